This design comes from an exercise in tuning for small area, a short achievable clock period and few clock cycles on the open sky130 flow, not from production work. RTL that was checked went through simulation tests only; none was proved equivalent to the original. Runs are listed by start time; runs that overlapped did not see each other's results, and the first one shown may already differ from the original design. Not every run is shown, and edits may drop behaviour that the tests do not exercise. Only the layout flow was run in runs 14 and 18; the RTL was not checked for function there.

==> design/flow/config.mk <==
export PLATFORM = sky130hd
export DESIGN_NAME = mms_asc
export DESIGN_NICKNAME = mms_asc
export VERILOG_FILES = /design/flow/design.v
export SDC_FILE = /design/flow/constraint.sdc
export NUM_CORES = 4
export LEC_CHECK = 0
export CAP_MARGIN = 20
export CORE_MARGIN = 2
export CORE_UTILIZATION = 30
export PLACE_DENSITY = 0.5
export SLEW_MARGIN = 20
==> design/flow/constraint.sdc <==
create_clock -name core_clock -period 25.0 [get_ports {clk}]
set_input_delay 5.0000 -clock core_clock [delete_from_list [all_inputs] [get_ports {clk}]]
set_output_delay 5.0000 -clock core_clock [all_outputs]
set_load 0.01 [all_outputs]
==> design/flow/design.v <==
module mms_sine_rom (
    input  wire        [7:0]  idx,
    output reg  signed [15:0] sine_rom
);
    always @(*) begin
        case (idx)
            8'd0: sine_rom = 16'sd0;
            8'd1: sine_rom = 16'sd804;
            8'd2: sine_rom = 16'sd1608;
            8'd3: sine_rom = 16'sd2410;
            8'd4: sine_rom = 16'sd3212;
            8'd5: sine_rom = 16'sd4011;
            8'd6: sine_rom = 16'sd4808;
            8'd7: sine_rom = 16'sd5602;
            8'd8: sine_rom = 16'sd6393;
            8'd9: sine_rom = 16'sd7179;
            8'd10: sine_rom = 16'sd7962;
            8'd11: sine_rom = 16'sd8739;
            8'd12: sine_rom = 16'sd9512;
            8'd13: sine_rom = 16'sd10278;
            8'd14: sine_rom = 16'sd11039;
            8'd15: sine_rom = 16'sd11793;
            8'd16: sine_rom = 16'sd12539;
            8'd17: sine_rom = 16'sd13279;
            8'd18: sine_rom = 16'sd14010;
            8'd19: sine_rom = 16'sd14732;
            8'd20: sine_rom = 16'sd15446;
            8'd21: sine_rom = 16'sd16151;
            8'd22: sine_rom = 16'sd16846;
            8'd23: sine_rom = 16'sd17530;
            8'd24: sine_rom = 16'sd18204;
            8'd25: sine_rom = 16'sd18868;
            8'd26: sine_rom = 16'sd19519;
            8'd27: sine_rom = 16'sd20159;
            8'd28: sine_rom = 16'sd20787;
            8'd29: sine_rom = 16'sd21403;
            8'd30: sine_rom = 16'sd22005;
            8'd31: sine_rom = 16'sd22594;
            8'd32: sine_rom = 16'sd23170;
            8'd33: sine_rom = 16'sd23731;
            8'd34: sine_rom = 16'sd24279;
            8'd35: sine_rom = 16'sd24811;
            8'd36: sine_rom = 16'sd25329;
            8'd37: sine_rom = 16'sd25832;
            8'd38: sine_rom = 16'sd26319;
            8'd39: sine_rom = 16'sd26790;
            8'd40: sine_rom = 16'sd27245;
            8'd41: sine_rom = 16'sd27683;
            8'd42: sine_rom = 16'sd28105;
            8'd43: sine_rom = 16'sd28510;
            8'd44: sine_rom = 16'sd28898;
            8'd45: sine_rom = 16'sd29268;
            8'd46: sine_rom = 16'sd29621;
            8'd47: sine_rom = 16'sd29956;
            8'd48: sine_rom = 16'sd30273;
            8'd49: sine_rom = 16'sd30571;
            8'd50: sine_rom = 16'sd30852;
            8'd51: sine_rom = 16'sd31113;
            8'd52: sine_rom = 16'sd31356;
            8'd53: sine_rom = 16'sd31580;
            8'd54: sine_rom = 16'sd31785;
            8'd55: sine_rom = 16'sd31971;
            8'd56: sine_rom = 16'sd32137;
            8'd57: sine_rom = 16'sd32285;
            8'd58: sine_rom = 16'sd32412;
            8'd59: sine_rom = 16'sd32521;
            8'd60: sine_rom = 16'sd32609;
            8'd61: sine_rom = 16'sd32678;
            8'd62: sine_rom = 16'sd32728;
            8'd63: sine_rom = 16'sd32757;
            8'd64: sine_rom = 16'sd32767;
            8'd65: sine_rom = 16'sd32757;
            8'd66: sine_rom = 16'sd32728;
            8'd67: sine_rom = 16'sd32678;
            8'd68: sine_rom = 16'sd32609;
            8'd69: sine_rom = 16'sd32521;
            8'd70: sine_rom = 16'sd32412;
            8'd71: sine_rom = 16'sd32285;
            8'd72: sine_rom = 16'sd32137;
            8'd73: sine_rom = 16'sd31971;
            8'd74: sine_rom = 16'sd31785;
            8'd75: sine_rom = 16'sd31580;
            8'd76: sine_rom = 16'sd31356;
            8'd77: sine_rom = 16'sd31113;
            8'd78: sine_rom = 16'sd30852;
            8'd79: sine_rom = 16'sd30571;
            8'd80: sine_rom = 16'sd30273;
            8'd81: sine_rom = 16'sd29956;
            8'd82: sine_rom = 16'sd29621;
            8'd83: sine_rom = 16'sd29268;
            8'd84: sine_rom = 16'sd28898;
            8'd85: sine_rom = 16'sd28510;
            8'd86: sine_rom = 16'sd28105;
            8'd87: sine_rom = 16'sd27683;
            8'd88: sine_rom = 16'sd27245;
            8'd89: sine_rom = 16'sd26790;
            8'd90: sine_rom = 16'sd26319;
            8'd91: sine_rom = 16'sd25832;
            8'd92: sine_rom = 16'sd25329;
            8'd93: sine_rom = 16'sd24811;
            8'd94: sine_rom = 16'sd24279;
            8'd95: sine_rom = 16'sd23731;
            8'd96: sine_rom = 16'sd23170;
            8'd97: sine_rom = 16'sd22594;
            8'd98: sine_rom = 16'sd22005;
            8'd99: sine_rom = 16'sd21403;
            8'd100: sine_rom = 16'sd20787;
            8'd101: sine_rom = 16'sd20159;
            8'd102: sine_rom = 16'sd19519;
            8'd103: sine_rom = 16'sd18868;
            8'd104: sine_rom = 16'sd18204;
            8'd105: sine_rom = 16'sd17530;
            8'd106: sine_rom = 16'sd16846;
            8'd107: sine_rom = 16'sd16151;
            8'd108: sine_rom = 16'sd15446;
            8'd109: sine_rom = 16'sd14732;
            8'd110: sine_rom = 16'sd14010;
            8'd111: sine_rom = 16'sd13279;
            8'd112: sine_rom = 16'sd12539;
            8'd113: sine_rom = 16'sd11793;
            8'd114: sine_rom = 16'sd11039;
            8'd115: sine_rom = 16'sd10278;
            8'd116: sine_rom = 16'sd9512;
            8'd117: sine_rom = 16'sd8739;
            8'd118: sine_rom = 16'sd7962;
            8'd119: sine_rom = 16'sd7179;
            8'd120: sine_rom = 16'sd6393;
            8'd121: sine_rom = 16'sd5602;
            8'd122: sine_rom = 16'sd4808;
            8'd123: sine_rom = 16'sd4011;
            8'd124: sine_rom = 16'sd3212;
            8'd125: sine_rom = 16'sd2410;
            8'd126: sine_rom = 16'sd1608;
            8'd127: sine_rom = 16'sd804;
            8'd128: sine_rom = 16'sd0;
            8'd129: sine_rom = -16'sd804;
            8'd130: sine_rom = -16'sd1608;
            8'd131: sine_rom = -16'sd2410;
            8'd132: sine_rom = -16'sd3212;
            8'd133: sine_rom = -16'sd4011;
            8'd134: sine_rom = -16'sd4808;
            8'd135: sine_rom = -16'sd5602;
            8'd136: sine_rom = -16'sd6393;
            8'd137: sine_rom = -16'sd7179;
            8'd138: sine_rom = -16'sd7962;
            8'd139: sine_rom = -16'sd8739;
            8'd140: sine_rom = -16'sd9512;
            8'd141: sine_rom = -16'sd10278;
            8'd142: sine_rom = -16'sd11039;
            8'd143: sine_rom = -16'sd11793;
            8'd144: sine_rom = -16'sd12539;
            8'd145: sine_rom = -16'sd13279;
            8'd146: sine_rom = -16'sd14010;
            8'd147: sine_rom = -16'sd14732;
            8'd148: sine_rom = -16'sd15446;
            8'd149: sine_rom = -16'sd16151;
            8'd150: sine_rom = -16'sd16846;
            8'd151: sine_rom = -16'sd17530;
            8'd152: sine_rom = -16'sd18204;
            8'd153: sine_rom = -16'sd18868;
            8'd154: sine_rom = -16'sd19519;
            8'd155: sine_rom = -16'sd20159;
            8'd156: sine_rom = -16'sd20787;
            8'd157: sine_rom = -16'sd21403;
            8'd158: sine_rom = -16'sd22005;
            8'd159: sine_rom = -16'sd22594;
            8'd160: sine_rom = -16'sd23170;
            8'd161: sine_rom = -16'sd23731;
            8'd162: sine_rom = -16'sd24279;
            8'd163: sine_rom = -16'sd24811;
            8'd164: sine_rom = -16'sd25329;
            8'd165: sine_rom = -16'sd25832;
            8'd166: sine_rom = -16'sd26319;
            8'd167: sine_rom = -16'sd26790;
            8'd168: sine_rom = -16'sd27245;
            8'd169: sine_rom = -16'sd27683;
            8'd170: sine_rom = -16'sd28105;
            8'd171: sine_rom = -16'sd28510;
            8'd172: sine_rom = -16'sd28898;
            8'd173: sine_rom = -16'sd29268;
            8'd174: sine_rom = -16'sd29621;
            8'd175: sine_rom = -16'sd29956;
            8'd176: sine_rom = -16'sd30273;
            8'd177: sine_rom = -16'sd30571;
            8'd178: sine_rom = -16'sd30852;
            8'd179: sine_rom = -16'sd31113;
            8'd180: sine_rom = -16'sd31356;
            8'd181: sine_rom = -16'sd31580;
            8'd182: sine_rom = -16'sd31785;
            8'd183: sine_rom = -16'sd31971;
            8'd184: sine_rom = -16'sd32137;
            8'd185: sine_rom = -16'sd32285;
            8'd186: sine_rom = -16'sd32412;
            8'd187: sine_rom = -16'sd32521;
            8'd188: sine_rom = -16'sd32609;
            8'd189: sine_rom = -16'sd32678;
            8'd190: sine_rom = -16'sd32728;
            8'd191: sine_rom = -16'sd32757;
            8'd192: sine_rom = -16'sd32767;
            8'd193: sine_rom = -16'sd32757;
            8'd194: sine_rom = -16'sd32728;
            8'd195: sine_rom = -16'sd32678;
            8'd196: sine_rom = -16'sd32609;
            8'd197: sine_rom = -16'sd32521;
            8'd198: sine_rom = -16'sd32412;
            8'd199: sine_rom = -16'sd32285;
            8'd200: sine_rom = -16'sd32137;
            8'd201: sine_rom = -16'sd31971;
            8'd202: sine_rom = -16'sd31785;
            8'd203: sine_rom = -16'sd31580;
            8'd204: sine_rom = -16'sd31356;
            8'd205: sine_rom = -16'sd31113;
            8'd206: sine_rom = -16'sd30852;
            8'd207: sine_rom = -16'sd30571;
            8'd208: sine_rom = -16'sd30273;
            8'd209: sine_rom = -16'sd29956;
            8'd210: sine_rom = -16'sd29621;
            8'd211: sine_rom = -16'sd29268;
            8'd212: sine_rom = -16'sd28898;
            8'd213: sine_rom = -16'sd28510;
            8'd214: sine_rom = -16'sd28105;
            8'd215: sine_rom = -16'sd27683;
            8'd216: sine_rom = -16'sd27245;
            8'd217: sine_rom = -16'sd26790;
            8'd218: sine_rom = -16'sd26319;
            8'd219: sine_rom = -16'sd25832;
            8'd220: sine_rom = -16'sd25329;
            8'd221: sine_rom = -16'sd24811;
            8'd222: sine_rom = -16'sd24279;
            8'd223: sine_rom = -16'sd23731;
            8'd224: sine_rom = -16'sd23170;
            8'd225: sine_rom = -16'sd22594;
            8'd226: sine_rom = -16'sd22005;
            8'd227: sine_rom = -16'sd21403;
            8'd228: sine_rom = -16'sd20787;
            8'd229: sine_rom = -16'sd20159;
            8'd230: sine_rom = -16'sd19519;
            8'd231: sine_rom = -16'sd18868;
            8'd232: sine_rom = -16'sd18204;
            8'd233: sine_rom = -16'sd17530;
            8'd234: sine_rom = -16'sd16846;
            8'd235: sine_rom = -16'sd16151;
            8'd236: sine_rom = -16'sd15446;
            8'd237: sine_rom = -16'sd14732;
            8'd238: sine_rom = -16'sd14010;
            8'd239: sine_rom = -16'sd13279;
            8'd240: sine_rom = -16'sd12539;
            8'd241: sine_rom = -16'sd11793;
            8'd242: sine_rom = -16'sd11039;
            8'd243: sine_rom = -16'sd10278;
            8'd244: sine_rom = -16'sd9512;
            8'd245: sine_rom = -16'sd8739;
            8'd246: sine_rom = -16'sd7962;
            8'd247: sine_rom = -16'sd7179;
            8'd248: sine_rom = -16'sd6393;
            8'd249: sine_rom = -16'sd5602;
            8'd250: sine_rom = -16'sd4808;
            8'd251: sine_rom = -16'sd4011;
            8'd252: sine_rom = -16'sd3212;
            8'd253: sine_rom = -16'sd2410;
            8'd254: sine_rom = -16'sd1608;
            8'd255: sine_rom = -16'sd804;
            default: sine_rom = 16'sd0;
        endcase
    end
endmodule
module mms_div #(
    parameter NW = 56,
    parameter DW = 32
) (
    input  wire          clk,
    input  wire          rst,
    input  wire          start,
    input  wire [NW-1:0] num,
    input  wire [DW-1:0] den,
    output reg           done,
    output wire [NW-1:0] quo
);
    reg [NW-1:0] q;
    reg [DW-1:0] r;
    reg [DW-1:0] d;
    reg [6:0]    cnt;
    reg          busy;
    wire [DW:0]  r_sh = {r, q[NW-1]};
    wire [DW+1:0] diff = {1'b0, r_sh} - {2'b00, d};
    wire         fits = ~diff[DW+1];
    assign quo = q;
    always @(posedge clk) begin
        if (rst) begin
            busy <= 1'b0;
            done <= 1'b0;
            cnt  <= 7'd0;
            q    <= {NW{1'b0}};
            r    <= {DW{1'b0}};
            d    <= {DW{1'b0}};
        end else begin
            done <= 1'b0;
            if (start) begin
                busy <= 1'b1;
                q    <= num;
                r    <= {DW{1'b0}};
                d    <= den;
                cnt  <= NW[6:0];
            end else if (busy) begin
                if (fits) begin
                    r <= diff[DW-1:0];
                    q <= {q[NW-2:0], 1'b1};
                end else begin
                    r <= r_sh[DW-1:0];
                    q <= {q[NW-2:0], 1'b0};
                end
                cnt <= cnt - 7'd1;
                if (cnt == 7'd1) begin
                    busy <= 1'b0;
                    done <= 1'b1;
                end
            end
        end
    end
endmodule
module mms_asc (
    input  wire        clk,
    input  wire        rst,
    input  wire        tick,
    input  wire        cmd_valid,
    input  wire [31:0] cmd_word,
    output wire        ready,
    output reg  [31:0] rd_data,
    output wire [15:0] pwm_duty
);
    localparam [31:0] SR = 32'd20000;
    localparam [2:0] E_IDLE = 3'd0, E_ATTACK = 3'd1, E_DECAY = 3'd2,
                     E_SUSTAIN = 3'd3, E_RELEASE = 3'd4;
    localparam [2:0] ERR_ILLEGAL = 3'd1, ERR_PORT = 3'd2, ERR_RESV = 3'd3,
                     ERR_RANGE = 3'd4;
    localparam [3:0] S_IDLE       = 4'd0,
                     S_ENV_WAIT   = 4'd1,
                     S_SCALE      = 4'd2,
                     S_SCALE_WAIT = 4'd3,
                     S_LP         = 4'd4,
                     S_OUT        = 4'd5,
                     S_FREQ_WAIT  = 4'd6,
                     S_COMP       = 4'd7,
                     S_COMP_WAIT  = 4'd8,
                     S_CLIP       = 4'd9,
                     S_WAVE       = 4'd10;
    reg [31:0] phase_acc;
    reg [31:0] phase_inc;
    reg [23:0] freq_hz;
    reg [2:0]  wave_sel;
    reg [15:0] noise_lfsr;
    reg [2:0]  env_state;
    reg [9:0]  env_amp;
    reg [31:0] env_elapsed;
    reg [9:0]  env_rel_start;
    reg [15:0] attack_ms;
    reg [15:0] decay_ms;
    reg [9:0]  sustain_lvl;
    reg [15:0] release_ms;
    reg [31:0] env_a_ticks;
    reg [31:0] env_d_ticks;
    reg [9:0]  env_s_lvl;
    reg [31:0] env_r_ticks;
    reg [7:0]  gain;
    reg [15:0] sc_ctrl;
    reg [3:0]  lp_shift;
    reg signed [15:0] lp_prev;
    reg [15:0] pwm_max;
    reg [15:0] pwm_center;
    reg [15:0] pwm_duty_r;
    reg signed [15:0] sample_out;
    reg        err;
    reg [2:0]  err_code;
    reg [31:0] err_word;
    reg [3:0]  fsm;
    reg [7:0]  comp_q7;       
    reg [2:0]  env_op;        
    reg signed [15:0] raw_r;         
    reg signed [15:0] scaled;
    reg        scale_neg;
    assign ready    = (fsm == S_IDLE);
    assign pwm_duty = pwm_duty_r;
    reg         div_start;
    reg  [55:0] div_num;
    reg  [31:0] div_den;
    wire        div_done;
    wire [55:0] div_quo;
    mms_div #(.NW(56), .DW(32)) u_div (
        .clk   (clk),
        .rst   (rst),
        .start (div_start),
        .num   (div_num),
        .den   (div_den),
        .done  (div_done),
        .quo   (div_quo)
    );
    wire [7:0]  op  = cmd_word[31:24];
    wire [23:0] arg = cmd_word[23:0];
    reg        op_known;
    reg        resv_bad;
    reg        range_bad;
    always @(*) begin
        op_known  = 1'b1;
        resv_bad  = 1'b0;
        range_bad = 1'b0;
        case (op)
            8'h00: resv_bad = (arg != 24'd0);
            8'h01: range_bad = (arg == 24'd0);
            8'h02: begin resv_bad = (arg[23:3] != 0); range_bad = (arg[2:0] > 3'd4); end
            8'h03, 8'h04, 8'h06, 8'h08, 8'h0A, 8'h0B: resv_bad = (arg[23:16] != 0);
            8'h05: begin resv_bad = (arg[23:10] != 0); range_bad = (arg[9:0] > 10'd1000); end
            8'h07: resv_bad = (arg[23:8] != 0);
            8'h09: resv_bad = (arg[23:4] != 0);
            8'h10: resv_bad = (arg[23:1] != 0);
            8'h11, 8'h12: resv_bad = (arg != 24'd0);
            8'h20: begin resv_bad = (arg[23:5] != 0); range_bad = (arg[4:0] > 5'h1A); end
            default: op_known = 1'b0;
        endcase
    end
    wire       cmd_wrong_port = (op == 8'h80);
    wire [2:0] cmd_err_code = cmd_wrong_port ? ERR_PORT :
                              !op_known      ? ERR_ILLEGAL :
                              resv_bad       ? ERR_RESV :
                              range_bad      ? ERR_RANGE : 3'd0;
    wire       cmd_ok = (cmd_err_code == 3'd0);
    reg [31:0] rd_mux;
    always @(*) begin
        case (arg[4:0])
            5'h00: rd_mux = {21'd0, err_code, 3'd0, err, 1'b0, env_state};
            5'h01: rd_mux = phase_acc;
            5'h02: rd_mux = phase_inc;
            5'h03: rd_mux = {8'd0, freq_hz};
            5'h04: rd_mux = {29'd0, wave_sel};
            5'h05: rd_mux = {16'd0, noise_lfsr};
            5'h06: rd_mux = {29'd0, env_state};
            5'h07: rd_mux = {22'd0, env_amp};
            5'h08: rd_mux = env_elapsed;
            5'h09: rd_mux = {22'd0, env_rel_start};
            5'h0A: rd_mux = {16'd0, attack_ms};
            5'h0B: rd_mux = {16'd0, decay_ms};
            5'h0C: rd_mux = {22'd0, sustain_lvl};
            5'h0D: rd_mux = {16'd0, release_ms};
            5'h0E: rd_mux = env_a_ticks;
            5'h0F: rd_mux = env_d_ticks;
            5'h10: rd_mux = {22'd0, env_s_lvl};
            5'h11: rd_mux = env_r_ticks;
            5'h12: rd_mux = {24'd0, gain};
            5'h13: rd_mux = {16'd0, sc_ctrl};
            5'h14: rd_mux = {28'd0, lp_shift};
            5'h15: rd_mux = {{16{lp_prev[15]}}, lp_prev};
            5'h16: rd_mux = {16'd0, pwm_max};
            5'h17: rd_mux = {16'd0, pwm_center};
            5'h18: rd_mux = {16'd0, pwm_duty_r};
            5'h19: rd_mux = {{16{sample_out[15]}}, sample_out};
            5'h1A: rd_mux = err_word;
            default: rd_mux = 32'd0;
        endcase
    end
    wire [31:0] phase_next = phase_acc + phase_inc;
    wire [15:0] lfsr_next  = noise_lfsr[0] ? ((noise_lfsr >> 1) ^ 16'hB400)
                                           : (noise_lfsr >> 1);
    wire [7:0] idx = phase_acc[31:24];
    wire signed [15:0] sine_val;
    mms_sine_rom u_rom (.idx(idx), .sine_rom(sine_val));
    wire [6:0]  tri_v   = idx[7] ? ~idx[6:0] : idx[6:0];      
    wire [22:0] tri_num = {16'd0, tri_v} * 23'd65535;
    wire [22:0] tri_q   = tri_num / 23'd127;
    reg signed [15:0] raw;
    always @(*) begin
        case (wave_sel)
            3'd0:    raw = sine_val;
            3'd1:    raw = idx[7] ? 16'sh8000 : 16'sh7FFF;
            3'd2:    raw = $signed({idx, idx} ^ 16'h8000);          
            3'd3:    raw = $signed(tri_q[15:0] ^ 16'h8000);         
            default: raw = $signed(noise_lfsr);
        endcase
    end
    wire [31:0] e_new = (env_elapsed == 32'hFFFFFFFF) ? env_elapsed : env_elapsed + 32'd1;
    wire [9:0]  decay_span = 10'd1000 - env_s_lvl;
    wire signed [26:0] scale_prod = raw_r * $signed({1'b0, env_amp});
    wire        [26:0] scale_mag  = scale_prod[26] ? -scale_prod : scale_prod;
    wire signed [16:0] lp_d   = scaled - lp_prev;
    wire        [16:0] lp_ad  = lp_d[16] ? -lp_d : lp_d;
    wire        [17:0] lp_rnd = {1'b0, lp_ad} + ((18'd1 << lp_shift) - 18'd1);
    wire        [17:0] lp_m   = lp_rnd >> lp_shift;
    wire signed [16:0] lp_y   = (lp_d == 17'sd0) ? lp_prev :
                                lp_d[16] ? (lp_prev - $signed(lp_m[16:0]))
                                         : (lp_prev + $signed(lp_m[16:0]));
    wire [15:0]        ge      = (gain * comp_q7) >> 7;
    wire signed [25:0] g_prod  = lp_prev * $signed({1'b0, ge[8:0]});
    wire signed [25:0] g_shift = g_prod >>> 7;
    wire signed [15:0] gained  = (g_shift > 26'sd32767)  ? 16'sd32767 :
                                 (g_shift < -26'sd32768) ? -16'sd32768 : g_shift[15:0];
    wire [14:0]        thresh = sc_ctrl[14:0];
    wire               sym    = sc_ctrl[15];
    wire signed [16:0] x17    = gained;
    wire signed [16:0] t17    = $signed({2'b00, thresh});
    wire        [16:0] mag    = gained[15] ? -x17 : x17;
    reg  signed [16:0] clip17;
    always @(*) begin
        if (!sym) begin
            if (x17 <= t17) clip17 = x17;
            else            clip17 = t17 + ((x17 - t17) >>> 1);
        end else begin
            if ($signed(mag) <= t17) clip17 = x17;
            else if (gained[15])     clip17 = -(t17 + (($signed(mag) - t17) >>> 1));
            else                     clip17 = t17 + (($signed(mag) - t17) >>> 1);
        end
    end
    wire signed [15:0] clipped = clip17[15:0];
    wire signed [32:0] p_prod = sample_out * $signed({1'b0, pwm_max});
    wire signed [16:0] p_off  = p_prod >>> 16;
    wire signed [18:0] p_sum  = $signed({3'b000, pwm_center}) + p_off;
    wire        [15:0] duty   = p_sum[18]                          ? 16'd0 :
                                (p_sum > $signed({3'b000, pwm_max})) ? pwm_max : p_sum[15:0];
    wire [23:0] f_min_reg = (freq_hz > 24'd4000) ? 24'd4000 : freq_hz;
    always @(*) begin
        div_start = 1'b0;
        div_num   = 56'd0;
        div_den   = 32'd1;
        case (fsm)
            S_IDLE: begin
                if (tick) begin
                    case (env_state)
                        E_ATTACK: if (e_new < env_a_ticks) begin
                            div_start = 1'b1;
                            div_num   = e_new * 56'd1000;
                            div_den   = env_a_ticks;
                        end
                        E_DECAY: if (e_new < env_d_ticks) begin
                            div_start = 1'b1;
                            div_num   = e_new * {46'd0, decay_span};
                            div_den   = env_d_ticks;
                        end
                        E_RELEASE: if (e_new < env_r_ticks) begin
                            div_start = 1'b1;
                            div_num   = e_new * {46'd0, env_rel_start};
                            div_den   = env_r_ticks;
                        end
                        default: ;
                    endcase
                end else if (cmd_valid && cmd_ok && op == 8'h01 && arg < SR[23:0]) begin
                    div_start = 1'b1;
                    div_num   = {arg, 32'd0};
                    div_den   = SR;
                end
            end
            S_SCALE: begin
                div_start = 1'b1;
                div_num   = {29'd0, scale_mag};
                div_den   = 32'd1000;
            end
            S_COMP: begin
                div_start = 1'b1;
                div_num   = {32'd0, f_min_reg} * 56'd64;
                div_den   = 32'd4000;
            end
            default: ;
        endcase
    end
    always @(posedge clk) begin
        if (rst) begin
            fsm           <= S_IDLE;
            phase_acc     <= 32'd0;
            phase_inc     <= 32'd0;
            freq_hz       <= 24'd0;
            comp_q7       <= 8'd128;
            wave_sel      <= 3'd0;
            noise_lfsr    <= 16'hACE1;
            env_state     <= E_IDLE;
            env_amp       <= 10'd0;
            env_elapsed   <= 32'd0;
            env_rel_start <= 10'd0;
            attack_ms     <= 16'd10;
            decay_ms      <= 16'd50;
            sustain_lvl   <= 10'd700;
            release_ms    <= 16'd200;
            env_a_ticks   <= 32'd0;
            env_d_ticks   <= 32'd0;
            env_s_lvl     <= 10'd0;
            env_r_ticks   <= 32'd0;
            gain          <= 8'd128;
            sc_ctrl       <= 16'h6000;
            lp_shift      <= 4'd1;
            lp_prev       <= 16'sd0;
            pwm_max       <= 16'd1023;
            pwm_center    <= 16'd512;
            pwm_duty_r    <= 16'd512;
            sample_out    <= 16'sd0;
            err           <= 1'b0;
            err_code      <= 3'd0;
            err_word      <= 32'd0;
            rd_data       <= 32'd0;
            env_op        <= E_IDLE;
            scaled        <= 16'sd0;
            raw_r         <= 16'sd0;
            scale_neg     <= 1'b0;
        end else begin
            case (fsm)
                S_IDLE: begin
                    if (tick) begin
                        phase_acc  <= phase_next;
                        noise_lfsr <= lfsr_next;
                        env_op     <= env_state;
                        fsm        <= S_WAVE;
                        case (env_state)
                            E_IDLE: begin
                                env_amp     <= 10'd0;
                                env_elapsed <= e_new;
                            end
                            E_ATTACK: begin
                                if (e_new >= env_a_ticks) begin
                                    env_amp     <= 10'd1000;
                                    env_state   <= E_DECAY;
                                    env_elapsed <= 32'd0;
                                end else begin
                                    env_elapsed <= e_new;
                                    fsm         <= S_ENV_WAIT;
                                end
                            end
                            E_DECAY: begin
                                if (e_new >= env_d_ticks) begin
                                    env_amp     <= env_s_lvl;
                                    env_state   <= E_SUSTAIN;
                                    env_elapsed <= 32'd0;
                                end else begin
                                    env_elapsed <= e_new;
                                    fsm         <= S_ENV_WAIT;
                                end
                            end
                            E_SUSTAIN: begin
                                env_amp     <= env_s_lvl;
                                env_elapsed <= e_new;
                            end
                            default: begin  
                                if (e_new >= env_r_ticks) begin
                                    env_amp     <= 10'd0;
                                    env_state   <= E_IDLE;
                                    env_elapsed <= 32'd0;
                                end else begin
                                    env_elapsed <= e_new;
                                    fsm         <= S_ENV_WAIT;
                                end
                            end
                        endcase
                    end else if (cmd_valid) begin
                        if (!cmd_ok) begin
                            if (!err) begin
                                err      <= 1'b1;
                                err_code <= cmd_err_code;
                                err_word <= cmd_word;
                            end
                            if (op == 8'h20)
                                rd_data <= 32'd0;
                        end else begin
                            case (op)
                                8'h01: begin
                                    freq_hz <= arg;
                                    if (arg < SR[23:0]) begin
                                        fsm <= S_FREQ_WAIT;
                                    end else begin
                                        phase_inc <= 32'hFFFFFFFF;
                                        fsm       <= S_COMP;
                                    end
                                end
                                8'h02: wave_sel    <= arg[2:0];
                                8'h03: attack_ms   <= arg[15:0];
                                8'h04: decay_ms    <= arg[15:0];
                                8'h05: sustain_lvl <= arg[9:0];
                                8'h06: release_ms  <= arg[15:0];
                                8'h07: gain        <= arg[7:0];
                                8'h08: sc_ctrl     <= arg[15:0];
                                8'h09: lp_shift    <= arg[3:0];
                                8'h0A: pwm_max     <= arg[15:0];
                                8'h0B: pwm_center  <= arg[15:0];
                                8'h10: begin
                                    env_a_ticks <= attack_ms  * 32'd20;
                                    env_d_ticks <= decay_ms   * 32'd20;
                                    env_r_ticks <= release_ms * 32'd20;
                                    env_s_lvl   <= sustain_lvl;
                                    env_state   <= E_ATTACK;
                                    env_elapsed <= 32'd0;
                                    env_amp     <= 10'd0;
                                    if (arg[0])
                                        lp_prev <= 16'sd0;
                                end
                                8'h11: begin
                                    if (env_state == E_ATTACK || env_state == E_DECAY ||
                                        env_state == E_SUSTAIN) begin
                                        env_rel_start <= env_amp;
                                        env_state     <= E_RELEASE;
                                        env_elapsed   <= 32'd0;
                                    end
                                end
                                8'h12: lp_prev <= 16'sd0;
                                8'h20: rd_data <= rd_mux;
                                default: ;  
                            endcase
                        end
                    end
                end
                S_ENV_WAIT: begin
                    if (div_done) begin
                        case (env_op)
                            E_ATTACK: env_amp <= div_quo[9:0];
                            E_DECAY:  env_amp <= 10'd1000 - div_quo[9:0];
                            default:  env_amp <= env_rel_start - div_quo[9:0];
                        endcase
                        fsm <= S_WAVE;
                    end
                end
                S_WAVE: begin
                    raw_r <= raw;
                    fsm   <= S_SCALE;
                end
                S_SCALE: begin
                    scale_neg <= scale_prod[26];
                    fsm       <= S_SCALE_WAIT;
                end
                S_SCALE_WAIT: begin
                    if (div_done) begin
                        scaled <= scale_neg ? -$signed(div_quo[15:0]) : $signed(div_quo[15:0]);
                        fsm    <= S_LP;
                    end
                end
                S_LP: begin
                    lp_prev <= lp_y[15:0];
                    fsm     <= S_CLIP;
                end
                S_CLIP: begin
                    sample_out <= clipped;
                    fsm        <= S_OUT;
                end
                S_OUT: begin
                    pwm_duty_r <= duty;
                    fsm        <= S_IDLE;
                end
                S_FREQ_WAIT: begin
                    if (div_done) begin
                        phase_inc <= div_quo[31:0];
                        fsm       <= S_COMP;
                    end
                end
                S_COMP: begin
                    fsm <= S_COMP_WAIT;
                end
                S_COMP_WAIT: begin
                    if (div_done) begin
                        comp_q7 <= 8'd128 + div_quo[7:0];
                        fsm     <= S_IDLE;
                    end
                end
                default: fsm <= S_IDLE;
            endcase
        end
    end
endmodule
==> design/flow/run.sh <==
#!/bin/bash
# synth_recipe.tcl (not shown) runs the flow's synth.tcl, then flattens the netlist and writes it again
# the make line also repeats each setting of config.mk as NAME=value (left out here)
make -C /OpenROAD-flow-scripts/flow DESIGN_CONFIG=/design/flow/config.mk WORK_HOME=/design/flow/orfs CLKGATE_MAP_FILE= SYNTH_SCRIPT=/design/flow/synth_recipe.tcl finish
==> results of run 1 <==
==> kinds of logic (layout without fill, tap and decap cells) <==
group	Yosys count	count (layout)	share of synthesized area
muxes	169	169	0.01859
AOI/OAI and AO/OA	2624	2624	0.1760
adders and majority gates	2053	2053	0.3509
xor gates and xnor gates	543	543	0.04903
DFF	644	644	0.1327
other	0	15	0
buffers and inverters	2278	2036	0.08842
and+or+nand+nor	3968	3968	0.1844
==> Yosys cell counts, types with 51 or more instances <==
library cell  number
a21o_1           165
xnor2_1          368
ha_1             932
inv_1           1570
nor3_1           247
xor2_1           174
clkbuf_1         639
o21bai_1         132
a22oi_1          156
and3_1            51
and2_1           409
nand2_1         1642
nor2b_1           77
nand2b_1          78
nor2_1          1024
o21ai_0          416
fa_1            1119
a31oi_1           84
a221oi_1          94
nand4_1           56
a211oi_1         154
nand3_1          145
o211ai_1          66
mux2i_1          134
a22o_1            52
dfxtp_1          644
a21oi_1          880
==> cells in the final DEF (no fill, tap or decap), types with 156 or more instances in the layout <==
cell type / netlist / routed
nor3_1: 247 / 236
a22oi_1: 156 / 156
and2_1: 409 / 407
nor2_1: 1024 / 1017
ha_1: 932 / 931
buf_4: 0 / 228
fa_1: 1119 / 1119
inv_1: 1570 / 1567
xnor2_1: 368 / 349
nand2_1: 1642 / 1636
a21o_1: 165 / 165
dfxtp_1: 644 / 639
a21oi_1: 880 / 879
o21ai_0: 416 / 415
==> critical path: cells and delay by family (launching register included) <==
kind / cells / cell delay (ns)
AO/OA/AOI/OAI: 31 / 8.08
XOR/XNOR: 3 / 0.45
adder cells (fa/ha/maj): 14 / 5.98
buffers and inverters: 7 / 0.53
flip-flops: 1 / 0.61
multiplexers: 3 / 0.81
AND/OR/NAND/NOR: 17 / 3.13
==> layer usage <==
layer / vias to the layer above / wire [um]
met3: 676 / 27150
met1: 43041 / 164000
li1: 40210 / -
met4: 2 / 19420
met2: 3206 / 166700
met5: - / 13
==> path summary, 6_finish.rpt <==
kind                 from        endpoint  slack (ns)  cells after the start
max               gain[3]  sample_out[15]        5.30                     75
min reg2reg  err_word[23]    err_word[23]        0.46                      2
min          err_word[23]    err_word[23]        0.46                      2
max reg2reg       gain[3]  sample_out[15]        5.30                     75
==> area by class of cell <==
type	instances	area [sq um]
multi-input cells	9357	76190
diodes	15	37.54
flip-flops and latches	644	12900
repair buffers	316	2604
clock inverters	32	381.6
fillers	34521	215900
well taps	4305	5386
inverters	1576	5916
clock buffers	112	2308
==> metrics by stage <==
stage	instances	instance area [sq um]
4_1_cts	16340	105700
5_1_grt	16348	105700
3_3_place_gp	16195	103000
6_report	16357	105700
2_1_floorplan	12279	97140
3_5_place_dp	16196	103000
==> out/qor.csv, run 1 <==
metric;value;unit
status;no timing/DRC/antenna violations;
num_vias;87135;
dr.pass1.iters;7;
use_met2;0.3559;
grt_remaining_overflow;0;
regMostFlops;u_div.q;
layout-drive-gt1-share;0.04843;
pin_count;85;
finalCritPeriodShare;0.7879;
synth_edf_count;0;
top_usage_layer;met2;
hold_class;register to register;
worstMarginPinSlew;1.439;ns
gp_congestion;0.9910;
port_buffers;84;
yosysSeqAreaShare;0.1327;
grtUsageTotal;0.2255;
rsz0062_at_grt;false;
cts_setup_buffers;0;
ys_async_sr_fraction;0;
drtIter0Drc;8735;
grt_pass1_wl;565700;um
die_w;573.0;um
crit_top_cell;a21oi_1;
antenna_found_initial;24;
hold_slack;0.4566;ns
fin_skew;0.03597;ns
insertion_delay;0.73;ns
slew_headroom;0.04078;
syn_avg_cell_area;7.911;sq um
post-route-util;0.3287;
synth_top_cell_by_area;fa_1;
crit_type;register to register;
worst_slack;5.302;ns
grt_max_degree;141;
cts_buffer_depth;3;
slowest_stage;o21a_1;
numCtsBuffers;83;
drtAntennaViolNets;0;
totalWireLength;377300;um
hold_violations;0;
cp-start-kind;register;
cts.sinks;644;
cts-resized-gates;0;
finalCriticalPeriod;19.70;ns
syn_inst;12279;
crit_path_end_kind;register;
rows;208;
slowest_delay;0.66;ns
cts_tree;built;
dp_worst_setup_slack;5.606;ns
cap_violations;0;
finalSetupTns;0;ns
syn_to_final_growth;8.836;%
hold_buffers;0;
required;25.62;ns
synth_top_area_share;0.2306;
path_clk_slew;0.06;ns
met3_usage;0.03103;
dp_hpwl;289100;um
core_area;0.3217;sq mm
synth_cell_types;123;
synth_ff_type;dfxtp_1;
worstPathArrival;20.31;ns
avgRoutedWirePerCell;23.07;um
synth.area.top_cells;fa_1 (23%), dfxtp_1 (13%), ha_1 (12%);
initial_core_util;0.3020;
drc;0;
clock.fmax;50.77;MHz
ys_warn_count;3;
nets;14065;
ys_ff_latch;644;
slew_viol_final;0;
die_h;573.0;um
grt_use_met1;0.3072;
die_area;0.3284;sq mm
grt_pass1_vias;85137;
vias_per_cell;5.327;
synth.cell_area;0.09714;sq mm
cts_max_level;3;
cts-root-buf;clkbuf_16;
setup_viol;0;
worstPathMaxFanout;17;
largest_reg_flops;56;
Testbench counts, summed over its fixed seeds: cycles 2,323,255.
Power of run 1 is not shown: the default activity estimate is doubtful for this run.
==> run 2: changes to the inputs <==
==> design/flow/design.v (replaced) <==
module mms_sine_rom (
    input  wire [7:0]  idx,
    output reg  [14:0] mag,
    output wire        neg
);
    wire [6:0] j = idx[6] ? (7'd64 - {1'b0, idx[5:0]}) : {1'b0, idx[5:0]};
    assign neg = idx[7];
    always @(*) begin
        case (j)
            7'd0: mag = 15'd0;
            7'd1: mag = 15'd804;
            7'd2: mag = 15'd1608;
            7'd3: mag = 15'd2410;
            7'd4: mag = 15'd3212;
            7'd5: mag = 15'd4011;
            7'd6: mag = 15'd4808;
            7'd7: mag = 15'd5602;
            7'd8: mag = 15'd6393;
            7'd9: mag = 15'd7179;
            7'd10: mag = 15'd7962;
            7'd11: mag = 15'd8739;
            7'd12: mag = 15'd9512;
            7'd13: mag = 15'd10278;
            7'd14: mag = 15'd11039;
            7'd15: mag = 15'd11793;
            7'd16: mag = 15'd12539;
            7'd17: mag = 15'd13279;
            7'd18: mag = 15'd14010;
            7'd19: mag = 15'd14732;
            7'd20: mag = 15'd15446;
            7'd21: mag = 15'd16151;
            7'd22: mag = 15'd16846;
            7'd23: mag = 15'd17530;
            7'd24: mag = 15'd18204;
            7'd25: mag = 15'd18868;
            7'd26: mag = 15'd19519;
            7'd27: mag = 15'd20159;
            7'd28: mag = 15'd20787;
            7'd29: mag = 15'd21403;
            7'd30: mag = 15'd22005;
            7'd31: mag = 15'd22594;
            7'd32: mag = 15'd23170;
            7'd33: mag = 15'd23731;
            7'd34: mag = 15'd24279;
            7'd35: mag = 15'd24811;
            7'd36: mag = 15'd25329;
            7'd37: mag = 15'd25832;
            7'd38: mag = 15'd26319;
            7'd39: mag = 15'd26790;
            7'd40: mag = 15'd27245;
            7'd41: mag = 15'd27683;
            7'd42: mag = 15'd28105;
            7'd43: mag = 15'd28510;
            7'd44: mag = 15'd28898;
            7'd45: mag = 15'd29268;
            7'd46: mag = 15'd29621;
            7'd47: mag = 15'd29956;
            7'd48: mag = 15'd30273;
            7'd49: mag = 15'd30571;
            7'd50: mag = 15'd30852;
            7'd51: mag = 15'd31113;
            7'd52: mag = 15'd31356;
            7'd53: mag = 15'd31580;
            7'd54: mag = 15'd31785;
            7'd55: mag = 15'd31971;
            7'd56: mag = 15'd32137;
            7'd57: mag = 15'd32285;
            7'd58: mag = 15'd32412;
            7'd59: mag = 15'd32521;
            7'd60: mag = 15'd32609;
            7'd61: mag = 15'd32678;
            7'd62: mag = 15'd32728;
            7'd63: mag = 15'd32757;
            7'd64: mag = 15'd32767;
            default: mag = 15'd0;
        endcase
    end
endmodule
module mms_div #(
    parameter W = 10,
    parameter K = 4,
    parameter D = 625
) (
    input  wire [W-1:0] r_in,
    input  wire [K-1:0] bits,
    output reg  [W-1:0] r_out,
    output reg  [K-1:0] q
);
    reg [W:0] t;
    integer i;
    always @(*) begin
        r_out = r_in;
        q     = {K{1'b0}};
        for (i = K - 1; i >= 0; i = i - 1) begin
            t = {r_out, bits[i]};
            if (t >= D) begin
                r_out = t - D;
                q[i]  = 1'b1;
            end else begin
                r_out = t[W-1:0];
            end
        end
    end
endmodule
module mms_asc (
    input  wire        clk,
    input  wire        rst,
    input  wire        tick,
    input  wire        cmd_valid,
    input  wire [31:0] cmd_word,
    output wire        ready,
    output wire [31:0] rd_data,
    output wire [15:0] pwm_duty
);
    localparam [2:0] E_IDLE = 3'd0, E_ATTACK = 3'd1, E_DECAY = 3'd2,
                     E_SUSTAIN = 3'd3, E_RELEASE = 3'd4;
    localparam [2:0] ERR_ILLEGAL = 3'd1, ERR_PORT = 3'd2, ERR_RESV = 3'd3,
                     ERR_RANGE = 3'd4;
    localparam integer DK = 4;
    localparam [2:0] DLAST = 32 / DK - 1;
    localparam [2:0] CLAST = 8 / DK - 1;
    reg [31:0] phase_acc;
    reg [31:0] phase_inc;
    reg [23:0] freq_hz;
    reg [2:0]  wave_sel;
    reg [15:0] noise_lfsr;
    reg [2:0]  env_state;
    reg [9:0]  env_amp;
    reg [31:0] env_elapsed;
    reg [9:0]  env_rel_start;
    reg [15:0] attack_ms;
    reg [15:0] decay_ms;
    reg [9:0]  sustain_lvl;
    reg [15:0] release_ms;
    reg [15:0] a_ms;           
    reg [15:0] d_ms;           
    reg [15:0] r_ms;           
    reg [9:0]  env_s_lvl;
    reg [7:0]  gain;
    reg [15:0] sc_ctrl;
    reg [3:0]  lp_shift;
    reg signed [15:0] lp_prev;
    reg [15:0] pwm_max;
    reg [15:0] pwm_center;
    reg signed [15:0] sample_out;
    reg        err;
    reg [2:0]  err_code;
    reg [31:0] err_word;
    reg [7:0]  comp;           
    reg        div_busy;
    reg [2:0]  div_cnt;
    reg        comp_run;
    reg [9:0]  div_r;
    reg [6:0]  comp_r;
    reg [2:0]  pc;             
    reg        need_dec;       
    reg [5:0]  sc1_n20;        
    reg [4:0]  sc1_nm;         
    reg [5:0]  sc1_m;          
    reg        sc1_big;        
    reg [20:0] sc1_t;          
    reg [20:0] dec_t;          
    reg [5:0]  dec_qs;
    reg [9:0]  dec_rs;
    reg [15:0] s2_wmag;        
    reg        s2_wneg;        
    reg [1:0]  pl;             
    reg [20:0] env_t;          
    reg [5:0]  env_qs;         
    reg [9:0]  env_rs;         
    reg [20:0] env_r;          
    reg [2:0]  s1_state;
    reg [9:0]  s1_amp;
    reg [31:0] s1_elapsed;
    reg [20:0] s1_r;
    reg [31:0] s2_phase;
    reg [15:0] s2_lfsr;
    reg [2:0]  s2_state;
    reg [9:0]  s2_amp;
    reg [31:0] s2_elapsed;
    reg [20:0] s2_r;
    reg        sq_neg;
    reg [15:0] sq_mag;
    reg        hold;           
    reg        hold_tick;      
    reg [4:0]  rd_addr;
    reg        rd_zero;
    reg        frz;            
    reg [15:0] duty_reg;
    reg [8:0]  ge_r;
    wire full = (pl == 2'd2);
    wire env_pend = (pc != 3'd0);
    assign ready = ~hold;
    wire acc      = ready & ~rst;
    wire tick_acc = acc & tick;
    wire cmd_acc  = acc & ~tick & cmd_valid;
    wire tick_go  = (tick_acc | hold_tick) & full;
    wire refill0  = (pl == 2'd0) & ~env_pend & ~div_busy;
    wire advance  = (pl == 2'd1) | tick_go;
    wire [7:0]  op  = cmd_word[31:24];
    wire [23:0] arg = cmd_word[23:0];
    reg        op_known;
    reg        resv_bad;
    reg        range_bad;
    always @(*) begin
        op_known  = 1'b1;
        resv_bad  = 1'b0;
        range_bad = 1'b0;
        case (op)
            8'h00: resv_bad = (arg != 24'd0);
            8'h01: range_bad = (arg == 24'd0);
            8'h02: begin resv_bad = (arg[23:3] != 0); range_bad = (arg[2:0] > 3'd4); end
            8'h03, 8'h04, 8'h06, 8'h08, 8'h0A, 8'h0B: resv_bad = (arg[23:16] != 0);
            8'h05: begin resv_bad = (arg[23:10] != 0); range_bad = (arg[9:0] > 10'd1000); end
            8'h07: resv_bad = (arg[23:8] != 0);
            8'h09: resv_bad = (arg[23:4] != 0);
            8'h10: resv_bad = (arg[23:1] != 0);
            8'h11, 8'h12: resv_bad = (arg != 24'd0);
            8'h20: begin resv_bad = (arg[23:5] != 0); range_bad = (arg[4:0] > 5'h1A); end
            default: op_known = 1'b0;
        endcase
    end
    wire       cmd_wrong_port = (op == 8'h80);
    wire [2:0] cmd_err_code = cmd_wrong_port ? ERR_PORT :
                              !op_known      ? ERR_ILLEGAL :
                              resv_bad       ? ERR_RESV :
                              range_bad      ? ERR_RANGE : 3'd0;
    wire       cmd_ok = (cmd_err_code == 3'd0);
    wire       do_cmd = cmd_acc & cmd_ok;
    wire signed [32:0] p_prod = sample_out * $signed({1'b0, pwm_max});
    wire signed [16:0] p_off  = p_prod[32:16];
    wire signed [17:0] p_cm   = $signed({2'b00, pwm_center}) - $signed({2'b00, pwm_max});
    wire signed [18:0] p_sum  = $signed({3'b000, pwm_center}) + p_off;
    wire signed [18:0] p_dif  = p_cm + p_off;                    
    wire        [15:0] duty   = p_sum[18]  ? 16'd0 :
                                ~p_dif[18] && p_dif != 19'sd0 ? pwm_max : p_sum[15:0];
    wire        [15:0] pwm_out = frz ? duty_reg : duty;
    assign pwm_duty = pwm_out;
    reg  [15:0] rd_ms;
    always @(*) begin
        case (rd_addr[1:0])
            2'b10:   rd_ms = a_ms;       
            2'b11:   rd_ms = d_ms;       
            default: rd_ms = r_ms;       
        endcase
    end
    wire [20:0] rd_ticks = {rd_ms, 4'd0} + {2'd0, rd_ms, 2'd0};
    reg [31:0] rd_mux;
    always @(*) begin
        case (rd_addr)
            5'h00: rd_mux = {21'd0, err_code, 3'd0, err, 1'b0, env_state};
            5'h01: rd_mux = phase_acc;
            5'h02: rd_mux = phase_inc;
            5'h03: rd_mux = {8'd0, freq_hz};
            5'h04: rd_mux = {29'd0, wave_sel};
            5'h05: rd_mux = {16'd0, noise_lfsr};
            5'h06: rd_mux = {29'd0, env_state};
            5'h07: rd_mux = {22'd0, env_amp};
            5'h08: rd_mux = env_elapsed;
            5'h09: rd_mux = {22'd0, env_rel_start};
            5'h0A: rd_mux = {16'd0, attack_ms};
            5'h0B: rd_mux = {16'd0, decay_ms};
            5'h0C: rd_mux = {22'd0, sustain_lvl};
            5'h0D: rd_mux = {16'd0, release_ms};
            5'h0E, 5'h0F, 5'h11: rd_mux = {11'd0, rd_ticks};
            5'h10: rd_mux = {22'd0, env_s_lvl};
            5'h12: rd_mux = {24'd0, gain};
            5'h13: rd_mux = {16'd0, sc_ctrl};
            5'h14: rd_mux = {28'd0, lp_shift};
            5'h15: rd_mux = {{16{lp_prev[15]}}, lp_prev};
            5'h16: rd_mux = {16'd0, pwm_max};
            5'h17: rd_mux = {16'd0, pwm_center};
            5'h18: rd_mux = {16'd0, duty_reg};    
            5'h19: rd_mux = {{16{sample_out[15]}}, sample_out};
            5'h1A: rd_mux = err_word;
            default: rd_mux = 32'd0;
        endcase
    end
    assign rd_data = rd_zero ? 32'd0 : rd_mux;
    wire [9:0]    div_r_n;
    wire [DK-1:0] div_q;
    mms_div #(.W(10), .K(DK), .D(625)) u_div_inc (
        .r_in(div_r), .bits(phase_inc[31:32-DK]), .r_out(div_r_n), .q(div_q));
    wire [6:0]    comp_r_n;
    wire [DK-1:0] comp_q;
    mms_div #(.W(7), .K(DK), .D(125)) u_div_comp (
        .r_in(comp_r), .bits(comp[7:8-DK]), .r_out(comp_r_n), .q(comp_q));
    reg  [9:0]  sc_n;
    reg  [15:0] sc_m;
    always @(*) begin
        if (pc != 3'd3 && env_state == E_RELEASE) begin
            sc_n = env_rel_start;
            sc_m = r_ms;
        end else if (pc != 3'd3 && env_state == E_ATTACK) begin
            sc_n = 10'd1000;
            sc_m = a_ms;
        end else begin
            sc_n = 10'd1000 - env_s_lvl;
            sc_m = d_ms;
        end
    end
    wire [17:0] sc_n5  = sc_n[9:2] * 10'd205;
    wire [5:0]  sc_n20 = sc_n5[15:10];                    
    wire [4:0]  sc_nm  = sc_n[4:0] - {sc_n20[2:0], 2'b00} - {sc_n20[0], 4'b0000};  
    wire [20:0] sc_t   = {sc_m, 4'd0} + {2'd0, sc_m, 2'd0};
    reg  [5:0]  sc_q;
    reg  [5:0]  sc_rm;
    reg  [6:0]  sc_tr;
    integer     si;
    always @(*) begin
        sc_q  = 6'd0;
        sc_rm = 6'd0;
        if (sc1_big) begin
            sc_rm = sc1_n20;
        end else begin
            for (si = 5; si >= 0; si = si - 1) begin
                sc_tr = {sc_rm, sc1_n20[si]};
                if (sc_tr >= {1'b0, sc1_m}) begin
                    sc_rm    = sc_tr[5:0] - sc1_m;
                    sc_q[si] = 1'b1;
                end else begin
                    sc_rm = sc_tr[5:0];
                end
            end
        end
    end
    wire [9:0]  sc_rs = {5'd0, sc1_nm} + {sc_rm, 4'd0} + {2'd0, sc_rm, 2'd0};
    wire [2:0]  x_state   = refill0 ? env_state   : s2_state;
    wire [9:0]  x_amp     = refill0 ? env_amp     : s2_amp;
    wire [31:0] x_elapsed = refill0 ? env_elapsed : s2_elapsed;
    wire [20:0] x_r       = refill0 ? env_r       : s2_r;
    wire [31:0] e_new  = (x_elapsed == 32'hFFFFFFFF) ? x_elapsed : x_elapsed + 32'd1;
    wire        e_end  = (e_new >= {11'd0, env_t});
    wire [21:0] r_sum  = {1'b0, x_r} + {12'd0, env_rs};
    wire [21:0] r_dif  = r_sum - {1'b0, env_t};
    wire        r_c    = ~r_dif[21];
    wire [20:0] r_next = r_c ? r_dif[20:0] : r_sum[20:0];
    wire [9:0]  stepv  = {4'd0, env_qs} + {9'd0, r_c};
    reg  [9:0]  amp_n;
    reg  [2:0]  state_n;
    reg  [31:0] elapsed_n;
    reg  [20:0] envr_n;
    reg         ramp_a2d;
    always @(*) begin
        amp_n     = x_amp;
        state_n   = x_state;
        elapsed_n = e_new;
        envr_n    = r_next;
        ramp_a2d  = 1'b0;
        case (x_state)
            E_IDLE: amp_n = 10'd0;
            E_ATTACK: begin
                if (e_end) begin
                    amp_n     = 10'd1000;
                    state_n   = E_DECAY;
                    elapsed_n = 32'd0;
                    envr_n    = 21'd0;
                    ramp_a2d  = 1'b1;
                end else begin
                    amp_n = x_amp + stepv;
                end
            end
            E_DECAY: begin
                if (e_end) begin
                    amp_n     = env_s_lvl;
                    state_n   = E_SUSTAIN;
                    elapsed_n = 32'd0;
                end else begin
                    amp_n = x_amp - stepv;
                end
            end
            E_SUSTAIN: amp_n = env_s_lvl;
            default: begin  
                if (e_end) begin
                    amp_n     = 10'd0;
                    state_n   = E_IDLE;
                    elapsed_n = 32'd0;
                end else begin
                    amp_n = x_amp - stepv;
                end
            end
        endcase
    end
    wire [31:0] phase_n  = phase_acc + phase_inc;
    wire [15:0] lfsr_n   = noise_lfsr[0] ? ((noise_lfsr >> 1) ^ 16'hB400)
                                         : (noise_lfsr >> 1);
    wire [31:0] s2_phase_n = (refill0 ? phase_acc : s2_phase) + phase_inc;
    wire [15:0] x_lfsr   = refill0 ? noise_lfsr : s2_lfsr;
    wire [15:0] s2_lfsr_n = x_lfsr[0] ? ((x_lfsr >> 1) ^ 16'hB400) : (x_lfsr >> 1);
    wire [7:0]  idx     = s2_phase_n[31:24];
    wire [14:0] sine_mag;
    wire        sine_neg;
    mms_sine_rom u_rom (.idx(idx), .mag(sine_mag), .neg(sine_neg));
    wire [6:0]  tri_v  = idx[7] ? ~idx[6:0] : idx[6:0];
    wire [1:0]  tri_f  = (tri_v == 7'd127) ? 2'd3 : (tri_v >= 7'd85) ? 2'd2 :
                         (tri_v >= 7'd43) ? 2'd1 : 2'd0;
    wire [15:0] tri_u  = {tri_v, 9'd0} + {7'd0, tri_v, 2'd0} + {14'd0, tri_f};
    reg  signed [15:0] raw;
    always @(*) begin
        case (wave_sel)
            3'd1:    raw = idx[7] ? 16'sh8000 : 16'sh7FFF;
            3'd2:    raw = $signed({idx, idx} ^ 16'h8000);          
            3'd3:    raw = $signed(tri_u ^ 16'h8000);               
            default: raw = $signed(s2_lfsr_n);
        endcase
    end
    wire        is_sine = (wave_sel == 3'd0);
    wire        w_neg   = is_sine ? sine_neg : raw[15];
    wire [15:0] w_mag   = is_sine ? {1'b0, sine_mag} : (raw[15] ? -raw : raw);
    wire [25:0] s_prod = s2_wmag * s2_amp;                       
    wire [44:0] s_mul  = s_prod[24:3] * 23'd4294968;            
    wire [15:0] s_q    = s_mul[44:29];
    wire signed [16:0] scaled = sq_neg ? -$signed({1'b0, sq_mag}) : $signed({1'b0, sq_mag});
    wire signed [17:0] lp_ms  = sq_neg ? ~{2'b00, sq_mag} : {2'b00, sq_mag};
    wire signed [17:0] lp_dm1 = lp_ms + ~{{2{lp_prev[15]}}, lp_prev} + {17'd0, sq_neg};
    wire signed [17:0] lp_sh  = lp_dm1 >>> lp_shift;
    wire        [15:0] lp_low = ~(16'hFFFF << lp_shift);
    wire               lp_cin = ~lp_dm1[17] | ((lp_dm1[15:0] & lp_low) == lp_low);
    wire signed [17:0] lp_y   = {{2{lp_prev[15]}}, lp_prev} + lp_sh + {17'd0, lp_cin};
    wire        set_gain = do_cmd & (op == 8'h07);
    wire [7:0]         ge_g    = set_gain ? arg[7:0] : gain;
    wire [14:0]        gc      = ge_g * comp[6:0];
    wire [8:0]         ge      = {1'b0, ge_g} + {1'b0, gc[14:7]};
    wire signed [25:0] g_prod  = $signed(lp_y[15:0]) * $signed({1'b0, ge_r});
    wire signed [18:0] g_shift = g_prod[25:7];
    wire signed [15:0] gained  = (g_shift[18:15] == 4'b0000 || g_shift[18:15] == 4'b1111) ?
                                 g_shift[15:0] : (g_shift[18] ? -16'sd32768 : 16'sd32767);
    wire [14:0]        thresh = sc_ctrl[14:0];
    wire               sym    = sc_ctrl[15];
    wire signed [16:0] x17    = gained;
    wire signed [16:0] t17    = $signed({2'b00, thresh});
    wire signed [16:0] t1m    = 17'sd1 - t17;
    wire signed [16:0] c_u    = x17 + t17;
    wire signed [16:0] c_v    = x17 + t1m;
    wire signed [16:0] c_w    = t17 - x17;
    reg  signed [16:0] clip17;
    always @(*) begin
        if (!gained[15] || !sym)
            clip17 = c_w[16] ? (c_u >>> 1) : x17;
        else
            clip17 = c_u[16] ? (c_v >>> 1) : x17;
    end
    always @(posedge clk) begin
        if (rst) begin
            phase_acc     <= 32'd0;
            phase_inc     <= 32'd0;
            freq_hz       <= 24'd0;
            wave_sel      <= 3'd0;
            noise_lfsr    <= 16'hACE1;
            env_state     <= E_IDLE;
            env_amp       <= 10'd0;
            env_elapsed   <= 32'd0;
            env_rel_start <= 10'd0;
            attack_ms     <= 16'd10;
            decay_ms      <= 16'd50;
            sustain_lvl   <= 10'd700;
            release_ms    <= 16'd200;
            a_ms          <= 16'd0;
            d_ms          <= 16'd0;
            r_ms          <= 16'd0;
            env_s_lvl     <= 10'd0;
            gain          <= 8'd128;
            sc_ctrl       <= 16'h6000;
            lp_shift      <= 4'd1;
            lp_prev       <= 16'sd0;
            pwm_max       <= 16'd1023;
            pwm_center    <= 16'd512;
            sample_out    <= 16'sd0;
            err           <= 1'b0;
            err_code      <= 3'd0;
            err_word      <= 32'd0;
            comp          <= 8'd0;
            div_busy      <= 1'b0;
            div_cnt       <= 3'd0;
            comp_run      <= 1'b0;
            div_r         <= 10'd0;
            comp_r        <= 7'd0;
            pc            <= 3'd0;
            need_dec      <= 1'b0;
            pl            <= 2'd0;
            env_r         <= 21'd0;
            hold          <= 1'b0;
            hold_tick     <= 1'b0;
            rd_addr       <= 5'd0;
            rd_zero       <= 1'b1;
            frz           <= 1'b0;
            ge_r          <= 9'd128;
        end else begin
            ge_r <= ge;
            if (div_busy) begin
                div_r     <= div_r_n;
                phase_inc <= {phase_inc[31-DK:0], div_q};
                div_cnt   <= div_cnt + 3'd1;
                if (div_cnt == DLAST)
                    div_busy <= 1'b0;
                if (comp_run) begin
                    comp_r <= comp_r_n;
                    comp   <= {comp[7-DK:0], comp_q};
                    if (div_cnt == CLAST)
                        comp_run <= 1'b0;
                end
            end
            case (pc)
                3'd1, 3'd3: begin
                    sc1_n20 <= sc_n20;
                    sc1_nm  <= sc_nm;
                    sc1_m   <= sc_m[5:0];
                    sc1_big <= (sc_m[15:6] != 10'd0);
                    sc1_t   <= sc_t;
                    pc      <= pc + 3'd1;
                end
                3'd2: begin
                    env_t  <= sc1_t;
                    env_qs <= sc_q;
                    env_rs <= sc_rs;
                    pc     <= need_dec ? 3'd3 : 3'd0;
                end
                3'd4: begin
                    dec_t    <= sc1_t;
                    dec_qs   <= sc_q;
                    dec_rs   <= sc_rs;
                    need_dec <= 1'b0;
                    pc       <= 3'd0;
                end
                default: ;
            endcase
            if ((refill0 || advance) && ramp_a2d) begin
                env_t  <= dec_t;
                env_qs <= dec_qs;
                env_rs <= dec_rs;
            end
            if (refill0 || advance) begin
                s2_phase   <= s2_phase_n;
                s2_lfsr    <= s2_lfsr_n;
                s2_state   <= state_n;
                s2_amp     <= amp_n;
                s2_elapsed <= elapsed_n;
                s2_r       <= envr_n;
                s2_wmag    <= w_mag;
                s2_wneg    <= w_neg;
            end
            if (advance) begin
                s1_state   <= s2_state;
                s1_amp     <= s2_amp;
                s1_elapsed <= s2_elapsed;
                s1_r       <= s2_r;
                sq_neg     <= s2_wneg;
                sq_mag     <= s_q;
            end
            if (refill0)
                pl <= 2'd1;
            else if (pl == 2'd1)
                pl <= 2'd2;
            if (hold && (hold_tick ? full : !div_busy)) begin
                hold      <= 1'b0;
                hold_tick <= 1'b0;
            end
            if (tick_acc && !full) begin
                hold      <= 1'b1;
                hold_tick <= 1'b1;
            end
            if (tick_go) begin
                phase_acc   <= phase_n;
                noise_lfsr  <= lfsr_n;
                env_state   <= s1_state;
                env_amp     <= s1_amp;
                env_elapsed <= s1_elapsed;
                env_r       <= s1_r;
                lp_prev     <= lp_y[15:0];
                sample_out  <= clip17[15:0];
                frz         <= 1'b0;
            end
            if (cmd_acc) begin
                if (!cmd_ok) begin
                    if (!err) begin
                        err      <= 1'b1;
                        err_code <= cmd_err_code;
                        err_word <= cmd_word;
                    end
                    if (op == 8'h20)
                        rd_zero <= 1'b1;
                end else begin
                    case (op)
                        8'h01: begin
                            freq_hz  <= arg;
                            pl       <= 2'd0;
                            pc       <= 3'd1;
                            if (arg < 24'd20000) begin
                                div_busy  <= 1'b1;
                                div_cnt   <= 3'd0;
                                div_r     <= arg[14:5];
                                phase_inc <= {arg[4:0], 27'd0};
                                if (arg < 24'd4000) begin
                                    comp_run <= 1'b1;
                                    comp_r   <= {2'b00, arg[11:7]};
                                    comp     <= {arg[6:0], 1'b0};
                                end else begin
                                    comp_run <= 1'b0;
                                    comp     <= 8'd64;
                                end
                            end else begin
                                div_busy  <= 1'b0;
                                comp_run  <= 1'b0;
                                phase_inc <= 32'hFFFFFFFF;
                                comp      <= 8'd64;
                            end
                        end
                        8'h02: begin
                            wave_sel <= arg[2:0];
                            pl       <= 2'd0;
                            pc       <= 3'd1;
                        end
                        8'h03: attack_ms   <= arg[15:0];
                        8'h04: decay_ms    <= arg[15:0];
                        8'h05: sustain_lvl <= arg[9:0];
                        8'h06: release_ms  <= arg[15:0];
                        8'h07: gain        <= arg[7:0];
                        8'h08: sc_ctrl     <= arg[15:0];
                        8'h09: lp_shift    <= arg[3:0];
                        8'h0A, 8'h0B: begin
                            if (op == 8'h0A) pwm_max    <= arg[15:0];
                            else             pwm_center <= arg[15:0];
                            if (!frz) begin
                                duty_reg <= duty;
                                frz      <= 1'b1;
                            end
                        end
                        8'h10: begin
                            a_ms        <= attack_ms;
                            d_ms        <= decay_ms;
                            r_ms        <= release_ms;
                            env_s_lvl   <= sustain_lvl;
                            env_state   <= E_ATTACK;
                            env_elapsed <= 32'd0;
                            env_amp     <= 10'd0;
                            env_r       <= 21'd0;
                            pl          <= 2'd0;
                            pc          <= 3'd1;
                            need_dec    <= 1'b1;
                            if (arg[0])
                                lp_prev <= 16'sd0;
                        end
                        8'h11: begin
                            if (env_state == E_ATTACK || env_state == E_DECAY ||
                                env_state == E_SUSTAIN) begin
                                env_rel_start <= env_amp;
                                env_state     <= E_RELEASE;
                                env_elapsed   <= 32'd0;
                                env_r         <= 21'd0;
                                pl            <= 2'd0;
                                pc            <= 3'd1;
                            end
                        end
                        8'h12: lp_prev <= 16'sd0;
                        8'h20: begin
                            rd_addr <= arg[4:0];
                            rd_zero <= 1'b0;
                            if (arg[4:0] == 5'h18 && !frz) begin
                                duty_reg <= duty;
                                frz      <= 1'b1;
                            end
                            if (div_busy)
                                hold <= 1'b1;
                        end
                        default: ;  
                    endcase
                end
            end
        end
    end
endmodule
==> run 2 against run 1 <==
Compared with the run above: worst setup slack improved by 1.4 ns; flip-flop and latch count rose by 172; hold slack got worse by 0.019 ns; area after synthesis fell by 15%; critical path type unchanged.
==> out/qor.csv, run 2 <==
metric;value;unit
grt_max_degree;80;
rows;192;
avgRoutedWirePerCell;22.80;um
worstPathArrival;19.01;ns
insertion_delay;0.78;ns
crit_path_end_kind;register;
syn_inst;9659;
totalWireLength;301800;um
synth_edf_count;335;
fin_skew;0.06269;ns
synth_top_cells_by_count;nand2_1 (1477), inv_1 (1101), ha_1 (851);
antenna_found_initial;11;
status;no timing/DRC/antenna violations;
cts-root-buf;clkbuf_16;
path_clk_slew;0.07;ns
final_common_cell;nand2_1;
ys_async_sr_fraction;0;
ff2ff_setup_slack;6.69;ns
worstMarginPinSlew;1.218;ns
syn_to_final_growth;10.34;%
hp-start;sustain_lvl[2];
port_buffers;84;
nFillCells;28533;
multi_input_area;0.05702;sq mm
nets;11026;
hold_buffers;0;
cts_setup_buffers;0;
regArea;0.01969;sq mm
cp-start-kind;register;
cts_tree;built;
yosysSeqAreaShare;0.2392;
slowest_delay;0.85;ns
r2r_cells;63;
drtIter0Drc;6254;
required;25.70;ns
numCtsBuffers;101;
die_area;0.2786;sq mm
grt_remaining_overflow;0;
crit_top_cell;o21ai_0;
ys_ff_latch;816;
gp_congestion;0.9756;
setup_viol;0;
cts_max_level;3;
whs_path_depth;2;
mostFrequentLayoutCells;nand2_1 (1476), inv_1 (1100), ha_1 (851);
die_h;527.8;um
synthMostInstantiatedCell;nand2_1;
core_area;0.2734;sq mm
slew_viol_final;0;
vias_per_cell;5.332;
slew_headroom;0.1791;
layout-drive-gt1-share;0.05684;
rsz0062_at_grt;false;
synth.area.top_cells;fa_1 (14%), ha_1 (13%), edfxtp_1 (12%);
cts-resized-gates;0;
hold_end;env_s_lvl[2];
grt_pass1_vias;69735;
dp_hpwl;231800;um
ys_warn_count;4;
cts_buffer_depth;3;
initial_core_util;0.3011;
finalCritPeriodShare;0.7323;
synth.cell_area;0.08231;sq mm
clock.fmax;54.62;MHz
synth_ff_type;dfxtp_1;
die_w;527.8;um
synth_top_area_share;0.1420;
grt_pass1_wl;450900;um
cts.sinks;816;
pin_count;85;
drc;0;
finalSetupTns;0;ns
synth_cell_types;111;
slowest_stage;edfxtp_1;
hold_violations;0;
num_vias;70557;
worstPathMaxFanout;17;
crit_type;register to register;
rr_endpoint;sample_out[6];
grtUsageTotal;0.2116;
synth_top_cell_by_area;fa_1;
dr.pass1.iters;9;
r2r_start;sq_neg;
hold_class;register to register;
drtAntennaViolNets;0;
syn_avg_cell_area;8.522;sq um
finalCriticalPeriod;18.31;ns
cap_violations;0;
[run 2: changes by cell type after synthesis, sizes merged, moves of 81 or more]
cell / before / now
ha: 932 / 851
xnor2: 369 / 278
a21oi: 885 / 677
nand2: 1643 / 1477
fa: 1119 / 584
mux2i: 135 / 273
dfxtp: 644 / 481
clkbuf: 639 / 402
nor3: 248 / 156
edfxtp: 0 / 335
inv: 1573 / 1102
and2: 414 / 268
o21ai: 432 / 311
nor2: 1024 / 594
[run 2: through the flow]
stage	instance area (sq um)	utilization	std cells	setup slack, ns	hold WS, ns
floorplan	82310	-	9659	9.311	0.4003
global placement	87410	0.3197	13040	7.165	0.4275
detailed placement	87410	0.3197	13040	6.938	0.4313
CTS	90780	0.3321	13229	6.854	0.4320
global route	90820	0.3322	13230	4.923	0.4486
finish	90820	0.3322	13233	6.693	0.4379
[run 2: worst max-delay path: cells and delay by family (launching register included)]
family | cells | cell delay (ns)
AOI/OAI and AO/OA | 32 | 8.27
xor gates and xnor gates | 4 | 1.43
adders and majority gates | 9 | 3.96
buffers and inverters | 7 | 0.96
DFF | 1 | 0.85
muxes | 2 | 0.38
and+or+nand+nor | 9 | 2.33
[run 2: worst max path at each step]
stage	startpoint	end	slack (ns)	cells after the start
4_1_cts	sq_neg	sample_out[6]	6.85	63
5_1_grt	sq_neg	sample_out[6]	4.92	63
6_report	sq_neg	sample_out[6]	6.69	63
3_5_place_dp	sq_neg	sample_out[6]	6.94	63
3_3_place_gp	sq_neg	sample_out[2]	7.16	64
2_1_floorplan	sample_out[6]	pwm_duty[10]	9.31	40
[run 2: per-layer routing]
metal | GRT usage | part of all wire
met5 | 0 | 0.00014
met4 | 0.07658 | 0.042
met3 | 0.02586 | 0.058
met2 | 0.3450 | 0.46
met1 | 0.2863 | 0.44
[run 2: area by class of cell]
type	count	area share
Timing Repair Buffer	246	0.02292
Inverter	1108	0.04579
Tap cell	3589	0.04944
Clock buffer	129	0.02999
Antenna cell	3	0.00008266
Clock inverter	60	0.007136
Sequential cell	816	0.2168
Multi-Input combinational cell	7282	0.6278
[run 2: cell families after synthesis]
| group | Yosys count | synth area share |
|---|---|---|
| simple gates | 3075 | 0.1688 |
| compound gates | 1971 | 0.1559 |
| fa+ha+maj | 1435 | 0.2714 |
| flops | 816 | 0.2392 |
| xor+xnor | 439 | 0.04714 |
| buf+inv | 1561 | 0.07168 |
| mux | 362 | 0.04587 |
Testbench counts for the RTL of run 2, summed over its fixed seeds: cycles 33,198.
Power of run 2 is not shown: default switching activity piles up to over one toggle a cycle in this logic, so the estimate is an artifact.
==> run 3: changes to the inputs <==
--- a/design/flow/design.v
+++ b/design/flow/design.v
@@ -159,6 +159,4 @@
     reg [5:0]  sc1_m;          
     reg        sc1_big;        
-    reg [20:0] sc1_t;          
-    reg [20:0] dec_t;          
     reg [5:0]  dec_qs;
     reg [9:0]  dec_rs;
@@ -172,14 +170,11 @@
     reg [2:0]  s1_state;
     reg [9:0]  s1_amp;
-    reg [31:0] s1_elapsed;
     reg [20:0] s1_r;
     reg [31:0] s2_phase;
-    reg [15:0] s2_lfsr;
     reg [2:0]  s2_state;
     reg [9:0]  s2_amp;
     reg [31:0] s2_elapsed;
     reg [20:0] s2_r;
-    reg        sq_neg;
-    reg [15:0] sq_mag;
+    reg signed [16:0] sq;
     reg        hold;           
     reg        hold_tick;      
@@ -190,4 +185,5 @@
     reg [8:0]  ge_r;
     wire full = (pl == 2'd2);
+    wire [31:0] s1_elapsed;
     wire env_pend = (pc != 3'd0);
     assign ready = ~hold;
@@ -304,4 +300,5 @@
     wire [4:0]  sc_nm  = sc_n[4:0] - {sc_n20[2:0], 2'b00} - {sc_n20[0], 4'b0000};  
     wire [20:0] sc_t   = {sc_m, 4'd0} + {2'd0, sc_m, 2'd0};
+    wire [20:0] dec_t20 = {d_ms, 4'd0} + {2'd0, d_ms, 2'd0};
     reg  [5:0]  sc_q;
     reg  [5:0]  sc_rm;
@@ -386,6 +383,9 @@
                                          : (noise_lfsr >> 1);
     wire [31:0] s2_phase_n = (refill0 ? phase_acc : s2_phase) + phase_inc;
-    wire [15:0] x_lfsr   = refill0 ? noise_lfsr : s2_lfsr;
-    wire [15:0] s2_lfsr_n = x_lfsr[0] ? ((x_lfsr >> 1) ^ 16'hB400) : (x_lfsr >> 1);
+    wire [15:0] lfsr_2  = lfsr_n[0] ? ((lfsr_n >> 1) ^ 16'hB400) : (lfsr_n >> 1);
+    wire [15:0] lfsr_3  = lfsr_2[0] ? ((lfsr_2 >> 1) ^ 16'hB400) : (lfsr_2 >> 1);
+    wire [15:0] s2_lfsr_n = refill0 ? lfsr_n : (pl == 2'd1) ? lfsr_2 : lfsr_3;
+    assign s1_elapsed = (s1_state != env_state) ? 32'd0 :
+                        (env_elapsed == 32'hFFFFFFFF) ? env_elapsed : env_elapsed + 32'd1;
     wire [7:0]  idx     = s2_phase_n[31:24];
     wire [14:0] sine_mag;
@@ -409,13 +409,16 @@
     wire [15:0] w_mag   = is_sine ? {1'b0, sine_mag} : (raw[15] ? -raw : raw);
     wire [25:0] s_prod = s2_wmag * s2_amp;                       
-    wire [44:0] s_mul  = s_prod[24:3] * 23'd4294968;            
-    wire [15:0] s_q    = s_mul[44:29];
-    wire signed [16:0] scaled = sq_neg ? -$signed({1'b0, sq_mag}) : $signed({1'b0, sq_mag});
-    wire signed [17:0] lp_ms  = sq_neg ? ~{2'b00, sq_mag} : {2'b00, sq_mag};
-    wire signed [17:0] lp_dm1 = lp_ms + ~{{2{lp_prev[15]}}, lp_prev} + {17'd0, sq_neg};
+    wire [21:0] s_y    = s_prod[24:3];
+    wire [27:0] s_acc  = {1'b0, s_y, 5'd0} + {7'd0, s_y[21:1]} + {8'd0, s_y[21:2]} +
+                         {12'd0, s_y[21:6]} + {15'd0, s_y[21:9]} + {18'd0, s_y[21:12]} +
+                         {19'd0, s_y[21:13]} + {20'd0, s_y[21:14]} + 28'd8;
+    wire [15:0] s_q    = s_acc[27:12];
+    wire signed [16:0] s_sq   = s2_wneg ? -$signed({1'b0, s_q}) : $signed({1'b0, s_q});
+    wire signed [17:0] lp_dm1 = {sq[16], sq} + ~{{2{lp_prev[15]}}, lp_prev};
     wire signed [17:0] lp_sh  = lp_dm1 >>> lp_shift;
     wire        [15:0] lp_low = ~(16'hFFFF << lp_shift);
     wire               lp_cin = ~lp_dm1[17] | ((lp_dm1[15:0] & lp_low) == lp_low);
-    wire signed [17:0] lp_y   = {{2{lp_prev[15]}}, lp_prev} + lp_sh + {17'd0, lp_cin};
+    wire signed [17:0] lp_p   = {{2{lp_prev[15]}}, lp_prev};
+    wire signed [17:0] lp_y   = lp_cin ? (lp_p - ~lp_sh) : (lp_p + lp_sh);
     wire        set_gain = do_cmd & (op == 8'h07);
     wire [7:0]         ge_g    = set_gain ? arg[7:0] : gain;
@@ -424,9 +427,8 @@
     wire signed [25:0] g_prod  = $signed(lp_y[15:0]) * $signed({1'b0, ge_r});
     wire signed [18:0] g_shift = g_prod[25:7];
-    wire signed [15:0] gained  = (g_shift[18:15] == 4'b0000 || g_shift[18:15] == 4'b1111) ?
-                                 g_shift[15:0] : (g_shift[18] ? -16'sd32768 : 16'sd32767);
+    wire               g_ovf   = !(g_shift[18:15] == 4'b0000 || g_shift[18:15] == 4'b1111);
     wire [14:0]        thresh = sc_ctrl[14:0];
     wire               sym    = sc_ctrl[15];
-    wire signed [16:0] x17    = gained;
+    wire signed [16:0] x17    = {g_shift[15], g_shift[15:0]};
     wire signed [16:0] t17    = $signed({2'b00, thresh});
     wire signed [16:0] t1m    = 17'sd1 - t17;
@@ -434,11 +436,16 @@
     wire signed [16:0] c_v    = x17 + t1m;
     wire signed [16:0] c_w    = t17 - x17;
-    reg  signed [16:0] clip17;
+    reg  signed [16:0] clip_x;
     always @(*) begin
-        if (!gained[15] || !sym)
-            clip17 = c_w[16] ? (c_u >>> 1) : x17;
+        if (!x17[16] || !sym)
+            clip_x = c_w[16] ? (c_u >>> 1) : x17;
         else
-            clip17 = c_u[16] ? (c_v >>> 1) : x17;
+            clip_x = c_u[16] ? (c_v >>> 1) : x17;
     end
+    wire signed [16:0] cp_u   = 17'sd32767 + t17;
+    wire signed [16:0] clip_p = (thresh == 15'h7FFF) ? 17'sd32767 : (cp_u >>> 1);
+    wire signed [16:0] cn_v   = -17'sd32767 - t17;
+    wire signed [16:0] clip_n = sym ? (cn_v >>> 1) : -17'sd32768;
+    wire signed [16:0] clip17 = !g_ovf ? clip_x : g_shift[18] ? clip_n : clip_p;
     always @(posedge clk) begin
         if (rst) begin
@@ -507,9 +514,8 @@
                     sc1_m   <= sc_m[5:0];
                     sc1_big <= (sc_m[15:6] != 10'd0);
-                    sc1_t   <= sc_t;
                     pc      <= pc + 3'd1;
                 end
                 3'd2: begin
-                    env_t  <= sc1_t;
+                    env_t  <= sc_t;
                     env_qs <= sc_q;
                     env_rs <= sc_rs;
@@ -517,5 +523,4 @@
                 end
                 3'd4: begin
-                    dec_t    <= sc1_t;
                     dec_qs   <= sc_q;
                     dec_rs   <= sc_rs;
@@ -526,5 +531,5 @@
             endcase
             if ((refill0 || advance) && ramp_a2d) begin
-                env_t  <= dec_t;
+                env_t  <= dec_t20;
                 env_qs <= dec_qs;
                 env_rs <= dec_rs;
@@ -532,5 +537,4 @@
             if (refill0 || advance) begin
                 s2_phase   <= s2_phase_n;
-                s2_lfsr    <= s2_lfsr_n;
                 s2_state   <= state_n;
                 s2_amp     <= amp_n;
@@ -543,8 +547,6 @@
                 s1_state   <= s2_state;
                 s1_amp     <= s2_amp;
-                s1_elapsed <= s2_elapsed;
                 s1_r       <= s2_r;
-                sq_neg     <= s2_wneg;
-                sq_mag     <= s_q;
+                sq         <= s_sq;
             end
             if (refill0)
@@ -565,5 +567,5 @@
                 env_state   <= s1_state;
                 env_amp     <= s1_amp;
-                env_elapsed <= s1_elapsed;
+                env_elapsed <= s1_elapsed;    
                 env_r       <= s1_r;
                 lp_prev     <= lp_y[15:0];
--- a/design/flow/config.mk
+++ b/design/flow/config.mk
@@ -6,4 +6,5 @@
 export NUM_CORES = 4
 export LEC_CHECK = 0
+export ABC_AREA = 1
 export CAP_MARGIN = 20
 export CORE_MARGIN = 2
==> run 3 against run 2 <==
Compared with the run above: hold slack improved by 0.013 ns; final cell count rose by 9.6%; sequential share of layout area fell by 2.1 points; area after synthesis shrank 3.3%; clock skew fell by 0.013 ns; synthesized cell count rose by 14%; first-iteration DRC count grew 5.6%; wire length rose by 1.1%; flip-flop and latch count down 84; register-to-register slack better by 3.7 ns; highest routed layer unchanged.
==> out/qor.csv, run 3 <==
metric;value;unit
finalCriticalPeriod;16.02;ns
hold_class;register to register;
synth.cell_area;0.07963;sq mm
die_w;519.2;um
core_area;0.2646;sq mm
crit_path_end_kind;output pin;
post-place-cells;14317;
insertion_delay;0.76;ns
synth_ff_type;dfxtp_1;
clock.fmax;62.42;MHz
grtUsageTotal;0.2212;
drtAntennaViolNets;0;
final_common_cell;nand2_1;
syn_to_final_growth;9.995;%
cts_max_level;3;
nets;12217;
synth_cell_types;72;
status;no timing/DRC/antenna violations;
finalSetupTns;0;ns
synth_top_cells_by_count;nand2_1 (2164), inv_1 (1952), nor2_1 (843);
fin_skew;0.04972;ns
synth_top_area_share;0.1398;
drc;0;
slew_viol_final;0;
required;20.00;ns
finalCritPeriodShare;0.6408;
cts_tree;built;
antenna_found_initial;25;
yosysSeqAreaShare;0.2156;
synth_edf_count;251;
cap_violations;0;
totalWireLength;305000;um
synthMostInstantiatedCell;nand2_1;
final_cell_area;0.08759;sq mm
num_vias;74394;
dp_hpwl;242000;um
rows;189;
slowest_delay;1.06;ns
mostFrequentLayoutCells;nand2_1 (2161), inv_1 (1950), nor2_1 (840), o21ai_0 (840), a21oi_1 (789);
crit_top_cell;nand2_1;
final_cells;14498;
numCtsBuffers;92;
syn_inst;10974;
nFillCells;28210;
worstPathArrival;11.02;ns
hold_buffers;0;
grt_pass1_vias;72427;
synth_top_cell_by_area;fa_1;
synth.area.top_cells;fa_1 (14%), dfxtp_1 (12%), ha_1 (12%);
grt_remaining_overflow;0;
crit_type;register to output pin;
worstPathMaxFanout;31;
cp-start-kind;register;
hold_violations;0;
cts-root-buf;clkbuf_16;
cts-resized-gates;0;
grt_max_degree;83;
vias_per_cell;5.131;
rsz0062_at_grt;false;
initial_core_util;0.3009;
grt_pass1_wl;459200;um
gp_congestion;0.9560;
ys_warn_count;4;
cts_buffer_depth;3;
dr.pass1.iters;7;
slowest_stage;dfxtp_1;
port_buffers;84;
die_area;0.2696;sq mm
ys_ff_latch;732;
avgRoutedWirePerCell;21.04;um
cts.sinks;732;
pin_count;85;
drtIter0Drc;6602;
slew_headroom;0.2322;
syn_avg_cell_area;7.256;sq um
place_area;0.08438;sq mm
ys_async_sr_fraction;0;
layout-drive-gt1-share;0.03961;
path_clk_slew;0.07;ns
worstMarginPinSlew;1.143;ns
die_h;519.2;um
cts_setup_buffers;0;
setup_viol;0;
## run 3: cell count changes in the layout (fill, tap and decap cells not counted), moves of 143 or more
cell	change
and2_1	-263
mux2i_1	-252
nor2_1	+257
nand3_1	+253
xor2_1	+143
inv_1	+850
nand2_1	+685
o21ai_0	+543
## run 3: stage by stage
stage / setup slack (ns) / hold slack [ns] / util
after floorplan: 11.83 / 0.4183 / -
after global placement: 9.736 / 0.4272 / 0.3189
after detailed placement: 9.713 / 0.4343 / 0.3189
after CTS: 8.883 / 0.4497 / 0.3309
after global routing: 7.987 / 0.4620 / 0.3310
final: 8.980 / 0.4506 / 0.3310
## run 3: final timing paths
check                           startpoint      endpoint  slack (ns)  cells after the start
worst max-delay path            pwm_max[2]  pwm_duty[15]        8.98                     42
worst min-delay path              s2_r[11]      s1_r[11]        0.45                      0
worst max register to register    sc1_m[1]     env_rs[9]       10.38                     70
worst min register to register    s2_r[11]      s1_r[11]        0.45                      0
## run 3: cells by family (layout without fill, tap and decap cells)
group	after synthesis	after routing	synth area share
other	0	7	0
AO/OA/AOI/OAI	2280	2280	0.1636
buffers and inverters	2389	2373	0.1134
AND/OR/NAND/NOR	3802	3802	0.1982
flip-flops	732	732	0.2156
multiplexers	21	21	0.002655
XOR/XNOR	447	447	0.04940
adder cells (fa/ha/maj)	1303	1303	0.2572
## run 3: final cells by class
cell class                 instances  area (sq um)  area share
antenna                            7         17.52   0.0002000
clock buffer                     127          2576     0.02941
clock inverter                    47         614.3    0.007014
inverter                        1989          7476     0.08535
multi-input combinational       7853         53530      0.6112
sequential                       732         17170      0.1960
tap                             3533          4420     0.05047
timing repair buffer             210          1784     0.02037
## run 3: critical path, delay by kind of cell, from the launching register on
kind                     cells  cell delay, ns
buffers and inverters        5            0.82
AO/OA/AOI/OAI               16            3.17
AND/OR/NAND/NOR             12            1.59
adder cells (fa/ha/maj)      8            3.40
flip-flops                   1            1.06
XOR/XNOR                     1            0.18
## run 3: per-layer routing
layer | share of wire | track usage
met5 | 0.00012 | 0
met4 | 0.044 | 0.08685
met1 | 0.44 | 0.2974
met3 | 0.064 | 0.03118
met2 | 0.45 | 0.3563
Testbench counts for the RTL of run 3, summed over its fixed seeds: cycles 33,198.
Power of run 3 is left out for the same reason.
==> run 4: changes to the inputs <==
--- a/design/flow/design.v
+++ b/design/flow/design.v
@@ -103,4 +103,70 @@
     end
 endmodule
+module mms_pwm (
+    input  wire signed [15:0] s,
+    input  wire        [15:0] max,
+    input  wire        [15:0] center,
+    output wire        [15:0] duty
+);
+    localparam integer W = 36;
+    wire [18:0] mx = {2'b00, max, 1'b0};
+    reg  [11*W-1:0] rows;
+    reg  [W-1:0] cor;
+    reg  [W-1:0] cst;
+    reg  [17:0]  pp;
+    reg  [2:0]   dg;
+    reg          neg;
+    integer j;
+    always @(*) begin
+        cor  = {W{1'b0}};
+        rows = {11*W{1'b0}};
+        for (j = 0; j < 9; j = j + 1) begin
+            dg  = mx[2*j +: 3];
+            neg = dg[2] & ~(dg[1] & dg[0]);
+            case (dg)
+                3'b001, 3'b010, 3'b101, 3'b110: pp = {{2{s[15]}}, s};         
+                3'b011, 3'b100:                 pp = {s[15], s, 1'b0};        
+                default:                        pp = 18'd0;
+            endcase
+            if (neg) pp = ~pp;
+            rows[j*W +: W] = {{(W-18){1'b0}}, ~pp[17], pp[16:0]} << (2 * j);
+            cor[2 * j] = neg;
+        end
+        cst = {W{1'b0}};
+        for (j = 0; j < 9; j = j + 1)
+            cst = cst - ({{(W-1){1'b0}}, 1'b1} << (17 + 2 * j));
+        rows[9*W +: W]  = cst;
+        rows[10*W +: W] = cor;
+    end
+    function [2*W-1:0] csa (input [W-1:0] a, input [W-1:0] b, input [W-1:0] c);
+        csa = {((a & b) | (a & c) | (b & c)) << 1, a ^ b ^ c};
+    endfunction
+    wire [2*W-1:0] l1a = csa(rows[0*W +: W], rows[1*W +: W], rows[2*W +: W]);
+    wire [2*W-1:0] l1b = csa(rows[3*W +: W], rows[4*W +: W], rows[5*W +: W]);
+    wire [2*W-1:0] l1c = csa(rows[6*W +: W], rows[7*W +: W], rows[8*W +: W]);
+    wire [2*W-1:0] l1d = csa(rows[9*W +: W], rows[10*W +: W], {W{1'b0}});
+    wire [2*W-1:0] l2a = csa(l1a[W-1:0], l1a[2*W-1:W], l1b[W-1:0]);
+    wire [2*W-1:0] l2b = csa(l1b[2*W-1:W], l1c[W-1:0], l1c[2*W-1:W]);
+    wire [2*W-1:0] l3a = csa(l2a[W-1:0], l2a[2*W-1:W], l2b[W-1:0]);
+    wire [2*W-1:0] l3b = csa(l2b[2*W-1:W], l1d[W-1:0], l1d[2*W-1:W]);
+    wire [2*W-1:0] l4a = csa(l3a[W-1:0], l3a[2*W-1:W], l3b[W-1:0]);
+    wire [2*W-1:0] l5a = csa(l4a[W-1:0], l4a[2*W-1:W], l3b[2*W-1:W]);
+    wire [W-1:0]   ps  = l5a[W-1:0];
+    wire [W-1:0]   pc  = l5a[2*W-1:W];
+    wire [16:0] lo  = {1'b0, ps[15:0]} + {1'b0, pc[15:0]};
+    wire        c16 = lo[16];
+    wire [18:0] cm  = {3'b000, center} - {3'b000, max};
+    wire [18:0] h_s = ps[34:16];
+    wire [18:0] h_c = pc[34:16];
+    function [37:0] csa19 (input [18:0] a, input [18:0] b, input [18:0] c);
+        csa19 = {((a & b) | (a & c) | (b & c)) << 1, a ^ b ^ c};
+    endfunction
+    wire [37:0] x1  = csa19(h_s, h_c, {3'b000, center});
+    wire [37:0] x2  = csa19(h_s, h_c, cm);
+    wire [18:0] p_sum = x1[18:0] + x1[37:19] + {18'd0, c16};    
+    wire [18:0] p_dif = x2[18:0] + x2[37:19] + {18'd0, c16};    
+    assign duty = p_sum[18] ? 16'd0 :
+                  (!p_dif[18] && p_dif != 19'd0) ? max : p_sum[15:0];
+endmodule
 module mms_asc (
     input  wire        clk,
@@ -155,5 +221,7 @@
     reg [2:0]  pc;             
     reg        need_dec;       
-    reg [5:0]  sc1_n20;        
+    reg [2:0]  sc1_nlo;        
+    reg [5:0]  sc1_rm;         
+    reg [2:0]  sc1_qh;         
     reg [4:0]  sc1_nm;         
     reg [5:0]  sc1_m;          
@@ -184,4 +252,5 @@
     reg [15:0] duty_reg;
     reg [8:0]  ge_r;
+    reg        ge_wait;
     wire full = (pl == 2'd2);
     wire [31:0] s1_elapsed;
@@ -191,5 +260,6 @@
     wire tick_acc = acc & tick;
     wire cmd_acc  = acc & ~tick & cmd_valid;
-    wire tick_go  = (tick_acc | hold_tick) & full;
+    wire go_ok    = full & ~ge_wait;
+    wire tick_go  = (tick_acc | hold_tick) & go_ok;
     wire refill0  = (pl == 2'd0) & ~env_pend & ~div_busy;
     wire advance  = (pl == 2'd1) | tick_go;
@@ -224,11 +294,6 @@
     wire       cmd_ok = (cmd_err_code == 3'd0);
     wire       do_cmd = cmd_acc & cmd_ok;
-    wire signed [32:0] p_prod = sample_out * $signed({1'b0, pwm_max});
-    wire signed [16:0] p_off  = p_prod[32:16];
-    wire signed [17:0] p_cm   = $signed({2'b00, pwm_center}) - $signed({2'b00, pwm_max});
-    wire signed [18:0] p_sum  = $signed({3'b000, pwm_center}) + p_off;
-    wire signed [18:0] p_dif  = p_cm + p_off;                    
-    wire        [15:0] duty   = p_sum[18]  ? 16'd0 :
-                                ~p_dif[18] && p_dif != 19'sd0 ? pwm_max : p_sum[15:0];
+    wire        [15:0] duty;
+    mms_pwm u_pwm (.s(sample_out), .max(pwm_max), .center(pwm_center), .duty(duty));
     wire        [15:0] pwm_out = frz ? duty_reg : duty;
     assign pwm_duty = pwm_out;
@@ -300,5 +365,23 @@
     wire [4:0]  sc_nm  = sc_n[4:0] - {sc_n20[2:0], 2'b00} - {sc_n20[0], 4'b0000};  
     wire [20:0] sc_t   = {sc_m, 4'd0} + {2'd0, sc_m, 2'd0};
+    wire        sc1_bigv = (sc_m[15:6] != 10'd0);
     wire [20:0] dec_t20 = {d_ms, 4'd0} + {2'd0, d_ms, 2'd0};
+    reg  [2:0]  sc_qa;
+    reg  [5:0]  sc_ra;
+    reg  [6:0]  sc_ta;
+    integer     sa;
+    always @(*) begin
+        sc_qa = 3'd0;
+        sc_ra = 6'd0;
+        for (sa = 5; sa >= 3; sa = sa - 1) begin
+            sc_ta = {sc_ra, sc_n20[sa]};
+            if (sc_ta >= {1'b0, sc_m[5:0]}) begin
+                sc_ra     = sc_ta[5:0] - sc_m[5:0];
+                sc_qa[sa - 3] = 1'b1;
+            end else begin
+                sc_ra = sc_ta[5:0];
+            end
+        end
+    end
     reg  [5:0]  sc_q;
     reg  [5:0]  sc_rm;
@@ -306,19 +389,19 @@
     integer     si;
     always @(*) begin
-        sc_q  = 6'd0;
-        sc_rm = 6'd0;
-        if (sc1_big) begin
-            sc_rm = sc1_n20;
-        end else begin
-            for (si = 5; si >= 0; si = si - 1) begin
-                sc_tr = {sc_rm, sc1_n20[si]};
-                if (sc_tr >= {1'b0, sc1_m}) begin
-                    sc_rm    = sc_tr[5:0] - sc1_m;
-                    sc_q[si] = 1'b1;
-                end else begin
-                    sc_rm = sc_tr[5:0];
-                end
+        sc_q  = {sc1_qh, 3'd0};
+        sc_rm = sc1_rm;
+        for (si = 2; si >= 0; si = si - 1) begin
+            sc_tr = {sc_rm, sc1_nlo[si]};
+            if (sc_tr >= {1'b0, sc1_m}) begin
+                sc_rm    = sc_tr[5:0] - sc1_m;
+                sc_q[si] = 1'b1;
+            end else begin
+                sc_rm = sc_tr[5:0];
             end
         end
+        if (sc1_big) begin
+            sc_q  = 6'd0;
+            sc_rm = {sc1_qh[0], sc1_rm[1:0], sc1_nlo};    
+        end
     end
     wire [9:0]  sc_rs = {5'd0, sc1_nm} + {sc_rm, 4'd0} + {2'd0, sc_rm, 2'd0};
@@ -421,8 +504,6 @@
     wire signed [17:0] lp_p   = {{2{lp_prev[15]}}, lp_prev};
     wire signed [17:0] lp_y   = lp_cin ? (lp_p - ~lp_sh) : (lp_p + lp_sh);
-    wire        set_gain = do_cmd & (op == 8'h07);
-    wire [7:0]         ge_g    = set_gain ? arg[7:0] : gain;
-    wire [14:0]        gc      = ge_g * comp[6:0];
-    wire [8:0]         ge      = {1'b0, ge_g} + {1'b0, gc[14:7]};
+    wire [14:0]        gc      = gain * comp[6:0];
+    wire [8:0]         ge      = {1'b0, gain} + {1'b0, gc[14:7]};
     wire signed [25:0] g_prod  = $signed(lp_y[15:0]) * $signed({1'b0, ge_r});
     wire signed [18:0] g_shift = g_prod[25:7];
@@ -493,6 +574,8 @@
             frz           <= 1'b0;
             ge_r          <= 9'd128;
+            ge_wait       <= 1'b0;
         end else begin
-            ge_r <= ge;
+            ge_r    <= ge;
+            ge_wait <= 1'b0;
             if (div_busy) begin
                 div_r     <= div_r_n;
@@ -510,8 +593,10 @@
             case (pc)
                 3'd1, 3'd3: begin
-                    sc1_n20 <= sc_n20;
+                    sc1_nlo <= sc_n20[2:0];
+                    sc1_qh  <= sc1_bigv ? {2'b00, sc_n20[5]} : sc_qa;
+                    sc1_rm  <= sc1_bigv ? {4'd0, sc_n20[4:3]} : sc_ra;
                     sc1_nm  <= sc_nm;
                     sc1_m   <= sc_m[5:0];
-                    sc1_big <= (sc_m[15:6] != 10'd0);
+                    sc1_big <= sc1_bigv;
                     pc      <= pc + 3'd1;
                 end
@@ -554,9 +639,9 @@
             else if (pl == 2'd1)
                 pl <= 2'd2;
-            if (hold && (hold_tick ? full : !div_busy)) begin
+            if (hold && (hold_tick ? go_ok : !div_busy)) begin
                 hold      <= 1'b0;
                 hold_tick <= 1'b0;
             end
-            if (tick_acc && !full) begin
+            if (tick_acc && !go_ok) begin
                 hold      <= 1'b1;
                 hold_tick <= 1'b1;
@@ -617,5 +702,8 @@
                         8'h05: sustain_lvl <= arg[9:0];
                         8'h06: release_ms  <= arg[15:0];
-                        8'h07: gain        <= arg[7:0];
+                        8'h07: begin
+                            gain    <= arg[7:0];
+                            ge_wait <= 1'b1;
+                        end
                         8'h08: sc_ctrl     <= arg[15:0];
                         8'h09: lp_shift    <= arg[3:0];
==> run 4 against run 3 <==
Compared with the run above: now fails the layout checks on capacitance limit, slew limit; global-route usage rose by 0.075 points; clock skew rose by 0.021 ns; worst setup slack got worse by 1.2 ns.
==> out/qor.csv, run 4 <==
metric;value;unit
die_h;517.5;um
crit_path_end_kind;output pin;
cts.sinks;739;
die_w;517.5;um
antenna_found_initial;10;
rsz0062_at_grt;false;
cts_buffer_depth;3;
slowest_delay;0.97;ns
layout-drive-gt1-share;0.04117;
port_buffers;84;
synthMostInstantiatedCell;nand2_1;
avgRoutedWirePerCell;21.26;um
ys_async_sr_fraction;0;
grt_pass1_wl;458700;um
cts_max_level;3;
numCtsBuffers;91;
drtAntennaViolNets;0;
grt_remaining_overflow;0;
cts_tree;built;
critPathBufInv;9;
crit_top_cell;nand2_1;
cts_setup_buffers;0;
insertion_delay;0.75;ns
initial_core_util;0.3017;
hold_class;register to register;
cp-start-kind;register;
worstPathArrival;12.24;ns
syn_inst;10891;
synth_top_area_share;0.1290;
ff2ff_setup_slack;10.54;ns
cap_violations;1;
gp_congestion;0.9541;
grtUsageTotal;0.2219;
finalSetupTns;0;ns
path_clk_slew;0.06;ns
r2r_cells;76;
syn_avg_cell_area;7.264;sq um
yosysSeqAreaShare;0.2195;
drc;0;
required;20.00;ns
crit_family;adder cells;
num_vias;74309;
synth.cell_area;0.07912;sq mm
slew_viol_final;1;
setup_viol;0;
synth.area.top_cells;fa_1 (13%), dfxtp_1 (12%), ha_1 (11%);
mostFrequentLayoutCells;nand2_1 (1964), inv_1 (1791), nor2_1 (924);
synth_cell_types;73;
synth_ff_type;dfxtp_1;
dr.pass1.iters;6;
synth_top_cells_by_count;nand2_1 (1966), inv_1 (1793), nor2_1 (929);
worstMarginPinSlew;1.467;ns
die_area;0.2678;sq mm
pin_count;85;
ys_ff_latch;739;
hold_violations;0;
violations;capacitance limit, slew limit;
final_common_cell;nand2_1;
fin_skew;0.07060;ns
finalCritPeriodShare;0.6894;
whs_path_depth;0;
grt_pass1_vias;72566;
slowest_stage;nand2_1;
nets;12047;
worstSetupPathDepth;45;
drtIter0Drc;6384;
cts-root-buf;clkbuf_16;
hold_buffers;0;
dp_hpwl;242400;um
worstPathMaxFanout;17;
slew_headroom;-0.003250;
synth_top_cell_by_area;fa_1;
status;finished with violations;
ys_warn_count;5;
rows;188;
clock.fmax;58.02;MHz
synth_edf_count;257;
core_area;0.2623;sq mm
finalCriticalPeriod;17.24;ns
syn_to_final_growth;10.05;%
vias_per_cell;5.168;
cts-resized-gates;0;
totalWireLength;305700;um
grt_max_degree;80;
crit_type;register to output pin;
-- run 4: worst paths after layout --
path                                  start              to
worst max-delay path             pwm_max[1]     pwm_duty[0]
worst min-delay path            s2_state[0]     s1_state[0]
worst max register to register   lp_prev[0]  sample_out[10]
worst min register to register  s2_state[0]     s1_state[0]
-- run 4: cell type report --
type,instances,area [sq um]
Antenna cell,6,15.01
Clock buffer,120,2594
Clock inverter,45,608.1
Fill cell,28096,175200
Inverter,1858,6988
Multi-Input combinational cell,7889,53310
Sequential cell,739,17370
Tap cell,3515,4398
Timing Repair Buffer,207,1782
-- run 4: through the flow --
stage	hold WS (ns)	area (sq um)	setup slack (ns)	util	cells
after global placement	0.4217	83820	8.484	0.3196	14207
after CTS	0.4127	87020	7.719	0.3318	14372
after detailed placement	0.4257	83820	8.542	0.3196	14207
after floorplan	0.4183	79120	11.67	-	10891
after global routing	0.4336	87050	6.795	0.3319	14374
final	0.4117	87070	7.765	0.3320	14379
-- run 4: kinds of logic (layout without fill, tap and decap cells) --
logic type | Yosys count | after routing | synth area share
XOR/XNOR | 565 | 565 | 0.06278
adder cells (fa/ha/maj) | 1225 | 1225 | 0.2421
flip-flops | 739 | 739 | 0.2195
AND/OR/NAND/NOR | 3745 | 3745 | 0.1983
buffers and inverters | 2263 | 2230 | 0.1084
AO/OA/AOI/OAI | 2354 | 2354 | 0.1690
other | 0 | 6 | 0
-- run 4: routing by layer --
| metal | GRT usage | wire length [um] |
|---|---|---|
| met5 | 0 | 13 |
| met2 | 0.3587 | 137500 |
| met3 | 0.02736 | 18660 |
| met1 | 0.3011 | 136700 |
| met4 | 0.08426 | 12840 |
Testbench counts for the RTL of run 4, summed over its fixed seeds: cycles 33,231.
Power of run 4 is left out for the same reason.
==> run 5: changes to the inputs <==
--- a/design/flow/config.mk
+++ b/design/flow/config.mk
@@ -9,5 +9,5 @@
 export CAP_MARGIN = 20
 export CORE_MARGIN = 2
-export CORE_UTILIZATION = 30
-export PLACE_DENSITY = 0.5
+export CORE_UTILIZATION = 55
+export PLACE_DENSITY = 0.7
 export SLEW_MARGIN = 20
==> run 5 against run 4 <==
Compared with the run above: now clean on timing, DRC and antenna; non-clock buffer count decreased by 5; design area decreased by 2.7%; global-route usage increased by 18 points; first-iteration DRC count increased by 26%; critical path type unchanged.
==> out/qor.csv, run 5 <==
metric;value;unit
status;no timing/DRC/antenna violations;
avgRoutedWirePerCell;23.13;um
die_w;383.3;um
ys_warn_count;5;
synth.cell_area;0.07912;sq mm
cp-start-kind;register;
dr.pass1.iters;8;
grt_pass1_vias;73416;
finalSetupTns;0;ns
synthAdderAreaFrac;0.2421;
cts_setup_buffers;0;
numCtsBuffers;83;
syn_to_final_growth;7.025;%
rows;139;
worstPathMaxFanout;17;
grtUsageTotal;0.3969;
slew_viol_final;0;
hold_class;register to register;
crit_top_cell;nand2_1;
crit_path_end_kind;output pin;
fin_skew;0.02962;ns
path_clk_slew;0.07;ns
dr_wl_met2;132300;um
hold_buffers;0;
synth_edf_count;257;
cts-root-buf;clkbuf_16;
synth_comb_area_leader;adder cells;
muxShareOfSynthArea;0;
synth_top_cell_by_area;fa_1;
synth_top_cells_by_count;nand2_1 (1966), inv_1 (1793), nor2_1 (929);
crit_start;pwm_max[0];
core_area;0.1431;sq mm
synthMostInstantiatedCell;nand2_1;
required;20.00;ns
yosysSeqAreaShare;0.2195;
ys_async_sr_fraction;0;
hp-start;s2_r[4];
regArea;0.01737;sq mm
insertion_delay;0.71;ns
totalWireLength;295000;um
multi_input_area;0.05333;sq mm
cts_buffer_depth;3;
die_h;383.3;um
cts-resized-gates;0;
rsz0062_at_grt;false;
antenna_found_initial;26;
grt_remaining_overflow;0;
pin_count;85;
gp_congestion;1.033;
nets;12034;
cts_max_level;3;
clock.fmax;59.12;MHz
synth.area.top_cells;fa_1 (13%), dfxtp_1 (12%), ha_1 (11%);
synth_ff_type;dfxtp_1;
num_vias;76158;
port_buffers;84;
r2r_start;lp_prev[0];
drt-met1-wl;115400;um
finalCriticalPeriod;16.91;ns
syn_inst;10891;
drtAntennaViolNets;0;
syn_avg_cell_area;7.264;sq um
synth_cell_types;73;
synth_xor_area_frac;0.06278;
grt_pass1_wl;445400;um
synthSimpleGateAreaFrac;0.1983;
grt_max_degree;181;
drtIter0Drc;8039;
ys_ff_latch;739;
worstPathArrival;11.91;ns
synth_top_area_share;0.1290;
slowest_stage;nand2_1;
drc;0;
slew_headroom;0.09445;
initial_core_util;0.5527;
finalCritPeriodShare;0.6766;
vias_per_cell;5.971;
cts.sinks;739;
wl_met3;27530;um
nFillCells;13454;
layout-drive-gt1-share;0.03957;
worstMarginPinSlew;1.324;ns
mostFrequentLayoutCells;nand2_1 (1964), inv_1 (1791), nor2_1 (921);
crit_type;register to output pin;
setup_viol;0;
dp_hpwl;232800;um
final_common_cell;nand2_1;
cts_tree;built;
die_area;0.1469;sq mm
cap_violations;0;
synth_compound_area_frac;0.1690;
hold_violations;0;
slowest_delay;0.78;ns
route.top_layer_used;met5;
==> run 5: path summary, 6_finish.rpt <==
check | slack (ns) | cells after the start | end
max | 8.09 | 43 | pwm_duty[0]
min reg2reg | 0.45 | 0 | s1_r[4]
max reg2reg | 10.18 | 61 | sample_out[10]
min | 0.45 | 0 | s1_r[4]
==> run 5: cell families after synthesis <==
kind of cell             count (synthesis)
AO/OA/AOI/OAI                         2354
XOR/XNOR                               565
adder cells (fa/ha/maj)               1225
buffers and inverters                 2263
flip-flops                             739
AND/OR/NAND/NOR                       3745
==> run 5: through the flow <==
stage | cells | hold slack (ns) | setup slack (ns) | util | cell area (sq um)
2_1_floorplan | 10891 | 0.4183 | 11.67 | - | 79120
3_3_place_gp | 12588 | 0.4255 | 9.066 | 0.5712 | 81760
3_5_place_dp | 12588 | 0.4342 | 8.973 | 0.5712 | 81760
4_1_cts | 12741 | 0.4473 | 8.179 | 0.5910 | 84580
5_1_grt | 12748 | 0.4657 | 7.548 | 0.5914 | 84660
6_report | 12755 | 0.4518 | 8.086 | 0.5916 | 84670
==> run 5: final cells by class <==
type                    instances  share of cell area
diodes                         11           0.0003251
clock inverters                42            0.005837
multi-input cells            7889              0.6299
repair buffers                202             0.02075
well taps                    1903             0.02812
inverters                    1858             0.08250
flip-flops and latches        739              0.2051
clock buffers                 111             0.02747
==> run 5: critical path: cells and delay by family, from the launching register on <==
family                     cells  cell delay (ns)
adders and majority gates      8             3.46
and+or+nand+nor               15             3.21
xor gates and xnor gates       2             0.34
buffers and inverters          8             1.82
AOI/OAI and AO/OA             10             1.95
DFF                            1             0.41
==> run 5: routing by layer <==
layer  track usage  vias to the layer above
met5             0                        -
met4        0.2302                       14
met3       0.08015                      883
met2        0.6373                     3541
met1        0.4953                    36278
li1              -                    35442
Power of run 5 is left out for the same reason.
==> run 6: changes to the inputs <==
--- a/design/flow/design.v
+++ b/design/flow/design.v
@@ -109,8 +109,7 @@
     output wire        [15:0] duty
 );
-    localparam integer W = 36;
+    localparam integer W = 35;
     wire [18:0] mx = {2'b00, max, 1'b0};
-    reg  [11*W-1:0] rows;
-    reg  [W-1:0] cor;
+    reg  [9*W-1:0] rows;
     reg  [W-1:0] cst;
     reg  [17:0]  pp;
@@ -119,24 +118,22 @@
     integer j;
     always @(*) begin
-        cor  = {W{1'b0}};
-        rows = {11*W{1'b0}};
+        rows = {9*W{1'b0}};
+        cst  = {W{1'b0}};
         for (j = 0; j < 9; j = j + 1) begin
             dg  = mx[2*j +: 3];
             neg = dg[2] & ~(dg[1] & dg[0]);
             case (dg)
-                3'b001, 3'b010, 3'b101, 3'b110: pp = {{2{s[15]}}, s};         
-                3'b011, 3'b100:                 pp = {s[15], s, 1'b0};        
+                3'b001, 3'b010, 3'b101, 3'b110: pp = {{2{s[15]}}, s};
+                3'b011, 3'b100:                 pp = {s[15], s, 1'b0};
                 default:                        pp = 18'd0;
             endcase
             if (neg) pp = ~pp;
             rows[j*W +: W] = {{(W-18){1'b0}}, ~pp[17], pp[16:0]} << (2 * j);
-            cor[2 * j] = neg;
+            cst = cst - ({{(W-1){1'b0}}, 1'b1} << (17 + 2 * j))
+                      + ({{(W-1){1'b0}}, neg} << (2 * j));
         end
-        cst = {W{1'b0}};
-        for (j = 0; j < 9; j = j + 1)
-            cst = cst - ({{(W-1){1'b0}}, 1'b1} << (17 + 2 * j));
-        rows[9*W +: W]  = cst;
-        rows[10*W +: W] = cor;
     end
+    wire [W-1:0] ad1 = cst + {3'b000, center, 16'd0};
+    wire [W-1:0] ad2 = cst + {3'b000, center, 16'd0} - {3'b000, max, 16'd0} - {{(W-17){1'b0}}, 1'b1, 16'd0};
     function [2*W-1:0] csa (input [W-1:0] a, input [W-1:0] b, input [W-1:0] c);
         csa = {((a & b) | (a & c) | (b & c)) << 1, a ^ b ^ c};
@@ -145,27 +142,86 @@
     wire [2*W-1:0] l1b = csa(rows[3*W +: W], rows[4*W +: W], rows[5*W +: W]);
     wire [2*W-1:0] l1c = csa(rows[6*W +: W], rows[7*W +: W], rows[8*W +: W]);
-    wire [2*W-1:0] l1d = csa(rows[9*W +: W], rows[10*W +: W], {W{1'b0}});
     wire [2*W-1:0] l2a = csa(l1a[W-1:0], l1a[2*W-1:W], l1b[W-1:0]);
     wire [2*W-1:0] l2b = csa(l1b[2*W-1:W], l1c[W-1:0], l1c[2*W-1:W]);
     wire [2*W-1:0] l3a = csa(l2a[W-1:0], l2a[2*W-1:W], l2b[W-1:0]);
-    wire [2*W-1:0] l3b = csa(l2b[2*W-1:W], l1d[W-1:0], l1d[2*W-1:W]);
-    wire [2*W-1:0] l4a = csa(l3a[W-1:0], l3a[2*W-1:W], l3b[W-1:0]);
-    wire [2*W-1:0] l5a = csa(l4a[W-1:0], l4a[2*W-1:W], l3b[2*W-1:W]);
-    wire [W-1:0]   ps  = l5a[W-1:0];
-    wire [W-1:0]   pc  = l5a[2*W-1:W];
-    wire [16:0] lo  = {1'b0, ps[15:0]} + {1'b0, pc[15:0]};
-    wire        c16 = lo[16];
-    wire [18:0] cm  = {3'b000, center} - {3'b000, max};
-    wire [18:0] h_s = ps[34:16];
-    wire [18:0] h_c = pc[34:16];
-    function [37:0] csa19 (input [18:0] a, input [18:0] b, input [18:0] c);
-        csa19 = {((a & b) | (a & c) | (b & c)) << 1, a ^ b ^ c};
+    wire [2*W-1:0] l4a = csa(l3a[W-1:0], l3a[2*W-1:W], l2b[2*W-1:W]);
+    wire [2*W-1:0] x1  = csa(l4a[W-1:0], l4a[2*W-1:W], ad1);
+    wire [2*W-1:0] x2  = csa(l4a[W-1:0], l4a[2*W-1:W], ad2);
+    wire [W-1:0]   f1  = x1[W-1:0] + x1[2*W-1:W];       
+    wire [W-1:0]   f2  = x2[W-1:0] + x2[2*W-1:W];       
+    wire           lo0 = f1[W-1];                       
+    wire           hi  = ~f2[W-1];                      
+    assign duty = lo0 ? 16'd0 : hi ? max : f1[31:16];
+endmodule
+module mms_bcmul (
+    input  wire signed [15:0] p,
+    input  wire signed [17:0] sh,
+    input  wire               cin,
+    input  wire        [8:0]  ge,
+    output wire        [18:0] gs
+);
+    localparam integer W = 28;
+    wire [11:0] gx = {2'b00, ge, 1'b0};
+    reg  [W-1:0] rp0, rp1, rp2, rp3, rp4, rs0, rs1, rs2, rs3, rs4, rcst, rcin, rcs4;
+    reg  [16:0]  ppp;
+    reg  [18:0]  pps;
+    reg  [2:0]   dg;
+    reg          ng;
+    reg  [4:0]   cp, cs;
+    reg  [W-1:0] tp, ts;
+    integer j;
+    always @(*) begin
+        rp0 = 0; rp1 = 0; rp2 = 0; rp3 = 0; rp4 = 0;
+        rs0 = 0; rs1 = 0; rs2 = 0; rs3 = 0; rs4 = 0;
+        cp = 0; cs = 0;
+        for (j = 0; j < 5; j = j + 1) begin
+            dg = gx[2*j +: 3];
+            ng = dg[2] & ~(dg[1] & dg[0]);
+            case (dg)
+                3'b001, 3'b010, 3'b101, 3'b110: begin ppp = {p[15], p};   pps = {sh[17], sh};  end
+                3'b011, 3'b100:                 begin ppp = {p, 1'b0};    pps = {sh, 1'b0};    end
+                default:                        begin ppp = 17'd0;        pps = 19'd0;         end
+            endcase
+            if (ng) begin ppp = ~ppp; pps = ~pps; end
+            tp = {{(W-17){1'b0}}, ~ppp[16], ppp[15:0]} << (2 * j);
+            ts = {{(W-19){1'b0}}, ~pps[18], pps[17:0]} << (2 * j);
+            if (j > 0) begin
+                tp[2*j-2] = cp[j-1];
+                ts[2*j-2] = cs[j-1];
+            end
+            cp[j] = ng;
+            cs[j] = ng;
+            case (j)
+                0: begin rp0 = tp; rs0 = ts; end
+                1: begin rp1 = tp; rs1 = ts; end
+                2: begin rp2 = tp; rs2 = ts; end
+                3: begin rp3 = tp; rs3 = ts; end
+                default: begin rp4 = tp; rs4 = ts; end
+            endcase
+        end
+        rcst = 0;
+        for (j = 0; j < 5; j = j + 1)
+            rcst = rcst - ({{(W-1){1'b0}}, 1'b1} << (16 + 2 * j))
+                        - ({{(W-1){1'b0}}, 1'b1} << (18 + 2 * j));
+        rcst[8] = cp[4];
+        rcs4    = {{(W-9){1'b0}}, cs[4], 8'd0};
+        rcin    = cin ? {{(W-9){1'b0}}, ge} : {W{1'b0}};
+    end
+    function [2*W-1:0] csa (input [W-1:0] a, input [W-1:0] b, input [W-1:0] c);
+        csa = {((a & b) | (a & c) | (b & c)) << 1, a ^ b ^ c};
     endfunction
-    wire [37:0] x1  = csa19(h_s, h_c, {3'b000, center});
-    wire [37:0] x2  = csa19(h_s, h_c, cm);
-    wire [18:0] p_sum = x1[18:0] + x1[37:19] + {18'd0, c16};    
-    wire [18:0] p_dif = x2[18:0] + x2[37:19] + {18'd0, c16};    
-    assign duty = p_sum[18] ? 16'd0 :
-                  (!p_dif[18] && p_dif != 19'd0) ? max : p_sum[15:0];
+    wire [2*W-1:0] e1 = csa(rp0, rp1, rp2);
+    wire [2*W-1:0] e2 = csa(rp3, rp4, rcst);
+    wire [2*W-1:0] e3 = csa(e1[W-1:0], e1[2*W-1:W], e2[W-1:0]);
+    wire [2*W-1:0] e4 = csa(e3[W-1:0], e3[2*W-1:W], e2[2*W-1:W]);
+    wire [2*W-1:0] a1 = csa(rs0, rs1, rs2);
+    wire [2*W-1:0] a2 = csa(rs3, rs4, rcin);
+    wire [2*W-1:0] a3 = csa(rcs4, e4[W-1:0], e4[2*W-1:W]);
+    wire [2*W-1:0] b1 = csa(a1[W-1:0], a1[2*W-1:W], a2[W-1:0]);
+    wire [2*W-1:0] b2 = csa(a2[2*W-1:W], a3[W-1:0], a3[2*W-1:W]);
+    wire [2*W-1:0] c1 = csa(b1[W-1:0], b1[2*W-1:W], b2[W-1:0]);
+    wire [2*W-1:0] d1 = csa(c1[W-1:0], c1[2*W-1:W], b2[2*W-1:W]);
+    wire [25:0]    g  = d1[25:0] + d1[W+25:W];
+    assign gs = g[25:7];
 endmodule
 module mms_asc (
@@ -503,9 +559,10 @@
     wire               lp_cin = ~lp_dm1[17] | ((lp_dm1[15:0] & lp_low) == lp_low);
     wire signed [17:0] lp_p   = {{2{lp_prev[15]}}, lp_prev};
-    wire signed [17:0] lp_y   = lp_cin ? (lp_p - ~lp_sh) : (lp_p + lp_sh);
+    wire signed [17:0] lp_y   = lp_p + lp_sh + {17'd0, lp_cin};
     wire [14:0]        gc      = gain * comp[6:0];
     wire [8:0]         ge      = {1'b0, gain} + {1'b0, gc[14:7]};
-    wire signed [25:0] g_prod  = $signed(lp_y[15:0]) * $signed({1'b0, ge_r});
-    wire signed [18:0] g_shift = g_prod[25:7];
+    wire        [18:0] g_gs;
+    mms_bcmul u_bc (.p(lp_prev), .sh(lp_sh), .cin(lp_cin), .ge(ge_r), .gs(g_gs));
+    wire signed [18:0] g_shift = g_gs;
     wire               g_ovf   = !(g_shift[18:15] == 4'b0000 || g_shift[18:15] == 4'b1111);
     wire [14:0]        thresh = sc_ctrl[14:0];
--- a/design/flow/config.mk
+++ b/design/flow/config.mk
@@ -7,7 +7,7 @@
 export LEC_CHECK = 0
 export ABC_AREA = 1
-export CAP_MARGIN = 20
+export CAP_MARGIN = 30
 export CORE_MARGIN = 2
-export CORE_UTILIZATION = 55
-export PLACE_DENSITY = 0.7
-export SLEW_MARGIN = 20
+export CORE_UTILIZATION = 30
+export PLACE_DENSITY = 0.5
+export SLEW_MARGIN = 30
==> run 6 against run 5 <==
Compared with the run above: sequential share of layout area fell by 1.5 points; wire length grew 6.3%; first-iteration DRC count fell by 15%; via count up 0.91%; utilization shrank 26 points; critical path depth shrank 17; design area grew 7.9%; maximum frequency is 16% higher; global-route usage shrank 18 points; clock skew grew 0.050 ns; clock-buffer cell count up 30; hold slack got worse by 0.0080 ns; largest cell class unchanged.
==> out/qor.csv, run 6 <==
metric;value;unit
ys_warn_count;6;
final_common_cell;nand2_1;
syn_to_final_growth;9.820;%
yosysSeqAreaShare;0.2088;
synth_top_cells_by_count;nand2_1 (1941), inv_1 (1926), nor2_1 (880);
hold_class;register to register;
path_clk_slew;0.06;ns
synthMostInstantiatedCell;nand2_1;
numCtsBuffers;94;
synth_cell_types;78;
die_area;0.2814;sq mm
clock.fmax;68.30;MHz
ys_ff_latch;739;
final_cell_area;0.09133;sq mm
nFillCells;29852;
whs_path_depth;0;
cap_violations;0;
drtIter0Drc;6844;
finalCriticalPeriod;14.64;ns
cts_tree;built;
synth_compound_area_frac;0.1820;
synth_xor_area_frac;0.07226;
synth_ff_type;dfxtp_1;
slew_viol_final;0;
dp_worst_setup_slack;11.14;ns
ff2ff_setup_slack;12.06;ns
worstPathArrival;9.64;ns
synthAdderAreaFrac;0.2425;
hold_violations;0;
status;no timing/DRC/antenna violations;
finalCritPeriodShare;0.5856;
r2r_start;lp_prev[3];
worst_slack;10.36;ns
crit_type;register to output pin;
insertion_delay;0.75;ns
cts_max_level;3;
syn_inst;11424;
grt_pass1_vias;74458;
synth.cell_area;0.08316;sq mm
place_area;0.08813;sq mm
dr.pass1.iters;7;
rows;193;
die_h;530.5;um
rr_endpoint;sample_out[12];
grtUsageTotal;0.2183;
dp_hpwl;246600;um
grt_pass1_wl;472000;um
synth_top_cell_by_area;fa_1;
gp_congestion;0.9417;
hold_end;s1_state[1];
core_area;0.2760;sq mm
hp-start;s2_state[1];
antenna_found_initial;11;
layout-drive-gt1-share;0.04315;
pin_count;85;
grt_max_degree;171;
cts.sinks;739;
totalWireLength;313500;um
worstMarginPinSlew;1.170;ns
setup_viol;0;
grt_remaining_overflow;0;
synth_comb_area_leader;adder cells;
synth.area.top_cells;fa_1 (12%), ha_1 (12%), dfxtp_1 (12%);
avgRoutedWirePerCell;20.78;um
synthSimpleGateAreaFrac;0.1809;
drc;0;
slew_headroom;0.2187;
synth_edf_count;257;
cts-root-buf;clkbuf_16;
initial_core_util;0.3013;
die_w;530.5;um
crit_path_end_kind;output pin;
synth_top_area_share;0.1240;
mostFrequentLayoutCells;nand2_1 (1939), inv_1 (1921), nor2_1 (868);
worstPathMaxFanout;24;
hold_buffers;0;
port_buffers;84;
cts_setup_buffers;0;
r2r_cells;52;
nets;12636;
fin_skew;0.07980;ns
cts_buffer_depth;3;
syn_avg_cell_area;7.280;sq um
muxShareOfSynthArea;0.0007222;
finalSetupTns;0;ns
cts-resized-gates;0;
ys_async_sr_fraction;0;
drtAntennaViolNets;0;
num_vias;76850;
rsz0062_at_grt;false;
required;20.00;ns
cp-start-kind;register;
vias_per_cell;5.093;
==> run 6: changes by cell type after synthesis, moves of 18 or more <==
cell,change
o22ai_1,+149
inv_1,+133
xor2_1,+111
ha_1,+72
o21ai_0,+56
nor2_1,-49
nand3_1,-42
o211ai_1,+36
a21oi_1,-31
clkbuf_1,+30
or2_2,-30
inv_2,+26
nand2_1,-25
a31oi_1,+18
==> run 6: layer usage <==
metal	wire length (um)	up-vias	share of wire	track usage
li1	-	37389	-	-
met1	138700	36460	0.44	0.2928
met2	138200	2435	0.44	0.3471
met3	18250	558	0.058	0.02300
met4	18300	8	0.058	0.1093
met5	61	-	0.00019	0
==> run 6: worst max-delay path by stage <==
| stage | start | to | slack, ns | cells after the start |
|---|---|---|---|---|
| after global routing | pwm_center[1] | pwm_duty[10] | 9.84 | 32 |
| after global placement | pwm_max[3] | pwm_duty[10] | 11.18 | 26 |
| after detailed placement | pwm_max[3] | pwm_duty[10] | 11.14 | 26 |
| after floorplan | pwm_max[9] | pwm_duty[14] | 13.14 | 32 |
| after CTS | pwm_max[3] | pwm_duty[10] | 10.36 | 26 |
| final | pwm_max[3] | pwm_duty[9] | 10.36 | 26 |
==> run 6: cell families after synthesis <==
group,after synthesis
and+or+nand+nor,3600
muxes,6
xor gates and xnor gates,684
buffers and inverters,2465
DFF,739
AOI/OAI and AO/OA,2626
adders and majority gates,1303
other,1
==> run 6: cell type report <==
type                    count  area [sq um]  share of cell area
diodes                      4         10.01           0.0001096
clock buffers             141          2725             0.02984
clock inverters            36         440.4            0.004822
inverters                2013          7574             0.08292
multi-input cells        8223         56640              0.6201
flip-flops and latches    739         17370              0.1902
well taps                3705          4636             0.05076
repair buffers            227          1939             0.02123
==> run 6: metrics by stage <==
| stage | utilization | hold WS, ns | std cells |
|---|---|---|---|
| 2_1_floorplan | - | 0.4183 | 11427 |
| 3_3_place_gp | 0.3191 | 0.4272 | 14905 |
| 3_5_place_dp | 0.3193 | 0.4313 | 14906 |
| 4_1_cts | 0.3308 | 0.4452 | 15083 |
| 5_1_grt | 0.3309 | 0.4507 | 15085 |
| 6_report | 0.3309 | 0.4437 | 15088 |
==> run 6: critical path, stage by stage (launching register included) <==
cell             delay, ns
dfxtp_1               0.72
inv_1                 0.30
nor2_1                0.63
buf_4                 0.29
clkinv_1              0.25
xor2_1                0.29
fa_1                  0.48
fa_1                  0.54
fa_1                  0.55
inv_1                 0.06
fa_1                  0.55
inv_1                 0.08
fa_1                  0.53
inv_1                 0.04
ha_1                  0.31
nand4_1               0.13
o41ai_1               0.67
nand2_1               0.12
nand2_1               0.10
nand2_1               0.05
nand2_1               0.07
xnor2_1               0.35
inv_1                 0.54
nand2_1               0.16
o211ai_1              0.10
o21ai_0               0.36
clkdlybuf4s50_1       0.63
Testbench counts for the RTL of run 6, summed over its fixed seeds: cycles 33,231.
Power of run 6 is left out for the same reason.
==> run 7: changes to the inputs <==
==> design/flow/flow/run.sh (new file) <==
#!/bin/bash
set -e
cp standard.sh standard_sh_copy.log
export SETUP_SLACK_MARGIN=10
bash standard.sh > standard.log 2>&1
==> design/flow/standard.sh (new file) <==
#!/bin/bash
# synth_recipe.tcl (not shown) runs the flow's synth.tcl, then flattens the netlist and writes it again
# the make line also repeats each setting of config.mk as NAME=value (left out here)
make -C /OpenROAD-flow-scripts/flow DESIGN_CONFIG=/design/flow/config.mk WORK_HOME=/design/flow/orfs CLKGATE_MAP_FILE= SYNTH_SCRIPT=/design/flow/synth_recipe.tcl "${@:-finish}"
removed: design/flow/run.sh
==> run 7 against run 6 <==
Compared with the run above: wire length barely moved; worst setup slack improved by 0.30 ns; clock skew fell by 0.0015 ns; clock-buffer cell count did not move; sequential share of layout area barely moved; register-to-register slack barely moved; die area did not move; critical endpoint is now pwm_duty[14].
==> out/qor.csv, run 7 <==
metric;value;unit
status;no timing/DRC/antenna violations;
drc;0;
muxShareOfSynthArea;0.0007222;
layout-drive-gt1-share;0.04341;
ys_ff_latch;739;
final_common_cell;nand2_1;
hold_class;register to register;
cts-root-buf;clkbuf_16;
core_area;0.2760;sq mm
synthSimpleGateAreaFrac;0.1809;
cts_setup_buffers;0;
die_h;530.5;um
path_clk_slew;0.06;ns
grtUsageTotal;0.2183;
crit_type;register to output pin;
finalCriticalPeriod;14.34;ns
port_buffers;84;
dr_wl_met2;138100;um
synth.area.top_cells;fa_1 (12%), ha_1 (12%), dfxtp_1 (12%);
die_w;530.5;um
ys_warn_count;6;
rows;193;
synth_compound_area_frac;0.1820;
setup_viol;0;
synth_top_area_share;0.1240;
die_area;0.2814;sq mm
finalSetupTns;0;ns
avgRoutedWirePerCell;20.77;um
cap_violations;0;
fin_skew;0.07826;ns
finalCritPeriodShare;0.5737;
clock.fmax;69.72;MHz
crit_path_end_kind;output pin;
route.top_layer_used;met5;
cts_tree;built;
grt_max_degree;171;
slew_headroom;0.2102;
cp-start-kind;register;
dp_hpwl;246600;um
num_vias;76999;
syn_avg_cell_area;7.280;sq um
numCtsBuffers;94;
drtAntennaViolNets;0;
grt_pass1_wl;472000;um
drt-met1-wl;139200;um
synth_cell_types;78;
yosysSeqAreaShare;0.2088;
worstPathArrival;9.34;ns
worstMarginPinSlew;1.182;ns
vias_per_cell;5.103;
grt_pass1_vias;74458;
cts.sinks;739;
mostFrequentLayoutCells;nand2_1 (1939), inv_1 (1920), nor2_1 (867);
syn_to_final_growth;9.843;%
initial_core_util;0.3013;
hold_violations;0;
worstPathMaxFanout;7;
slew_viol_final;0;
slowest_stage;dfxtp_1;
drtIter0Drc;6836;
synth.cell_area;0.08316;sq mm
slowest_delay;0.73;ns
gp_congestion;0.9417;
synth_edf_count;257;
nets;12636;
wl_met3;17820;um
synthAdderAreaFrac;0.2425;
totalWireLength;313500;um
syn_inst;11424;
synth_comb_area_leader;adder cells;
cts_max_level;3;
synth_top_cells_by_count;nand2_1 (1941), inv_1 (1926), nor2_1 (880);
grt_remaining_overflow;0;
synthMostInstantiatedCell;nand2_1;
antenna_found_initial;11;
ys_async_sr_fraction;0;
synth_top_cell_by_area;fa_1;
synth_ff_type;dfxtp_1;
cts_buffer_depth;3;
insertion_delay;0.75;ns
synth_xor_area_frac;0.07226;
required;20.00;ns
pin_count;85;
dr.pass1.iters;7;
rsz0062_at_grt;false;
-- run 7: logic make-up after synthesis --
kind of cell,count (synthesis)
AO/OA/AOI/OAI,2626
XOR/XNOR,684
adder cells (fa/ha/maj),1303
buffers and inverters,2465
flip-flops,739
multiplexers,6
other,1
AND/OR/NAND/NOR,3600
-- run 7: layout make-up --
class	instances	area (sq um)
Tap cell	3705	4636
Clock buffer	141	2725
Clock inverter	36	440.4
Sequential cell	739	17370
Timing Repair Buffer	227	1939
Multi-Input combinational cell	8223	56650
Antenna cell	6	15.01
Inverter	2013	7577
Fill cell	29851	184700
-- run 7: per-layer routing --
layer | vias up | GRT usage
li1 | 37400 | -
met1 | 36591 | 0.2928
met2 | 2451 | 0.3471
met3 | 549 | 0.02300
met4 | 8 | 0.1093
met5 | - | 0
-- run 7: per-stage QoR --
step / hold slack [ns] / area (sq um) / instances / util / setup WS [ns]
final: 0.4437 / 91350 / 15090 / 0.3310 / 10.66
after global routing: 0.4507 / 91340 / 15085 / 0.3309 / 10.09
after CTS: 0.4452 / 91300 / 15083 / 0.3308 / 10.36
after detailed placement: 0.4313 / 88130 / 14906 / 0.3193 / 11.14
after global placement: 0.4272 / 88070 / 14905 / 0.3191 / 11.18
after floorplan: 0.4183 / 83170 / 11427 / - / 13.14
-- run 7: worst max-delay path: cells and delay by family, from the launching register on --
kind,cells,cell delay (ns)
compound gates,9,1.83
xor+xnor,1,0.29
simple gates,7,1.12
fa+ha+maj,6,2.98
flops,1,0.73
buf+inv,8,1.70
-- run 7: worst paths after layout --
check	endpoint	start	cells after the start	slack, ns
min reg2reg	s1_state[1]	s2_state[1]	0	0.44
max reg2reg	sample_out[12]	lp_prev[3]	55	12.05
max	pwm_duty[14]	pwm_max[3]	31	10.66
min	s1_state[1]	s2_state[1]	0	0.44
-- run 7: what timing repair did --
action,in CTS,in global routing
hold buffers,0,0
setup endpoints to repair,0,9
gates resized for setup,0,3
hold endpoints to repair,0,0
Power of run 7 is left out for the same reason.
==> run 8: changes to the inputs <==
--- a/design/flow/design.v
+++ b/design/flow/design.v
@@ -318,5 +318,6 @@
     wire go_ok    = full & ~ge_wait;
     wire tick_go  = (tick_acc | hold_tick) & go_ok;
-    wire refill0  = (pl == 2'd0) & ~env_pend & ~div_busy;
+    wire refill0  = (pl == 2'd0) & ~div_busy &
+                    ((pc == 3'd0) | (((pc == 3'd3) | (pc == 3'd4)) & (a_ms != 16'd0)));
     wire advance  = (pl == 2'd1) | tick_go;
     wire [7:0]  op  = cmd_word[31:24];
@@ -417,4 +418,66 @@
         end
     end
+    reg  [5:0]  at_q;
+    reg  [9:0]  at_r;
+    always @(*) begin
+        at_q = 6'd0;
+        at_r = 10'd1000;
+        if (attack_ms[15:6] == 10'd0) begin
+            case (attack_ms[5:0])
+                6'd1: begin at_q = 6'd50; at_r = 10'd0; end
+                6'd2: begin at_q = 6'd25; at_r = 10'd0; end
+                6'd3: begin at_q = 6'd16; at_r = 10'd40; end
+                6'd4: begin at_q = 6'd12; at_r = 10'd40; end
+                6'd5: begin at_q = 6'd10; at_r = 10'd0; end
+                6'd6: begin at_q = 6'd8; at_r = 10'd40; end
+                6'd7: begin at_q = 6'd7; at_r = 10'd20; end
+                6'd8: begin at_q = 6'd6; at_r = 10'd40; end
+                6'd9: begin at_q = 6'd5; at_r = 10'd100; end
+                6'd10: begin at_q = 6'd5; at_r = 10'd0; end
+                6'd11: begin at_q = 6'd4; at_r = 10'd120; end
+                6'd12: begin at_q = 6'd4; at_r = 10'd40; end
+                6'd13: begin at_q = 6'd3; at_r = 10'd220; end
+                6'd14: begin at_q = 6'd3; at_r = 10'd160; end
+                6'd15: begin at_q = 6'd3; at_r = 10'd100; end
+                6'd16: begin at_q = 6'd3; at_r = 10'd40; end
+                6'd17: begin at_q = 6'd2; at_r = 10'd320; end
+                6'd18: begin at_q = 6'd2; at_r = 10'd280; end
+                6'd19: begin at_q = 6'd2; at_r = 10'd240; end
+                6'd20: begin at_q = 6'd2; at_r = 10'd200; end
+                6'd21: begin at_q = 6'd2; at_r = 10'd160; end
+                6'd22: begin at_q = 6'd2; at_r = 10'd120; end
+                6'd23: begin at_q = 6'd2; at_r = 10'd80; end
+                6'd24: begin at_q = 6'd2; at_r = 10'd40; end
+                6'd25: begin at_q = 6'd2; at_r = 10'd0; end
+                6'd26: begin at_q = 6'd1; at_r = 10'd480; end
+                6'd27: begin at_q = 6'd1; at_r = 10'd460; end
+                6'd28: begin at_q = 6'd1; at_r = 10'd440; end
+                6'd29: begin at_q = 6'd1; at_r = 10'd420; end
+                6'd30: begin at_q = 6'd1; at_r = 10'd400; end
+                6'd31: begin at_q = 6'd1; at_r = 10'd380; end
+                6'd32: begin at_q = 6'd1; at_r = 10'd360; end
+                6'd33: begin at_q = 6'd1; at_r = 10'd340; end
+                6'd34: begin at_q = 6'd1; at_r = 10'd320; end
+                6'd35: begin at_q = 6'd1; at_r = 10'd300; end
+                6'd36: begin at_q = 6'd1; at_r = 10'd280; end
+                6'd37: begin at_q = 6'd1; at_r = 10'd260; end
+                6'd38: begin at_q = 6'd1; at_r = 10'd240; end
+                6'd39: begin at_q = 6'd1; at_r = 10'd220; end
+                6'd40: begin at_q = 6'd1; at_r = 10'd200; end
+                6'd41: begin at_q = 6'd1; at_r = 10'd180; end
+                6'd42: begin at_q = 6'd1; at_r = 10'd160; end
+                6'd43: begin at_q = 6'd1; at_r = 10'd140; end
+                6'd44: begin at_q = 6'd1; at_r = 10'd120; end
+                6'd45: begin at_q = 6'd1; at_r = 10'd100; end
+                6'd46: begin at_q = 6'd1; at_r = 10'd80; end
+                6'd47: begin at_q = 6'd1; at_r = 10'd60; end
+                6'd48: begin at_q = 6'd1; at_r = 10'd40; end
+                6'd49: begin at_q = 6'd1; at_r = 10'd20; end
+                6'd50: begin at_q = 6'd1; at_r = 10'd0; end
+                default: ;
+            endcase
+        end
+    end
+    wire [20:0] at_t = {attack_ms, 4'd0} + {2'd0, attack_ms, 2'd0};
     wire [17:0] sc_n5  = sc_n[9:2] * 10'd205;
     wire [5:0]  sc_n20 = sc_n5[15:10];                    
@@ -518,4 +581,6 @@
         endcase
     end
+    wire p_ok     = (pc == 3'd0) & ~((refill0 | advance) & ramp_a2d) &
+                    ((pl == 2'd0) | (env_state == s2_state));
     wire [31:0] phase_n  = phase_acc + phase_inc;
     wire [15:0] lfsr_n   = noise_lfsr[0] ? ((noise_lfsr >> 1) ^ 16'hB400)
@@ -729,5 +794,6 @@
                             freq_hz  <= arg;
                             pl       <= 2'd0;
-                            pc       <= 3'd1;
+                            if (!p_ok)
+                                pc   <= 3'd1;
                             if (arg < 24'd20000) begin
                                 div_busy  <= 1'b1;
@@ -753,5 +819,6 @@
                             wave_sel <= arg[2:0];
                             pl       <= 2'd0;
-                            pc       <= 3'd1;
+                            if (!p_ok)
+                                pc   <= 3'd1;
                         end
                         8'h03: attack_ms   <= arg[15:0];
@@ -783,6 +850,9 @@
                             env_r       <= 21'd0;
                             pl          <= 2'd0;
-                            pc          <= 3'd1;
+                            pc          <= 3'd3;
                             need_dec    <= 1'b1;
+                            env_t       <= at_t;
+                            env_qs      <= at_q;
+                            env_rs      <= at_r;
                             if (arg[0])
                                 lp_prev <= 16'sd0;
==> design/flow/flow/run.sh (replaced) <==
#!/bin/bash
set -e
cp standard.sh standard_sh_copy.log
export SETUP_SLACK_MARGIN=13
bash standard.sh > standard.log 2>&1
==> run 8 against run 7 <==
Compared with the run above: still clean; area after synthesis is 3.4% higher; design area is 6.9% higher; flip-flop and latch count is 16 higher; non-clock buffer count is 203 higher; clock-buffer cell count is 7 lower; utilization is 1.1 points higher; largest cell class unchanged.
==> out/qor.csv, run 8 <==
metric;value;unit
hold_class;register to register;
status;no timing/DRC/antenna violations;
finalCriticalPeriod;12.19;ns
synth_compound_area_frac;0.1889;
final_cells;15891;
crit_path_end_kind;output pin;
dp_worst_setup_slack;11.69;ns
ys_warn_count;6;
num_vias;82637;
clock.fmax;82.04;MHz
core_area;0.2852;sq mm
initial_core_util;0.3014;
crit_family;adder cells;
slowest_stage;fa_1;
grt_pass1_vias;78299;
worst_slack;12.81;ns
muxShareOfSynthArea;0.0003493;
cts_tree;built;
grt_remaining_overflow;0;
syn_to_final_growth;13.60;%
setup_viol;0;
insertion_delay;0.79;ns
die_area;0.2909;sq mm
hold_buffers;0;
worstPathMaxFanout;8;
path_clk_slew;0.06;ns
crit_type;register to output pin;
synthAdderAreaFrac;0.2386;
rows;196;
slew_viol_final;0;
totalWireLength;345300;um
worstSetupPathDepth;30;
antenna_found_initial;10;
die_h;539.3;um
whs_path_depth;0;
synth_comb_area_leader;adder cells;
slew_headroom;0.2776;
met3_usage;0.03872;
r2r_cells;53;
synth.cell_area;0.08597;sq mm
avgRoutedWirePerCell;21.73;um
finalCritPeriodShare;0.4876;
syn_avg_cell_area;7.167;sq um
vias_per_cell;5.200;
synth_cell_types;69;
grt_pass1_wl;511000;um
drtAntennaViolNets;0;
syn_inst;11996;
rsz0062_at_grt;true;
numCtsBuffers;96;
port_buffers;84;
worstMarginPinSlew;1.056;ns
crit_top_cell;fa_1;
fin_skew;0.07476;ns
cp-start-kind;register;
grt_use_met1;0.3213;
cts_buffer_depth;3;
critPathBufInv;9;
drtIter0Drc;8154;
mostFrequentLayoutCells;inv_1 (2100), nand2_1 (2089), o21ai_0 (944);
cts-root-buf;clkbuf_16;
dr.pass1.iters;9;
ys_async_sr_fraction;0;
hold_violations;0;
dp_hpwl;269500;um
die_w;539.3;um
slowest_delay;0.58;ns
synth_top_cells_by_count;inv_1 (2142), nand2_1 (2132), o21ai_0 (980);
synthMostInstantiatedCell;inv_1;
ys_ff_latch;755;
top_usage_layer;met2;
cap_violations;0;
gp_congestion;0.9734;
cts.sinks;755;
synth_edf_count;259;
required;20.00;ns
synth_ff_type;dfxtp_1;
synth.area.top_cells;fa_1 (12%), ha_1 (12%), dfxtp_1 (12%);
cts_max_level;3;
finalSetupTns;0;ns
grtUsageTotal;0.2294;
final_common_cell;inv_1;
synth_top_area_share;0.1206;
layout-drive-gt1-share;0.07781;
synthSimpleGateAreaFrac;0.1782;
yosysSeqAreaShare;0.2060;
pin_count;85;
use_met2;0.3526;
grt_max_degree;163;
worstPathArrival;7.19;ns
post-place-cells;15510;
synth_xor_area_frac;0.06939;
nets;13403;
drc;0;
synth_top_cell_by_area;fa_1;
run 8: cell count changes in the layout (fill, tap and decap cells not counted), sizes merged, moves of 21 or more:
cell,previous run,this run
nand3,399,421
inv,1973,2154
a2111oi,41,20
a21oi,821,882
buf,144,363
o21ai,899,1004
ha,787,811
nor2,896,781
o211ai,98,162
nand2,1987,2151
run 8: cell families (layout without fill, tap and decap cells):
group,count (synthesis),count (layout)
AND/OR/NAND/NOR,3697,3697
AO/OA/AOI/OAI,2838,2838
buffers and inverters,2694,2815
adder cells (fa/ha/maj),1329,1329
flip-flops,755,755
XOR/XNOR,679,679
multiplexers,3,3
other,1,13
run 8: final timing paths:
| kind | endpoint | startpoint | slack, ns |
|---|---|---|---|
| setup / recovery | pwm_duty[3] | pwm_max[12] | 12.81 |
| hold reg to reg | s1_r[3] | s2_r[3] | 0.44 |
| setup reg to reg | sq[15] | s2_amp[2] | 13.61 |
| hold / removal | s1_r[3] | s2_r[3] | 0.44 |
run 8: what timing repair did:
action / 4_1_cts / 5_1_grt
resized for setup: 285 / 205
setup buffers: 101 / 81
endpoints found under the setup margin: 36 / 43
pin swaps: 65 / 131
cloned: 5 / 1
run 8: per-layer routing:
| layer | vias to the layer above | part of all wire | routed length [um] |
|---|---|---|---|
| met1 | 39503 | 0.45 | 155600 |
| met4 | 4 | 0.041 | 14140 |
| met3 | 506 | 0.079 | 27320 |
| met2 | 3080 | 0.43 | 148200 |
| li1 | 39544 | - | - |
| met5 | - | 0.000061 | 21 |
run 8: cell type report:
class / instances / area (sq um)
Multi-Input combinational cell: 8550 / 59640
Timing Repair inverter: 3 / 20.02
Clock buffer: 134 / 2729
Fill cell: 30743 / 187500
Inverter: 2202 / 8408
Clock inverter: 46 / 661.9
Timing Repair Buffer: 430 / 3712
Antenna cell: 9 / 22.52
Sequential cell: 755 / 17770
Tap cell: 3762 / 4707
run 8: per-stage QoR:
step / hold WS [ns] / instance area, sq um / utilization
6_report: 0.4388 / 97670 / 0.3425
3_3_place_gp: 0.4231 / 90950 / 0.3189
5_1_grt: 0.4315 / 97650 / 0.3424
3_5_place_dp: 0.4301 / 91050 / 0.3192
2_1_floorplan: 0.4183 / 85990 / -
4_1_cts: 0.4286 / 96010 / 0.3366
Testbench counts for the RTL of run 8, summed over its fixed seeds: cycles 32,908.
Power of run 8 is left out for the same reason.
==> run 9: changes to the inputs <==
==> design/flow/flow/run.sh (replaced) <==
#!/bin/bash
set -e
cp standard.sh standard_sh_copy.log
export SETUP_SLACK_MARGIN=16
bash standard.sh > standard.log 2>&1
==> run 9 against run 8 <==
Compared with the run above: critical endpoint is now pwm_duty[15]; largest cell class unchanged; sequential share of layout area fell by 1.2 points; clock-buffer cell count increased by 7; critical path type unchanged; register-to-register slack better by 1.6 ns; still clean on timing, DRC and antenna.
==> out/qor.csv, run 9 <==
metric;value;unit
worstPathMaxFanout;5;
syn_to_final_growth;21.84;%
dr_wl_met2;152300;um
status;no timing/DRC/antenna violations;
synth.area.top_cells;fa_1 (12%), ha_1 (12%), dfxtp_1 (12%);
cp-start-kind;register;
die_area;0.2909;sq mm
hold_buffers;0;
syn_inst;11996;
cts_max_level;3;
worstMarginPinSlew;1.061;ns
port_buffers;84;
dp_hpwl;267000;um
avgRoutedWirePerCell;21.80;um
crit_type;register to output pin;
synth_edf_count;259;
finalCritPeriodShare;0.4844;
worstPathArrival;7.11;ns
slowest_delay;0.55;ns
nFillCells;30016;
dr.pass1.iters;8;
grt_pass1_vias;79766;
final_common_cell;inv_1;
drtIter0Drc;7767;
core_area;0.2852;sq mm
numCtsBuffers;97;
path_clk_slew;0.06;ns
synth_top_cells_by_count;inv_1 (2142), nand2_1 (2132), o21ai_0 (980);
dp_worst_setup_slack;12.16;ns
rsz0062_at_grt;true;
crit_family;adder cells;
slowest_stage;fa_1;
finalSetupTns;0;ns
final_cell_area;0.1047;sq mm
critPathBufInv;8;
place_area;0.09176;sq mm
worst_slack;12.89;ns
cts.sinks;755;
drc;0;
grt_remaining_overflow;0;
clock.fmax;82.57;MHz
slew_headroom;0.2746;
insertion_delay;0.77;ns
fin_skew;0.06621;ns
drt-met1-wl;157900;um
slew_viol_final;0;
ys_warn_count;6;
nets;13714;
ys_ff_latch;755;
crit_top_cell;fa_1;
grt_pass1_wl;521700;um
vias_per_cell;5.202;
pin_count;85;
die_w;539.3;um
layout-drive-gt1-share;0.1565;
grt_max_degree;98;
ys_async_sr_fraction;0;
hold_violations;0;
gp_congestion;0.9609;
grtUsageTotal;0.2337;
syn_avg_cell_area;7.167;sq um
hold_class;register to register;
synth_ff_type;dfxtp_1;
cts_tree;built;
rows;196;
required;20.00;ns
synthMostInstantiatedCell;inv_1;
yosysSeqAreaShare;0.2060;
initial_core_util;0.3014;
drtAntennaViolNets;0;
die_h;539.3;um
totalWireLength;353300;um
finalCriticalPeriod;12.11;ns
cap_violations;0;
regArea;0.01784;sq mm
synth_top_cell_by_area;fa_1;
multi_input_area;0.06370;sq mm
cts_buffer_depth;3;
synth_cell_types;69;
setup_viol;0;
synth.cell_area;0.08597;sq mm
num_vias;84311;
route.top_layer_used;met5;
cts-root-buf;clkbuf_16;
crit_path_end_kind;output pin;
antenna_found_initial;25;
synth_top_area_share;0.1206;
wl_met3;26270;um
mostFrequentLayoutCells;inv_1 (2014), nand2_1 (1996), o21ai_0 (845);
[run 9: cell counts after synthesis]
No cell type changed its count.
[run 9: cell type report]
| cell class | instances | area share |
|---|---|---|
| Timing Repair inverter | 2 | 0.0001194 |
| Clock inverter | 40 | 0.003870 |
| Inverter | 2202 | 0.08207 |
| Multi-Input combinational cell | 8554 | 0.6081 |
| Clock buffer | 141 | 0.02686 |
| Tap cell | 3762 | 0.04494 |
| Sequential cell | 755 | 0.1703 |
| Timing Repair Buffer | 737 | 0.06344 |
| Antenna cell | 13 | 0.0003106 |
[run 9: worst register-to-register path, delay by kind of cell, from the launching register on]
family | cells | cell delay (ns)
AOI/OAI and AO/OA | 22 | 3.32
and+or+nand+nor | 9 | 1.35
buffers and inverters | 11 | 1.24
adders and majority gates | 8 | 3.04
DFF | 1 | 0.43
xor gates and xnor gates | 2 | 0.26
[run 9: final timing paths]
check	startpoint	end	slack (ns)	depth (start not counted)
worst max-delay path	pwm_max[5]	pwm_duty[15]	12.89	28
worst min-delay path	s2_r[0]	s1_r[0]	0.45	0
worst max register to register	sq[0]	sample_out[1]	15.22	52
worst min register to register	s2_r[0]	s1_r[0]	0.45	0
[run 9: stage by stage]
stage	cells	util	hold WS, ns
after floorplan	11999	-	0.4183
after global placement	15504	0.3214	0.4308
after detailed placement	15508	0.3217	0.4346
after CTS	16053	0.3560	0.4447
after global routing	16204	0.3673	0.4578
final	16206	0.3673	0.4458
[run 9: layer usage]
| metal | global-route usage | up-vias |
|---|---|---|
| met5 | 0 | - |
| met4 | 0.09515 | 8 |
| met2 | 0.3615 | 3182 |
| met1 | 0.3236 | 40300 |
| met3 | 0.03511 | 641 |
| li1 | - | 40180 |
[run 9: what timing repair did]
action,4_1_cts,5_1_grt
gates resized for setup,989,493
setup buffers,353,138
gates cloned,11,2
setup endpoints to repair,297,226
pin swaps,248,324
[run 9: cell families (layout without fill, tap and decap cells)]
logic type / after synthesis / after routing / synth area share
other cells: 1 / 17 / 0.00004362
fa+ha+maj: 1329 / 1329 / 0.2386
buf+inv: 2694 / 3122 / 0.1185
flops: 755 / 755 / 0.2060
mux: 3 / 3 / 0.0003493
simple gates: 3697 / 3700 / 0.1782
xor+xnor: 679 / 679 / 0.06939
compound gates: 2838 / 2839 / 0.1889
Power of run 9 is left out for the same reason.
==> run 10: changes to the inputs <==
==> design/flow/flow/run.sh (replaced) <==
#!/bin/bash
set -e
cp standard.sh standard_sh_copy.log
export SETUP_SLACK_MARGIN=13
bash standard.sh > standard.log 2>&1
--- a/design/flow/config.mk
+++ b/design/flow/config.mk
@@ -9,5 +9,5 @@
 export CAP_MARGIN = 30
 export CORE_MARGIN = 2
-export CORE_UTILIZATION = 30
-export PLACE_DENSITY = 0.5
+export CORE_UTILIZATION = 45
+export PLACE_DENSITY = 0.6
 export SLEW_MARGIN = 30
==> run 10 against run 9 <==
Compared with the run above: global-route usage grew 9.4 points; flip-flop and latch count unchanged; still clean on timing, DRC and antenna; design area fell by 9.3%; hold slack better by 0.0012 ns.
==> out/qor.csv, run 10 <==
metric;value;unit
initial_core_util;0.4525;
rows;160;
cts_buffer_depth;3;
grt_pass1_wl;490700;um
hold_violations;0;
setup_viol;0;
slowest_stage;fa_1;
synth_top_cells_by_count;inv_1 (2142), nand2_1 (2132), o21ai_0 (980);
crit_start;pwm_max[7];
num_vias;83992;
die_area;0.1946;sq mm
synth_top_area_share;0.1206;
crit_top_cell;fa_1;
hold_buffers;0;
numCtsBuffers;91;
rr_endpoint;sample_out[11];
crit_type;register to output pin;
wl_met3;27560;um
layout-drive-gt1-share;0.07162;
totalWireLength;326000;um
crit_path_end_kind;output pin;
worstPathArrival;7.18;ns
worstPathMaxFanout;6;
r2r_start;lp_prev[3];
grt_remaining_overflow;0;
drtAntennaViolNets;0;
synth.cell_area;0.08597;sq mm
synth_top_cell_by_area;fa_1;
vias_per_cell;5.767;
mostFrequentLayoutCells;inv_1 (2104), nand2_1 (2095), o21ai_0 (940);
route.top_layer_used;met5;
drtIter0Drc;8890;
slew_headroom;0.2039;
required;20.00;ns
insertion_delay;0.77;ns
crit_end;pwm_duty[2];
dp_hpwl;251100;um
ys_ff_latch;755;
slowest_delay;0.53;ns
pin_count;85;
synth_ff_type;dfxtp_1;
drt-met1-wl;135900;um
dr.pass1.iters;6;
rsz0062_at_grt;true;
final_cell_area;0.09505;sq mm
finalCritPeriodShare;0.4872;
die_w;441.1;um
nets;13341;
syn_inst;11996;
synth.area.top_cells;fa_1 (12%), ha_1 (12%), dfxtp_1 (12%);
syn_to_final_growth;10.56;%
core_area;0.1900;sq mm
grt_pass1_vias;80682;
syn_avg_cell_area;7.167;sq um
finalCriticalPeriod;12.18;ns
gp_congestion;1.001;
final_common_cell;inv_1;
slew_viol_final;0;
synth_cell_types;69;
dr_wl_met2;145400;um
post-route-util;0.5003;
fin_skew;0.07054;ns
finalSetupTns;0;ns
hold_class;register to register;
r2r_cells;54;
ys_warn_count;6;
ys_async_sr_fraction;0;
synthMostInstantiatedCell;inv_1;
cts-root-buf;clkbuf_16;
cap_violations;0;
clock.fmax;82.11;MHz
status;no timing/DRC/antenna violations;
port_buffers;84;
cts_max_level;3;
whs_path_depth;0;
cts_tree;built;
worstMarginPinSlew;1.164;ns
avgRoutedWirePerCell;22.39;um
ff2ff_setup_slack;13.82;ns
place_area;0.08942;sq mm
grt_max_degree;181;
path_clk_slew;0.06;ns
synth_edf_count;259;
antenna_found_initial;11;
yosysSeqAreaShare;0.2060;
cp-start-kind;register;
die_h;441.1;um
drc;0;
cts.sinks;755;
grtUsageTotal;0.3274;
run 10: how the worst min path moves through the flow:
stage	startpoint	endpoint	slack, ns
after global routing	s2_r[15]	s1_r[15]	0.45
after global placement	s2_r[20]	s1_r[20]	0.43
after floorplan	s2_r[10]	s1_r[10]	0.42
after CTS	s2_r[15]	s1_r[15]	0.45
final	s2_r[15]	s1_r[15]	0.45
after detailed placement	s2_r[17]	s1_r[17]	0.44
run 10: final cells by class:
type / instances / area (sq um)
antenna: 3 / 7.507
timing repair inverter: 2 / 15.01
sequential: 755 / 17770
timing repair buffer: 372 / 3087
tap: 2511 / 3142
clock inverter: 53 / 678.2
inverter: 2202 / 8397
clock buffer: 113 / 2481
fill: 18935 / 94930
multi-input combinational: 8552 / 59480
run 10: logic make-up after synthesis:
family / after synthesis / synth area share
AND/OR/NAND/NOR: 3697 / 0.1782
AO/OA/AOI/OAI: 2838 / 0.1889
buffers and inverters: 2694 / 0.1185
adder cells (fa/ha/maj): 1329 / 0.2386
flip-flops: 755 / 0.2060
XOR/XNOR: 679 / 0.06939
multiplexers: 3 / 0.0003493
other: 1 / 0.00004362
run 10: metrics by stage:
step / cells / hold slack, ns / setup slack [ns]
2_1_floorplan: 11999 / 0.4183 / 13.05
3_3_place_gp: 14255 / 0.4329 / 11.33
3_5_place_dp: 14256 / 0.4355 / 11.48
4_1_cts: 14529 / 0.4477 / 12.74
5_1_grt: 14561 / 0.4546 / 12.57
6_report: 14563 / 0.4470 / 12.82
run 10: worst max-delay path, delay by kind of cell (launching register included):
| family | cells | cell delay, ns |
|---|---|---|
| flip-flops | 1 | 0.39 |
| XOR/XNOR | 2 | 0.43 |
| AND/OR/NAND/NOR | 3 | 0.39 |
| adder cells (fa/ha/maj) | 6 | 2.69 |
| AO/OA/AOI/OAI | 8 | 1.42 |
| buffers and inverters | 10 | 1.05 |
run 10: what timing repair did:
| action | in CTS | in global routing |
|---|---|---|
| resized for setup | 293 | 163 |
| pin swaps | 82 | 76 |
| endpoints found under the setup margin | 31 | 32 |
| setup buffers | 103 | 29 |
| gates cloned | 4 | 2 |
run 10: layer usage:
layer | vias up | track usage
li1 | 39352 | -
met1 | 40143 | 0.4379
met2 | 3706 | 0.5207
met3 | 777 | 0.04879
met4 | 14 | 0.1499
met5 | - | 0
Power of run 10 is left out for the same reason.
==> run 11: changes to the inputs <==
==> design/flow/design.v: back to that of run 6 <==
--- a/design/flow/config.mk
+++ b/design/flow/config.mk
@@ -9,5 +9,5 @@
 export CAP_MARGIN = 30
 export CORE_MARGIN = 2
-export CORE_UTILIZATION = 45
-export PLACE_DENSITY = 0.6
+export CORE_UTILIZATION = 30
+export PLACE_DENSITY = 0.5
 export SLEW_MARGIN = 30
==> run 11 against run 10 <==
Compared with the run above: wire length down 2.8%; flip-flop and latch count shrank 16; clock skew increased by 0.0078 ns; maximum frequency grew 1.4%; critical endpoint is now pwm_duty[11]; largest cell class unchanged.
==> out/qor.csv, run 11 <==
metric;value;unit
die_area;0.2814;sq mm
clock.fmax;83.26;MHz
use_met2;0.3514;
final_common_cell;nand2_1;
multi_input_area;0.05802;sq mm
pin_count;85;
cts_tree;built;
rsz0062_at_grt;true;
synth_compound_area_frac;0.1820;
fin_skew;0.07833;ns
finalCritPeriodShare;0.4804;
dr.pass1.iters;7;
drtIter0Drc;6834;
slew_headroom;0.2539;
cp-start-kind;register;
drtAntennaViolNets;0;
synth.cell_area;0.08316;sq mm
ys_warn_count;6;
crit_path_end_kind;output pin;
nFillCells;29597;
muxShareOfSynthArea;0.0007222;
grt_pass1_wl;476200;um
synth_ff_type;dfxtp_1;
worstMarginPinSlew;1.117;ns
cap_violations;0;
status;no timing/DRC/antenna violations;
synth.area.top_cells;fa_1 (12%), ha_1 (12%), dfxtp_1 (12%);
totalWireLength;317000;um
syn_inst;11424;
top_usage_layer;met2;
cts.sinks;739;
synthSimpleGateAreaFrac;0.1809;
crit_family;adder cells;
grt_remaining_overflow;0;
synth_comb_area_leader;adder cells;
drc;0;
setup_viol;0;
nets;12783;
slew_viol_final;0;
synthAdderAreaFrac;0.2425;
grt_max_degree;171;
synth_xor_area_frac;0.07226;
numCtsBuffers;94;
synth_cell_types;78;
grt_pass1_vias;75406;
post-route-util;0.3414;
hold_buffers;0;
yosysSeqAreaShare;0.2088;
layout-drive-gt1-share;0.08164;
slowest_stage;fa_1;
grt_use_met1;0.2939;
synthMostInstantiatedCell;nand2_1;
syn_avg_cell_area;7.280;sq um
mostFrequentLayoutCells;nand2_1 (1919), inv_1 (1879), nor2_1 (851);
gp_congestion;0.9417;
port_buffers;84;
regArea;0.01743;sq mm
core_area;0.2760;sq mm
finalCriticalPeriod;12.01;ns
worstPathArrival;7.01;ns
ys_async_sr_fraction;0;
required;20.00;ns
cts-root-buf;clkbuf_16;
avgRoutedWirePerCell;20.81;um
grtUsageTotal;0.2200;
critPathBufInv;10;
crit_type;register to output pin;
synth_edf_count;257;
syn_to_final_growth;13.31;%
initial_core_util;0.3013;
num_vias;77814;
synth_top_area_share;0.1240;
die_h;530.5;um
insertion_delay;0.75;ns
met3_usage;0.02318;
crit_top_cell;fa_1;
die_w;530.5;um
vias_per_cell;5.108;
hold_class;register to register;
ys_ff_latch;739;
antenna_found_initial;9;
synth_top_cell_by_area;fa_1;
path_clk_slew;0.06;ns
synth_top_cells_by_count;nand2_1 (1941), inv_1 (1926), nor2_1 (880);
hold_violations;0;
rows;193;
slowest_delay;0.57;ns
dp_hpwl;246600;um
worstPathMaxFanout;6;
finalSetupTns;0;ns
cts_buffer_depth;3;
cts_max_level;3;
## run 11: layer usage
layer	wire length [um]	share of wire
met5	38	0.00012
met4	18660	0.059
met3	18460	0.058
met2	140100	0.44
met1	139800	0.44
## run 11: timing repair
action	CTS	global route
pin swaps	102	109
resized for setup	353	180
gates cloned	1	4
setup buffers	102	40
setup endpoints to repair	32	39
## run 11: path summary, 6_finish.rpt
kind                    endpoint  slack (ns)  depth (start not counted)   startpoint
setup / recovery    pwm_duty[11]       12.99                         30   pwm_max[9]
hold / removal       s1_state[1]        0.44                          0  s2_state[1]
setup reg to reg  sample_out[12]       13.77                         52   lp_prev[6]
hold reg to reg      s1_state[1]        0.44                          0  s2_state[1]
## run 11: layout make-up
cell class	count	area share
repair inverters	3	0.0002921
well taps	3705	0.04920
inverters	2013	0.08230
flip-flops and latches	739	0.1850
diodes	4	0.0001062
repair buffers	371	0.03378
clock inverters	36	0.004674
clock buffers	141	0.02892
multi-input cells	8223	0.6157
## run 11: through the flow
step	cell area, sq um	std cells	setup WS [ns]	hold slack (ns)
3_5_place_dp	88130	14906	11.14	0.4313
4_1_cts	93160	15186	12.97	0.4452
5_1_grt	94220	15232	12.66	0.4507
2_1_floorplan	83170	11427	13.14	0.4183
3_3_place_gp	88070	14905	11.18	0.4272
6_report	94230	15235	12.99	0.4432
## run 11: worst reg2reg max path, delay by kind of cell (launching register included)
family	cells	cell delay (ns)
xor+xnor	3	0.51
buf+inv	7	1.64
simple gates	13	1.22
flops	1	0.33
compound gates	22	4.27
fa+ha+maj	7	3.18
## run 11: kinds of logic after synthesis
group           count (synthesis)
simple gates                 3600
compound gates               2626
buf+inv                      2465
fa+ha+maj                    1303
flops                         739
xor+xnor                      684
mux                             6
other cells                     1
Testbench counts for the RTL of run 11, summed over its fixed seeds: cycles 33,231.
Power of run 11 is left out for the same reason.
==> run 12: changes to the inputs <==
--- a/design/flow/design.v
+++ b/design/flow/design.v
@@ -318,5 +318,6 @@
     wire go_ok    = full & ~ge_wait;
     wire tick_go  = (tick_acc | hold_tick) & go_ok;
-    wire refill0  = (pl == 2'd0) & ~env_pend & ~div_busy;
+    wire refill0  = (pl == 2'd0) & ~div_busy &
+                    ((pc == 3'd0) | (((pc == 3'd3) | (pc == 3'd4)) & (a_ms != 16'd0)));
     wire advance  = (pl == 2'd1) | tick_go;
     wire [7:0]  op  = cmd_word[31:24];
@@ -518,4 +519,6 @@
         endcase
     end
+    wire p_ok     = (pc == 3'd0) & ~((refill0 | advance) & ramp_a2d) &
+                    ((pl == 2'd0) | (env_state == s2_state));
     wire [31:0] phase_n  = phase_acc + phase_inc;
     wire [15:0] lfsr_n   = noise_lfsr[0] ? ((noise_lfsr >> 1) ^ 16'hB400)
@@ -729,5 +732,6 @@
                             freq_hz  <= arg;
                             pl       <= 2'd0;
-                            pc       <= 3'd1;
+                            if (!p_ok)
+                                pc   <= 3'd1;
                             if (arg < 24'd20000) begin
                                 div_busy  <= 1'b1;
@@ -753,5 +757,6 @@
                             wave_sel <= arg[2:0];
                             pl       <= 2'd0;
-                            pc       <= 3'd1;
+                            if (!p_ok)
+                                pc   <= 3'd1;
                         end
                         8'h03: attack_ms   <= arg[15:0];
--- a/design/flow/config.mk
+++ b/design/flow/config.mk
@@ -9,5 +9,5 @@
 export CAP_MARGIN = 30
 export CORE_MARGIN = 2
-export CORE_UTILIZATION = 30
-export PLACE_DENSITY = 0.5
+export CORE_UTILIZATION = 45
+export PLACE_DENSITY = 0.6
 export SLEW_MARGIN = 30
==> run 12 against run 11 <==
Compared with the run above: still clean on timing, DRC and antenna; hold slack barely moved; clock-buffer cell count fell by 22; global-route usage rose by 12 points; maximum frequency fell by 5.1%; register-to-register slack got worse by 0.34 ns; area after synthesis barely moved; design area fell by 1.4%; clock skew fell by 0.034 ns; via count rose by 3.9%; utilization rose by 17 points; synthesized cell count barely moved; flip-flop and latch count did not move; critical path type unchanged; highest routed layer unchanged.
==> out/qor.csv, run 12 <==
metric;value;unit
hold_violations;0;
r2r_cells;50;
grtUsageTotal;0.3407;
crit_type;register to output pin;
synth_cell_types;74;
finalCritPeriodShare;0.5061;
required;20.00;ns
hold_class;register to register;
slowest_delay;0.54;ns
cts_max_level;3;
fin_skew;0.04434;ns
rows;157;
die_area;0.1881;sq mm
slew_viol_final;0;
grt_remaining_overflow;0;
syn_avg_cell_area;7.280;sq um
worst_slack;12.35;ns
gp_congestion;1.025;
crit_path_end_kind;output pin;
pin_count;85;
synth.area.top_cells;fa_1 (12%), ha_1 (12%), dfxtp_1 (12%);
setup_viol;0;
final_common_cell;inv_1;
ys_async_sr_fraction;0;
cp-start-kind;register;
drtIter0Drc;8045;
cts-root-buf;clkbuf_16;
synth_top_area_share;0.1241;
synth_top_cells_by_count;inv_1 (1972), nand2_1 (1961), o21ai_0 (882);
avgRoutedWirePerCell;23.36;um
worstPathMaxFanout;4;
synthMostInstantiatedCell;inv_1;
r2r_start;lp_prev[5];
dp_hpwl;253700;um
ys_warn_count;6;
slew_headroom;0.2256;
path_clk_slew;0.06;ns
ys_ff_latch;739;
hold_buffers;0;
crit_top_cell;buf_6;
synth_ff_type;dfxtp_1;
cts_buffer_depth;3;
hp-start;s2_r[10];
synth.cell_area;0.08310;sq mm
grt_pass1_vias;78103;
totalWireLength;327100;um
vias_per_cell;5.771;
nets;12799;
clock.fmax;79.04;MHz
drc;0;
insertion_delay;0.74;ns
cts_tree;built;
worstMarginPinSlew;1.149;ns
num_vias;80829;
syn_to_final_growth;11.77;%
port_buffers;84;
yosysSeqAreaShare;0.2090;
slowest_stage;fa_2;
drtAntennaViolNets;0;
cts.sinks;739;
cap_violations;0;
status;no timing/DRC/antenna violations;
die_h;433.7;um
die_w;433.7;um
finalCriticalPeriod;12.65;ns
antenna_found_initial;6;
final_cell_area;0.09288;sq mm
initial_core_util;0.4534;
numCtsBuffers;88;
hold_end;s1_r[10];
dr.pass1.iters;8;
whs_path_depth;0;
place_area;0.08658;sq mm
finalSetupTns;0;ns
synth_edf_count;257;
mostFrequentLayoutCells;inv_1 (1928), nand2_1 (1925), o21ai_0 (851);
ff2ff_setup_slack;13.43;ns
grt_pass1_wl;488300;um
dp_worst_setup_slack;11.33;ns
synth_top_cell_by_area;fa_1;
worstPathArrival;7.65;ns
core_area;0.1833;sq mm
rsz0062_at_grt;true;
rr_endpoint;sample_out[9];
syn_inst;11415;
grt_max_degree;83;
layout-drive-gt1-share;0.08276;
run 12: cell types whose count changed after synthesis, moves of 26 or more:
cell,change
nor2_1,-94
o211ai_1,-28
inv_1,+46
a21oi_1,-48
o21ai_0,+26
or2_2,+42
run 12: area by class of cell:
cell class | count | area [sq um]
Clock buffer | 119 | 2439
Fill cell | 18164 | 90400
Sequential cell | 739 | 17420
Clock inverter | 46 | 536.8
Antenna cell | 2 | 5.005
Multi-Input combinational cell | 8191 | 57880
Tap cell | 2464 | 3083
Timing Repair Buffer | 415 | 3759
Inverter | 2030 | 7755
run 12: worst max-delay path by stage:
stage | start | to | slack [ns] | depth (start not counted)
6_report | pwm_max[14] | pwm_duty[12] | 12.35 | 33
5_1_grt | pwm_max[13] | pwm_duty[12] | 12.09 | 34
4_1_cts | pwm_max[13] | pwm_duty[12] | 12.48 | 32
3_5_place_dp | pwm_max[13] | pwm_duty[13] | 11.33 | 29
3_3_place_gp | pwm_max[1] | pwm_duty[12] | 11.14 | 29
2_1_floorplan | pwm_max[13] | pwm_duty[6] | 13.05 | 28
run 12: layer usage:
layer / share of wire / GRT usage / wire [um]
met1: 0.42 / 0.4528 / 137300
met2: 0.44 / 0.5336 / 143600
met3: 0.081 / 0.05506 / 26570
met4: 0.060 / 0.1750 / 19670
met5: 0.000040 / 0 / 13
run 12: critical path: cells and delay by family (launching register included):
| family | cells | cell delay, ns |
|---|---|---|
| xor+xnor | 2 | 0.34 |
| mux | 1 | 0.25 |
| compound gates | 5 | 0.94 |
| buf+inv | 11 | 1.35 |
| flops | 1 | 0.34 |
| fa+ha+maj | 7 | 2.98 |
| simple gates | 7 | 0.69 |
run 12: per-stage QoR:
step,std cells,hold WS [ns],util
after detailed placement,13661,0.4334,0.4724
after global placement,13659,0.4319,0.4722
after floorplan,11418,0.4183,-
after CTS,13944,0.4462,0.5002
after global routing,14004,0.4509,0.5067
final,14006,0.4433,0.5068
run 12: logic make-up after synthesis:
logic type / synth area share
buffers and inverters: 0.1137
flip-flops: 0.2090
XOR/XNOR: 0.07050
AO/OA/AOI/OAI: 0.1810
multiplexers: 0.001566
other: 0.00004513
AND/OR/NAND/NOR: 0.1821
adder cells (fa/ha/maj): 0.2421
run 12: timing repair:
| action | CTS | global route |
|---|---|---|
| setup endpoints to repair | 31 | 33 |
| pin swaps | 64 | 84 |
| cloned | 5 | 2 |
| resized for setup | 333 | 154 |
| setup buffers | 113 | 57 |
Testbench counts for the RTL of run 12, summed over its fixed seeds: cycles 33,027.
Power of run 12 is left out for the same reason.
==> run 13: changes to the inputs <==
==> design/flow/flow/run.sh (replaced) <==
#!/bin/bash
set -e
cp standard.sh standard_sh_copy.log
export SETUP_SLACK_MARGIN=14
bash standard.sh > standard.log 2>&1
--- a/design/flow/config.mk
+++ b/design/flow/config.mk
@@ -7,7 +7,7 @@
 export LEC_CHECK = 0
 export ABC_AREA = 1
-export CAP_MARGIN = 30
+export CAP_MARGIN = 25
 export CORE_MARGIN = 2
 export CORE_UTILIZATION = 45
 export PLACE_DENSITY = 0.6
-export SLEW_MARGIN = 30
+export SLEW_MARGIN = 25
==> run 13 against run 12 <==
Compared with the run above: hold slack better by 0.0048 ns; die area unchanged; utilization up 0.45 points; still clean on timing, DRC and antenna; critical path type unchanged.
==> out/qor.csv, run 13 <==
metric;value;unit
status;no timing/DRC/antenna violations;
synth_top_cells_by_count;inv_1 (1972), nand2_1 (1961), o21ai_0 (882);
die_h;433.7;um
hp-start;s2_r[10];
synth.cell_area;0.08310;sq mm
synthAdderAreaFrac;0.2421;
worstPathMaxFanout;6;
finalCriticalPeriod;12.47;ns
dp_hpwl;256200;um
rsz0062_at_grt;true;
ff2ff_setup_slack;14.54;ns
die_w;433.7;um
crit_type;register to output pin;
synthSimpleGateAreaFrac;0.1821;
clock.fmax;80.18;MHz
grtUsageTotal;0.3441;
nets;12863;
hold_buffers;0;
ys_async_sr_fraction;0;
totalWireLength;331800;um
worstMarginPinSlew;1.169;ns
synth_ff_type;dfxtp_1;
core_area;0.1833;sq mm
layout-drive-gt1-share;0.09291;
num_vias;81511;
slew_viol_final;0;
dr.pass1.iters;6;
synth_top_cell_by_area;fa_1;
yosysSeqAreaShare;0.2090;
vias_per_cell;5.790;
slew_headroom;0.2184;
synth_cell_types;74;
synth_top_area_share;0.1241;
whs_path_depth;0;
cp-start-kind;register;
grt_remaining_overflow;0;
synth_comb_area_leader;adder cells;
drtIter0Drc;8199;
cts_max_level;3;
fin_skew;0.03669;ns
worst_slack;12.53;ns
syn_inst;11415;
finalCritPeriodShare;0.4989;
gp_congestion;1.011;
top_usage_layer;met2;
rows;157;
final_cells;14078;
grt_pass1_vias;77312;
met3_usage;0.05685;
port_buffers;84;
insertion_delay;0.74;ns
mostFrequentLayoutCells;inv_1 (1914), nand2_1 (1906), o21ai_0 (832);
crit_start;pwm_max[13];
hold_violations;0;
cts_buffer_depth;3;
syn_avg_cell_area;7.280;sq um
synthMostInstantiatedCell;inv_1;
synth_compound_area_frac;0.1810;
ys_ff_latch;739;
cap_violations;0;
initial_core_util;0.4534;
synth_edf_count;257;
grt_max_degree;146;
die_area;0.1881;sq mm
hold_end;s1_r[10];
path_clk_slew;0.06;ns
drc;0;
muxShareOfSynthArea;0.001566;
slowest_stage;fa_1;
antenna_found_initial;19;
cts_tree;built;
post-place-cells;13647;
worstPathArrival;7.47;ns
r2r_cells;42;
finalSetupTns;0;ns
required;20.00;ns
drtAntennaViolNets;0;
r2r_start;lp_prev[5];
synth_xor_area_frac;0.07050;
synth.area.top_cells;fa_1 (12%), ha_1 (12%), dfxtp_1 (12%);
grt_pass1_wl;491100;um
grt_use_met1;0.4638;
crit_path_end_kind;output pin;
cts.sinks;739;
crit_top_cell;fa_1;
avgRoutedWirePerCell;23.57;um
ys_warn_count;6;
slowest_delay;0.59;ns
pin_count;85;
dp_worst_setup_slack;10.79;ns
setup_viol;0;
hold_class;register to register;
numCtsBuffers;91;
cts-root-buf;clkbuf_16;
use_met2;0.5301;
rr_endpoint;sample_out[7];
syn_to_final_growth;12.75;%
final_common_cell;inv_1;
run 13: repair_timing:
item,4_1_cts,5_1_grt
pin swaps,83,116
cloned,6,2
hold endpoints to repair,0,0
endpoints found under the setup margin,40,71
gates resized for setup,341,201
setup buffers,154,89
run 13: area by class of cell:
cell class	count	area, sq um
multi-input combinational	8192	58150
timing repair inverter	1	5.005
clock inverter	51	646.9
antenna	11	27.53
inverter	2030	7780
sequential	739	17440
fill	18136	89580
tap	2464	3083
clock buffer	116	2452
timing repair buffer	474	4113
run 13: worst max-delay path by stage:
stage | endpoint | slack (ns)
2_1_floorplan | pwm_duty[9] | 14.00
3_3_place_gp | pwm_duty[12] | 10.64
3_5_place_dp | pwm_duty[14] | 10.79
4_1_cts | pwm_duty[14] | 12.59
5_1_grt | pwm_duty[14] | 12.32
6_report | pwm_duty[12] | 12.53
run 13: cell families after synthesis:
kind of cell | after synthesis
AOI/OAI and AO/OA | 2601
DFF | 739
muxes | 13
xor gates and xnor gates | 668
buffers and inverters | 2490
other | 1
adders and majority gates | 1299
and+or+nand+nor | 3604
run 13: metrics by stage:
step,hold WS [ns],util,cell area [sq um]
after floorplan,0.4183,-,83500
after global placement,0.4310,0.4729,86670
after detailed placement,0.4362,0.4729,86680
after CTS,0.4392,0.5029,92170
after global routing,0.4598,0.5111,93670
final,0.4481,0.5112,93690
run 13: per-layer routing:
metal	vias to the layer above	share of wire
li1	37844	-
met1	39162	0.42
met2	3742	0.43
met3	749	0.082
met4	14	0.063
met5	-	0.00038
run 13: critical path, delay by kind of cell (launching register included):
kind | cells | cell delay, ns
xor+xnor | 2 | 0.34
compound gates | 5 | 1.02
buf+inv | 9 | 0.91
simple gates | 6 | 0.92
fa+ha+maj | 7 | 2.95
flops | 1 | 0.40
mux | 1 | 0.19
Power of run 13 is left out for the same reason.
==> run 14: changes to the inputs <==
--- a/design/flow/design.v
+++ b/design/flow/design.v
@@ -288,11 +288,10 @@
     reg        s2_wneg;        
     reg [1:0]  pl;             
+    reg        ponly;          
     reg [20:0] env_t;          
     reg [5:0]  env_qs;         
     reg [9:0]  env_rs;         
-    reg [20:0] env_r;          
     reg [2:0]  s1_state;
     reg [9:0]  s1_amp;
-    reg [20:0] s1_r;
     reg [31:0] s2_phase;
     reg [2:0]  s2_state;
@@ -466,5 +465,5 @@
     wire [9:0]  x_amp     = refill0 ? env_amp     : s2_amp;
     wire [31:0] x_elapsed = refill0 ? env_elapsed : s2_elapsed;
-    wire [20:0] x_r       = refill0 ? env_r       : s2_r;
+    wire [20:0] x_r       = refill0 ? 21'd0       : s2_r;    
     wire [31:0] e_new  = (x_elapsed == 32'hFFFFFFFF) ? x_elapsed : x_elapsed + 32'd1;
     wire        e_end  = (e_new >= {11'd0, env_t});
@@ -519,6 +518,4 @@
         endcase
     end
-    wire p_ok     = (pc == 3'd0) & ~((refill0 | advance) & ramp_a2d) &
-                    ((pl == 2'd0) | (env_state == s2_state));
     wire [31:0] phase_n  = phase_acc + phase_inc;
     wire [15:0] lfsr_n   = noise_lfsr[0] ? ((noise_lfsr >> 1) ^ 16'hB400)
@@ -550,5 +547,6 @@
     wire        w_neg   = is_sine ? sine_neg : raw[15];
     wire [15:0] w_mag   = is_sine ? {1'b0, sine_mag} : (raw[15] ? -raw : raw);
-    wire [25:0] s_prod = s2_wmag * s2_amp;                       
+    wire [9:0]  f_amp  = ponly ? s1_amp : s2_amp;
+    wire [25:0] s_prod = s2_wmag * f_amp;                       
     wire [21:0] s_y    = s_prod[24:3];
     wire [27:0] s_acc  = {1'b0, s_y, 5'd0} + {7'd0, s_y[21:1]} + {8'd0, s_y[21:2]} +
@@ -627,5 +625,5 @@
             need_dec      <= 1'b0;
             pl            <= 2'd0;
-            env_r         <= 21'd0;
+            ponly         <= 1'b0;
             hold          <= 1'b0;
             hold_tick     <= 1'b0;
@@ -675,5 +673,5 @@
                 default: ;
             endcase
-            if ((refill0 || advance) && ramp_a2d) begin
+            if ((refill0 || advance) && !ponly && ramp_a2d) begin
                 env_t  <= dec_t20;
                 env_qs <= dec_qs;
@@ -682,21 +680,26 @@
             if (refill0 || advance) begin
                 s2_phase   <= s2_phase_n;
-                s2_state   <= state_n;
-                s2_amp     <= amp_n;
-                s2_elapsed <= elapsed_n;
-                s2_r       <= envr_n;
                 s2_wmag    <= w_mag;
                 s2_wneg    <= w_neg;
+                if (!ponly) begin
+                    s2_state   <= state_n;
+                    s2_amp     <= amp_n;
+                    s2_elapsed <= elapsed_n;
+                    s2_r       <= envr_n;
+                end
             end
             if (advance) begin
-                s1_state   <= s2_state;
-                s1_amp     <= s2_amp;
-                s1_r       <= s2_r;
-                sq         <= s_sq;
+                sq <= s_sq;
+                if (!ponly) begin
+                    s1_state <= s2_state;
+                    s1_amp   <= s2_amp;
+                end
             end
             if (refill0)
                 pl <= 2'd1;
-            else if (pl == 2'd1)
-                pl <= 2'd2;
+            else if (pl == 2'd1) begin
+                pl    <= 2'd2;
+                ponly <= 1'b0;
+            end
             if (hold && (hold_tick ? go_ok : !div_busy)) begin
                 hold      <= 1'b0;
@@ -713,5 +716,4 @@
                 env_amp     <= s1_amp;
                 env_elapsed <= s1_elapsed;    
-                env_r       <= s1_r;
                 lp_prev     <= lp_y[15:0];
                 sample_out  <= clip17[15:0];
@@ -732,6 +734,5 @@
                             freq_hz  <= arg;
                             pl       <= 2'd0;
-                            if (!p_ok)
-                                pc   <= 3'd1;
+                            ponly    <= ponly | full;
                             if (arg < 24'd20000) begin
                                 div_busy  <= 1'b1;
@@ -757,6 +758,5 @@
                             wave_sel <= arg[2:0];
                             pl       <= 2'd0;
-                            if (!p_ok)
-                                pc   <= 3'd1;
+                            ponly    <= ponly | full;
                         end
                         8'h03: attack_ms   <= arg[15:0];
@@ -786,6 +786,6 @@
                             env_elapsed <= 32'd0;
                             env_amp     <= 10'd0;
-                            env_r       <= 21'd0;
                             pl          <= 2'd0;
+                            ponly       <= 1'b0;
                             pc          <= 3'd1;
                             need_dec    <= 1'b1;
@@ -799,6 +799,6 @@
                                 env_state     <= E_RELEASE;
                                 env_elapsed   <= 32'd0;
-                                env_r         <= 21'd0;
                                 pl            <= 2'd0;
+                                ponly         <= 1'b0;
                                 pc            <= 3'd1;
                             end
==> design/flow/flow/run.sh (replaced) <==
#!/bin/bash
set -e
cp standard.sh standard_sh_copy.log
export SETUP_SLACK_MARGIN=12
bash standard.sh > standard.log 2>&1
--- a/design/flow/config.mk
+++ b/design/flow/config.mk
@@ -7,7 +7,7 @@
 export LEC_CHECK = 0
 export ABC_AREA = 1
-export CAP_MARGIN = 25
+export CAP_MARGIN = 30
 export CORE_MARGIN = 2
-export CORE_UTILIZATION = 45
-export PLACE_DENSITY = 0.6
-export SLEW_MARGIN = 25
+export CORE_UTILIZATION = 30
+export PLACE_DENSITY = 0.5
+export SLEW_MARGIN = 30
==> run 14 against run 13 <==
Compared with the run above: critical path depth decreased by 3; hold slack got worse by 0.0046 ns; design area decreased by 3.4%; final cell count increased by 5.6%; synthesized cell count decreased by 1.4%; global-route usage decreased by 12 points; non-clock buffer count decreased by 178; via count decreased by 6.3%; highest routed layer is now met4.
==> out/qor.csv, run 14 <==
metric;value;unit
grtUsageTotal;0.2268;
cap_violations;0;
worstMarginPinSlew;1.100;ns
syn_avg_cell_area;7.247;sq um
num_vias;76337;
required;20.00;ns
crit_type;register to output pin;
synthMostInstantiatedCell;nand2_1;
insertion_delay;0.75;ns
worstPathMaxFanout;16;
totalWireLength;322600;um
yosysSeqAreaShare;0.2004;
met3_usage;0.02421;
setup_viol;0;
worstPathArrival;7.88;ns
ys_warn_count;6;
cp-start-kind;register;
cts_max_level;3;
ys_ff_latch;698;
drtIter0Drc;6953;
synth_top_cell_by_area;fa_1;
core_area;0.2705;sq mm
die_w;525.3;um
rows;191;
hold_class;register to register;
vias_per_cell;5.134;
die_h;525.3;um
crit_family;adder cells;
cts_tree;built;
gp_congestion;1.027;
multi_input_area;0.05651;sq mm
finalSetupTns;0;ns
finalCritPeriodShare;0.5153;
synth_ff_type;dfxtp_1;
drtAntennaViolNets;0;
synth_edf_count;236;
mostFrequentLayoutCells;nand2_1 (1981), inv_1 (1890), nor2_1 (793);
cts-root-buf;clkbuf_16;
nFillCells;29187;
cts_buffer_depth;3;
die_area;0.2759;sq mm
top_usage_layer;met2;
antenna_found_initial;18;
grt_pass1_wl;477600;um
critPathBufInv;7;
final_common_cell;nand2_1;
grt_pass1_vias;73393;
r2r_cells;51;
grt_use_met1;0.3001;
synth.area.top_cells;fa_1 (13%), ha_1 (12%), dfxtp_1 (11%);
hold_buffers;0;
path_clk_slew;0.06;ns
dp_hpwl;255400;um
syn_inst;11250;
layout-drive-gt1-share;0.05710;
numCtsBuffers;89;
synth_cell_types;76;
whs_path_depth;0;
ys_async_sr_fraction;0;
nets;12543;
status;no timing/DRC/antenna violations;
avgRoutedWirePerCell;21.70;um
slew_viol_final;0;
slowest_delay;0.59;ns
syn_to_final_growth;11.03;%
use_met2;0.3608;
slowest_stage;clkdlybuf4s50_1;
worstSetupPathDepth;27;
finalCriticalPeriod;12.88;ns
synth.cell_area;0.08152;sq mm
synth_top_cells_by_count;nand2_1 (1991), inv_1 (1917), nor2_1 (812);
regArea;0.01636;sq mm
port_buffers;84;
initial_core_util;0.3014;
slew_headroom;0.2670;
grt_max_degree;105;
crit_path_end_kind;output pin;
pin_count;85;
drc;0;
grt_remaining_overflow;0;
synth_top_area_share;0.1267;
dr.pass1.iters;6;
cts.sinks;698;
hold_violations;0;
fin_skew;0.04296;ns
rsz0062_at_grt;true;
clock.fmax;77.63;MHz
run 14: final cells by class:
class / instances / area share
antenna: 22 / 0.0006082
clock buffer: 127 / 0.02893
clock inverter: 35 / 0.004479
inverter: 1979 / 0.08320
multi-input combinational: 8142 / 0.6243
sequential: 698 / 0.1808
tap: 3570 / 0.04935
timing repair buffer: 296 / 0.02824
timing repair inverter: 1 / 0.00008294
run 14: timing repair:
| action | in CTS | in global routing |
|---|---|---|
| endpoints found under the setup margin | 16 | 36 |
| resized for setup | 73 | 82 |
| setup buffers | 28 | 13 |
| pin swaps | 4 | 5 |
| gates cloned | 0 | 2 |
run 14: logic make-up (layout without fill, tap and decap cells):
logic type | Yosys count | in the layout | synth area share
simple gates | 3594 | 3594 | 0.1846
compound gates | 2568 | 2568 | 0.1831
buf+inv | 2414 | 2438 | 0.1122
fa+ha+maj | 1300 | 1300 | 0.2470
flops | 698 | 698 | 0.2004
xor+xnor | 667 | 667 | 0.07175
mux | 7 | 7 | 0.0008595
other cells | 2 | 28 | 0.00009212
run 14: path summary, 6_finish.rpt:
| kind | start | to | slack, ns |
|---|---|---|---|
| worst max-delay path | sample_out[9] | pwm_duty[13] | 12.12 |
| worst min-delay path | s2_state[1] | s1_state[1] | 0.44 |
| worst max register to register | lp_prev[12] | sample_out[1] | 13.02 |
| worst min register to register | s2_state[1] | s1_state[1] | 0.44 |
run 14: worst reg2reg max path: cells and delay by family (launching register included):
family	cells	cell delay (ns)
compound gates	18	3.89
fa+ha+maj	7	3.07
simple gates	16	2.53
buf+inv	9	1.69
flops	1	0.38
xor+xnor	1	0.37
run 14: stage by stage:
stage | std cells | hold WS [ns] | worst slack (ns) | util | instance area [sq um]
6_report | 14870 | 0.4435 | 12.12 | 0.3346 | 90510
5_1_grt | 14864 | 0.4383 | 11.79 | 0.3345 | 90500
4_1_cts | 14830 | 0.4372 | 12.00 | 0.3327 | 90010
3_5_place_dp | 14640 | 0.4282 | 11.56 | 0.3200 | 86570
3_3_place_gp | 14639 | 0.4221 | 11.22 | 0.3199 | 86540
2_1_floorplan | 11254 | 0.4183 | 13.18 | - | 81540
run 14: routing by layer:
metal / routed length, um / up-vias
li1: - / 37023
met2: 142400 / 2586
met3: 19470 / 551
met4: 19840 / 0
met1: 140900 / 36177
met5: 0 / -
Power of run 14 is left out for the same reason.
==> run 15: changes to the inputs <==
--- a/design/flow/design.v
+++ b/design/flow/design.v
@@ -735,4 +735,6 @@
                             pl       <= 2'd0;
                             ponly    <= ponly | full;
+                            if (!full && !ponly)
+                                pc   <= 3'd1;
                             if (arg < 24'd20000) begin
                                 div_busy  <= 1'b1;
@@ -759,4 +761,6 @@
                             pl       <= 2'd0;
                             ponly    <= ponly | full;
+                            if (!full && !ponly)
+                                pc   <= 3'd1;
                         end
                         8'h03: attack_ms   <= arg[15:0];
==> design/flow/flow/run.sh (replaced) <==
#!/bin/bash
set -e
cp standard.sh standard_sh_copy.log
export SETUP_SLACK_MARGIN=13
bash standard.sh > standard.log 2>&1
==> run 15 against run 14 <==
Compared with the run above: still clean; register-to-register slack improved by 0.73 ns; wire length decreased by 0.20%; via count grew 1.3%; maximum frequency increased by 7.0%; sequential share of layout area is 0.27 points lower; non-clock buffer count is 75 higher; clock skew rose by 0.017 ns; design area increased by 1.6%; largest cell class unchanged.
==> out/qor.csv, run 15 <==
metric;value;unit
status;no timing/DRC/antenna violations;
grt_max_degree;139;
hold_class;register to register;
synth.area.top_cells;fa_1 (13%), ha_1 (12%), dfxtp_1 (11%);
drt-met1-wl;143500;um
drc;0;
die_w;524.5;um
setup_viol;0;
finalSetupTns;0;ns
crit_top_cell;fa_1;
numCtsBuffers;89;
grt_remaining_overflow;0;
cts_max_level;3;
nFillCells;29184;
cts.sinks;698;
vias_per_cell;5.197;
gp_congestion;0.9651;
layout-drive-gt1-share;0.08047;
grt_pass1_vias;73502;
antenna_found_initial;27;
slew_viol_final;0;
die_h;524.5;um
num_vias;77344;
slowest_stage;fa_1;
cap_violations;0;
finalCritPeriodShare;0.4817;
synthMostInstantiatedCell;nand2_1;
hold_violations;0;
grtUsageTotal;0.2265;
yosysSeqAreaShare;0.2010;
slowest_delay;0.51;ns
synth_ff_type;dfxtp_1;
initial_core_util;0.3010;
dr.pass1.iters;6;
clock.fmax;83.03;MHz
totalWireLength;322000;um
drtIter0Drc;7524;
required;20.00;ns
synth_cell_types;76;
cp-start-kind;register;
mostFrequentLayoutCells;nand2_1 (1845), inv_1 (1833), a21oi_1 (810);
worstPathArrival;7.04;ns
route.top_layer_used;met4;
finalCriticalPeriod;12.04;ns
cts_tree;built;
die_area;0.2751;sq mm
synth.cell_area;0.08128;sq mm
hold_buffers;0;
port_buffers;84;
wl_met3;20150;um
grt_pass1_wl;478900;um
cts_buffer_depth;3;
fin_skew;0.05966;ns
avgRoutedWirePerCell;21.64;um
drtAntennaViolNets;0;
final_common_cell;nand2_1;
core_area;0.2700;sq mm
dr_wl_met2;142600;um
synth_top_cell_by_area;fa_1;
dp_hpwl;253700;um
worstMarginPinSlew;1.151;ns
insertion_delay;0.74;ns
crit_type;register to output pin;
crit_path_end_kind;output pin;
synth_top_cells_by_count;nand2_1 (1885), inv_1 (1866), a21oi_1 (826);
pin_count;85;
rsz0062_at_grt;true;
worstPathMaxFanout;5;
syn_to_final_growth;13.13;%
ys_warn_count;6;
synth_top_area_share;0.1271;
cts-root-buf;clkbuf_16;
synth_edf_count;236;
path_clk_slew;0.06;ns
syn_avg_cell_area;7.264;sq um
rows;191;
slew_headroom;0.2325;
ys_async_sr_fraction;0;
ys_ff_latch;698;
syn_inst;11189;
nets;12558;
[run 15: path summary, 6_finish.rpt]
kind / startpoint / end / cells past startpoint / slack, ns
worst max-delay path: pwm_max[13] / pwm_duty[12] / 30 / 12.96
worst min-delay path: s2_state[2] / s1_state[2] / 0 / 0.44
worst max register to register: ponly / sq[14] / 52 / 13.75
worst min register to register: s2_state[2] / s1_state[2] / 0 / 0.44
[run 15: worst max-delay path: cells and delay by family, from the launching register on]
kind            cells  cell delay, ns
buf+inv             8            0.85
compound gates      8            1.28
flops               1            0.40
simple gates        5            0.47
xor+xnor            2            0.25
fa+ha+maj           7            3.07
[run 15: kinds of logic (layout without fill, tap and decap cells)]
group,after synthesis,after routing,share of synthesized area
other,1,20,0.00004614
AOI/OAI and AO/OA,2556,2556,0.1806
and+or+nand+nor,3559,3561,0.1845
DFF,698,698,0.2010
buffers and inverters,2382,2484,0.1110
adders and majority gates,1301,1301,0.2479
muxes,4,4,0.0004926
xor gates and xnor gates,688,688,0.07437
[run 15: layout make-up]
type	instances	area, sq um	area share
multi-input cells	8114	57370	0.6239
flip-flops and latches	698	16380	0.1781
inverters	1948	7463	0.08117
well taps	3570	4467	0.04858
repair buffers	371	3143	0.03418
clock buffers	116	2439	0.02652
clock inverters	49	651.9	0.007090
diodes	16	40.04	0.0004355
[run 15: through the flow]
step / instances / hold slack [ns] / instance area [sq um] / worst slack [ns] / util
5_1_grt: 14875 / 0.4685 / 91930 / 12.69 / 0.3404
3_5_place_dp: 14579 / 0.4454 / 86420 / 11.68 / 0.3200
3_3_place_gp: 14577 / 0.4384 / 86320 / 11.47 / 0.3196
2_1_floorplan: 11192 / 0.4183 / 81290 / 13.04 / -
4_1_cts: 14829 / 0.4537 / 90990 / 12.94 / 0.3370
6_report: 14882 / 0.4387 / 91950 / 12.96 / 0.3405
[run 15: routing by layer]
metal  vias up  global-route usage
met5         -                   0
met4         0              0.1006
met3       502             0.02448
met2      2761              0.3565
met1     37029              0.3118
li1      37052                   -
[run 15: timing repair]
action	4_1_cts	5_1_grt
pin swaps	77	88
setup endpoints to repair	36	45
gates resized for setup	288	148
gates cloned	4	0
setup buffers	81	34
Testbench counts for the RTL of run 15, summed over its fixed seeds: cycles 33,027.
Power of run 15 is left out for the same reason.
==> run 16: changes to the inputs <==
--- a/design/flow/config.mk
+++ b/design/flow/config.mk
@@ -7,7 +7,7 @@
 export LEC_CHECK = 0
 export ABC_AREA = 1
-export CAP_MARGIN = 30
+export CAP_MARGIN = 20
 export CORE_MARGIN = 2
 export CORE_UTILIZATION = 30
 export PLACE_DENSITY = 0.5
-export SLEW_MARGIN = 30
+export SLEW_MARGIN = 20
==> run 16 against run 15 <==
Compared with the run above: design area fell by 0.18%; clock skew fell by 0.0034 ns; global-route usage barely moved; maximum frequency fell by 0.26%; area after synthesis did not move; via count fell by 0.25%; first-iteration DRC count fell by 2.1%; wire length rose by 0.22%; critical path type unchanged.
==> out/qor.csv, run 16 <==
metric;value;unit
status;no timing/DRC/antenna violations;
worstPathArrival;7.08;ns
die_area;0.2751;sq mm
die_h;524.5;um
cap_violations;0;
hold_end;s1_state[2];
slew_viol_final;0;
synth_ff_type;dfxtp_1;
gp_congestion;0.9651;
drtAntennaViolNets;0;
cts_max_level;3;
yosysSeqAreaShare;0.2010;
slew_headroom;0.1883;
die_w;524.5;um
num_vias;77152;
grt_pass1_vias;73538;
drtIter0Drc;7363;
synth_top_cells_by_count;nand2_1 (1885), inv_1 (1866), a21oi_1 (826);
core_area;0.2700;sq mm
rr_endpoint;sq[12];
avgRoutedWirePerCell;21.71;um
grt_pass1_wl;479500;um
ys_async_sr_fraction;0;
hold_class;register to register;
cts_buffer_depth;3;
antenna_found_initial;33;
cts-root-buf;clkbuf_16;
dr.pass1.iters;6;
crit_path_end_kind;output pin;
hp-start;s2_state[2];
port_buffers;84;
synth_top_cell_by_area;fa_1;
synth_top_area_share;0.1271;
mostFrequentLayoutCells;nand2_1 (1839), inv_1 (1829), a21oi_1 (808);
slowest_stage;fa_1;
rows;191;
synth.cell_area;0.08128;sq mm
synth_edf_count;236;
dp_hpwl;253800;um
hold_violations;0;
worstPathMaxFanout;5;
grt_max_degree;139;
worstMarginPinSlew;1.218;ns
required;20.00;ns
drc;0;
path_clk_slew;0.06;ns
finalCriticalPeriod;12.08;ns
clock.fmax;82.81;MHz
final_common_cell;nand2_1;
r2r_cells;52;
totalWireLength;322700;um
pin_count;85;
fin_skew;0.05630;ns
syn_avg_cell_area;7.264;sq um
vias_per_cell;5.191;
syn_to_final_growth;12.92;%
numCtsBuffers;90;
synth.area.top_cells;fa_1 (13%), ha_1 (12%), dfxtp_1 (11%);
finalSetupTns;0;ns
ys_warn_count;6;
cp-start-kind;register;
initial_core_util;0.3010;
cts.sinks;698;
finalCritPeriodShare;0.4830;
crit_type;register to output pin;
layout-drive-gt1-share;0.08009;
nets;12548;
synth_cell_types;76;
crit_top_cell;fa_1;
grt_remaining_overflow;0;
slowest_delay;0.55;ns
syn_inst;11189;
whs_path_depth;0;
ff2ff_setup_slack;13.71;ns
insertion_delay;0.77;ns
grtUsageTotal;0.2267;
rsz0062_at_grt;true;
r2r_start;ponly;
setup_viol;0;
ys_ff_latch;698;
cts_tree;built;
synthMostInstantiatedCell;nand2_1;
==> run 16: layout make-up <==
class	instances	area (sq um)
diodes	7	17.52
clock buffers	122	2512
clock inverters	45	548.0
fillers	29164	178300
inverters	1948	7460
multi-input cells	8114	57300
flip-flops and latches	698	16370
well taps	3570	4467
repair buffers	360	3098
==> run 16: kinds of logic after synthesis <==
logic type / share of synthesized area
flip-flops: 0.2010
multiplexers: 0.0004926
AND/OR/NAND/NOR: 0.1845
AO/OA/AOI/OAI: 0.1806
adder cells (fa/ha/maj): 0.2479
buffers and inverters: 0.1110
XOR/XNOR: 0.07437
other: 0.00004614
==> run 16: metal layers <==
layer / global-route usage / up-vias / part of all wire
li1: - / 36972 / -
met1: 0.3101 / 36859 / 0.45
met2: 0.3576 / 2736 / 0.44
met3: 0.02541 / 579 / 0.063
met4: 0.1022 / 6 / 0.052
met5: 0 / - / 0.00015
==> run 16: critical path, delay by kind of cell (launching register included) <==
family / cells / cell delay [ns]
buf+inv: 8 / 0.77
compound gates: 8 / 1.43
flops: 1 / 0.39
simple gates: 5 / 0.43
xor+xnor: 2 / 0.28
fa+ha+maj: 7 / 3.07
==> run 16: per-stage QoR <==
step	cell area (sq um)	utilization	hold WS, ns	setup slack (ns)	std cells
2_1_floorplan	81290	-	0.4183	13.04	11192
3_3_place_gp	86320	0.3196	0.4384	11.47	14577
3_5_place_dp	86330	0.3197	0.4493	11.48	14577
4_1_cts	90690	0.3358	0.4329	12.93	14808
5_1_grt	91770	0.3398	0.4427	12.66	14861
6_report	91780	0.3399	0.4495	12.92	14864
==> run 16: worst max path at each step <==
stage,start,endpoint,cells after the start
after global routing,pwm_max[13],pwm_duty[12],30
after CTS,pwm_max[5],pwm_duty[5],27
after detailed placement,pwm_max[1],pwm_duty[7],27
final,pwm_max[13],pwm_duty[12],30
after global placement,pwm_max[1],pwm_duty[13],23
after floorplan,pwm_max[15],pwm_duty[12],28
==> run 16: timing repair <==
action | 4_1_cts | 5_1_grt
cloned | 3 | 2
gates resized for setup | 269 | 175
setup buffers | 61 | 47
hold buffers | 0 | 0
pin swaps | 64 | 36
endpoints found under the setup margin | 39 | 45
Power of run 16 is left out for the same reason.
==> run 17: changes to the inputs <==
==> design/flow/flow/run.sh (replaced) <==
#!/bin/bash
set -e
cp standard.sh standard_sh_copy.log
export SETUP_SLACK_MARGIN=14
bash standard.sh > standard.log 2>&1
--- a/design/flow/config.mk
+++ b/design/flow/config.mk
@@ -7,7 +7,7 @@
 export LEC_CHECK = 0
 export ABC_AREA = 1
-export CAP_MARGIN = 20
+export CAP_MARGIN = 30
 export CORE_MARGIN = 2
 export CORE_UTILIZATION = 30
 export PLACE_DENSITY = 0.5
-export SLEW_MARGIN = 20
+export SLEW_MARGIN = 30
==> run 17 against run 16 <==
Compared with the run above: still clean on timing, DRC and antenna; worst setup slack worse by 0.087 ns; area after synthesis unchanged; critical path depth down 3; global-route usage up 0.54 points; non-clock buffer count up 114; hold slack worse by 0.0066 ns; first-iteration DRC count up 0.50%.
==> out/qor.csv, run 17 <==
metric;value;unit
status;no timing/DRC/antenna violations;
drc;0;
drtAntennaViolNets;0;
num_vias;77668;
yosysSeqAreaShare;0.2010;
fin_skew;0.08054;ns
slew_headroom;0.1958;
avgRoutedWirePerCell;22.11;um
rsz0062_at_grt;true;
dr.pass1.iters;8;
cts-root-buf;clkbuf_16;
synth_cell_types;76;
syn_avg_cell_area;7.264;sq um
die_h;524.5;um
dp_hpwl;256700;um
ys_ff_latch;698;
rr_endpoint;sq[11];
hold_buffers;0;
post-route-util;0.3483;
totalWireLength;331300;um
setup_viol;0;
finalCritPeriodShare;0.4865;
grt_pass1_vias;74410;
grt_pass1_wl;486800;um
crit_type;register to output pin;
die_w;524.5;um
rows;191;
insertion_delay;0.78;ns
required;20.00;ns
synth_top_cells_by_count;nand2_1 (1885), inv_1 (1866), a21oi_1 (826);
cap_violations;0;
grt_max_degree;97;
clock.fmax;82.22;MHz
nets;12661;
post-place-cells;14572;
die_area;0.2751;sq mm
synth.cell_area;0.08128;sq mm
final_common_cell;nand2_1;
synth_edf_count;236;
grt_remaining_overflow;0;
cp-start-kind;register;
crit_start;pwm_max[9];
ys_warn_count;6;
synth_ff_type;dfxtp_1;
synthMostInstantiatedCell;nand2_1;
vias_per_cell;5.183;
grtUsageTotal;0.2321;
syn_to_final_growth;15.72;%
worstPathMaxFanout;8;
gp_congestion;0.9748;
worstMarginPinSlew;1.196;ns
synth.area.top_cells;fa_1 (13%), ha_1 (12%), dfxtp_1 (11%);
ff2ff_setup_slack;14.45;ns
path_clk_slew;0.08;ns
finalSetupTns;0;ns
worstPathArrival;7.16;ns
initial_core_util;0.3010;
cts_buffer_depth;3;
cts_tree;built;
port_buffers;84;
hold_violations;0;
crit_path_end_kind;output pin;
numCtsBuffers;86;
synth_top_cell_by_area;fa_1;
core_area;0.2700;sq mm
finalCriticalPeriod;12.16;ns
slew_viol_final;0;
mostFrequentLayoutCells;nand2_1 (1815), inv_1 (1794), a21oi_1 (787);
ys_async_sr_fraction;0;
syn_inst;11189;
r2r_start;ponly;
final_cells;14984;
cts_max_level;3;
hold_class;register to register;
nFillCells;28837;
antenna_found_initial;29;
final_cell_area;0.09405;sq mm
synth_top_area_share;0.1271;
crit_end;pwm_duty[15];
layout-drive-gt1-share;0.1056;
r2r_cells;51;
pin_count;85;
cts.sinks;698;
drtIter0Drc;7400;
place_area;0.08640;sq mm
==> run 17: through the flow <==
stage / hold WS [ns] / setup slack [ns]
2_1_floorplan: 0.4183 / 13.93
3_3_place_gp: 0.4259 / 11.94
3_5_place_dp: 0.4270 / 11.87
4_1_cts: 0.4418 / 12.91
5_1_grt: 0.4591 / 12.70
6_report: 0.4429 / 12.84
==> run 17: kinds of logic (layout without fill, tap and decap cells) <==
| group | count (synthesis) | count (layout) | synth area share |
|---|---|---|---|
| muxes | 4 | 4 | 0.0004926 |
| adders and majority gates | 1301 | 1301 | 0.2479 |
| and+or+nand+nor | 3559 | 3562 | 0.1845 |
| other | 1 | 20 | 0.00004614 |
| xor gates and xnor gates | 688 | 688 | 0.07437 |
| DFF | 698 | 698 | 0.2010 |
| buffers and inverters | 2382 | 2585 | 0.1110 |
| AOI/OAI and AO/OA | 2556 | 2556 | 0.1806 |
==> run 17: how the worst min path moves through the flow <==
stage	slack [ns]	cells after the start	to	start
3_3_place_gp	0.43	0	s1_state[2]	s2_state[2]
4_1_cts	0.44	0	s1_state[2]	s2_state[2]
3_5_place_dp	0.43	0	s1_state[2]	s2_state[2]
6_report	0.44	0	s1_state[2]	s2_state[2]
2_1_floorplan	0.42	0	s1_state[1]	s2_state[1]
5_1_grt	0.46	0	s1_state[2]	s2_state[2]
==> run 17: worst max-delay path, stage by stage, from the launching register on <==
cell and delay [ns]:
dfxtp_4 0.42, buf_4 0.15, inv_6 0.05, o21ai_4 0.22, buf_6 0.18, o22ai_2 0.07
xor2_1 0.18, fa_2 0.54, inv_1 0.05, fa_1 0.46, fa_1 0.54, inv_1 0.06
fa_1 0.57, fa_1 0.47, ha_4 0.32, nand2_2 0.08, nor2_4 0.12, buf_4 0.13
nand4_1 0.27, o2111ai_2 0.20, nand4_1 0.16, nand3_2 0.14, xor2_4 0.17, buf_12 0.16
buf_16 0.18, nand3_4 0.11, a21boi_4 0.25, buf_6 0.14
==> run 17: repair_timing <==
item                                    CTS  global route
endpoints found under the setup margin   56            61
pin swaps                               141            79
gates resized for setup                 437           271
cloned                                    8             4
setup buffers                           124            94
==> run 17: routing by layer <==
metal	wire [um]	vias to the layer above	global-route usage	part of all wire
met1	144000	37093	0.3103	0.43
met3	25190	621	0.04229	0.076
met2	146600	2745	0.3670	0.44
met5	69	-	0	0.00021
li1	-	37199	-	-
met4	15420	10	0.09516	0.047
==> run 17: layout make-up <==
class / instances / area [sq um] / share of cell area
Timing Repair Buffer: 474 / 4168 / 0.04431
Inverter: 1948 / 7477 / 0.07950
Timing Repair inverter: 2 / 15.01 / 0.0001596
Tap cell: 3570 / 4467 / 0.04749
Sequential cell: 698 / 16390 / 0.1742
Multi-Input combinational cell: 8115 / 58430 / 0.6213
Antenna cell: 16 / 40.04 / 0.0004257
Clock inverter: 45 / 583.1 / 0.006199
Clock buffer: 116 / 2481 / 0.02638
Power of run 17 is left out for the same reason.
==> run 18: changes to the inputs <==
--- a/design/flow/design.v
+++ b/design/flow/design.v
@@ -106,9 +106,9 @@
     input  wire signed [15:0] s,
     input  wire        [15:0] max,
+    input  wire        [26:0] bs,        
     input  wire        [15:0] center,
     output wire        [15:0] duty
 );
     localparam integer W = 35;
-    wire [18:0] mx = {2'b00, max, 1'b0};
     reg  [9*W-1:0] rows;
     reg  [W-1:0] cst;
@@ -121,11 +121,7 @@
         cst  = {W{1'b0}};
         for (j = 0; j < 9; j = j + 1) begin
-            dg  = mx[2*j +: 3];
-            neg = dg[2] & ~(dg[1] & dg[0]);
-            case (dg)
-                3'b001, 3'b010, 3'b101, 3'b110: pp = {{2{s[15]}}, s};
-                3'b011, 3'b100:                 pp = {s[15], s, 1'b0};
-                default:                        pp = 18'd0;
-            endcase
+            dg  = bs[3*j +: 3];
+            neg = dg[2];
+            pp  = dg[0] ? {{2{s[15]}}, s} : dg[1] ? {s[15], s, 1'b0} : 18'd0;
             if (neg) pp = ~pp;
             rows[j*W +: W] = {{(W-18){1'b0}}, ~pp[17], pp[16:0]} << (2 * j);
@@ -264,4 +260,5 @@
     reg signed [15:0] lp_prev;
     reg [15:0] pwm_max;
+    reg [26:0] pwm_bs;         
     reg [15:0] pwm_center;
     reg signed [15:0] sample_out;
@@ -351,10 +348,24 @@
     wire       do_cmd = cmd_acc & cmd_ok;
     wire        [15:0] duty;
-    mms_pwm u_pwm (.s(sample_out), .max(pwm_max), .center(pwm_center), .duty(duty));
+    mms_pwm u_pwm (.s(sample_out), .max(pwm_max), .bs(pwm_bs), .center(pwm_center), .duty(duty));
+    function [26:0] booth_sel (input [15:0] m);
+        reg [18:0] mx;
+        reg [2:0]  dg;
+        integer    k;
+        begin
+            mx = {2'b00, m, 1'b0};
+            for (k = 0; k < 9; k = k + 1) begin
+                dg = mx[2*k +: 3];
+                booth_sel[3*k]     = (dg == 3'b001) | (dg == 3'b010) | (dg == 3'b101) | (dg == 3'b110);
+                booth_sel[3*k + 1] = (dg == 3'b011) | (dg == 3'b100);
+                booth_sel[3*k + 2] = dg[2] & ~(dg[1] & dg[0]);
+            end
+        end
+    endfunction
     wire        [15:0] pwm_out = frz ? duty_reg : duty;
     assign pwm_duty = pwm_out;
     reg  [15:0] rd_ms;
     always @(*) begin
-        case (rd_addr[1:0])
+        case (arg[1:0])
             2'b10:   rd_ms = a_ms;       
             2'b11:   rd_ms = d_ms;       
@@ -363,4 +374,5 @@
     end
     wire [20:0] rd_ticks = {rd_ms, 4'd0} + {2'd0, rd_ms, 2'd0};
+    reg  [20:0] rd_tk;
     reg [31:0] rd_mux;
     always @(*) begin
@@ -380,5 +392,5 @@
             5'h0C: rd_mux = {22'd0, sustain_lvl};
             5'h0D: rd_mux = {16'd0, release_ms};
-            5'h0E, 5'h0F, 5'h11: rd_mux = {11'd0, rd_ticks};
+            5'h0E, 5'h0F, 5'h11: rd_mux = {11'd0, rd_tk};
             5'h10: rd_mux = {22'd0, env_s_lvl};
             5'h12: rd_mux = {24'd0, gain};
@@ -611,4 +623,5 @@
             lp_prev       <= 16'sd0;
             pwm_max       <= 16'd1023;
+            pwm_bs        <= booth_sel(16'd1023);
             pwm_center    <= 16'd512;
             sample_out    <= 16'sd0;
@@ -775,6 +788,10 @@
                         8'h09: lp_shift    <= arg[3:0];
                         8'h0A, 8'h0B: begin
-                            if (op == 8'h0A) pwm_max    <= arg[15:0];
-                            else             pwm_center <= arg[15:0];
+                            if (op == 8'h0A) begin
+                                pwm_max <= arg[15:0];
+                                pwm_bs  <= booth_sel(arg[15:0]);
+                            end else begin
+                                pwm_center <= arg[15:0];
+                            end
                             if (!frz) begin
                                 duty_reg <= duty;
@@ -812,4 +829,5 @@
                             rd_addr <= arg[4:0];
                             rd_zero <= 1'b0;
+                            rd_tk   <= rd_ticks;
                             if (arg[4:0] == 5'h18 && !frz) begin
                                 duty_reg <= duty;
==> design/flow/flow/run.sh (replaced) <==
#!/bin/bash
set -e
cp standard.sh standard_sh_copy.log
export SETUP_SLACK_MARGIN=13
bash standard.sh > standard.log 2>&1
==> run 18 against run 17 <==
Compared with the run above: final cell count is 2.9% higher; critical path type unchanged; clock-buffer cell count is 6 higher; global-route usage is 0.19 points higher; sequential share of layout area is 0.96 points higher; utilization is 0.48 points lower.
==> out/qor.csv, run 18 <==
metric;value;unit
status;no timing/DRC/antenna violations;
synth_top_area_share;0.1249;
cap_violations;0;
initial_core_util;0.3015;
synth_compound_area_frac;0.1844;
synth.area.top_cells;fa_1 (12%), ha_1 (12%), dfxtp_1 (12%);
synth_xor_area_frac;0.07340;
ys_warn_count;6;
dp_hpwl;260300;um
cp-start-kind;register;
synth_comb_area_leader;adder cells;
cts.sinks;740;
hold_class;register to register;
layout-drive-gt1-share;0.08266;
whs_path_depth;0;
grt_remaining_overflow;0;
drtAntennaViolNets;0;
muxShareOfSynthArea;0.0009605;
cts_buffer_depth;3;
crit_path_end_kind;output pin;
worstMarginPinSlew;1.060;ns
place_area;0.08868;sq mm
hold_violations;0;
yosysSeqAreaShare;0.2083;
clock.fmax;82.83;MHz
synthSimpleGateAreaFrac;0.1762;
slowest_stage;fa_1;
hold_slack;0.4372;ns
synth_edf_count;255;
grt_pass1_vias;76267;
die_w;531.2;um
worstPathMaxFanout;7;
hold_buffers;0;
syn_to_final_growth;13.92;%
core_area;0.2765;sq mm
grtUsageTotal;0.2340;
finalSetupTns;0;ns
final_cell_area;0.09498;sq mm
antenna_found_initial;22;
finalCritPeriodShare;0.4829;
worstPathArrival;7.07;ns
mostFrequentLayoutCells;inv_1 (1950), nand2_1 (1840), o21ai_0 (923);
setup_viol;0;
crit_type;register to output pin;
crit_start;pwm_bs[0];
syn_avg_cell_area;7.247;sq um
slowest_delay;0.57;ns
slew_viol_final;0;
cts-root-buf;clkbuf_16;
port_buffers;84;
pin_count;85;
avgRoutedWirePerCell;21.81;um
cts_max_level;3;
slew_headroom;0.2871;
syn_inst;11505;
ff2ff_setup_slack;13.58;ns
post-route-util;0.3435;
r2r_start;ponly;
rsz0062_at_grt;true;
nets;12968;
vias_per_cell;5.191;
synth_cell_types;67;
numCtsBuffers;89;
rows;193;
grt_max_degree;98;
drtIter0Drc;8340;
dr.pass1.iters;7;
die_area;0.2821;sq mm
finalCriticalPeriod;12.07;ns
synthMostInstantiatedCell;inv_1;
synthAdderAreaFrac;0.2430;
die_h;531.2;um
grt_pass1_wl;499900;um
cts_tree;built;
rr_endpoint;sq[6];
ys_async_sr_fraction;0;
path_clk_slew;0.06;ns
fin_skew;0.08894;ns
insertion_delay;0.77;ns
required;20.00;ns
synth_top_cell_by_area;fa_1;
r2r_cells;54;
ys_ff_latch;740;
gp_congestion;1.017;
drc;0;
hold_end;s1_state[1];
synth.cell_area;0.08337;sq mm
totalWireLength;336100;um
hp-start;s2_state[1];
synth_top_cells_by_count;inv_1 (2014), nand2_1 (1872), o21ai_0 (1071);
synth_ff_type;dfxtp_1;
final_common_cell;inv_1;
crit_top_cell;fa_1;
num_vias;80005;
==> run 18: how the worst max path moves through the flow <==
stage	endpoint	slack, ns	cells past startpoint
after floorplan	pwm_duty[12]	13.15	30
after global placement	pwm_duty[7]	11.93	31
after detailed placement	pwm_duty[14]	11.87	29
after CTS	pwm_duty[14]	12.85	34
after global routing	pwm_duty[14]	12.56	37
final	pwm_duty[14]	12.93	31
==> run 18: layer usage <==
| metal | vias up | part of all wire | GRT usage | routed length, um |
|---|---|---|---|---|
| met1 | 38170 | 0.44 | 0.3165 | 146400 |
| met2 | 3119 | 0.44 | 0.3697 | 146500 |
| met5 | - | 0.000080 | 0 | 27 |
| li1 | 38082 | - | - | - |
| met3 | 630 | 0.072 | 0.02788 | 24090 |
| met4 | 4 | 0.057 | 0.1105 | 19100 |
==> run 18: critical path, delay by kind of cell (launching register included) <==
kind,cells,cell delay [ns]
flops,1,0.36
fa+ha+maj,6,2.90
buf+inv,9,0.97
simple gates,9,1.06
compound gates,5,0.77
xor+xnor,2,0.33
==> run 18: repair_timing <==
item                                    CTS  global route
setup buffers                           141            54
gates cloned                             18             3
resized for setup                       326           255
pin swaps                                82           110
endpoints found under the setup margin   43            48
==> run 18: final cells by class <==
type                    instances  area (sq um)
multi-input cells            8261         57780
repair inverters               16         118.9
well taps                    3705          4636
diodes                          9         22.52
clock buffers                 122          2539
repair buffers                459          3973
inverters                    2058          7889
flip-flops and latches        740         17470
clock inverters                42         550.5
fillers                     29596        181500
==> run 18: through the flow <==
| stage | std cells | worst slack [ns] |
|---|---|---|
| 2_1_floorplan | 11510 | 13.15 |
| 3_3_place_gp | 15016 | 11.93 |
| 3_5_place_dp | 15018 | 11.87 |
| 4_1_cts | 15341 | 12.85 |
| 5_1_grt | 15404 | 12.56 |
| 6_report | 15412 | 12.93 |
==> run 18: logic make-up (layout without fill, tap and decap cells) <==
group | after synthesis | count (layout)
multiplexers | 8 | 8
XOR/XNOR | 697 | 697
flip-flops | 740 | 740
buffers and inverters | 2512 | 2697
AO/OA/AOI/OAI | 2710 | 2710
other | 1 | 15
adder cells (fa/ha/maj) | 1307 | 1307
AND/OR/NAND/NOR | 3530 | 3533
Power of run 18 is left out for the same reason.
==> run 19: changes to the inputs <==
==> design/flow/design.v: back to that of run 15 <==
--- a/design/flow/config.mk
+++ b/design/flow/config.mk
@@ -10,4 +10,4 @@
 export CORE_MARGIN = 2
 export CORE_UTILIZATION = 30
-export PLACE_DENSITY = 0.5
+export PLACE_DENSITY = 0.65
 export SLEW_MARGIN = 30
==> run 19 against run 18 <==
Compared with the run above: area after synthesis decreased by 2.5%; non-clock buffer count decreased by 123; sequential share of layout area decreased by 0.51 points; via count decreased by 2.4%; flip-flop and latch count decreased by 42; critical path depth decreased by 2; synthesized cell count decreased by 2.7%; register-to-register slack improved by 0.19 ns; clock skew increased by 0.018 ns; utilization decreased by 0.42 points; global-route usage decreased by 2.5 points; still clean.
==> out/qor.csv, run 19 <==
metric;value;unit
final_common_cell;nand2_1;
setup_viol;0;
gp_congestion;1.022;
synthMostInstantiatedCell;nand2_1;
worstMarginPinSlew;1.114;ns
yosysSeqAreaShare;0.2010;
hold_class;register to register;
fin_skew;0.1070;ns
dr.pass1.iters;6;
drc;0;
worstPathMaxFanout;8;
clock.fmax;83.29;MHz
slowest_stage;fa_1;
post-place-cells;14551;
synth.area.top_cells;fa_1 (13%), ha_1 (12%), dfxtp_1 (11%);
required;20.00;ns
rows;191;
multi_input_area;0.05742;sq mm
crit_family;adder cells;
dp_hpwl;232500;um
cts_tree;built;
rsz0062_at_grt;true;
cts-root-buf;clkbuf_16;
grtUsageTotal;0.2088;
hold_violations;0;
synth_top_cell_by_area;fa_1;
avgRoutedWirePerCell;20.14;um
path_clk_slew;0.06;ns
antenna_found_initial;21;
finalCritPeriodShare;0.4802;
synth_ff_type;dfxtp_1;
worstPathArrival;7.01;ns
cts.sinks;698;
synth_top_cells_by_count;nand2_1 (1885), inv_1 (1866), a21oi_1 (826);
status;no timing/DRC/antenna violations;
syn_inst;11189;
slowest_delay;0.54;ns
syn_to_final_growth;12.72;%
grt_pass1_wl;449100;um
num_vias;78107;
cts_buffer_depth;3;
synth_edf_count;236;
ys_warn_count;6;
insertion_delay;0.77;ns
slew_headroom;0.2380;
slew_viol_final;0;
nets;12518;
port_buffers;84;
critPathBufInv;10;
die_area;0.2751;sq mm
mostFrequentLayoutCells;nand2_1 (1839), inv_1 (1826), a21oi_1 (813);
grt_remaining_overflow;0;
layout-drive-gt1-share;0.07884;
nFillCells;28536;
synth_cell_types;76;
final_cells;14836;
cap_violations;0;
core_area;0.2700;sq mm
drtIter0Drc;8427;
vias_per_cell;5.265;
ys_ff_latch;698;
regArea;0.01638;sq mm
cp-start-kind;register;
grt_max_degree;101;
finalSetupTns;0;ns
pin_count;85;
synth.cell_area;0.08128;sq mm
drtAntennaViolNets;0;
crit_type;register to output pin;
die_h;524.5;um
totalWireLength;298800;um
numCtsBuffers;83;
crit_path_end_kind;output pin;
finalCriticalPeriod;12.01;ns
cts_max_level;3;
ys_async_sr_fraction;0;
grt_pass1_vias;73015;
synth_top_area_share;0.1271;
die_w;524.5;um
syn_avg_cell_area;7.264;sq um
initial_core_util;0.3010;
==> run 19: area by class of cell <==
type | count | area share
multi-input cells | 8114 | 0.6268
flip-flops and latches | 698 | 0.1788
inverters | 1948 | 0.08119
well taps | 3570 | 0.04875
repair buffers | 336 | 0.03163
clock buffers | 110 | 0.02611
clock inverters | 43 | 0.006241
diodes | 16 | 0.0004370
repair inverters | 1 | 0.00008194
==> run 19: stage by stage <==
stage	cell area (sq um)	hold WS [ns]	utilization	worst slack, ns
after floorplan	81290	0.4183	-	13.04
after global routing	91600	0.4706	0.3392	12.75
final	91620	0.4503	0.3393	12.99
after CTS	90330	0.4433	0.3345	12.96
after detailed placement	86180	0.4286	0.3191	11.63
after global placement	86040	0.4220	0.3186	11.46
==> run 19: worst paths after layout <==
kind,startpoint,cells after the start,slack (ns),to
setup reg to reg,ponly,50,13.77,sq[14]
hold reg to reg,s2_state[2],0,0.45,s1_state[2]
setup / recovery,pwm_max[13],29,12.99,pwm_duty[13]
hold / removal,s2_state[2],0,0.45,s1_state[2]
==> run 19: cells by family (layout without fill, tap and decap cells) <==
family                   count (synthesis)  in the layout  synth area share
AO/OA/AOI/OAI                         2556           2556            0.1806
buffers and inverters                 2382           2438            0.1110
adder cells (fa/ha/maj)               1301           1301            0.2479
flip-flops                             698            698            0.2010
XOR/XNOR                               688            688           0.07437
other                                    1             20        0.00004614
multiplexers                             4              4         0.0004926
AND/OR/NAND/NOR                       3559           3561            0.1845
==> run 19: what timing repair did <==
action | in CTS | in global routing
pin swaps | 74 | 85
resized for setup | 269 | 191
gates cloned | 4 | 2
hold buffers | 0 | 0
endpoints found under the hold margin | 0 | 0
setup endpoints to repair | 35 | 46
setup buffers | 56 | 50
==> run 19: worst reg2reg max path, delay by kind of cell (launching register included) <==
family / cells / cell delay (ns)
AO/OA/AOI/OAI: 7 / 1.27
flip-flops: 1 / 0.31
AND/OR/NAND/NOR: 17 / 2.25
adder cells (fa/ha/maj): 12 / 5.27
XOR/XNOR: 2 / 0.57
buffers and inverters: 12 / 1.24
==> run 19: metal layers <==
| layer | up-vias | track usage | wire (um) |
|---|---|---|---|
| li1 | 36952 | - | - |
| met3 | 701 | 0.03209 | 26090 |
| met5 | - | 0 | 32 |
| met4 | 6 | 0.1220 | 19460 |
| met2 | 3568 | 0.3197 | 128800 |
| met1 | 36880 | 0.2779 | 124400 |
Testbench counts for the RTL of run 19, summed over its fixed seeds: cycles 33,027.
Power of run 19 is left out for the same reason.
==> run 20: changes to the inputs <==
--- a/design/flow/config.mk
+++ b/design/flow/config.mk
@@ -10,4 +10,4 @@
 export CORE_MARGIN = 2
 export CORE_UTILIZATION = 30
-export PLACE_DENSITY = 0.65
+export PLACE_DENSITY = 0.8
 export SLEW_MARGIN = 30
==> run 20 against run 19 <==
Compared with the run above: largest cell class unchanged; first-iteration DRC count is 23% higher; flip-flop and latch count stayed put; die area stayed put; maximum frequency is 0.54% lower; area after synthesis stayed put; highest routed layer unchanged; final cell count hardly changed; hold slack better by 0.0064 ns; register-to-register slack worse by 0.07 ns; critical path depth stayed put; clock-buffer cell count is 3 lower; non-clock buffer count is 17 higher; via count is 2.2% higher.
==> out/qor.csv, run 20 <==
metric;value;unit
slew_headroom;0.2654;
hold_class;register to register;
cts-root-buf;clkbuf_16;
grt_pass1_vias;74406;
synth.area.top_cells;fa_1 (13%), ha_1 (12%), dfxtp_1 (11%);
grtUsageTotal;0.2090;
avgRoutedWirePerCell;20.30;um
crit_top_cell;fa_1;
ys_warn_count;6;
gp_congestion;1.063;
cp-start-kind;register;
synth_compound_area_frac;0.1806;
cap_violations;0;
cts_buffer_depth;3;
drtAntennaViolNets;0;
numCtsBuffers;81;
initial_core_util;0.3010;
dr.pass1.iters;8;
drtIter0Drc;10346;
r2r_start;ponly;
fin_skew;0.04777;ns
syn_to_final_growth;12.89;%
synthSimpleGateAreaFrac;0.1845;
slowest_stage;fa_2;
cts_max_level;3;
synth_top_cell_by_area;fa_1;
insertion_delay;0.73;ns
port_buffers;84;
layout-drive-gt1-share;0.08285;
ff2ff_setup_slack;13.70;ns
drc;0;
die_area;0.2751;sq mm
path_clk_slew;0.07;ns
worstMarginPinSlew;1.094;ns
synth_xor_area_frac;0.07437;
crit_path_end_kind;output pin;
muxShareOfSynthArea;0.0004926;
grt_remaining_overflow;0;
synth_edf_count;236;
place_area;0.08610;sq mm
r2r_cells;49;
ys_async_sr_fraction;0;
crit_end;pwm_duty[2];
syn_avg_cell_area;7.264;sq um
nets;12532;
mostFrequentLayoutCells;nand2_1 (1841), inv_1 (1828), a21oi_1 (804);
num_vias;79859;
synth_ff_type;dfxtp_1;
rsz0062_at_grt;true;
required;20.00;ns
final_cell_area;0.09175;sq mm
grt_max_degree;96;
pin_count;85;
finalCritPeriodShare;0.4828;
synth_comb_area_leader;adder cells;
slowest_delay;0.56;ns
synth_top_area_share;0.1271;
regArea;0.01639;sq mm
syn_inst;11189;
antenna_found_initial;29;
grt_pass1_wl;450900;um
totalWireLength;301200;um
final_common_cell;nand2_1;
synth_cell_types;76;
synthAdderAreaFrac;0.2479;
dp_hpwl;233500;um
worstPathMaxFanout;5;
vias_per_cell;5.381;
rr_endpoint;sq[15];
yosysSeqAreaShare;0.2010;
die_w;524.5;um
nFillCells;28039;
hold_violations;0;
finalCriticalPeriod;12.07;ns
slew_viol_final;0;
ys_ff_latch;698;
crit_type;register to output pin;
cts.sinks;698;
multi_input_area;0.05762;sq mm
finalSetupTns;0;ns
crit_start;pwm_max[5];
hold_buffers;0;
cts_tree;built;
synth_top_cells_by_count;nand2_1 (1885), inv_1 (1866), a21oi_1 (826);
core_area;0.2700;sq mm
die_h;524.5;um
worstPathArrival;7.07;ns
synthMostInstantiatedCell;nand2_1;
rows;191;
synth.cell_area;0.08128;sq mm
status;no timing/DRC/antenna violations;
clock.fmax;82.84;MHz
setup_viol;0;
run 20: cell counts after synthesis:
No cell type changed its count.
run 20: per-layer routing:
metal / vias to the layer above / share of wire / global-route usage
li1: 36912 / - / -
met1: 37594 / 0.39 / 0.2749
met2: 4443 / 0.42 / 0.3140
met3: 898 / 0.12 / 0.04607
met4: 12 / 0.068 / 0.1209
met5: - / 0.00025 / 0.0003463
run 20: repair_timing:
action                                 4_1_cts  5_1_grt
pin swaps                                   77       95
endpoints found under the hold margin        0        0
setup buffers                               74       53
setup endpoints to repair                   32       43
gates resized for setup                    297      191
gates cloned                                 4        0
run 20: worst min path at each step:
stage	from	endpoint	slack, ns	cells past startpoint
6_report	freq_hz[10]	freq_hz[10]	0.46	2
5_1_grt	s2_state[1]	s1_state[1]	0.47	0
4_1_cts	s2_state[2]	s1_state[2]	0.45	0
3_5_place_dp	s2_state[2]	s1_state[2]	0.44	0
3_3_place_gp	s2_state[2]	s1_state[2]	0.42	0
2_1_floorplan	s2_state[1]	s1_state[1]	0.42	0
run 20: cell type report:
| cell class | instances | area share |
|---|---|---|
| well taps | 3570 | 0.04868 |
| multi-input cells | 8114 | 0.6280 |
| repair buffers | 353 | 0.03258 |
| clock buffers | 107 | 0.02606 |
| flip-flops and latches | 698 | 0.1786 |
| clock inverters | 41 | 0.004759 |
| diodes | 9 | 0.0002455 |
| inverters | 1948 | 0.08103 |
run 20: logic make-up after synthesis:
kind of cell             count (synthesis)
AND/OR/NAND/NOR                       3559
AO/OA/AOI/OAI                         2556
buffers and inverters                 2382
adder cells (fa/ha/maj)               1301
flip-flops                             698
XOR/XNOR                               688
multiplexers                             4
other                                    1
run 20: stage by stage:
| stage | setup slack, ns | cells | hold WS (ns) | utilization |
|---|---|---|---|---|
| after floorplan | 13.04 | 11192 | 0.4183 | - |
| after global placement | 11.22 | 14546 | 0.4230 | 0.3187 |
| after detailed placement | 11.27 | 14549 | 0.4390 | 0.3188 |
| after CTS | 12.94 | 14775 | 0.4535 | 0.3351 |
| after global routing | 12.75 | 14834 | 0.4673 | 0.3397 |
| final | 12.93 | 14840 | 0.4567 | 0.3398 |
run 20: critical path: cells and delay by family, from the launching register on:
kind,cells,cell delay (ns)
AO/OA/AOI/OAI,3,0.97
XOR/XNOR,1,0.21
adder cells (fa/ha/maj),7,3.00
flip-flops,1,0.40
AND/OR/NAND/NOR,9,0.89
buffers and inverters,9,0.89
Power of run 20 is left out for the same reason.

[afterwards: timing with drivers on the ports]
No port has a modelled driver above. Below, the same layouts with a new extraction and two added sets of constraints.
Step 1 (the two cells are an assumption about what drives the block):
set clk [get_ports {clk}]
set_driving_cell -lib_cell sky130_fd_sc_hd__clkbuf_16 $clk
set_driving_cell -lib_cell sky130_fd_sc_hd__buf_2 [delete_from_list [all_inputs] $clk]
Step 2 also shifts input and output timing later by t, the mid clock arrival at the registers, as if the neighbouring blocks saw the same clock.
Three values: ideal, step 1, step 2; two values: the first two.
run | t, ns | slack for setup (ns) | hold slack, ns | worst slew at a driven data input, ns | cell pins on the clock port's net
run 1 | 0.790 | 5.302 / 5.302 / 5.302 | 0.457 / 0.457 / 0.457 | 0.28 | 1
run 2 | 0.838 | 6.693 / 6.693 / 6.693 | 0.438 / 0.438 / 0.438 | 0.18 | 1
run 3 | 0.835 | 8.980 / 8.878 / 9.664 | 0.451 / 0.451 / 0.451 | 0.22 | 1
run 4 | 0.819 | 7.765 / 7.668 / 8.486 | 0.412 / 0.412 / 0.412 | 0.18 | 1
run 5 | 0.780 | 8.086 / 8.003 / 8.783 | 0.452 / 0.452 / 0.452 | 0.11 | 1
run 6 | 0.790 | 10.359 / 10.278 / 11.068 | 0.444 / 0.444 / 0.444 | 0.18 | 1
run 7 | 0.792 | 10.658 / 10.575 / 11.367 | 0.444 / 0.444 / 0.444 | 0.18 | 1
run 8 | 0.849 | 12.811 / 12.710 / 13.559 | 0.439 / 0.439 / 0.439 | 0.20 | 1
run 9 | 0.807 | 12.890 / 12.812 / 13.619 | 0.446 / 0.446 / 0.446 | 0.16 | 1
run 10 | 0.820 | 12.821 / 12.739 / 13.559 | 0.447 / 0.447 / 0.447 | 0.06 | 1
run 11 | 0.793 | 12.989 / 12.908 / 13.332 | 0.443 / 0.443 / 0.443 | 0.18 | 1
run 12 | 0.804 | 12.348 / 12.265 / 13.069 | 0.443 / 0.443 / 0.443 | 0.08 | 1
run 13 | 0.806 | 12.528 / 12.443 / 13.249 | 0.448 / 0.448 / 0.448 | 0.10 | 1
run 14 | 0.826 | 12.118 / 12.022 / 12.848 | 0.444 / 0.444 / 0.444 | 0.41 | 1
run 15 | 0.784 | 12.956 / 12.884 / 13.493 | 0.439 / 0.439 / 0.439 | 0.27 | 1
run 16 | 0.815 | 12.925 / 12.849 / 13.179 | 0.450 / 0.450 / 0.450 | 0.25 | 1
run 17 | 0.818 | 12.837 / 12.760 / 13.577 | 0.443 / 0.443 / 0.443 | 0.34 | 1
run 18 | 0.818 | 12.927 / 12.835 / 12.988 | 0.437 / 0.437 / 0.437 | 0.18 | 1
run 19 | 0.779 | 12.994 / 12.932 / 13.435 | 0.450 / 0.450 / 0.450 | 0.23 | 1
run 20 | 0.776 | 12.929 / 12.862 / 13.638 | 0.457 / 0.457 / 0.457 | 0.17 | 1
